This is an optimization exercise on Yosys and OpenROAD, whose aim is small area, not a production implementation. At most, simulation tests tie the RTL to the original design; equivalence was not proved. The runs stand in the order in which they began. Some may have run side by side, so a run need not build on the results above it, and the first need not be the original design. Some runs may be left out. An edit can pass the tests and still lose a function that they never use. No functional check of the RTL was part of runs 3, 4 and 16. In runs 5 to 20 the design's own scripts or RTL, not TritonCTS, make the clock network. The clock port is modelled as an ideal driver, which makes a skipped or thinned clock tree look cheaper than it is; a real chip needs a root buffer or a tree. No activity file was given, so power comes from the tool's default toggle rates.

File: design.v
module kfcu (
    input  wire        clk,
    input  wire        rst,
    input  wire        cmd_valid,
    input  wire [3:0]  cmd_op,
    input  wire [15:0] cmd_arg,
    output wire        cmd_ready,
    output wire        rsp_valid,
    output wire [1:0]  rsp_err,
    output wire [15:0] rsp_data
);
    localparam [3:0] OP_NOP      = 4'h0;
    localparam [3:0] OP_INS_ENC  = 4'h1;
    localparam [3:0] OP_INS_DEC  = 4'h2;
    localparam [3:0] OP_MUTE_ENC = 4'h3;
    localparam [3:0] OP_MUTE_DEC = 4'h4;
    localparam [3:0] OP_CK_CLR   = 4'h5;
    localparam [3:0] OP_CK_ADD   = 4'h6;
    localparam [3:0] OP_CK_REC   = 4'h7;
    localparam [3:0] OP_CK_RD    = 4'h8;
    localparam [3:0] OP_CK_STAT  = 4'h9;
    localparam [1:0] ST_OK      = 2'd0;
    localparam [1:0] ST_ILLEGAL = 2'd1;
    localparam [1:0] ST_RANGE   = 2'd2;
    localparam [1:0] ST_OVERRUN = 2'd3;
    localparam [6:0] REC_LEN  = 7'd103;
    localparam [7:0] CK_CONST = 8'hA5;
    reg [6:0]  acc;
    reg [6:0]  pos;
    reg [7:0]  stored;
    reg        svalid;
    reg [1:0]  last_err;
    reg [15:0] dout;
    reg        rvalid;
    localparam [6:0] CK_OFS = CK_CONST[6:0];
    reg [6:0]  acc_n;
    reg [6:0]  pos_n;
    reg [7:0]  stored_n;
    reg        svalid_n;
    reg [1:0]  err_n;
    reg [15:0] data_n;
    wire [7:0] arg_hi = cmd_arg[15:8];
    wire [7:0] arg_lo = cmd_arg[7:0];
    always @(*) begin
        acc_n    = acc;
        pos_n    = pos;
        stored_n = stored;
        svalid_n = svalid;
        err_n    = ST_OK;
        data_n   = 16'h0000;
        case (cmd_op)
            OP_NOP: begin
                if (cmd_arg != 16'h0000)
                    err_n = ST_RANGE;
            end
            OP_INS_ENC: begin
                if (cmd_arg[15:9] != 7'd0)
                    err_n = ST_RANGE;
                else
                    data_n = {6'd0, cmd_arg[8:7], 1'b0, cmd_arg[6:0]};
            end
            OP_INS_DEC: begin
                if (arg_hi > 8'd3 || arg_lo > 8'd127)
                    err_n = ST_RANGE;
                else
                    data_n = {7'd0, arg_hi[1:0], arg_lo[6:0]};
            end
            OP_MUTE_ENC: begin
                if (cmd_arg[15:4] != 12'd0)
                    err_n = ST_RANGE;
                else
                    data_n = {12'd0, cmd_arg[3:0]};
            end
            OP_MUTE_DEC: begin
                if (arg_hi != 8'd0 || arg_lo[7:4] != 4'd0)
                    err_n = ST_RANGE;
                else
                    data_n = {12'd0, arg_lo[3:0]};
            end
            OP_CK_CLR: begin
                if (cmd_arg != 16'h0000) begin
                    err_n = ST_RANGE;
                end else begin
                    acc_n    = 7'd0;
                    pos_n    = 7'd0;
                    stored_n = 8'h00;
                    svalid_n = 1'b0;
                    data_n   = {9'd0, CK_OFS};
                end
            end
            OP_CK_ADD: begin
                if (arg_hi != 8'd0) begin
                    err_n = ST_RANGE;
                end else begin
                    acc_n  = acc + arg_lo[6:0];
                    data_n = {9'd0, acc_n + CK_OFS};
                end
            end
            OP_CK_REC: begin
                if (arg_hi != 8'd0) begin
                    err_n = ST_RANGE;
                end else if (pos == REC_LEN) begin
                    err_n = ST_OVERRUN;
                end else begin
                    if (pos == 7'd0) begin
                        stored_n = arg_lo;
                        svalid_n = 1'b1;
                    end else begin
                        acc_n = acc + arg_lo[6:0];
                    end
                    pos_n  = pos + 7'd1;
                    data_n = {9'd0, acc_n + CK_OFS};
                end
            end
            OP_CK_RD: begin
                if (cmd_arg != 16'h0000)
                    err_n = ST_RANGE;
                else
                    data_n = {9'd0, acc + CK_OFS};
            end
            OP_CK_STAT: begin
                if (cmd_arg != 16'h0000)
                    err_n = ST_RANGE;
                else
                    data_n = {stored, svalid, pos};
            end
            default: begin
                err_n = ST_ILLEGAL;
            end
        endcase
        if (err_n != ST_OK) begin
            acc_n    = acc;
            pos_n    = pos;
            stored_n = stored;
            svalid_n = svalid;
            data_n   = 16'h0000;
        end
    end
    always @(posedge clk) begin
        if (rst) begin
            acc      <= 7'd0;
            pos      <= 7'd0;
            stored   <= 8'h00;
            svalid   <= 1'b0;
            last_err <= ST_OK;
            dout     <= 16'h0000;
            rvalid   <= 1'b0;
        end else if (cmd_valid) begin
            acc      <= acc_n;
            pos      <= pos_n;
            stored   <= stored_n;
            svalid   <= svalid_n;
            last_err <= err_n;
            dout     <= data_n;
            rvalid   <= 1'b1;
        end else begin
            rvalid   <= 1'b0;
        end
    end
    assign cmd_ready = 1'b1;
    assign rsp_valid = rvalid;
    assign rsp_err   = last_err;
    assign rsp_data  = dout;
endmodule
File: run.sh
#!/bin/bash
# synth_recipe.tcl (not shown) runs the flow's synth.tcl, then flattens the netlist and writes it again
# the make line also repeats each setting of config.mk as NAME=value (left out here)
make -C /OpenROAD-flow-scripts/flow DESIGN_CONFIG=/design/flow/config.mk WORK_HOME=/design/flow/orfs CLKGATE_MAP_FILE= SYNTH_SCRIPT=/design/flow/synth_recipe.tcl finish
File: config.mk
export PLATFORM = sky130hd
export DESIGN_NAME = kfcu
export DESIGN_NICKNAME = kfcu
export VERILOG_FILES = /design/flow/design.v
export SDC_FILE = /design/flow/constraint.sdc
export NUM_CORES = 4
export LEC_CHECK = 0
export CAP_MARGIN = 20
export CORE_MARGIN = 2
export CORE_UTILIZATION = 40
export PLACE_DENSITY = 0.6
export SLEW_MARGIN = 20
File: constraint.sdc
create_clock -name core_clock -period 6.0 [get_ports {clk}]
set_input_delay 1.2000 -clock core_clock [delete_from_list [all_inputs] [get_ports {clk}]]
set_output_delay 1.2000 -clock core_clock [all_outputs]
set_load 0.01 [all_outputs]
==> results of run 1 <==
[synthesized netlist by cell type (6+ instances only)]
| cell type | number | area, um2 |
|---|---|---|
| sky130_fd_sc_hd__a21oi_1 | 32 | 160 |
| sky130_fd_sc_hd__a22oi_1 | 17 | 128 |
| sky130_fd_sc_hd__o21ai_0 | 8 | 40.0 |
| sky130_fd_sc_hd__nand3_1 | 13 | 65.1 |
| sky130_fd_sc_hd__nor2b_1 | 7 | 43.8 |
| sky130_fd_sc_hd__inv_1 | 6 | 22.5 |
| sky130_fd_sc_hd__nor2_1 | 54 | 203 |
| sky130_fd_sc_hd__clkbuf_1 | 6 | 22.5 |
| sky130_fd_sc_hd__nand2_1 | 27 | 101 |
| sky130_fd_sc_hd__ha_1 | 11 | 138 |
| sky130_fd_sc_hd__mux2i_1 | 6 | 60.1 |
| sky130_fd_sc_hd__nor3_1 | 11 | 55.1 |
| sky130_fd_sc_hd__dfxtp_1 | 42 | 841 |
| sky130_fd_sc_hd__a211oi_1 | 8 | 60.1 |
| sky130_fd_sc_hd__xnor2_1 | 11 | 96.3 |
| sky130_fd_sc_hd__a21o_1 | 6 | 45.0 |
[report_power, final]
part / leakage (uW) / total, uW / internal (uW) / switching, uW
combinational: 0.000798 / 88.5 / 35.0 / 53.4
sequential: 0.000339 / 281 / 280 / 0.878
clock: 0.0000408 / 194 / 83.4 / 111
[kinds of logic (layout without fill, tap and decap cells)]
family / count (synthesis) / in the layout / synth area share (%)
and+or+nand+nor: 156 / 156 / 27.5
AOI/OAI and AO/OA: 116 / 116 / 26.7
DFF: 42 / 42 / 27.0
buffers and inverters: 28 / 57 / 6.38
xor gates and xnor gates: 15 / 15 / 4.21
adders and majority gates: 12 / 12 / 5.06
muxes: 9 / 9 / 3.01
other: 1 / 1 / 0.120
[layout make-up]
| class | instances | area [um2] |
|---|---|---|
| fillers | 760 | 4060 |
| multi-input cells | 309 | 2080 |
| flip-flops and latches | 42 | 841 |
| repair buffers | 43 | 425 |
| well taps | 102 | 128 |
| clock buffers | 5 | 68.8 |
| clock inverters | 3 | 23.8 |
| inverters | 6 | 22.5 |
[registers in the layout, indices dropped and copies added (netlist names)]
| name | flops |
|---|---|
| stored | 8 |
| svalid | 1 |
| last_err | 2 |
| rvalid | 1 |
| pos | 7 |
| acc | 7 |
| dout | 16 |
[worst paths after layout]
check	slack, ps	to	from
setup / recovery	1810	dout[5]$_SDFFE_PP0P_	cmd_arg[5]
hold / removal	450	dout[12]$_SDFFE_PP0P_	dout[12]$_SDFFE_PP0P_
setup reg to reg	2800	dout[6]$_SDFFE_PP0P_	pos[1]$_SDFFE_PP0P_
hold reg to reg	450	dout[12]$_SDFFE_PP0P_	dout[12]$_SDFFE_PP0P_
[worst min-delay path, delay by kind of cell, from the launching register on]
kind	cells	cell delay [ps]
flip-flops	1	320
AND/OR/NAND/NOR	1	50
AO/OA/AOI/OAI	1	50
[metal layers]
metal,up-vias,track usage [%]
met2,92,35.3
met3,14,4.03
met1,1406,27.7
li1,1460,-
met5,-,0
met4,0,5.60
[metrics by stage]
stage	setup WS [ps]	hold WS (ps)	total power, uW	util (%)	std cells
global route	1670	481	591	46.9	510
finish	1810	451	564	46.9	510
floorplan	2550	448	345	-	379
detailed placement	1590	444	375	45.7	502
global placement	1660	442	375	45.7	502
CTS	1890	457	569	46.9	510
==> impl_metrics.toml, run 1 <==
[route]
total_length_of_routed_met2_wires_um = 4110
number_of_vias_in_the_routed_layout = 2972
detailedRoute.firstPassIterationCount = 5
wl_per_cell_um = 17.2
met1Wirelength_um = 3990
drc = 0
postRouteAntennaNets = 0
dr.max_layer_used = "met4"
post_drt_via_cell_ratio = 5.83
drt_first_iter_violations = 255
routed_wl_um = 8750
met3_length_um = 522

[placement]
placement.cell_area_um2 = 3490
detailedPlacementHpwl_um = 6490
buffer_ports.inserted = 41
gp_routability_congestion = 0.862

[cts]
clk-insertion-delay-late_ps = 300
h-tree-depth = 2
clk_transition_reported_paths_ps = 90
clkSinkCount = 42
cts_root_buf = "sky130_fd_sc_hd__clkbuf_8"
post_cts_resize_count = 0
post-cts-setup-buffer-count = 0
cts_made_buffers = 5
cts_max_path_buffers = 2
tritoncts_clock_tree = "built"
holdBufCountCts = 0

[logic_synthesis]
synth_edf_count = 0
synth-seq-cells = 42
main_flop_type_after_synthesis = "sky130_fd_sc_hd__dfxtp_1"
yosysWarningCount = 1
post_synth_num_cell_types = 74
netlist_instances = 379
synthesis.area_um2 = 3120
synth_seq_area_share_pct = 27.0
postSynth.asyncResetShare_pct = 0
synth_fp_nets = 414
synth.avg_cell_area_um2 = 8.22

[worst_setup_path]
worst_r2r_path_cells = 10
timing.critical_path.cells = "clkdlybuf4s50_1 -> or4_4 -> nand4bb_4 -> nor4_2 -> and2_0 -> a221oi_1 -> o221a_2 -> nor3_1"
cp.required_ps = 6230
largest_stage_delay_on_the_critical_path_ps = 750
cp.arrival_ps = 4420
startpoint_type_of_the_worst_setup_path = "input pin"
crit_fanout = 15
cp-end-kind = "register"
cp_slowest_cell = "sky130_fd_sc_hd__and2_0"
cp_top_family = "simple AND/OR/NAND/NOR gates"
timing.critical_path.depth = 8
criticalPathCategory = "input pin to register"
timing.critical_path.buf_inv = 1

[min_path]
min_path_type = "register to register"
whs_path_depth = 2

[timing]
unrepaired_setup_endpoints_after_global_routing = "false"
tns_ps = 0
min_period_over_period_pct = 69.9
setup_viol = 0
final_hold_viol_count = 0
worst_slew_pin_slew_ps = 1030
clock.fmax_mhz = 239
timing.max_slew.rel_slack_pct = 30.8
final.min_clock_period_ps = 4190
slew_violations = 0
worst_clock_skew_ps = 5.50

[floorplan]
ioPinCount = 43
die_w_um = 92.3
floorplan_row_count = 32
design.die.area_um2 = 8510
placeable_core_region_um2 = 7650
die-height_um = 92.3
floorplan.initialDensity_pct = 40.8

[final_layout]
commonest_non_fill_non_tap_cells_in_the_layout = "54 x sky130_fd_sc_hd__nor2_1, 42 x sky130_fd_sc_hd__dfxtp_1, 41 x sky130_fd_sc_hd__clkdlybuf4s50_1"
area.growth.synth_to_final_pct = 15.1
layout.cells.most_common = "sky130_fd_sc_hd__nor2_1"
stdcell_area_um2 = 3590
antenna_cells_inserted = 0
design.final.nets = 442
layout-drive-gt1-share_pct = 8.33

[grt]
via_count_of_the_first_global_routing_pass = 2795
largest_net_degree_at_the_start_of_global_routing = 25
globalRoute.totalOverflow = 0
global_route.usage.total_pct = 21.1
grt_first_pass_wirelength_um = 14300
antenna_violations_before_repair = 0

[power_and_ir_drop]
leakagePower_uw = 0.00118
irDropWorstVdd_mv = 0.0809
power_density_over_the_cells_nw_per_um2 = 157

[job]
max_cap_violations = 0

[outcome]
status = "no timing/DRC/antenna violations"
==> inputs of run 2 (changes only) <==
==> design.v (replaced) <==
module kfcu (
    input  wire        clk,
    input  wire        rst,
    input  wire        cmd_valid,
    input  wire [3:0]  cmd_op,
    input  wire [15:0] cmd_arg,
    output wire        cmd_ready,
    output wire        rsp_valid,
    output wire [1:0]  rsp_err,
    output wire [15:0] rsp_data
);
    localparam [1:0] ST_OK      = 2'd0;
    localparam [1:0] ST_ILLEGAL = 2'd1;
    localparam [1:0] ST_RANGE   = 2'd2;
    localparam [1:0] ST_OVERRUN = 2'd3;
    localparam [6:0] REC_LEN = 7'd103;
    localparam [6:0] CK_OFS  = 7'h25;
    reg [6:0] ak;        
    reg [6:0] pos;
    reg [7:0] stored;
    reg [9:0] cd;        
    reg [1:0] last_err;
    reg       k_ck;      
    reg       k_st;      
    reg       k_cd;      
    reg       rvalid;
    wire svalid  = |pos;
    wire pos_end = (pos == REC_LEN);
    wire z_hi    = ~|cmd_arg[15:8];
    wire z_all   = z_hi & ~|cmd_arg[7:0];
    reg       ok;
    reg [1:0] err_n;
    always @(*) begin
        case (cmd_op)
            4'h0, 4'h5,
            4'h8, 4'h9: ok = z_all;
            4'h1:       ok = ~|cmd_arg[15:9];
            4'h2:       ok = ~|cmd_arg[15:10] & ~cmd_arg[7];
            4'h3, 4'h4: ok = ~|cmd_arg[15:4];
            4'h6:       ok = z_hi;
            4'h7:       ok = z_hi & ~pos_end;
            default:    ok = 1'b0;
        endcase
        if (cmd_op[3] & (cmd_op[2] | cmd_op[1]))
            err_n = ST_ILLEGAL;
        else if (cmd_op == 4'h7 ? !z_hi : !ok)
            err_n = ST_RANGE;
        else if (!ok)
            err_n = ST_OVERRUN;
        else
            err_n = ST_OK;
    end
    wire is_ck  = (cmd_op == 4'h5) | (cmd_op == 4'h6) | (cmd_op == 4'h7) | (cmd_op == 4'h8);
    wire is_cd  = ~cmd_op[3] & (~cmd_op[2] | ~(cmd_op[1] | cmd_op[0]));
    wire do_clr = ok & (cmd_op == 4'h5);
    wire do_add = ok & ((cmd_op == 4'h6) | ((cmd_op == 4'h7) & svalid));
    wire do_inc = ok & (cmd_op == 4'h7);
    always @(posedge clk) begin
        if (rst | (cmd_valid & do_clr)) begin
            ak  <= CK_OFS;
            pos <= 7'd0;
        end else if (cmd_valid) begin
            if (do_add) ak <= ak + cmd_arg[6:0];
            if (do_inc) pos <= pos + 7'd1;
        end
        if (!svalid)
            stored <= cmd_arg[7:0];
        if (cmd_valid)
            cd <= {cmd_arg[8] & ~cmd_op[1], cmd_arg[7] | cmd_arg[9],
                   cmd_arg[8] & cmd_op[1], cmd_arg[6:0]};
        if (rst) begin
            last_err <= ST_OK;
            k_ck     <= 1'b0;
            k_st     <= 1'b0;
            k_cd     <= 1'b0;
        end else if (cmd_valid) begin
            last_err <= err_n;
            k_ck     <= ok & is_ck;
            k_st     <= ok & (cmd_op == 4'h9);
            k_cd     <= ok & is_cd;
        end
        rvalid <= ~rst & cmd_valid;
    end
    wire st_sv = k_st & svalid;
    assign cmd_ready = 1'b1;
    assign rsp_valid = rvalid;
    assign rsp_err   = last_err;
    assign rsp_data  = {{8{st_sv}} & stored, 8'h00}
                     | {6'd0, {3{k_cd}} & cd[9:7], 7'd0}
                     | {8'd0, st_sv, {7{k_st}} & pos}
                     | {9'd0, {7{k_ck}} & ak}
                     | {9'd0, {7{k_cd}} & cd[6:0]};
endmodule
==> impl_metrics.toml, run 2 <==
[floorplan]
placeable_core_region_um2 = 5170
design.die.area_um2 = 6030
floorplan.initialDensity_pct = 41.9
die_w_um = 77.6
ioPinCount = 43
floorplan_row_count = 26
die-height_um = 77.6

[final_layout]
registers.top_by_ff_count = "cd"
top_regs = "cd: 10 flops, stored: 8 flops"
utilization_pct = 53.1
commonest_non_fill_non_tap_cells_in_the_layout = "41 x sky130_fd_sc_hd__clkdlybuf4s50_1, 20 x sky130_fd_sc_hd__dfxtp_1, 18 x sky130_fd_sc_hd__edfxtp_1"
post_route_insts_no_fill = 323
design.final.nets = 284
layout-drive-gt1-share_pct = 11.1
antenna_cells_inserted = 0
area.growth.synth_to_final_pct = 26.6
layout.cells.most_common = "sky130_fd_sc_hd__clkdlybuf4s50_1"
largest_register_ff_count = 10
stdcell_area_um2 = 2750

[route]
detailedRoute.firstPassIterationCount = 4
number_of_vias_in_the_routed_layout = 1748
wl_per_cell_um = 15.1
post_drt_via_cell_ratio = 5.41
routed_wl_um = 4890
drt_first_iter_violations = 142
drc = 0
postRouteAntennaNets = 0

[min_path]
min_path_type = "register to register"
whs_path_depth = 2
min-delay-start = "last_err[1]$_SDFFE_PP0P_"
min_to = "last_err[1]$_SDFFE_PP0P_"

[placement]
detailedPlacementHpwl_um = 3690
placement.cell_area_um2 = 2630
place.detailed.instances = 315
gp_routability_congestion = 0.818
buffer_ports.inserted = 41

[timing]
worst_slew_pin_slew_ps = 552
tns_ps = 0
min_period_over_period_pct = 61.4
setup_viol = 0
final_hold_viol_count = 0
unrepaired_setup_endpoints_after_global_routing = "false"
slew_violations = 0
timing.max_slew.rel_slack_pct = 63.1
final.min_clock_period_ps = 3680
clock.fmax_mhz = 272
worst_clock_skew_ps = 3.41

[logic_synthesis]
yosys.area.top_type_share_pct = 24.9
synth-seq-cells = 38
synth_edf_count = 18
synth.avg_cell_area_um2 = 10.3
synth_fp_nets = 243
synth.cells.most_frequent = "20 x sky130_fd_sc_hd__dfxtp_1, 18 x sky130_fd_sc_hd__edfxtp_1, 16 x sky130_fd_sc_hd__inv_1, 16 x sky130_fd_sc_hd__nor2_1"
yosys.area.top_type = "sky130_fd_sc_hd__edfxtp_1"
synth_seq_area_share_pct = 43.4
postSynth.asyncResetShare_pct = 0
yosysWarningCount = 1
main_flop_type_after_synthesis = "sky130_fd_sc_hd__dfxtp_1"
synthMostInstantiatedCell = "sky130_fd_sc_hd__dfxtp_1"
post_synth_num_cell_types = 58
synth_top_cells_by_area = "sky130_fd_sc_hd__edfxtp_1 25%, sky130_fd_sc_hd__dfxtp_1 18%, sky130_fd_sc_hd__ha_1 4.6%"
netlist_instances = 211
synthesis.area_um2 = 2170

[grt]
via_count_of_the_first_global_routing_pass = 1792
antenna_violations_before_repair = 0
grt_first_pass_wirelength_um = 8770
largest_net_degree_at_the_start_of_global_routing = 17
globalRoute.totalOverflow = 0
global_route.usage.total_pct = 18.5

[cts]
clkSinkCount = 38
post-cts-setup-buffer-count = 0
h-tree-depth = 2
cts_root_buf = "sky130_fd_sc_hd__clkbuf_8"
clk_transition_reported_paths_ps = 80
clk-insertion-delay-late_ps = 290
holdBufCountCts = 0
tritoncts_clock_tree = "built"
cts_made_buffers = 5
cts_max_path_buffers = 2
post_cts_resize_count = 0

[power_and_ir_drop]
power_density_over_the_cells_nw_per_um2 = 203
fin_total_pwr_uw = 557
irDropWorstVdd_mv = 0.139
leakagePower_uw = 0.00104

[worst_setup_path]
criticalPathCategory = "register to output port"
crit_fanout = 10
cp-end-kind = "output port"
critical_path.reg2reg.startpoint = "ak[0]$_SDFFE_PP1P_"
startpoint_type_of_the_worst_setup_path = "register"
worst_r2r_path_cells = 9
reg2reg_setup_slack_ps = 3770
cp.arrival_ps = 2480
r2r-end = "ak[6]$_SDFFE_PP0P_"
cp.required_ps = 4800

[outcome]
status = "no timing/DRC/antenna violations"

[job]
max_cap_violations = 0
-- run 2: area by class of cell --
cell class / instances / area (um2)
fillers: 471 / 2430
multi-input cells: 148 / 1120
flip-flops and latches: 38 / 941
repair buffers: 43 / 425
well taps: 70 / 87.6
clock buffers: 5 / 68.8
inverters: 16 / 60.1
clock inverters: 3 / 45.0
-- run 2: layer usage --
| layer | vias up | part of all wire, % | GRT usage, % |
|---|---|---|---|
| li1 | 863 | - | - |
| met4 | 0 | 1.7 | 7.14 |
| met1 | 828 | 47 | 26.2 |
| met2 | 47 | 46 | 27.6 |
| met3 | 10 | 4.9 | 3.72 |
| met5 | - | 0 | 0 |
-- run 2: worst max path at each step --
stage | from | end | slack, ps | cells after the start
after floorplan | pos[0]$_SDFFE_PP0P_ | rsp_data[8] | 2630 | 6
after global placement | cmd_op[1] | pos[5]$_SDFFE_PP0P_ | 2330 | 7
after detailed placement | cmd_op[0] | pos[5]$_SDFFE_PP0P_ | 2290 | 7
after CTS | pos[0]$_SDFFE_PP0P_ | rsp_data[10] | 2300 | 8
after global routing | pos[1]$_SDFFE_PP0P_ | rsp_data[11] | 2110 | 8
final | pos[0]$_SDFFE_PP0P_ | rsp_data[8] | 2320 | 8
-- run 2: cells by family (layout without fill, tap and decap cells) --
family	Yosys count	after routing	synth area share [%]
simple gates	75	75	21.5
compound gates	51	51	19.2
flops	38	38	43.4
buf+inv	25	67	5.08
fa+ha+maj	9	9	5.54
xor+xnor	7	7	2.83
mux	5	5	2.37
other cells	1	1	0.173
-- run 2: power by group --
part	leakage, uW	switching, uW	total, uW	internal (uW)
registers	0.000344	2.58	283	281
clock network	0.0000504	92.7	216	124
logic	0.000646	30.1	57.2	27.1
total	0.00104	125	557	432
-- run 2: critical path, stage by stage, from the launching register on --
cell and delay, ps:
sky130_fd_sc_hd__dfxtp_1 340, sky130_fd_sc_hd__inv_1 110, sky130_fd_sc_hd__ha_1 140, sky130_fd_sc_hd__or4b_1 440, sky130_fd_sc_hd__nor3_1 150, sky130_fd_sc_hd__buf_4 210, sky130_fd_sc_hd__nor2_1 130, sky130_fd_sc_hd__a22o_1 200
sky130_fd_sc_hd__clkdlybuf4s50_1 470
-- run 2: metrics by stage --
step | hold WS (ps) | worst slack [ps]
2_1_floorplan | 439 | 2630
3_3_place_gp | 457 | 2330
3_5_place_dp | 465 | 2290
4_1_cts | 476 | 2300
5_1_grt | 509 | 2110
6_report | 472 | 2320
==> inputs of run 3 (changes only) <==
==> design.v (replaced) <==
module kfcu (
    input  wire        clk,
    input  wire        rst,
    input  wire        cmd_valid,
    input  wire [3:0]  cmd_op,
    input  wire [15:0] cmd_arg,
    output wire        cmd_ready,
    output wire        rsp_valid,
    output wire [1:0]  rsp_err,
    output wire [15:0] rsp_data
);
    localparam [6:0] REC_LEN = 7'd103;
    localparam [6:0] CK_OFS  = 7'h25;
    localparam [2:0] K_STAT = 3'b000;    
    localparam [2:0] K_CK   = 3'b001;    
    localparam [2:0] K_ILL  = 3'b010;    
    localparam [2:0] K_ENC  = 3'b011;    
    localparam [2:0] K_RNG  = 3'b100;    
    localparam [2:0] K_OVR  = 3'b110;    
    localparam [2:0] K_DEC  = 3'b111;    
    reg [6:0] ak;        
    reg [6:0] pos;
    reg [7:0] stored;
    reg [8:0] cd;        
    reg [2:0] kind;
    reg       rvalid;
    wire svalid  = |pos;
    wire pos_end = (pos == REC_LEN);
    wire z_hi    = ~|cmd_arg[15:8];
    wire z_all   = z_hi & ~|cmd_arg[7:0];
    reg       ok;
    reg [2:0] kind_n;
    always @(*) begin
        case (cmd_op)
            4'h0, 4'h5,
            4'h8, 4'h9: ok = z_all;
            4'h1:       ok = ~|cmd_arg[15:9];
            4'h2:       ok = ~|cmd_arg[15:10] & ~cmd_arg[7];
            4'h3, 4'h4: ok = ~|cmd_arg[15:4];
            4'h6, 4'h7: ok = z_hi;
            default:    ok = 1'b0;
        endcase
        if (cmd_op[3] & (cmd_op[2] | cmd_op[1]))
            kind_n = K_ILL;
        else if (!ok)
            kind_n = K_RNG;
        else if (cmd_op == 4'h7 && pos_end)
            kind_n = K_OVR;
        else if (cmd_op == 4'h9)
            kind_n = K_STAT;
        else if (cmd_op[3] | cmd_op[2] & (cmd_op[1] | cmd_op[0]))
            kind_n = K_CK;
        else if (cmd_op[1])
            kind_n = K_DEC;
        else
            kind_n = K_ENC;
    end
    wire done   = ok & ~(cmd_op == 4'h7 && pos_end);
    wire do_clr = done & (cmd_op == 4'h5);
    wire do_add = done & ((cmd_op == 4'h6) | ((cmd_op == 4'h7) & svalid));
    wire do_inc = done & (cmd_op == 4'h7);
    always @(posedge clk) begin
        if (rst | (cmd_valid & do_clr)) begin
            ak  <= CK_OFS;
            pos <= 7'd0;
        end else if (cmd_valid) begin
            if (do_add) ak <= ak + cmd_arg[6:0];
            if (do_inc) pos <= pos + 7'd1;
        end
        if (!svalid)
            stored <= cmd_arg[7:0];
        if (cmd_valid)
            cd <= {cmd_arg[8], cmd_arg[7] | cmd_arg[9], cmd_arg[6:0]};
        if (rst)
            kind <= K_STAT;
        else if (cmd_valid)
            kind <= kind_n;
        rvalid <= ~rst & cmd_valid;
    end
    wire sel_st  = (kind == K_STAT);
    wire sel_ck  = (kind == K_CK);
    wire sel_enc = (kind == K_ENC);
    wire sel_dec = (kind == K_DEC);
    wire sel_cd  = kind[1] & kind[0];
    wire st_sv   = sel_st & svalid;
    assign cmd_ready = 1'b1;
    assign rsp_valid = rvalid;
    assign rsp_err   = kind[2:1] & {2{~kind[0]}};
    assign rsp_data  = {{8{st_sv}} & stored, 8'h00}
                     | {6'd0, sel_enc & cd[8], sel_cd & cd[7], sel_dec & cd[8], 7'd0}
                     | {8'd0, st_sv, {7{sel_st}} & pos}
                     | {9'd0, {7{sel_ck}} & ak}
                     | {9'd0, {7{sel_cd}} & cd[6:0]};
endmodule
==> flow/run.sh (new file) <==
#!/bin/bash
# Own layout flow: the standard ORFS flow with
#  - an area-oriented ABC mapping script in synthesis (registers unchanged),
#  - port buffers of the smallest buffer cell,
#  - CTS without dummy loads.
set -euo pipefail
W=$(pwd)
# Copy of the ORFS scripts with our ABC script, used only by synthesis.
rm -rf "$W/scripts_syn"
cp -r "$FLOW_HOME/scripts" "$W/scripts_syn"
cp "$W/flow/abc.script" "$W/scripts_syn/abc_speed.script"
cat > "$W/own_synth.tcl" <<EOT
set ::env(SCRIPTS_DIR) $W/scripts_syn
source $W/synth_recipe.tcl
EOT
sed "s#SYNTH_SCRIPT=[^ ]*#SYNTH_SCRIPT=$W/own_synth.tcl#" standard.sh > own.sh
grep -q own_synth.tcl own.sh
export BUFFER_PORTS_ARGS="-buffer_cell sky130_fd_sc_hd__buf_1"
export CTS_ARGS="-sink_clustering_enable -repair_clock_nets -dont_use_dummy_load"
bash own.sh synth > synth.log 2>&1
bash own.sh > layout.log 2>&1
==> flow/abc.script (new file) <==
strash
dch -f
map -a
&get -n
&st
&dch
&nf -R 1000
&put
topo
dnsize
==> standard.sh (new file) <==
#!/bin/bash
# synth_recipe.tcl (not shown) runs the flow's synth.tcl, then flattens the netlist and writes it again
# the make line also repeats each setting of config.mk as NAME=value (left out here)
make -C /OpenROAD-flow-scripts/flow DESIGN_CONFIG=/design/flow/config.mk WORK_HOME=/design/flow/orfs CLKGATE_MAP_FILE= SYNTH_SCRIPT=/design/flow/synth_recipe.tcl "${@:-finish}"
removed: run.sh
==> impl_metrics.toml, run 3 <==
[grt]
largest_net_degree_at_the_start_of_global_routing = 18
grt_first_pass_wirelength_um = 6860
globalRoute.totalOverflow = 0
via_count_of_the_first_global_routing_pass = 1431
global_route.usage.total_pct = 17.8
antenna_violations_before_repair = 0

[timing]
min_period_over_period_pct = 59.6
tns_ps = 0
unrepaired_setup_endpoints_after_global_routing = "false"
worst_slew_pin_slew_ps = 1060
final.min_clock_period_ps = 3580
timing.final.ws_setup_ps = 2420
final_hold_viol_count = 0
clock.fmax_mhz = 280
setup_viol = 0
timing.max_slew.rel_slack_pct = 28.9
slew_violations = 0
worst_clock_skew_ps = 21.5

[cts]
clk-insertion-delay-late_ps = 290
holdBufCountCts = 0
post-cts-setup-buffer-count = 0
h-tree-depth = 2
cts_root_buf = "sky130_fd_sc_hd__clkbuf_8"
clkSinkCount = 35
clk_transition_reported_paths_ps = 70
cts_max_path_buffers = 2
tritoncts_clock_tree = "built"
cts_made_buffers = 5
post_cts_resize_count = 0

[logic_synthesis]
synthesis.area_um2 = 1800
main_flop_type_after_synthesis = "sky130_fd_sc_hd__dfxtp_1"
yosysWarningCount = 1
synth_seq_area_share_pct = 48.4
yosys.area.top_type = "sky130_fd_sc_hd__edfxtp_1"
netlist_instances = 185
post_synth_num_cell_types = 39
yosys.area.top_type_share_pct = 28.4
synth.cells.most_frequent = "20 x sky130_fd_sc_hd__a21oi_1, 20 x sky130_fd_sc_hd__nand2_1, 18 x sky130_fd_sc_hd__dfxtp_1, 17 x sky130_fd_sc_hd__edfxtp_1"
synth_fp_nets = 217
synth_edf_count = 17
synth-seq-cells = 35
synth_top_cells_by_area = "sky130_fd_sc_hd__edfxtp_1 28%, sky130_fd_sc_hd__dfxtp_1 20%, sky130_fd_sc_hd__a21oi_1 5.6%"
postSynth.asyncResetShare_pct = 0
synth.avg_cell_area_um2 = 9.73

[power_and_ir_drop]
switching_part_of_the_total_power_pct = 22.8
power_frac_seq_pct = 58.4
power_frac_clock_pct = 33.1
cell_internal_pwr_uw = 348
netSwitchingPower_uw = 103
power_density_over_the_cells_nw_per_um2 = 216
leakagePower_uw = 0.000765
combinationalPowerShare_pct = 8.5
irDropWorstVdd_mv = 0.0884

[final_layout]
layout.cells.most_common = "sky130_fd_sc_hd__buf_1"
commonest_non_fill_non_tap_cells_in_the_layout = "41 x sky130_fd_sc_hd__buf_1, 20 x sky130_fd_sc_hd__nand2_1, 20 x sky130_fd_sc_hd__a21oi_1"
fillerInstances = 429
layout-drive-gt1-share_pct = 2.60
area.growth.synth_to_final_pct = 16.0
registers.top_by_ff_count = "cd"
largest_register_ff_count = 9
design.final.nets = 265
antenna_cells_inserted = 0
top_regs = "cd: 9 flops, stored: 8 flops"

[route]
drc = 0
post_drt_via_cell_ratio = 5.45
drt_first_iter_violations = 93
wl_per_cell_um = 15.2
number_of_vias_in_the_routed_layout = 1541
postRouteAntennaNets = 0
routed_wl_um = 4310
detailedRoute.firstPassIterationCount = 4

[worst_setup_path]
cp.required_ps = 4800
r2r-end = "pos[6]$_SDFFE_PP0P_"
worst_setup_path_startpoint = "kind[0]$_SDFFE_PP0P_"
crit_end = "rsp_data[9]"
worst_r2r_path_cells = 10
startpoint_type_of_the_worst_setup_path = "register"
cp.arrival_ps = 2380
reg2reg_setup_slack_ps = 3750
cp-end-kind = "output port"
criticalPathCategory = "register to output port"
crit_fanout = 9
critical_path.reg2reg.startpoint = "pos[0]$_SDFFE_PP0P_"

[placement]
buffer_ports.inserted = 41
detailedPlacementHpwl_um = 3260
detailedPlace.worstSlack_ps = 2330
gp_routability_congestion = 0.884

[floorplan]
design.die.area_um2 = 5050
die-height_um = 71.1
ioPinCount = 43
floorplan.initialDensity_pct = 41.4
die_w_um = 71.1
floorplan_row_count = 24
placeable_core_region_um2 = 4350

[job]
max_cap_violations = 0

[outcome]
status = "no timing/DRC/antenna violations"

[min_path]
min_path_type = "register to register"
## run 3: cell types whose count changed after synthesis, sizes merged, moves of 4 or more
cell / delta
nand2: +10
a21oi: +9
nand3: -5
inv: -16
nor2: -6
o211ai: -6
a211oi: +5
clkbuf: -5
clkinv: +11
a222oi: -4
mux2i: -4
## run 3: layout make-up
| type | instances | area (um2) | share of cell area [%] |
|---|---|---|---|
| repair buffers | 42 | 161 | 7.73 |
| multi-input cells | 138 | 881 | 42.2 |
| well taps | 52 | 65.1 | 3.12 |
| clock buffers | 5 | 68.8 | 3.30 |
| flip-flops and latches | 35 | 871 | 41.7 |
| inverters | 11 | 41.3 | 1.98 |
## run 3: power by group through the flow
stage                     logic (uW)  registers, uW  clock network (uW)
after CTS                       38.3            263                 152
final                           38.2            263                 150
after floorplan                 20.3            267                   0
after global placement          37.7            268                   0
after detailed placement        38.1            269                   0
after global routing            43.1            264                 162
## run 3: worst max-delay path: stages, from the launching register on
cell and delay (ps):
sky130_fd_sc_hd__dfxtp_1 350, sky130_fd_sc_hd__nor3_1 800, sky130_fd_sc_hd__nor2b_1 560, sky130_fd_sc_hd__nand2_1 100, sky130_fd_sc_hd__o21ai_0 120, sky130_fd_sc_hd__buf_1 180
## run 3: worst min-delay path by stage
stage	end	startpoint	slack (ps)	cells past startpoint
after floorplan	ak[6]$_SDFFE_PP0P_	ak[6]$_SDFFE_PP0P_	430	1
after global placement	ak[6]$_SDFFE_PP0P_	ak[6]$_SDFFE_PP0P_	450	1
after detailed placement	ak[6]$_SDFFE_PP0P_	ak[6]$_SDFFE_PP0P_	460	1
after CTS	ak[6]$_SDFFE_PP0P_	ak[6]$_SDFFE_PP0P_	470	1
after global routing	ak[6]$_SDFFE_PP0P_	ak[6]$_SDFFE_PP0P_	490	1
final	ak[6]$_SDFFE_PP0P_	ak[6]$_SDFFE_PP0P_	460	1
## run 3: per-stage QoR
stage / power (uW) / area [um2] / instances / hold slack (ps) / util, %
6_report: 451 / 2090 / 283 / 462 / 48.0
5_1_grt: 469 / 2090 / 283 / 486 / 48.0
4_1_cts: 454 / 2090 / 283 / 471 / 48.0
3_5_place_dp: 307 / 2020 / 278 / 461 / 46.4
3_3_place_gp: 306 / 2020 / 278 / 451 / 46.4
2_1_floorplan: 288 / 1800 / 185 / 428 / -
## run 3: layer usage
metal	share of wire, %	vias up	global-route usage (%)
met5	0	-	0
met4	1.2	0	5.03
met3	4.3	5	4.42
met2	49	31	30.8
met1	46	714	22.0
li1	-	791	-
## run 3: cell families after synthesis
logic type	count (synthesis)	share of synthesized area, %
flops	35	48.4
buf+inv	12	2.71
simple gates	71	21.1
compound gates	52	18.5
fa+ha+maj	9	6.67
xor+xnor	5	2.43
other cells	1	0.208
==> inputs of run 4 (changes only) <==
==> run.sh (new file) <==
#!/bin/bash
# synth_recipe.tcl (not shown) runs the flow's synth.tcl, then flattens the netlist and writes it again
# the make line also repeats each setting of config.mk as NAME=value (left out here)
make -C /OpenROAD-flow-scripts/flow DESIGN_CONFIG=/design/flow/config.mk WORK_HOME=/design/flow/orfs CLKGATE_MAP_FILE= SYNTH_SCRIPT=/design/flow/synth_recipe.tcl finish
removed: flow/run.sh
removed: flow/abc.script
removed: standard.sh
==> impl_metrics.toml, run 4 <==
[logic_synthesis]
yosys.area.top_type = "sky130_fd_sc_hd__edfxtp_1"
postSynth.asyncResetShare_pct = 0
yosysWarningCount = 1
yosys.area_share.xor_xnor_pct = 2.53
synth_top_cells_by_area = "sky130_fd_sc_hd__edfxtp_1 25%, sky130_fd_sc_hd__dfxtp_1 17%, sky130_fd_sc_hd__a22o_1 5.9%"
synth.avg_cell_area_um2 = 9.58
synth.cells.most_frequent = "18 x sky130_fd_sc_hd__dfxtp_1, 17 x sky130_fd_sc_hd__edfxtp_1, 14 x sky130_fd_sc_hd__a21oi_1, 14 x sky130_fd_sc_hd__a22o_1, 14 x sky130_fd_sc_hd__inv_1"
yosys.area.top_type_share_pct = 24.5
synth-seq-cells = 35
synth_edf_count = 17
fraction_of_the_mapped_netlist_area_in_simple_logic_gates_pct = 22.4
main_combinational_cell_family_by_area_after_synthesis = "simple AND/OR/NAND/NOR gates"
adder_cell_share_of_the_synthesized_area_pct = 5.78
synth_fp_nets = 249
synthesis.area_um2 = 2080
post_synth_num_cell_types = 54
synth_seq_area_share_pct = 41.9
yosys-mux-area-fraction_pct = 0.963
synthMostInstantiatedCell = "sky130_fd_sc_hd__dfxtp_1"
main_flop_type_after_synthesis = "sky130_fd_sc_hd__dfxtp_1"
netlist_instances = 217
fraction_of_the_mapped_netlist_area_in_compound_gates_pct = 21.9

[worst_setup_path]
cp-end-kind = "output port"
crit_fanout = 13
timing.critical_path.depth = 8
timing.critical_path.buf_inv = 3
largest_stage_delay_on_the_critical_path_ps = 580
critical_path.reg2reg.startpoint = "pos[0]$_SDFFE_PP0P_"
worst_setup_path_startpoint = "pos[0]$_SDFFE_PP0P_"
r2r-end = "pos[3]$_SDFFE_PP0P_"
startpoint_type_of_the_worst_setup_path = "register"
worst_r2r_path_cells = 7
cp_top_family = "simple AND/OR/NAND/NOR gates"
crit_end = "rsp_data[7]"
reg2reg_setup_slack_ps = 3390
cp.required_ps = 4800
timing.critical_path.cells = "inv_1 -> ha_1 -> or4b_2 -> nor3_1 -> buf_4 -> nor2b_1 -> a41o_1 -> clkdlybuf4s50_1"
cp.arrival_ps = 2670
cp_slowest_cell = "sky130_fd_sc_hd__or4b_2"
criticalPathCategory = "register to output port"

[timing]
clock.fmax_mhz = 258
tns_ps = 0
final_hold_viol_count = 0
final.min_clock_period_ps = 3870
slew_violations = 0
min_period_over_period_pct = 64.6
setup_viol = 0
unrepaired_setup_endpoints_after_global_routing = "false"
worst_clock_skew_ps = 6.07
worst_slew_pin_slew_ps = 917
timing.max_slew.rel_slack_pct = 38.5

[final_layout]
commonest_non_fill_non_tap_cells_in_the_layout = "41 x sky130_fd_sc_hd__clkdlybuf4s50_1, 18 x sky130_fd_sc_hd__dfxtp_1, 17 x sky130_fd_sc_hd__edfxtp_1"
registers.top_by_ff_count = "cd"
top_regs = "cd: 9 flops, stored: 8 flops"
final-seq-area_um2 = 871
antenna_cells_inserted = 0
multi_input_gate_area_in_the_final_layout_um2 = 1120
fillerInstances = 492
design.final.nets = 291
layout.cells.most_common = "sky130_fd_sc_hd__clkdlybuf4s50_1"
largest_register_ff_count = 9
area.growth.synth_to_final_pct = 28.3
layout-drive-gt1-share_pct = 7.31

[floorplan]
floorplan.initialDensity_pct = 41.0
die_w_um = 76.1
die-height_um = 76.1
placeable_core_region_um2 = 5070
floorplan_row_count = 26
design.die.area_um2 = 5790
ioPinCount = 43

[placement]
gp_routability_congestion = 0.799
buffer_ports.inserted = 41
detailedPlacementHpwl_um = 4150

[power_and_ir_drop]
leakagePower_uw = 0.000973
power_density_over_the_cells_nw_per_um2 = 200
irDropWorstVdd_mv = 0.0883
fin_total_pwr_uw = 534

[route]
met1Wirelength_um = 2700
post_drt_via_cell_ratio = 5.53
postRouteAntennaNets = 0
drc = 0
number_of_vias_in_the_routed_layout = 1826
routed_wl_um = 5570
dr.max_layer_used = "met4"
detailedRoute.firstPassIterationCount = 4
wl_per_cell_um = 16.9
drt_first_iter_violations = 140
met3_length_um = 273
total_length_of_routed_met2_wires_um = 2530

[job]
max_cap_violations = 0

[min_path]
min_path_type = "register to register"

[cts]
clk_transition_reported_paths_ps = 70
clkSinkCount = 35
post-cts-setup-buffer-count = 0
cts_root_buf = "sky130_fd_sc_hd__clkbuf_8"
tritoncts_clock_tree = "built"
cts_made_buffers = 5
post_cts_resize_count = 0
h-tree-depth = 2
clk-insertion-delay-late_ps = 280
holdBufCountCts = 0
cts_max_path_buffers = 2

[grt]
globalRoute.totalOverflow = 0
via_count_of_the_first_global_routing_pass = 1743
grt_first_pass_wirelength_um = 9250
global_route.usage.total_pct = 20.2
largest_net_degree_at_the_start_of_global_routing = 17
antenna_violations_before_repair = 0

[outcome]
status = "no timing/DRC/antenna violations"
[run 4: cell types whose count changed after synthesis, moves of 5 or more]
cell                       delta
sky130_fd_sc_hd__and2_1       +6
sky130_fd_sc_hd__a21oi_1      -6
sky130_fd_sc_hd__inv_1       +14
sky130_fd_sc_hd__nand2_1     -11
sky130_fd_sc_hd__clkbuf_1     +7
sky130_fd_sc_hd__and2_0       -8
sky130_fd_sc_hd__a22o_1      +13
sky130_fd_sc_hd__clkinv_1    -11
sky130_fd_sc_hd__nand2b_1     +5
[run 4: cell families after synthesis]
| group | count (synthesis) |
|---|---|
| AND/OR/NAND/NOR | 78 |
| AO/OA/AOI/OAI | 63 |
| flip-flops | 35 |
| buffers and inverters | 23 |
| adder cells (fa/ha/maj) | 9 |
| XOR/XNOR | 6 |
| multiplexers | 2 |
| other | 1 |
[run 4: final cells by class]
type	instances	area share, %
multi-input cells	159	41.9
flip-flops and latches	35	32.6
repair buffers	44	16.2
well taps	70	3.28
clock buffers	5	2.58
inverters	14	1.97
clock inverters	3	1.45
[run 4: worst min path at each step]
stage                                  start                 end  slack (ps)  cells after the start
after floorplan           ak[0]$_SDFFE_PP1P_  ak[0]$_SDFFE_PP1P_         450                      2
after global placement    ak[0]$_SDFFE_PP1P_  ak[0]$_SDFFE_PP1P_         470                      2
after detailed placement  ak[0]$_SDFFE_PP1P_  ak[0]$_SDFFE_PP1P_         480                      2
after CTS                 ak[0]$_SDFFE_PP1P_  ak[0]$_SDFFE_PP1P_         490                      2
after global routing      ak[0]$_SDFFE_PP1P_  ak[0]$_SDFFE_PP1P_         510                      2
final                     ak[0]$_SDFFE_PP1P_  ak[0]$_SDFFE_PP1P_         490                      2
[run 4: metrics by stage]
step	instance area, um2	hold slack [ps]	setup slack [ps]	instances	utilization [%]
4_1_cts	2670	487	2100	330	52.6
2_1_floorplan	2080	453	2320	217	-
3_3_place_gp	2560	474	1910	322	50.5
6_report	2670	490	2130	330	52.6
3_5_place_dp	2560	477	1900	322	50.5
5_1_grt	2670	508	1990	330	52.6
[run 4: worst reg2reg max path: stages (launching register included)]
cell	delay, ps
sky130_fd_sc_hd__dfxtp_1	360
sky130_fd_sc_hd__ha_1	260
sky130_fd_sc_hd__and3_1	220
sky130_fd_sc_hd__a31o_2	280
sky130_fd_sc_hd__nor4_1	690
sky130_fd_sc_hd__nand2b_1	170
sky130_fd_sc_hd__and4b_1	240
sky130_fd_sc_hd__or2_2	280
[run 4: routing by layer]
layer  GRT usage (%)  vias up
met4            4.73        0
met2            31.1       50
met3            4.62        6
li1                -      911
met5               0        -
met1            29.1      859
[run 4: where the power goes]
| group | leakage, uW | total, uW | switching [uW] | internal (uW) |
|---|---|---|---|---|
| registers | 0.000319 | 265 | 5.01 | 260 |
| clock network | 0.0000556 | 203 | 82.0 | 122 |
| logic | 0.000598 | 65.3 | 33.6 | 31.7 |
==> inputs of run 5 (changes only) <==
--- a/design.v
+++ b/design.v
@@ -61,9 +61,28 @@
     wire do_inc = done & (cmd_op == 4'h7);
+    wire       add_en = cmd_valid & do_add;
+    wire       inc_en = cmd_valid & do_inc;
+    wire       clr    = rst | (cmd_valid & do_clr);
+    wire [6:0] addend = cmd_arg[6:0] & {7{add_en}};
+    wire [7:0] ac;
+    wire [6:0] ak_sum;
+    wire [7:0] pc;
+    wire [6:0] pos_inc;
+    assign ac[0] = 1'b0;
+    assign pc[0] = inc_en;
+    genvar i;
+    generate
+        for (i = 0; i < 7; i = i + 1) begin : g_add
+            assign ak_sum[i]  = ak[i] ^ addend[i] ^ ac[i];
+            assign ac[i+1]    = (ak[i] & addend[i]) | (ak[i] & ac[i]) | (addend[i] & ac[i]);
+            assign pos_inc[i] = pos[i] ^ pc[i];
+            assign pc[i+1]    = pos[i] & pc[i];
+        end
+    endgenerate
     always @(posedge clk) begin
-        if (rst | (cmd_valid & do_clr)) begin
+        if (clr) begin
             ak  <= CK_OFS;
             pos <= 7'd0;
-        end else if (cmd_valid) begin
-            if (do_add) ak <= ak + cmd_arg[6:0];
-            if (do_inc) pos <= pos + 7'd1;
+        end else begin
+            ak  <= ak_sum;
+            pos <= pos_inc;
         end
==> flow/run.sh (new file) <==
#!/bin/bash
# Own layout flow: the standard ORFS flow (standard.sh) with
#  - an area-oriented ABC mapping script in synthesis (the rest of the
#    synthesis, and so the registers and their names, is unchanged),
#  - port buffers of the smallest buffer cell (buf_1),
#  - a clock tree of a few clock buffers fed from the clock port, built
#    after CTS in place of its H-tree (the design has 35 registers).
# Each tool run's output goes to its own log file in this folder.
set -euo pipefail
W=$(pwd)
rm -rf "$W/scripts_syn"
cp -r "$FLOW_HOME/scripts" "$W/scripts_syn"
cp "$W/flow/abc.script" "$W/scripts_syn/abc_speed.script"
cat > "$W/own_synth.tcl" <<EOT
set ::env(SCRIPTS_DIR) $W/scripts_syn
source $W/synth_recipe.tcl
EOT
sed "s#SYNTH_SCRIPT=[^ ]*#SYNTH_SCRIPT=$W/own_synth.tcl#" standard.sh > own.sh
grep -q own_synth.tcl own.sh
export BUFFER_PORTS_ARGS="-buffer_cell sky130_fd_sc_hd__buf_1"
export CTS_ARGS="-sink_clustering_enable -repair_clock_nets -dont_use_dummy_load"
export POST_CTS_TCL="$W/flow/clock_buffers.tcl"
export KF_CLKBUF_CELL=${KF_CLKBUF_CELL:-sky130_fd_sc_hd__clkbuf_4}
export KF_CLKBUF_COUNT=${KF_CLKBUF_COUNT:-4}
bash own.sh synth > synth.log 2>&1
bash own.sh floorplan > floorplan.log 2>&1
bash own.sh place > place.log 2>&1
bash own.sh cts > cts.log 2>&1
bash own.sh route > route.log 2>&1
bash own.sh finish > finish.log 2>&1
==> flow/abc.script (new file) <==
strash
dch -f
map -a
&get -n
&st
&dch
&nf -R 1000
&put
topo
dnsize
==> flow/clock_buffers.tcl (new file) <==
# Replace the clock tree that CTS built with k clock buffers driven straight
# from the clock port, each driving one band of the register clock pins.
proc kf_clock_buffers { cell k } {
  set block [ord::get_db_block]
  set clk [$block findNet clk]
  set sinks {}
  set tree_insts {}
  set tree_nets {}
  set todo [list $clk]
  while { [llength $todo] } {
    set net [lindex $todo 0]
    set todo [lrange $todo 1 end]
    foreach it [$net getITerms] {
      if { [$it isOutputSignal] } { continue }
      set inst [$it getInst]
      set m [[$inst getMaster] getName]
      if { [string match "sky130_fd_sc_hd__clkbuf_*" $m] || [string match "sky130_fd_sc_hd__clkinv*" $m] || [string match "sky130_fd_sc_hd__buf_*" $m] } {
        lappend tree_insts $inst
        foreach o [$inst getITerms] {
          if { [$o isOutputSignal] && [$o getNet] ne "NULL" } {
            lappend tree_nets [$o getNet]
            lappend todo [$o getNet]
          }
        }
      } else {
        lappend sinks $it
      }
    }
  }
  puts "kf_clock_buffers: [llength $sinks] sinks, removing [llength $tree_insts] tree cells"
  set pts {}
  foreach it $sinks {
    set loc [[$it getInst] getLocation]
    lappend pts [list $it [lindex $loc 0] [lindex $loc 1]]
    $it disconnect
  }
  foreach inst $tree_insts { odb::dbInst_destroy $inst }
  foreach net $tree_nets { odb::dbNet_destroy $net }
  # k groups: sort by y into bands, which suits a small square core
  set pts [lsort -integer -index 2 $pts]
  set n [llength $pts]
  set master [[ord::get_db] findMaster $cell]
  for { set g 0 } { $g < $k } { incr g } {
    set lo [expr {($g * $n) / $k}]
    set hi [expr {(($g + 1) * $n) / $k - 1}]
    set grp [lrange $pts $lo $hi]
    set buf [odb::dbInst_create $block $master clkroot_buf_$g]
    set net [odb::dbNet_create $block clkroot_net_$g]
    $net setSigType CLOCK
    [$buf findITerm A] connect $clk
    [$buf findITerm X] connect $net
    set sx 0; set sy 0
    foreach p $grp {
      [lindex $p 0] connect $net
      set sx [expr {$sx + [lindex $p 1]}]
      set sy [expr {$sy + [lindex $p 2]}]
    }
    set m [llength $grp]
    $buf setLocation [expr {$sx / $m}] [expr {$sy / $m}]
    $buf setPlacementStatus PLACED
  }
}

kf_clock_buffers $::env(KF_CLKBUF_CELL) $::env(KF_CLKBUF_COUNT)
detailed_placement
check_placement -verbose
estimate_parasitics -placement
report_clock_skew
report_check_types -max_slew -max_capacitance
==> standard.sh (new file) <==
#!/bin/bash
# synth_recipe.tcl (not shown) runs the flow's synth.tcl, then flattens the netlist and writes it again
# the make line also repeats each setting of config.mk as NAME=value (left out here)
make -C /OpenROAD-flow-scripts/flow DESIGN_CONFIG=/design/flow/config.mk WORK_HOME=/design/flow/orfs CLKGATE_MAP_FILE= SYNTH_SCRIPT=/design/flow/synth_recipe.tcl "${@:-finish}"
removed: run.sh
==> impl_metrics.toml, run 5 <==
[logic_synthesis]
synth_edf_count = 17
post_synth_num_cell_types = 33
synth_top_cells_by_area = "sky130_fd_sc_hd__edfxtp_1 30%, sky130_fd_sc_hd__dfxtp_1 21%, sky130_fd_sc_hd__and2_0 8.8%"
postSynth.asyncResetShare_pct = 0
synth.cells.most_frequent = "24 x sky130_fd_sc_hd__and2_0, 19 x sky130_fd_sc_hd__nand2_1, 18 x sky130_fd_sc_hd__dfxtp_1, 17 x sky130_fd_sc_hd__edfxtp_1, 10 x sky130_fd_sc_hd__nor2_1"
synthesis.area_um2 = 1710
netlist_instances = 159
yosys.area.top_type_share_pct = 29.9
synth-seq-cells = 35
synthMostInstantiatedCell = "sky130_fd_sc_hd__and2_0"
synth.avg_cell_area_um2 = 10.7
main_flop_type_after_synthesis = "sky130_fd_sc_hd__dfxtp_1"
yosysWarningCount = 1
yosys.area.top_type = "sky130_fd_sc_hd__edfxtp_1"
synth_fp_nets = 194
synth_seq_area_share_pct = 51.1

[route]
wl_per_cell_um = 15.5
post_drt_via_cell_ratio = 5.34
number_of_vias_in_the_routed_layout = 1357
drc = 0
postRouteAntennaNets = 0
detailedRoute.firstPassIterationCount = 4
routed_wl_um = 3930
drt_first_iter_violations = 107

[floorplan]
die_w_um = 69.3
die-height_um = 69.3
design.die.area_um2 = 4800
placeable_core_region_um2 = 4060
ioPinCount = 43
floorplan_row_count = 23
floorplan.initialDensity_pct = 42.0

[grt]
antenna_violations_before_repair = 0
met2_usage_pct = 28.3
gr-usage-met1_pct = 26.1
largest_net_degree_at_the_start_of_global_routing = 17
met3_usage_pct = 3.05
globalRoute.totalOverflow = 0
grt_first_pass_wirelength_um = 6940
gr-max-usage-layer = "met2"
global_route.usage.total_pct = 18.2
via_count_of_the_first_global_routing_pass = 1409

[final_layout]
commonest_non_fill_non_tap_cells_in_the_layout = "41 x sky130_fd_sc_hd__buf_1, 24 x sky130_fd_sc_hd__and2_0, 19 x sky130_fd_sc_hd__nand2_1"
fillerInstances = 416
largest_register_ff_count = 9
top_regs = "cd: 9 flops, stored: 8 flops"
design.final.nets = 241
registers.top_by_ff_count = "cd"
post_route_insts_no_fill = 254
antenna_cells_inserted = 0
layout.cells.most_common = "sky130_fd_sc_hd__buf_1"
area.growth.synth_to_final_pct = 15.2
layout-drive-gt1-share_pct = 3.43

[timing]
final_hold_viol_count = 0
slew_violations = 0
hold-worst-slack_ps = 534
worst_clock_skew_ps = 6.42
min_period_over_period_pct = 89.6
tns_ps = 0
setup_viol = 0
worst_slew_pin_slew_ps = 1120
timing.max_slew.rel_slack_pct = 25.0
final.min_clock_period_ps = 5380
unrepaired_setup_endpoints_after_global_routing = "false"
clock.fmax_mhz = 186

[job]
max_cap_violations = 0

[placement]
gp_routability_congestion = 0.953
detailedPlacementHpwl_um = 3000
buffer_ports.inserted = 41
place.detailed.instances = 250

[worst_setup_path]
startpoint_type_of_the_worst_setup_path = "input pin"
cp.arrival_ps = 5430
crit_fanout = 8
criticalPathCategory = "input pin to register"
cp-end-kind = "register"
cp.required_ps = 6060

[cts]
clkSinkCount = 35
clk_transition_reported_paths_ps = 90
clk-insertion-delay-late_ps = 160

[min_path]
min_path_type = "register to register"

[outcome]
status = "no timing/DRC/antenna violations"

[power_and_ir_drop]
leakagePower_uw = 0.000736
irDropWorstVdd_mv = 0.0681
power_density_over_the_cells_nw_per_um2 = 193
==> run 5: changes by cell type after synthesis, sizes merged, moves of 5 or more <==
cell    previous run  this run
and2               6        24
inv               14         0
a22o              14         1
nand2              9        19
a21oi             14         6
clkbuf             7         0
o21ai              9         3
clkinv             0         5
nor3               7         2
==> run 5: power breakdown <==
| group | switching, uW | internal, uW | leakage (uW) |
|---|---|---|---|
| combinational | 18.9 | 8.35 | 0.000399 |
| clock | 57.8 | 31.9 | 0.0000184 |
| sequential | 3.49 | 259 | 0.000319 |
==> run 5: layout make-up <==
type                       instances  area [um2]  share of cell area [%]
buffer                             4        30.0                    1.53
inverter                           5        18.8                   0.955
multi-input combinational        118         821                    41.8
sequential                        35         871                    44.3
tap                               50        62.6                    3.18
timing repair buffer              42         161                    8.22
==> run 5: final timing paths <==
check                       startpoint              endpoint  slack [ps]  cells after the start
setup / recovery             cmd_op[0]      ak[6]$_SDFF_PP0_         620                     20
hold / removal    kind[1]$_SDFFE_PP0P_  kind[1]$_SDFFE_PP0P_         530                      2
setup reg to reg     pos[0]$_SDFF_PP0_      ak[6]$_SDFF_PP0_        1590                     16
hold reg to reg   kind[1]$_SDFFE_PP0P_  kind[1]$_SDFFE_PP0P_         530                      2
==> run 5: routing by layer <==
layer  vias up  wire length [um]
li1        662                 -
met5         -                 0
met4         0                34
met2        54              1780
met3         4               227
met1       637              1890
==> run 5: logic make-up after synthesis <==
group           after synthesis  share of synthesized area, %
simple gates                 77                          24.3
flops                        35                          51.1
compound gates               26                          10.9
fa+ha+maj                    12                          11.0
buf+inv                       6                          1.54
xor+xnor                      2                          1.03
other cells                   1                         0.220
==> run 5: through the flow <==
stage          worst slack (ps)  instance area [um2]  util, %  total power [uW]
2_1_floorplan              1110                 1710        -               278
3_3_place_gp                715                 1930     47.5               294
5_1_grt                     286                 1960     48.4               400
3_5_place_dp                487                 1930     47.5               295
6_report                    624                 1960     48.4               380
==> run 5: critical path: stages <==
cell and delay, ps:
sky130_fd_sc_hd__buf_1 240, sky130_fd_sc_hd__clkinv_1 170, sky130_fd_sc_hd__o21a_1 190, sky130_fd_sc_hd__o21ai_0 170, sky130_fd_sc_hd__o31ai_1 100, sky130_fd_sc_hd__a21oi_1 130, sky130_fd_sc_hd__or4_1 140, sky130_fd_sc_hd__a21oi_1 120
sky130_fd_sc_hd__and4_1 270, sky130_fd_sc_hd__and2_0 180, sky130_fd_sc_hd__ha_1 190, sky130_fd_sc_hd__fa_1 380, sky130_fd_sc_hd__fa_1 390, sky130_fd_sc_hd__fa_1 380, sky130_fd_sc_hd__fa_1 380, sky130_fd_sc_hd__fa_1 380
sky130_fd_sc_hd__xor2_1 190, sky130_fd_sc_hd__nand3_1 100, sky130_fd_sc_hd__nand2_1 70, sky130_fd_sc_hd__nor2_1 60
==> inputs of run 6 (changes only) <==
--- a/design.v
+++ b/design.v
@@ -11,3 +11,2 @@
 );
-    localparam [6:0] REC_LEN = 7'd103;
     localparam [6:0] CK_OFS  = 7'h25;
@@ -27,3 +26,3 @@
     wire svalid  = |pos;
-    wire pos_end = (pos == REC_LEN);
+    wire pos_end = pos[6] & pos[5] & pos[2] & pos[1] & pos[0];
     wire z_hi    = ~|cmd_arg[15:8];
--- a/flow/run.sh
+++ b/flow/run.sh
@@ -4,3 +4,4 @@
 #    synthesis, and so the registers and their names, is unchanged),
-#  - port buffers of the smallest buffer cell (buf_1),
+#  - port buffers, and the buffer synthesis puts on the constant output,
+#    of the smallest buffer cell (buf_1),
 #  - a clock tree of a few clock buffers fed from the clock port, built
@@ -15,2 +16,3 @@
 set ::env(SCRIPTS_DIR) $W/scripts_syn
+set ::env(MIN_BUF_CELL_AND_PORTS) "sky130_fd_sc_hd__buf_1 A X"
 source $W/synth_recipe.tcl
@@ -23,3 +25,3 @@
 export KF_CLKBUF_CELL=${KF_CLKBUF_CELL:-sky130_fd_sc_hd__clkbuf_4}
-export KF_CLKBUF_COUNT=${KF_CLKBUF_COUNT:-4}
+export KF_CLKBUF_COUNT=${KF_CLKBUF_COUNT:-3}
 bash own.sh synth > synth.log 2>&1
==> impl_metrics.toml, run 6 <==
[logic_synthesis]
synth-seq-cells = 35
yosys.area.top_type_share_pct = 30.3
synthMostInstantiatedCell = "sky130_fd_sc_hd__and2_0"
main_flop_type_after_synthesis = "sky130_fd_sc_hd__dfxtp_1"
netlist_instances = 159
yosysWarningCount = 1
synth_edf_count = 17
synth.avg_cell_area_um2 = 10.6
synth_fp_nets = 194
synth_top_cells_by_area = "sky130_fd_sc_hd__edfxtp_1 30%, sky130_fd_sc_hd__dfxtp_1 21%, sky130_fd_sc_hd__and2_0 8.6%"
synth_seq_area_share_pct = 51.7
post_synth_num_cell_types = 30
yosys.area.top_type = "sky130_fd_sc_hd__edfxtp_1"
synth.cells.most_frequent = "23 x sky130_fd_sc_hd__and2_0, 19 x sky130_fd_sc_hd__nand2_1, 18 x sky130_fd_sc_hd__dfxtp_1, 17 x sky130_fd_sc_hd__edfxtp_1, 12 x sky130_fd_sc_hd__nor2_1"
synthesis.area_um2 = 1680
postSynth.asyncResetShare_pct = 0

[cts]
clk-insertion-delay-late_ps = 180
clk_transition_reported_paths_ps = 120
clkSinkCount = 35

[grt]
via_count_of_the_first_global_routing_pass = 1245
grt_first_pass_wirelength_um = 5980
antenna_violations_before_repair = 0
global_route.usage.total_pct = 17.4
largest_net_degree_at_the_start_of_global_routing = 16
globalRoute.totalOverflow = 0

[timing]
tns_ps = 0
min_period_over_period_pct = 90.6
setup_viol = 0
final_hold_viol_count = 0
worst_slew_pin_slew_ps = 995
final.min_clock_period_ps = 5440
worst_clock_skew_ps = 13.6
unrepaired_setup_endpoints_after_global_routing = "false"
clock.fmax_mhz = 184
slew_violations = 0
timing.max_slew.rel_slack_pct = 33.2

[job]
max_cap_violations = 0

[worst_setup_path]
cp.arrival_ps = 5520
cp_slowest_cell = "sky130_fd_sc_hd__fa_1"
timing.critical_path.buf_inv = 1
cp-end-kind = "register"
cp_top_family = "adder cells"
crit_fanout = 8
timing.critical_path.cells = "buf_1 -> nand2b_1 -> nor3b_1 -> a21oi_1 -> o22ai_1 -> a21oi_1 -> nor4_1 -> a41oi_1 -> nor2_1 -> and4_1 -> and2_0 -> ha_1 -> fa_1 -> fa_1 -> fa_1 -> fa_1 -> fa_1 -> xor2_1 -> nand3_1 -> nand2_1 -> nor2_1"
cpMostUsedCell = "sky130_fd_sc_hd__fa_1"
cp.required_ps = 6080
largest_stage_delay_on_the_critical_path_ps = 400
startpoint_type_of_the_worst_setup_path = "input pin"
criticalPathCategory = "input pin to register"

[final_layout]
final-seq-area_um2 = 871
commonest_non_fill_non_tap_cells_in_the_layout = "41 x sky130_fd_sc_hd__buf_1, 23 x sky130_fd_sc_hd__and2_0, 19 x sky130_fd_sc_hd__nand2_1"
largest_register_ff_count = 9
design.final.nets = 241
top_regs = "cd: 9 flops, stored: 8 flops"
layout.cells.most_common = "sky130_fd_sc_hd__buf_1"
antenna_cells_inserted = 0
post_route_insts_no_fill = 254
fillerInstances = 408
layout-drive-gt1-share_pct = 3.43
stdcell_area_um2 = 1950
area.growth.synth_to_final_pct = 15.6
registers.top_by_ff_count = "cd"
multi_input_gate_area_in_the_final_layout_um2 = 802

[placement]
gp_routability_congestion = 1.01
placement.cell_area_um2 = 1920
place.detailed.instances = 251
detailedPlacementHpwl_um = 2940
buffer_ports.inserted = 41

[route]
number_of_vias_in_the_routed_layout = 1346
drc = 0
drt_first_iter_violations = 103
postRouteAntennaNets = 0
wl_per_cell_um = 14.9
detailedRoute.firstPassIterationCount = 5
post_drt_via_cell_ratio = 5.30
routed_wl_um = 3790

[floorplan]
die_w_um = 68.9
ioPinCount = 43
die-height_um = 68.9
floorplan_row_count = 23
floorplan.initialDensity_pct = 41.8
placeable_core_region_um2 = 4030
design.die.area_um2 = 4740

[outcome]
status = "no timing/DRC/antenna violations"

[power_and_ir_drop]
irDropWorstVdd_mv = 0.0717
leakagePower_uw = 0.000744
power_density_over_the_cells_nw_per_um2 = 191

[min_path]
min_path_type = "register to register"
[run 6: cell count changes in the layout (fill, tap and decap cells not counted), moves of 2 or more]
cell and change:
sky130_fd_sc_hd__o21a_1 -2, sky130_fd_sc_hd__nand2b_1 +2, sky130_fd_sc_hd__nor2_1 +2, sky130_fd_sc_hd__a21oi_1 +2, sky130_fd_sc_hd__o22ai_1 +2
[run 6: path summary, 6_finish.rpt]
| path | startpoint | endpoint | slack [ps] | cells after the start |
|---|---|---|---|---|
| min | kind[0]$_SDFFE_PP0P_ | kind[0]$_SDFFE_PP0P_ | 590 | 2 |
| max | cmd_op[1] | ak[6]$_SDFF_PP0_ | 560 | 21 |
| min reg2reg | kind[0]$_SDFFE_PP0P_ | kind[0]$_SDFFE_PP0P_ | 590 | 2 |
| max reg2reg | pos[0]$_SDFF_PP0_ | ak[6]$_SDFF_PP0_ | 1570 | 16 |
[run 6: power by group]
part / switching (uW) / internal [uW] / leakage, uW
clock network: 57.6 / 24.1 / 0.0000138
registers: 3.42 / 259 / 0.000319
logic: 18.8 / 8.89 / 0.000411
total: 79.8 / 292 / 0.000744
[run 6: stage by stage]
step | power [uW] | utilization, % | setup slack, ps | hold slack (ps)
floorplan | 278 | - | 1100 | 524
global placement | 295 | 47.6 | 712 | 549
detailed placement | 296 | 47.6 | 437 | 570
global route | 387 | 48.3 | 322 | 620
finish | 372 | 48.3 | 561 | 587
[run 6: cell families after synthesis]
group	share of synthesized area [%]
flops	51.7
xor+xnor	1.04
other cells	0.223
fa+ha+maj	11.2
buf+inv	1.34
compound gates	9.89
simple gates	24.6
[run 6: worst register-to-register path, cell delays in order, from the launching register on]
cell and delay (ps):
sky130_fd_sc_hd__dfxtp_1 380, sky130_fd_sc_hd__or4_1 550, sky130_fd_sc_hd__nor4_2 170, sky130_fd_sc_hd__buf_4 230, sky130_fd_sc_hd__nand2_1 60, sky130_fd_sc_hd__and4_1 230
sky130_fd_sc_hd__and2_0 180, sky130_fd_sc_hd__ha_1 190, sky130_fd_sc_hd__fa_1 380, sky130_fd_sc_hd__fa_1 380, sky130_fd_sc_hd__fa_1 380, sky130_fd_sc_hd__fa_1 400
sky130_fd_sc_hd__fa_1 380, sky130_fd_sc_hd__xor2_1 190, sky130_fd_sc_hd__nand3_1 100, sky130_fd_sc_hd__nand2_1 70, sky130_fd_sc_hd__nor2_1 50
[run 6: cell type report]
cell class	count	share of cell area [%]
Sequential cell	35	44.8
Multi-Input combinational cell	118	41.2
Timing Repair Buffer	43	8.68
Tap cell	50	3.22
Buffer	3	1.16
Inverter	5	0.965
[run 6: routing by layer]
metal,up-vias,wire length (um),global-route usage (%)
li1,658,-,-
met1,623,1610,23.6
met2,57,1840,28.6
met3,8,278,2.27
met4,0,65,6.13
met5,-,0,0
==> inputs of run 7 (changes only) <==
--- a/flow/run.sh
+++ b/flow/run.sh
@@ -25,3 +25,3 @@
 export KF_CLKBUF_CELL=${KF_CLKBUF_CELL:-sky130_fd_sc_hd__clkbuf_4}
-export KF_CLKBUF_COUNT=${KF_CLKBUF_COUNT:-3}
+export KF_CLKBUF_COUNT=${KF_CLKBUF_COUNT:-4}
 bash own.sh synth > synth.log 2>&1
==> impl_metrics.toml, run 7 <==
[grt]
largest_net_degree_at_the_start_of_global_routing = 16
antenna_violations_before_repair = 0
grt_first_pass_wirelength_um = 6020
via_count_of_the_first_global_routing_pass = 1264
global_route.usage.total_pct = 17.7
globalRoute.totalOverflow = 0

[floorplan]
placeable_core_region_um2 = 4030
floorplan_row_count = 23
die_w_um = 68.9
design.die.area_um2 = 4740
floorplan.initialDensity_pct = 41.8
die-height_um = 68.9
ioPinCount = 43

[timing]
worst_clock_skew_ps = 13.7
timing.max_slew.rel_slack_pct = 31.3
worst_slew_pin_slew_ps = 1020
clock.fmax_mhz = 182
min_period_over_period_pct = 91.7
unrepaired_setup_endpoints_after_global_routing = "false"
setup_viol = 0
timing.final.ws_setup_ps = 500
final_hold_viol_count = 0
slew_violations = 0
tns_ps = 0
final.min_clock_period_ps = 5500

[cts]
clk-insertion-delay-late_ps = 160
clkSinkCount = 35
clk_transition_reported_paths_ps = 100

[route]
number_of_vias_in_the_routed_layout = 1363
wl_per_cell_um = 14.8
drt_first_iter_violations = 82
postRouteAntennaNets = 0
post_drt_via_cell_ratio = 5.35
routed_wl_um = 3780
drc = 0
detailedRoute.firstPassIterationCount = 4

[logic_synthesis]
main_flop_type_after_synthesis = "sky130_fd_sc_hd__dfxtp_1"
synth-seq-cells = 35
synth.cells.most_frequent = "23 x sky130_fd_sc_hd__and2_0, 19 x sky130_fd_sc_hd__nand2_1, 18 x sky130_fd_sc_hd__dfxtp_1, 17 x sky130_fd_sc_hd__edfxtp_1, 12 x sky130_fd_sc_hd__nor2_1"
synth.avg_cell_area_um2 = 10.6
yosysWarningCount = 1
synth_top_cells_by_area = "sky130_fd_sc_hd__edfxtp_1 30%, sky130_fd_sc_hd__dfxtp_1 21%, sky130_fd_sc_hd__and2_0 8.6%"
synth_seq_area_share_pct = 51.7
post_synth_num_cell_types = 30
synthesis.area_um2 = 1680
yosys.area.top_type = "sky130_fd_sc_hd__edfxtp_1"
synth_fp_nets = 194
yosys.area.top_type_share_pct = 30.3
synth_edf_count = 17
postSynth.asyncResetShare_pct = 0
netlist_instances = 159
synthMostInstantiatedCell = "sky130_fd_sc_hd__and2_0"

[final_layout]
commonest_non_fill_non_tap_cells_in_the_layout = "41 x sky130_fd_sc_hd__buf_1, 23 x sky130_fd_sc_hd__and2_0, 19 x sky130_fd_sc_hd__nand2_1"
registers.top_by_ff_count = "cd"
design.final.nets = 242
top_regs = "cd: 9 flops, stored: 8 flops"
area.growth.synth_to_final_pct = 16.1
utilization_pct = 48.5
layout-drive-gt1-share_pct = 3.90
antenna_cells_inserted = 0
multi_input_gate_area_in_the_final_layout_um2 = 802
fillerInstances = 409
layout.cells.most_common = "sky130_fd_sc_hd__buf_1"
largest_register_ff_count = 9
final-seq-area_um2 = 871

[outcome]
status = "no timing/DRC/antenna violations"

[power_and_ir_drop]
netSwitchingPower_uw = 80.1
switching_part_of_the_total_power_pct = 21.1
power_frac_clock_pct = 23.6
leakagePower_uw = 0.000748
power_frac_seq_pct = 69.1
cell_internal_pwr_uw = 300
power_density_over_the_cells_nw_per_um2 = 195
irDropWorstVdd_mv = 0.0734
combinationalPowerShare_pct = 7.3

[worst_setup_path]
cp_slowest_cell = "sky130_fd_sc_hd__fa_1"
timing.critical_path.buf_inv = 1
cp-end-kind = "register"
reg2reg_setup_slack_ps = 1570
cp_top_family = "adder cells"
cpMostUsedCell = "sky130_fd_sc_hd__fa_1"
largest_stage_delay_on_the_critical_path_ps = 400
critical_path.reg2reg.startpoint = "pos[0]$_SDFF_PP0_"
timing.critical_path.cells = "buf_1 -> nand2b_1 -> nor3b_1 -> a21oi_1 -> o22ai_1 -> a21oi_1 -> nor4_1 -> a41oi_1 -> nor2_1 -> and4_1 -> and2_0 -> ha_1 -> fa_1 -> fa_1 -> fa_1 -> fa_1 -> fa_1 -> xor2_1 -> nand3_1 -> nand2_1 -> nor2_1"
worst_setup_path_startpoint = "cmd_op[1]"
cp.arrival_ps = 5560
cp.required_ps = 6060
startpoint_type_of_the_worst_setup_path = "input pin"
worst_r2r_path_cells = 16
criticalPathCategory = "input pin to register"
r2r-end = "ak[6]$_SDFF_PP0_"
crit_fanout = 8

[placement]
detailedPlace.worstSlack_ps = 437
buffer_ports.inserted = 41
gp_routability_congestion = 1.01
detailedPlacementHpwl_um = 2940

[min_path]
min_path_type = "register to register"
min-delay-start = "kind[0]$_SDFFE_PP0P_"
whs_path_depth = 2
min_to = "kind[0]$_SDFFE_PP0P_"

[job]
max_cap_violations = 0
run 7: cell counts after synthesis:
No cell type changed its count.
run 7: worst max-delay path by stage:
stage	endpoint	slack (ps)	cells after the start
after floorplan	ak[6]$_SDFF_PP0_	1100	20
after global placement	ak[6]$_SDFF_PP0_	710	21
after detailed placement	ak[6]$_SDFF_PP0_	440	21
after global routing	ak[6]$_SDFF_PP0_	290	21
final	ak[6]$_SDFF_PP0_	500	21
run 7: area by class of cell:
type | count | share of cell area (%)
Timing Repair Buffer | 43 | 8.65
Tap cell | 50 | 3.20
Multi-Input combinational cell | 118 | 41.1
Sequential cell | 35 | 44.6
Buffer | 4 | 1.54
Inverter | 5 | 0.961
run 7: layer usage:
layer	vias to the layer above	part of all wire (%)	track usage, %
met3	9	7.0	3.57
met5	-	0	0
met4	0	1.7	7.11
li1	662	-	-
met1	629	43	23.6
met2	63	48	28.1
run 7: kinds of logic after synthesis:
kind of cell | count (synthesis) | share of synthesized area, %
AND/OR/NAND/NOR | 78 | 24.6
AO/OA/AOI/OAI | 25 | 9.89
adder cells (fa/ha/maj) | 12 | 11.2
other | 1 | 0.223
XOR/XNOR | 2 | 1.04
flip-flops | 35 | 51.7
buffers and inverters | 6 | 1.34
run 7: power by group through the flow:
| stage | clock [uW] | sequential (uW) | combinational [uW] |
|---|---|---|---|
| 6_report | 89.7 | 263 | 27.8 |
| 5_1_grt | 100 | 264 | 31.1 |
| 3_5_place_dp | 0 | 268 | 27.1 |
| 3_3_place_gp | 0 | 268 | 26.5 |
| 2_1_floorplan | 0 | 267 | 10.8 |
run 7: tightest hold or removal path: cells and delay by family, from the launching register on:
family,cells,cell delay [ps]
flops,1,360
compound gates,1,140
simple gates,1,40
run 7: through the flow:
step                cell area [um2]  instances  hold WS (ps)  power (uW)
floorplan                      1680        159           524         278
global placement               1920        251           549         295
detailed placement             1920        251           570         296
global route                   1950        255           619         395
finish                         1950        255           579         380
==> inputs of run 8 (changes only) <==
--- a/config.mk
+++ b/config.mk
@@ -7,6 +7,7 @@
 export LEC_CHECK = 0
-export CAP_MARGIN = 20
+export CAP_MARGIN = 0
 export CORE_MARGIN = 2
 export CORE_UTILIZATION = 40
+export GPL_TIMING_DRIVEN = 0
 export PLACE_DENSITY = 0.6
-export SLEW_MARGIN = 20
+export SLEW_MARGIN = 0
==> impl_metrics.toml, run 8 <==
[outcome]
status = "no timing/DRC/antenna violations"

[logic_synthesis]
synthesis.area_um2 = 1680
synth_seq_area_share_pct = 51.7
post_synth_num_cell_types = 30
synth.avg_cell_area_um2 = 10.6
synth_top_cells_by_area = "sky130_fd_sc_hd__edfxtp_1 30%, sky130_fd_sc_hd__dfxtp_1 21%, sky130_fd_sc_hd__and2_0 8.6%"
yosys.area_share.xor_xnor_pct = 1.04
adder_cell_share_of_the_synthesized_area_pct = 11.2
yosys.area.top_type = "sky130_fd_sc_hd__edfxtp_1"
main_flop_type_after_synthesis = "sky130_fd_sc_hd__dfxtp_1"
synth-seq-cells = 35
postSynth.asyncResetShare_pct = 0
main_combinational_cell_family_by_area_after_synthesis = "simple AND/OR/NAND/NOR gates"
fraction_of_the_mapped_netlist_area_in_simple_logic_gates_pct = 24.6
yosys.area.top_type_share_pct = 30.3
synth_fp_nets = 194
synth_edf_count = 17
synthMostInstantiatedCell = "sky130_fd_sc_hd__and2_0"
yosysWarningCount = 1
fraction_of_the_mapped_netlist_area_in_compound_gates_pct = 9.89
synth.cells.most_frequent = "23 x sky130_fd_sc_hd__and2_0, 19 x sky130_fd_sc_hd__nand2_1, 18 x sky130_fd_sc_hd__dfxtp_1, 17 x sky130_fd_sc_hd__edfxtp_1, 12 x sky130_fd_sc_hd__nor2_1"
netlist_instances = 159
yosys-mux-area-fraction_pct = 0

[grt]
via_count_of_the_first_global_routing_pass = 1221
gr-max-usage-layer = "met2"
antenna_violations_before_repair = 0
grt_first_pass_wirelength_um = 5780
largest_net_degree_at_the_start_of_global_routing = 16
met3_usage_pct = 2.60
met2_usage_pct = 28.2
globalRoute.totalOverflow = 0
gr-usage-met1_pct = 22.6
global_route.usage.total_pct = 16.9

[route]
detailedRoute.firstPassIterationCount = 4
drc = 0
wl_per_cell_um = 14.7
postRouteAntennaNets = 0
number_of_vias_in_the_routed_layout = 1329
post_drt_via_cell_ratio = 5.21
drt_first_iter_violations = 91
routed_wl_um = 3740

[timing]
clock.fmax_mhz = 181
tns_ps = 0
timing.max_slew.rel_slack_pct = 25.8
setup_viol = 0
unrepaired_setup_endpoints_after_global_routing = "false"
slew_violations = 0
timing.final.ws_setup_ps = 471
worst_slew_pin_slew_ps = 1110
final_hold_viol_count = 0
worst_clock_skew_ps = 20.9
min_period_over_period_pct = 92.2
final.min_clock_period_ps = 5530

[cts]
clkSinkCount = 35
clk_transition_reported_paths_ps = 100
clk-insertion-delay-late_ps = 170

[final_layout]
layout-drive-gt1-share_pct = 2.93
multi_input_gate_area_in_the_final_layout_um2 = 796
top_regs = "cd: 9 flops, stored: 8 flops"
final-seq-area_um2 = 871
largest_register_ff_count = 9
registers.top_by_ff_count = "cd"
design.final.nets = 242
layout.cells.most_common = "sky130_fd_sc_hd__buf_1"
fillerInstances = 406
antenna_cells_inserted = 0
commonest_non_fill_non_tap_cells_in_the_layout = "42 x sky130_fd_sc_hd__buf_1, 23 x sky130_fd_sc_hd__and2_0, 19 x sky130_fd_sc_hd__nand2_1"
area.growth.synth_to_final_pct = 15.5

[placement]
gp_routability_congestion = 0.960
buffer_ports.inserted = 41
detailedPlace.worstSlack_ps = 368
detailedPlacementHpwl_um = 2860

[power_and_ir_drop]
power_density_over_the_cells_nw_per_um2 = 197
irDropWorstVdd_mv = 0.0601
leakagePower_uw = 0.000744
fin_total_pwr_uw = 383

[worst_setup_path]
r2r-end = "ak[6]$_SDFF_PP0_"
criticalPathCategory = "input pin to register"
critical_path.reg2reg.startpoint = "pos[0]$_SDFF_PP0_"
cp.required_ps = 6060
reg2reg_setup_slack_ps = 1600
cp.arrival_ps = 5590
crit_fanout = 8
cp-end-kind = "register"
worst_r2r_path_cells = 15
startpoint_type_of_the_worst_setup_path = "input pin"

[floorplan]
floorplan.initialDensity_pct = 41.8
ioPinCount = 43
design.die.area_um2 = 4740
die-height_um = 68.9
placeable_core_region_um2 = 4030
die_w_um = 68.9
floorplan_row_count = 23

[min_path]
min-delay-start = "kind[1]$_SDFFE_PP0P_"
min_path_type = "register to register"
min_to = "kind[1]$_SDFFE_PP0P_"
whs_path_depth = 2

[job]
max_cap_violations = 0
run 8: power breakdown:
group | total [uW] | switching [uW] | internal (uW)
registers | 263 | 3.36 | 259
clock network | 93.3 | 61.3 | 32.0
logic | 26.4 | 18.0 | 8.47
run 8: how the worst max path moves through the flow:
stage / to / depth (start not counted) / startpoint
after floorplan: ak[6]$_SDFF_PP0_ / 20 / cmd_op[1]
after global placement: ak[6]$_SDFF_PP0_ / 21 / cmd_op[1]
after detailed placement: ak[6]$_SDFF_PP0_ / 21 / cmd_op[1]
after global routing: ak[6]$_SDFF_PP0_ / 21 / cmd_op[1]
final: ak[6]$_SDFF_PP0_ / 21 / cmd_op[1]
run 8: critical path, cell delays in order:
cell,delay (ps)
sky130_fd_sc_hd__buf_1,230
sky130_fd_sc_hd__nand2b_1,180
sky130_fd_sc_hd__nor3b_1,70
sky130_fd_sc_hd__a21oi_1,120
sky130_fd_sc_hd__o22ai_1,80
sky130_fd_sc_hd__a21oi_1,150
sky130_fd_sc_hd__nor4_1,60
sky130_fd_sc_hd__a41oi_1,250
sky130_fd_sc_hd__nor2_1,140
sky130_fd_sc_hd__and4_1,300
sky130_fd_sc_hd__and2_0,210
sky130_fd_sc_hd__ha_1,200
sky130_fd_sc_hd__fa_1,400
sky130_fd_sc_hd__fa_1,400
sky130_fd_sc_hd__fa_1,390
sky130_fd_sc_hd__fa_1,400
sky130_fd_sc_hd__fa_1,390
sky130_fd_sc_hd__xor2_1,200
sky130_fd_sc_hd__nand3_1,100
sky130_fd_sc_hd__nand2_1,70
sky130_fd_sc_hd__nor2_1,50
run 8: layout make-up:
type	count	area share, %
well taps	50	3.22
inverters	5	0.966
flip-flops and latches	35	44.8
plain buffers	5	1.74
multi-input cells	118	41.0
repair buffers	42	8.31
run 8: routing by layer:
metal / wire, um / vias to the layer above
li1: - / 666
met1: 1660 / 610
met2: 1750 / 53
met3: 334 / 0
met4: 0 / 0
met5: 0 / -
run 8: cells by family after synthesis:
group | count (synthesis)
AO/OA/AOI/OAI | 25
XOR/XNOR | 2
adder cells (fa/ha/maj) | 12
buffers and inverters | 6
flip-flops | 35
other | 1
AND/OR/NAND/NOR | 78
run 8: stage by stage:
step	utilization (%)	cell area, um2	hold WS, ps	std cells
finish	48.2	1940	584	255
detailed placement	47.5	1910	559	251
global route	48.2	1940	633	255
floorplan	-	1680	524	159
global placement	47.1	1900	543	250
==> inputs of run 9 (changes only) <==
--- a/config.mk
+++ b/config.mk
@@ -7,3 +7,3 @@
 export LEC_CHECK = 0
-export CAP_MARGIN = 0
+export CAP_MARGIN = 20
 export CORE_MARGIN = 2
@@ -12,2 +12,2 @@
 export PLACE_DENSITY = 0.6
-export SLEW_MARGIN = 0
+export SLEW_MARGIN = 20
==> impl_metrics.toml, run 9 <==
[power_and_ir_drop]
irDropWorstVdd_mv = 0.0625
leakagePower_uw = 0.000743
fin_total_pwr_uw = 382
power_density_over_the_cells_nw_per_um2 = 196

[job]
max_cap_violations = 0

[floorplan]
ioPinCount = 43
die-height_um = 68.9
floorplan_row_count = 23
die_w_um = 68.9
design.die.area_um2 = 4740
floorplan.initialDensity_pct = 41.8
placeable_core_region_um2 = 4030

[grt]
via_count_of_the_first_global_routing_pass = 1210
globalRoute.totalOverflow = 0
global_route.usage.total_pct = 16.8
antenna_violations_before_repair = 0
grt_first_pass_wirelength_um = 5720
largest_net_degree_at_the_start_of_global_routing = 16

[final_layout]
antenna_cells_inserted = 0
design.final.nets = 242
utilization_pct = 48.3
registers.top_by_ff_count = "cd"
top_regs = "cd: 9 flops, stored: 8 flops"
multi_input_gate_area_in_the_final_layout_um2 = 802
final-seq-area_um2 = 871
largest_register_ff_count = 9
commonest_non_fill_non_tap_cells_in_the_layout = "42 x sky130_fd_sc_hd__buf_1, 23 x sky130_fd_sc_hd__and2_0, 19 x sky130_fd_sc_hd__nand2_1"
layout-drive-gt1-share_pct = 3.41
fillerInstances = 408
area.growth.synth_to_final_pct = 15.7
layout.cells.most_common = "sky130_fd_sc_hd__buf_1"

[timing]
clock.fmax_mhz = 183
final.min_clock_period_ps = 5470
slew_violations = 0
min_period_over_period_pct = 91.2
worst_slew_pin_slew_ps = 948
worst_clock_skew_ps = 13.8
final_hold_viol_count = 0
unrepaired_setup_endpoints_after_global_routing = "false"
setup_viol = 0
timing.max_slew.rel_slack_pct = 36.7
tns_ps = 0

[worst_setup_path]
worst_setup_path_startpoint = "cmd_op[1]"
criticalPathCategory = "input pin to register"
crit_end = "ak[6]$_SDFF_PP0_"
cp.arrival_ps = 5540
worst_r2r_path_cells = 15
cp.required_ps = 6070
crit_fanout = 8
reg2reg_setup_slack_ps = 1520
startpoint_type_of_the_worst_setup_path = "input pin"
cp-end-kind = "register"
critical_path.reg2reg.startpoint = "pos[0]$_SDFF_PP0_"
r2r-end = "ak[6]$_SDFF_PP0_"

[placement]
detailedPlacementHpwl_um = 2860
buffer_ports.inserted = 41
gp_routability_congestion = 0.960

[route]
drc = 0
postRouteAntennaNets = 0
wl_per_cell_um = 14.6
detailedRoute.firstPassIterationCount = 4
drt_first_iter_violations = 70
number_of_vias_in_the_routed_layout = 1338
routed_wl_um = 3730
post_drt_via_cell_ratio = 5.25

[logic_synthesis]
yosysWarningCount = 1
synth_edf_count = 17
main_flop_type_after_synthesis = "sky130_fd_sc_hd__dfxtp_1"
post_synth_num_cell_types = 30
synth-seq-cells = 35
synth_top_cells_by_area = "sky130_fd_sc_hd__edfxtp_1 30%, sky130_fd_sc_hd__dfxtp_1 21%, sky130_fd_sc_hd__and2_0 8.6%"
synth_seq_area_share_pct = 51.7
yosys.area.top_type = "sky130_fd_sc_hd__edfxtp_1"
yosys.area.top_type_share_pct = 30.3
synthesis.area_um2 = 1680
netlist_instances = 159
synthMostInstantiatedCell = "sky130_fd_sc_hd__and2_0"
synth_fp_nets = 194
synth.avg_cell_area_um2 = 10.6
postSynth.asyncResetShare_pct = 0
synth.cells.most_frequent = "23 x sky130_fd_sc_hd__and2_0, 19 x sky130_fd_sc_hd__nand2_1, 18 x sky130_fd_sc_hd__dfxtp_1, 17 x sky130_fd_sc_hd__edfxtp_1, 12 x sky130_fd_sc_hd__nor2_1"

[outcome]
status = "no timing/DRC/antenna violations"

[cts]
clk-insertion-delay-late_ps = 160
clkSinkCount = 35
clk_transition_reported_paths_ps = 110

[min_path]
min_path_type = "register to register"
## run 9: cell counts after synthesis
Identical to the previous run, type by type.
## run 9: final cells by class
class | instances | share of cell area [%]
Sequential cell | 35 | 44.7
Timing Repair Buffer | 42 | 8.16
Tap cell | 50 | 3.21
Multi-Input combinational cell | 118 | 41.2
Inverter | 5 | 0.964
Buffer | 5 | 1.74
## run 9: through the flow
stage / hold slack (ps) / area [um2] / cells / worst slack (ps)
5_1_grt: 621 / 1950 / 255 / 235
2_1_floorplan: 524 / 1680 / 159 / 1100
6_report: 580 / 1950 / 255 / 529
3_3_place_gp: 543 / 1900 / 250 / 482
3_5_place_dp: 553 / 1910 / 251 / 386
## run 9: logic make-up (layout without fill, tap and decap cells)
group	after synthesis	count (layout)	share of synthesized area (%)
AOI/OAI and AO/OA	25	25	9.89
DFF	35	35	51.7
xor gates and xnor gates	2	2	1.04
buffers and inverters	6	52	1.34
and+or+nand+nor	78	78	24.6
adders and majority gates	12	12	11.2
other	1	1	0.223
## run 9: worst min-delay path by stage
stage | cells after the start | start | to
2_1_floorplan | 2 | kind[1]$_SDFFE_PP0P_ | kind[1]$_SDFFE_PP0P_
3_3_place_gp | 2 | ak[0]$_SDFF_PP1_ | ak[0]$_SDFF_PP1_
3_5_place_dp | 2 | ak[0]$_SDFF_PP1_ | ak[0]$_SDFF_PP1_
5_1_grt | 2 | ak[0]$_SDFF_PP1_ | ak[0]$_SDFF_PP1_
6_report | 2 | ak[0]$_SDFF_PP1_ | ak[0]$_SDFF_PP1_
## run 9: worst max-delay path: stages
cell and delay [ps]:
sky130_fd_sc_hd__buf_1 230, sky130_fd_sc_hd__nand2b_1 180, sky130_fd_sc_hd__nor3b_1 80, sky130_fd_sc_hd__a21oi_1 130, sky130_fd_sc_hd__o22ai_1 80, sky130_fd_sc_hd__a21oi_1 150
sky130_fd_sc_hd__nor4_1 70, sky130_fd_sc_hd__a41oi_1 240, sky130_fd_sc_hd__nor2_1 140, sky130_fd_sc_hd__and4_1 280, sky130_fd_sc_hd__and2_0 190, sky130_fd_sc_hd__ha_1 190
sky130_fd_sc_hd__fa_1 400, sky130_fd_sc_hd__fa_1 400, sky130_fd_sc_hd__fa_1 390, sky130_fd_sc_hd__fa_1 400, sky130_fd_sc_hd__fa_1 390, sky130_fd_sc_hd__xor2_1 190
sky130_fd_sc_hd__nand3_1 100, sky130_fd_sc_hd__nand2_1 70, sky130_fd_sc_hd__nor2_1 50
## run 9: layer usage
metal / routed length, um / vias to the layer above / global-route usage [%]
met5: 0 / - / 0
met4: 44 / 0 / 5.15
met3: 250 / 4 / 3.08
met2: 1750 / 43 / 27.9
met1: 1680 / 631 / 22.3
li1: - / 660 / -
## run 9: power breakdown
part | internal (uW) | switching [uW]
Clock | 32.0 | 61.1
Combinational | 8.59 | 18.1
Sequential | 259 | 3.27
==> inputs of run 10 (changes only) <==
--- a/flow/run.sh
+++ b/flow/run.sh
@@ -25,3 +25,3 @@
 export KF_CLKBUF_CELL=${KF_CLKBUF_CELL:-sky130_fd_sc_hd__clkbuf_4}
-export KF_CLKBUF_COUNT=${KF_CLKBUF_COUNT:-4}
+export KF_CLKBUF_COUNT=${KF_CLKBUF_COUNT:-3}
 bash own.sh synth > synth.log 2>&1
--- a/config.mk
+++ b/config.mk
@@ -9,5 +9,4 @@
 export CORE_MARGIN = 2
-export CORE_UTILIZATION = 40
-export GPL_TIMING_DRIVEN = 0
-export PLACE_DENSITY = 0.6
+export CORE_UTILIZATION = 70
+export PLACE_DENSITY = 0.85
 export SLEW_MARGIN = 20
==> impl_metrics.toml, run 10 <==
[worst_setup_path]
cp.required_ps = 6080
largest_stage_delay_on_the_critical_path_ps = 400
cp_slowest_cell = "sky130_fd_sc_hd__fa_1"
timing.critical_path.cells = "buf_1 -> nand2b_1 -> nor3b_1 -> a21oi_1 -> o22ai_1 -> a21oi_1 -> nor4_1 -> a41oi_1 -> nor2_1 -> and4_1 -> and2_0 -> ha_1 -> fa_1 -> fa_1 -> fa_1 -> fa_1 -> fa_1 -> xor2_1 -> nand3_1 -> nand2_1 -> nor2_1"
startpoint_type_of_the_worst_setup_path = "input pin"
cp.arrival_ps = 5630
crit_fanout = 8
cpMostUsedCell = "sky130_fd_sc_hd__fa_1"
criticalPathCategory = "input pin to register"
cp_top_family = "adder cells"
cp-end-kind = "register"
timing.critical_path.buf_inv = 1

[final_layout]
registers.top_by_ff_count = "cd"
post_route_insts_no_fill = 231
layout.cells.most_common = "sky130_fd_sc_hd__buf_1"
largest_register_ff_count = 9
stdcell_area_um2 = 1900
antenna_cells_inserted = 0
area.growth.synth_to_final_pct = 13.2
top_regs = "cd: 9 flops, stored: 8 flops"
layout-drive-gt1-share_pct = 2.46
commonest_non_fill_non_tap_cells_in_the_layout = "41 x sky130_fd_sc_hd__buf_1, 23 x sky130_fd_sc_hd__and2_0, 19 x sky130_fd_sc_hd__nand2_1"
design.final.nets = 240

[floorplan]
ioPinCount = 43
placeable_core_region_um2 = 2230
floorplan.initialDensity_pct = 75.4
die_w_um = 53.0
design.die.area_um2 = 2810
die-height_um = 53.0
floorplan_row_count = 17

[power_and_ir_drop]
leakagePower_uw = 0.000737
power_density_over_the_cells_nw_per_um2 = 196
irDropWorstVdd_mv = 0.156

[cts]
clkSinkCount = 35
clk_transition_reported_paths_ps = 120
clk-insertion-delay-late_ps = 170

[timing]
unrepaired_setup_endpoints_after_global_routing = "false"
final.min_clock_period_ps = 5550
slew_violations = 0
setup_viol = 0
worst_clock_skew_ps = 2.14
min_period_over_period_pct = 92.5
final_hold_viol_count = 0
timing.max_slew.rel_slack_pct = 34.0
clock.fmax_mhz = 180
worst_slew_pin_slew_ps = 988
tns_ps = 0

[outcome]
status = "no timing/DRC/antenna violations"

[logic_synthesis]
synth_top_cells_by_area = "sky130_fd_sc_hd__edfxtp_1 30%, sky130_fd_sc_hd__dfxtp_1 21%, sky130_fd_sc_hd__and2_0 8.6%"
post_synth_num_cell_types = 30
synth_fp_nets = 194
yosys.area.top_type = "sky130_fd_sc_hd__edfxtp_1"
synthMostInstantiatedCell = "sky130_fd_sc_hd__and2_0"
synthesis.area_um2 = 1680
yosysWarningCount = 1
yosys.area.top_type_share_pct = 30.3
synth-seq-cells = 35
main_flop_type_after_synthesis = "sky130_fd_sc_hd__dfxtp_1"
synth_edf_count = 17
synth.avg_cell_area_um2 = 10.6
netlist_instances = 159
postSynth.asyncResetShare_pct = 0
synth_seq_area_share_pct = 51.7
synth.cells.most_frequent = "23 x sky130_fd_sc_hd__and2_0, 19 x sky130_fd_sc_hd__nand2_1, 18 x sky130_fd_sc_hd__dfxtp_1, 17 x sky130_fd_sc_hd__edfxtp_1, 12 x sky130_fd_sc_hd__nor2_1"

[route]
wl_per_cell_um = 17.2
postRouteAntennaNets = 0
post_drt_via_cell_ratio = 6.26
drt_first_iter_violations = 92
drc = 0
detailedRoute.firstPassIterationCount = 5
number_of_vias_in_the_routed_layout = 1446
routed_wl_um = 3970

[placement]
detailedPlacementHpwl_um = 2940
placement.cell_area_um2 = 1880
place.detailed.instances = 228
gp_routability_congestion = 0.877
buffer_ports.inserted = 41

[grt]
largest_net_degree_at_the_start_of_global_routing = 16
grt_first_pass_wirelength_um = 6380
antenna_violations_before_repair = 0
via_count_of_the_first_global_routing_pass = 1351
global_route.usage.total_pct = 32.1
globalRoute.totalOverflow = 0

[min_path]
min_path_type = "register to register"

[job]
max_cap_violations = 0
## run 10: cell counts after synthesis
No cell type changed its count.
## run 10: worst reg2reg max path: stages, from the launching register on
cell,delay (ps)
sky130_fd_sc_hd__dfxtp_1,380
sky130_fd_sc_hd__or4_1,530
sky130_fd_sc_hd__nor4_1,220
sky130_fd_sc_hd__buf_4,240
sky130_fd_sc_hd__nand2_1,60
sky130_fd_sc_hd__and4_1,240
sky130_fd_sc_hd__and2_0,200
sky130_fd_sc_hd__ha_1,200
sky130_fd_sc_hd__fa_1,400
sky130_fd_sc_hd__fa_1,390
sky130_fd_sc_hd__fa_1,390
sky130_fd_sc_hd__fa_1,390
sky130_fd_sc_hd__fa_1,400
sky130_fd_sc_hd__xor2_1,210
sky130_fd_sc_hd__nand3_1,100
sky130_fd_sc_hd__nand2_1,80
sky130_fd_sc_hd__nor2_1,60
## run 10: through the flow
stage	util [%]	setup slack (ps)	hold slack (ps)	total power, uW
3_5_place_dp	84.0	452	570	294
3_3_place_gp	84.0	750	552	293
2_1_floorplan	-	1100	524	278
6_report	85.3	449	601	373
5_1_grt	85.3	193	617	387
## run 10: metal layers
| layer | routed length [um] | vias to the layer above | track usage [%] |
|---|---|---|---|
| li1 | - | 659 | - |
| met1 | 1540 | 689 | 41.3 |
| met2 | 1970 | 82 | 55.6 |
| met3 | 324 | 16 | 4.52 |
| met4 | 139 | 0 | 10.3 |
| met5 | 0 | - | 0 |
## run 10: cells by family after synthesis
group                      Yosys count  share of synthesized area (%)
AOI/OAI and AO/OA                   25                           9.89
xor gates and xnor gates             2                           1.04
adders and majority gates           12                           11.2
buffers and inverters                6                           1.34
DFF                                 35                           51.7
other                                1                          0.223
and+or+nand+nor                     78                           24.6
## run 10: path summary, 6_finish.rpt
path,start,to,slack [ps],cells after the start
worst max-delay path,cmd_op[1],ak[6]$_SDFF_PP0_,450,21
worst min-delay path,ak[0]$_SDFF_PP1_,ak[0]$_SDFF_PP1_,600,2
worst max register to register,pos[0]$_SDFF_PP0_,ak[6]$_SDFF_PP0_,1400,16
worst min register to register,ak[0]$_SDFF_PP1_,ak[0]$_SDFF_PP1_,600,2
## run 10: power by group
part           internal (uW)  switching, uW  leakage, uW
registers                260           3.41     0.000319
clock network           24.1           58.3    0.0000138
logic                   8.44           19.2     0.000405
total                    292           80.9     0.000737
## run 10: layout make-up
type,count,area (um2)
Sequential cell,35,871
Multi-Input combinational cell,118,796
Fill cell,127,329
Timing Repair Buffer,42,161
Tap cell,28,35.0
Buffer,3,22.5
Inverter,5,18.8
==> inputs of run 11 (changes only) <==
--- a/flow/run.sh
+++ b/flow/run.sh
@@ -24,4 +24,4 @@
 export POST_CTS_TCL="$W/flow/clock_buffers.tcl"
-export KF_CLKBUF_CELL=${KF_CLKBUF_CELL:-sky130_fd_sc_hd__clkbuf_4}
-export KF_CLKBUF_COUNT=${KF_CLKBUF_COUNT:-3}
+export KF_CLKBUF_CELL=${KF_CLKBUF_CELL:-sky130_fd_sc_hd__clkbuf_8}
+export KF_CLKBUF_COUNT=${KF_CLKBUF_COUNT:-2}
 bash own.sh synth > synth.log 2>&1
==> impl_metrics.toml, run 11 <==
[outcome]
status = "no timing/DRC/antenna violations"

[logic_synthesis]
yosys.area.top_type = "sky130_fd_sc_hd__edfxtp_1"
synth_seq_area_share_pct = 51.7
postSynth.asyncResetShare_pct = 0
synth.avg_cell_area_um2 = 10.6
synth_fp_nets = 194
synthesis.area_um2 = 1680
synth.cells.most_frequent = "23 x sky130_fd_sc_hd__and2_0, 19 x sky130_fd_sc_hd__nand2_1, 18 x sky130_fd_sc_hd__dfxtp_1, 17 x sky130_fd_sc_hd__edfxtp_1, 12 x sky130_fd_sc_hd__nor2_1"
synth_edf_count = 17
yosysWarningCount = 1
yosys.area.top_type_share_pct = 30.3
netlist_instances = 159
post_synth_num_cell_types = 30
synthMostInstantiatedCell = "sky130_fd_sc_hd__and2_0"
main_flop_type_after_synthesis = "sky130_fd_sc_hd__dfxtp_1"
synth-seq-cells = 35
synth_top_cells_by_area = "sky130_fd_sc_hd__edfxtp_1 30%, sky130_fd_sc_hd__dfxtp_1 21%, sky130_fd_sc_hd__and2_0 8.6%"

[placement]
detailedPlacementHpwl_um = 2940
buffer_ports.inserted = 41
gp_routability_congestion = 0.877

[timing]
slew_violations = 0
worst_slew_pin_slew_ps = 993
setup_viol = 0
worst_clock_skew_ps = 9.13
unrepaired_setup_endpoints_after_global_routing = "false"
final.min_clock_period_ps = 5570
timing.max_slew.rel_slack_pct = 33.3
min_period_over_period_pct = 92.8
tns_ps = 0
clock.fmax_mhz = 180
final_hold_viol_count = 0

[worst_setup_path]
startpoint_type_of_the_worst_setup_path = "input pin"
cp.arrival_ps = 5640
criticalPathCategory = "input pin to register"
cp.required_ps = 6070
cp-end-kind = "register"
crit_fanout = 8

[route]
number_of_vias_in_the_routed_layout = 1434
detailedRoute.firstPassIterationCount = 4
routed_wl_um = 4080
drc = 0
postRouteAntennaNets = 0
drt_first_iter_violations = 85
post_drt_via_cell_ratio = 6.23
wl_per_cell_um = 17.7

[final_layout]
area.growth.synth_to_final_pct = 13.5
design.final.nets = 239
commonest_non_fill_non_tap_cells_in_the_layout = "41 x sky130_fd_sc_hd__buf_1, 23 x sky130_fd_sc_hd__and2_0, 19 x sky130_fd_sc_hd__nand2_1"
layout.cells.most_common = "sky130_fd_sc_hd__buf_1"
layout-drive-gt1-share_pct = 1.98
top_regs = "cd: 9 flops, stored: 8 flops"
antenna_cells_inserted = 0
registers.top_by_ff_count = "cd"
largest_register_ff_count = 9

[floorplan]
design.die.area_um2 = 2810
die_w_um = 53.0
ioPinCount = 43
floorplan_row_count = 17
placeable_core_region_um2 = 2230
floorplan.initialDensity_pct = 75.4
die-height_um = 53.0

[grt]
antenna_violations_before_repair = 0
largest_net_degree_at_the_start_of_global_routing = 19
global_route.usage.total_pct = 32.8
via_count_of_the_first_global_routing_pass = 1370
globalRoute.totalOverflow = 0
grt_first_pass_wirelength_um = 6420

[power_and_ir_drop]
power_density_over_the_cells_nw_per_um2 = 199
netSwitchingPower_uw = 81.3
irDropWorstVdd_mv = 0.212
fin_total_pwr_uw = 380
combinationalPowerShare_pct = 7.3
leakagePower_uw = 0.000738
power_frac_clock_pct = 23.6
cell_internal_pwr_uw = 299
power_frac_seq_pct = 69.1
switching_part_of_the_total_power_pct = 21.4

[cts]
clk-insertion-delay-late_ps = 160
clkSinkCount = 35
clk_transition_reported_paths_ps = 110

[min_path]
min_path_type = "register to register"

[job]
max_cap_violations = 0
## run 11: power by group through the flow
stage,combinational (uW),sequential (uW),clock (uW)
final,27.7,263,89.7
after global placement,24.9,268,0
after global routing,30.4,264,96.9
after floorplan,10.8,267,0
after detailed placement,26.0,268,0
## run 11: metal layers
metal	global-route usage [%]	share of wire, %	wire length (um)
met5	0	0	0
met3	4.52	7.8	319
met1	41.5	38	1540
met4	13.2	3.4	138
met2	56.5	51	2080
## run 11: path summary, 6_finish.rpt
check,from,to,slack (ps),cells after the start
hold / removal,ak[0]$_SDFF_PP1_,ak[0]$_SDFF_PP1_,590,2
setup reg to reg,pos[0]$_SDFF_PP0_,ak[6]$_SDFF_PP0_,1430,16
hold reg to reg,ak[0]$_SDFF_PP1_,ak[0]$_SDFF_PP1_,590,2
setup / recovery,cmd_op[1],ak[6]$_SDFF_PP0_,430,21
## run 11: kinds of logic after synthesis
logic type | count (synthesis) | synth area share [%]
buffers and inverters | 6 | 1.34
xor gates and xnor gates | 2 | 1.04
adders and majority gates | 12 | 11.2
and+or+nand+nor | 78 | 24.6
other | 1 | 0.223
DFF | 35 | 51.7
AOI/OAI and AO/OA | 25 | 9.89
## run 11: final cells by class
class | count | area [um2]
buffer | 2 | 27.5
fill | 125 | 324
inverter | 5 | 18.8
multi-input combinational | 118 | 796
sequential | 35 | 871
tap | 28 | 35.0
timing repair buffer | 42 | 161
## run 11: metrics by stage
stage	util [%]	setup slack (ps)	instances	cell area [um2]	hold slack (ps)
detailed placement	84.0	452	228	1880	570
global route	85.5	211	230	1910	615
global placement	84.0	750	228	1880	552
finish	85.5	433	230	1910	594
floorplan	-	1100	159	1680	524
## run 11: critical path, stage by stage
cell	delay, ps
sky130_fd_sc_hd__buf_1	220
sky130_fd_sc_hd__nand2b_1	190
sky130_fd_sc_hd__nor3b_1	90
sky130_fd_sc_hd__a21oi_1	140
sky130_fd_sc_hd__o22ai_1	80
sky130_fd_sc_hd__a21oi_1	150
sky130_fd_sc_hd__nor4_1	80
sky130_fd_sc_hd__a41oi_1	250
sky130_fd_sc_hd__nor2_1	150
sky130_fd_sc_hd__and4_1	290
sky130_fd_sc_hd__and2_0	190
sky130_fd_sc_hd__ha_1	190
sky130_fd_sc_hd__fa_1	400
sky130_fd_sc_hd__fa_1	390
sky130_fd_sc_hd__fa_1	390
sky130_fd_sc_hd__fa_1	390
sky130_fd_sc_hd__fa_1	400
sky130_fd_sc_hd__xor2_1	200
sky130_fd_sc_hd__nand3_1	100
sky130_fd_sc_hd__nand2_1	80
sky130_fd_sc_hd__nor2_1	50
==> inputs of run 12 (changes only) <==
--- a/flow/run.sh
+++ b/flow/run.sh
@@ -24,4 +24,4 @@
 export POST_CTS_TCL="$W/flow/clock_buffers.tcl"
-export KF_CLKBUF_CELL=${KF_CLKBUF_CELL:-sky130_fd_sc_hd__clkbuf_8}
-export KF_CLKBUF_COUNT=${KF_CLKBUF_COUNT:-2}
+export KF_CLKBUF_CELL=${KF_CLKBUF_CELL:-sky130_fd_sc_hd__clkbuf_4}
+export KF_CLKBUF_COUNT=${KF_CLKBUF_COUNT:-4}
 bash own.sh synth > synth.log 2>&1
==> impl_metrics.toml, run 12 <==
[outcome]
status = "no timing/DRC/antenna violations"

[logic_synthesis]
synth.avg_cell_area_um2 = 10.6
synthMostInstantiatedCell = "sky130_fd_sc_hd__and2_0"
netlist_instances = 159
synth_top_cells_by_area = "sky130_fd_sc_hd__edfxtp_1 30%, sky130_fd_sc_hd__dfxtp_1 21%, sky130_fd_sc_hd__and2_0 8.6%"
postSynth.asyncResetShare_pct = 0
yosys.area_share.xor_xnor_pct = 1.04
synth_fp_nets = 194
yosysWarningCount = 1
yosys.area.top_type = "sky130_fd_sc_hd__edfxtp_1"
synth.cells.most_frequent = "23 x sky130_fd_sc_hd__and2_0, 19 x sky130_fd_sc_hd__nand2_1, 18 x sky130_fd_sc_hd__dfxtp_1, 17 x sky130_fd_sc_hd__edfxtp_1, 12 x sky130_fd_sc_hd__nor2_1"
synth_edf_count = 17
main_flop_type_after_synthesis = "sky130_fd_sc_hd__dfxtp_1"
main_combinational_cell_family_by_area_after_synthesis = "simple AND/OR/NAND/NOR gates"
post_synth_num_cell_types = 30
synthesis.area_um2 = 1680
synth_seq_area_share_pct = 51.7
synth-seq-cells = 35
adder_cell_share_of_the_synthesized_area_pct = 11.2
yosys.area.top_type_share_pct = 30.3
fraction_of_the_mapped_netlist_area_in_simple_logic_gates_pct = 24.6
fraction_of_the_mapped_netlist_area_in_compound_gates_pct = 9.89
yosys-mux-area-fraction_pct = 0

[power_and_ir_drop]
netSwitchingPower_uw = 82.4
combinationalPowerShare_pct = 7.3
switching_part_of_the_total_power_pct = 21.6
power_frac_seq_pct = 68.8
power_density_over_the_cells_nw_per_um2 = 200
cell_internal_pwr_uw = 300
irDropWorstVdd_mv = 0.219
leakagePower_uw = 0.000742
power_frac_clock_pct = 23.9

[floorplan]
floorplan_row_count = 17
placeable_core_region_um2 = 2230
ioPinCount = 43
die_w_um = 53.0
die-height_um = 53.0
floorplan.initialDensity_pct = 75.4
design.die.area_um2 = 2810

[timing]
unrepaired_setup_endpoints_after_global_routing = "false"
worst_slew_pin_slew_ps = 988
min_period_over_period_pct = 92.9
final.min_clock_period_ps = 5580
final_hold_viol_count = 0
worst_clock_skew_ps = 12.7
setup_viol = 0
clock.fmax_mhz = 179
timing.max_slew.rel_slack_pct = 34.0
tns_ps = 0
slew_violations = 0

[placement]
place.detailed.instances = 228
gp_routability_congestion = 0.877
buffer_ports.inserted = 41
detailedPlacementHpwl_um = 2940

[worst_setup_path]
cp_slowest_cell = "sky130_fd_sc_hd__fa_1"
cp.required_ps = 6060
worst_r2r_path_cells = 16
crit_fanout = 8
worst_setup_path_startpoint = "cmd_op[1]"
startpoint_type_of_the_worst_setup_path = "input pin"
cp-end-kind = "register"
cp.arrival_ps = 5640
timing.critical_path.cells = "buf_1 -> nand2b_1 -> nor3b_1 -> a21oi_1 -> o22ai_1 -> a21oi_1 -> nor4_1 -> a41oi_1 -> nor2_1 -> and4_1 -> and2_0 -> ha_1 -> fa_1 -> fa_1 -> fa_1 -> fa_1 -> fa_1 -> xor2_1 -> nand3_1 -> nand2_1 -> nor2_1"
critical_path.reg2reg.startpoint = "pos[0]$_SDFF_PP0_"
largest_stage_delay_on_the_critical_path_ps = 400
cpMostUsedCell = "sky130_fd_sc_hd__fa_1"
criticalPathCategory = "input pin to register"

[job]
max_cap_violations = 0

[final_layout]
design.final.nets = 241
area.growth.synth_to_final_pct = 13.6
top_regs = "cd: 9 flops, stored: 8 flops"
final-seq-area_um2 = 871
commonest_non_fill_non_tap_cells_in_the_layout = "41 x sky130_fd_sc_hd__buf_1, 23 x sky130_fd_sc_hd__and2_0, 19 x sky130_fd_sc_hd__nand2_1"
layout-drive-gt1-share_pct = 2.94
largest_register_ff_count = 9
post_route_insts_no_fill = 232
fillerInstances = 125
registers.top_by_ff_count = "cd"
multi_input_gate_area_in_the_final_layout_um2 = 796
antenna_cells_inserted = 0
layout.cells.most_common = "sky130_fd_sc_hd__buf_1"

[grt]
global_route.usage.total_pct = 33.5
globalRoute.totalOverflow = 0
largest_net_degree_at_the_start_of_global_routing = 16
via_count_of_the_first_global_routing_pass = 1368
grt_first_pass_wirelength_um = 6530
antenna_violations_before_repair = 0

[route]
drc = 0
drt_first_iter_violations = 89
wl_per_cell_um = 18.0
postRouteAntennaNets = 0
routed_wl_um = 4180
number_of_vias_in_the_routed_layout = 1476
detailedRoute.firstPassIterationCount = 7
post_drt_via_cell_ratio = 6.36

[min_path]
min_path_type = "register to register"
whs_path_depth = 2
min-delay-start = "ak[0]$_SDFF_PP1_"

[cts]
clk_transition_reported_paths_ps = 100
clk-insertion-delay-late_ps = 160
clkSinkCount = 35
run 12: critical path: cells and delay by family:
family,cells,cell delay (ps)
xor gates and xnor gates,1,200
and+or+nand+nor,9,1230
AOI/OAI and AO/OA,4,600
adders and majority gates,6,2180
buffers and inverters,1,220
run 12: final cells by class:
class	count	share of cell area, %
sequential	35	45.5
multi-input combinational	118	41.6
timing repair buffer	42	8.44
tap	28	1.83
buffer	4	1.57
inverter	5	0.982
run 12: logic make-up after synthesis:
group           after synthesis
flops                        35
xor+xnor                      2
compound gates               25
other cells                   1
buf+inv                       6
simple gates                 78
fa+ha+maj                    12
run 12: final timing paths:
check / endpoint / slack, ps
worst max-delay path: ak[6]$_SDFF_PP0_ / 420
worst max register to register: ak[6]$_SDFF_PP0_ / 1430
worst min register to register: ak[0]$_SDFF_PP1_ / 590
worst min-delay path: ak[0]$_SDFF_PP1_ / 590
run 12: stage by stage:
stage | hold WS, ps | utilization (%) | power, uW | setup slack, ps | cell area [um2]
after floorplan | 524 | - | 278 | 1100 | 1680
after global placement | 552 | 84.0 | 293 | 750 | 1880
after detailed placement | 570 | 84.0 | 294 | 452 | 1880
after global routing | 612 | 85.6 | 393 | 203 | 1910
final | 590 | 85.6 | 382 | 423 | 1910
run 12: power by group through the flow:
stage	Combinational, uW	Clock [uW]	Sequential (uW)
after floorplan	10.8	0	267
after detailed placement	26.0	0	268
after global placement	24.9	0	268
after global routing	30.5	98.5	264
final	27.9	91.5	263
run 12: metal layers:
layer | vias up | GRT usage (%) | part of all wire [%]
li1 | 660 | - | -
met1 | 698 | 42.2 | 38
met2 | 98 | 56.9 | 48
met3 | 20 | 6.78 | 9.5
met4 | 0 | 12.4 | 4.0
met5 | - | 0 | 0
==> inputs of run 13 (changes only) <==
--- a/flow/run.sh
+++ b/flow/run.sh
@@ -24,4 +24,4 @@
 export POST_CTS_TCL="$W/flow/clock_buffers.tcl"
-export KF_CLKBUF_CELL=${KF_CLKBUF_CELL:-sky130_fd_sc_hd__clkbuf_4}
-export KF_CLKBUF_COUNT=${KF_CLKBUF_COUNT:-4}
+export KF_CLKBUF_CELL=sky130_fd_sc_hd__clkbuf_4
+export KF_CLKBUF_COUNT=4
 bash own.sh synth > synth.log 2>&1
--- a/config.mk
+++ b/config.mk
@@ -9,3 +9,3 @@
 export CORE_MARGIN = 2
-export CORE_UTILIZATION = 70
+export CORE_UTILIZATION = 50
 export PLACE_DENSITY = 0.85
==> impl_metrics.toml, run 13 <==
[grt]
via_count_of_the_first_global_routing_pass = 1140
global_route.usage.total_pct = 20.0
largest_net_degree_at_the_start_of_global_routing = 16
grt_first_pass_wirelength_um = 5430
antenna_violations_before_repair = 0
globalRoute.totalOverflow = 0

[route]
dr.max_layer_used = "met4"
total_length_of_routed_met2_wires_um = 1890
number_of_vias_in_the_routed_layout = 1366
postRouteAntennaNets = 0
met1Wirelength_um = 1560
detailedRoute.firstPassIterationCount = 4
routed_wl_um = 3730
drc = 0
post_drt_via_cell_ratio = 5.44
met3_length_um = 234
wl_per_cell_um = 14.9
drt_first_iter_violations = 96

[logic_synthesis]
synth.cells.most_frequent = "23 x sky130_fd_sc_hd__and2_0, 19 x sky130_fd_sc_hd__nand2_1, 18 x sky130_fd_sc_hd__dfxtp_1, 17 x sky130_fd_sc_hd__edfxtp_1, 12 x sky130_fd_sc_hd__nor2_1"
main_combinational_cell_family_by_area_after_synthesis = "simple AND/OR/NAND/NOR gates"
fraction_of_the_mapped_netlist_area_in_compound_gates_pct = 9.89
yosys.area.top_type_share_pct = 30.3
synth_edf_count = 17
synth_top_cells_by_area = "sky130_fd_sc_hd__edfxtp_1 30%, sky130_fd_sc_hd__dfxtp_1 21%, sky130_fd_sc_hd__and2_0 8.6%"
fraction_of_the_mapped_netlist_area_in_simple_logic_gates_pct = 24.6
synthMostInstantiatedCell = "sky130_fd_sc_hd__and2_0"
adder_cell_share_of_the_synthesized_area_pct = 11.2
main_flop_type_after_synthesis = "sky130_fd_sc_hd__dfxtp_1"
post_synth_num_cell_types = 30
synth.avg_cell_area_um2 = 10.6
synth_seq_area_share_pct = 51.7
postSynth.asyncResetShare_pct = 0
yosysWarningCount = 1
yosys.area.top_type = "sky130_fd_sc_hd__edfxtp_1"
yosys.area_share.xor_xnor_pct = 1.04
synth-seq-cells = 35
netlist_instances = 159
synth_fp_nets = 194
synthesis.area_um2 = 1680
yosys-mux-area-fraction_pct = 0

[worst_setup_path]
r2r-end = "ak[6]$_SDFF_PP0_"
cp_slowest_cell = "sky130_fd_sc_hd__fa_1"
cpMostUsedCell = "sky130_fd_sc_hd__fa_1"
timing.critical_path.cells = "buf_1 -> nand2b_1 -> nor3b_1 -> a21oi_1 -> o22ai_1 -> a21oi_1 -> nor4_1 -> a41oi_1 -> nor2_1 -> and4_1 -> and2_0 -> ha_1 -> fa_1 -> fa_1 -> fa_1 -> fa_1 -> fa_1 -> xor2_1 -> nand3_1 -> nand2_1 -> nor2_1"
cp.arrival_ps = 5410
criticalPathCategory = "input pin to register"
critical_path.reg2reg.startpoint = "pos[0]$_SDFF_PP0_"
crit_fanout = 8
startpoint_type_of_the_worst_setup_path = "input pin"
cp.required_ps = 6060
cp-end-kind = "register"
worst_r2r_path_cells = 16
largest_stage_delay_on_the_critical_path_ps = 390
reg2reg_setup_slack_ps = 1610

[placement]
detailedPlacementHpwl_um = 2780
gp_routability_congestion = 0.969
buffer_ports.inserted = 41
detailedPlace.worstSlack_ps = 541

[power_and_ir_drop]
irDropWorstVdd_mv = 0.0688
leakagePower_uw = 0.000748
fin_total_pwr_uw = 379
power_density_over_the_cells_nw_per_um2 = 195

[outcome]
status = "no timing/DRC/antenna violations"

[timing]
tns_ps = 0
min_period_over_period_pct = 89.2
clock.fmax_mhz = 187
setup_viol = 0
timing.final.ws_setup_ps = 649
final_hold_viol_count = 0
timing.max_slew.rel_slack_pct = 29.7
unrepaired_setup_endpoints_after_global_routing = "false"
slew_violations = 0
worst_clock_skew_ps = 11.0
final.min_clock_period_ps = 5350
worst_slew_pin_slew_ps = 1050

[final_layout]
layout-drive-gt1-share_pct = 3.90
commonest_non_fill_non_tap_cells_in_the_layout = "41 x sky130_fd_sc_hd__buf_1, 23 x sky130_fd_sc_hd__and2_0, 19 x sky130_fd_sc_hd__nand2_1"
area.growth.synth_to_final_pct = 15.8
antenna_cells_inserted = 0
largest_register_ff_count = 9
registers.top_by_ff_count = "cd"
design.final.nets = 242
top_regs = "cd: 9 flops, stored: 8 flops"
layout.cells.most_common = "sky130_fd_sc_hd__buf_1"

[floorplan]
die-height_um = 62.0
floorplan.initialDensity_pct = 51.2
ioPinCount = 43
placeable_core_region_um2 = 3280
die_w_um = 62.0
design.die.area_um2 = 3850
floorplan_row_count = 21

[cts]
clkSinkCount = 35
clk_transition_reported_paths_ps = 100
clk-insertion-delay-late_ps = 160

[min_path]
min_to = "ak[0]$_SDFF_PP1_"
whs_path_depth = 2
min_path_type = "register to register"
min-delay-start = "ak[0]$_SDFF_PP1_"

[job]
max_cap_violations = 0
==> run 13: kinds of logic (layout without fill, tap and decap cells) <==
| kind of cell | after synthesis | count (layout) |
|---|---|---|
| xor+xnor | 2 | 2 |
| fa+ha+maj | 12 | 12 |
| compound gates | 25 | 25 |
| flops | 35 | 35 |
| other cells | 1 | 1 |
| simple gates | 78 | 78 |
| buf+inv | 6 | 52 |
==> run 13: how the worst max path moves through the flow <==
stage | startpoint | to | slack [ps] | depth (start not counted)
after global routing | cmd_op[1] | ak[6]$_SDFF_PP0_ | 450 | 21
after detailed placement | cmd_op[1] | ak[6]$_SDFF_PP0_ | 540 | 21
after global placement | cmd_op[1] | ak[6]$_SDFF_PP0_ | 710 | 21
final | cmd_op[1] | ak[6]$_SDFF_PP0_ | 650 | 21
after floorplan | cmd_op[1] | ak[6]$_SDFF_PP0_ | 1100 | 20
==> run 13: worst max-delay path: cells and delay by family <==
kind / cells / cell delay, ps
simple gates: 9 / 1090
buf+inv: 1 / 230
xor+xnor: 1 / 190
fa+ha+maj: 6 / 2130
compound gates: 4 / 560
==> run 13: per-layer routing <==
metal | GRT usage (%) | vias up
li1 | - | 659
met1 | 28.4 | 645
met2 | 32.0 | 57
met3 | 2.48 | 5
met4 | 6.38 | 0
met5 | 0 | -
==> run 13: layout make-up <==
type	count	area, um2
inverter	5	18.8
sequential	35	871
buffer	4	30.0
multi-input combinational	118	802
fill	288	1340
tap	46	57.6
timing repair buffer	43	169
==> run 13: where the power goes <==
part / leakage (uW) / internal, uW / switching [uW]
Combinational: 0.000411 / 8.88 / 18.7
Clock: 0.0000184 / 31.9 / 56.9
Sequential: 0.000319 / 259 / 3.33
Total: 0.000748 / 300 / 78.9
==> run 13: per-stage QoR <==
stage | area (um2) | util (%) | std cells | hold WS, ps
after floorplan | 1680 | - | 159 | 524
after global placement | 1910 | 58.2 | 247 | 550
after detailed placement | 1910 | 58.2 | 247 | 551
after global routing | 1950 | 59.3 | 251 | 602
final | 1950 | 59.3 | 251 | 575
==> inputs of run 14 (changes only) <==
--- a/config.mk
+++ b/config.mk
@@ -8,4 +8,4 @@
 export CAP_MARGIN = 20
-export CORE_MARGIN = 2
-export CORE_UTILIZATION = 50
+export CORE_AREA = 2.3 2.72 58.88 59.84
+export DIE_AREA = 0 0 61.18 62.56
 export PLACE_DENSITY = 0.85
==> impl_metrics.toml, run 14 <==
[grt]
met2_usage_pct = 31.1
gr-max-usage-layer = "met2"
met3_usage_pct = 3.31
grt_first_pass_wirelength_um = 5730
antenna_violations_before_repair = 0
global_route.usage.total_pct = 20.3
globalRoute.totalOverflow = 0
largest_net_degree_at_the_start_of_global_routing = 16
via_count_of_the_first_global_routing_pass = 1252
gr-usage-met1_pct = 29.3

[cts]
clk-insertion-delay-late_ps = 160
clkSinkCount = 35
clk_transition_reported_paths_ps = 90

[timing]
timing.max_slew.rel_slack_pct = 31.5
clock.fmax_mhz = 187
unrepaired_setup_endpoints_after_global_routing = "false"
setup_viol = 0
final.min_clock_period_ps = 5340
worst_clock_skew_ps = 13.5
final_hold_viol_count = 0
slew_violations = 0
tns_ps = 0
worst_slew_pin_slew_ps = 1020
min_period_over_period_pct = 89.0

[logic_synthesis]
synth_fp_nets = 194
synth_top_cells_by_area = "sky130_fd_sc_hd__edfxtp_1 30%, sky130_fd_sc_hd__dfxtp_1 21%, sky130_fd_sc_hd__and2_0 8.6%"
postSynth.asyncResetShare_pct = 0
synth-seq-cells = 35
yosysWarningCount = 1
yosys.area.top_type_share_pct = 30.3
yosys.area.top_type = "sky130_fd_sc_hd__edfxtp_1"
post_synth_num_cell_types = 30
main_combinational_cell_family_by_area_after_synthesis = "simple AND/OR/NAND/NOR gates"
fraction_of_the_mapped_netlist_area_in_simple_logic_gates_pct = 24.6
synthesis.area_um2 = 1680
yosys.area_share.xor_xnor_pct = 1.04
synth.avg_cell_area_um2 = 10.6
synth_edf_count = 17
fraction_of_the_mapped_netlist_area_in_compound_gates_pct = 9.89
synth.cells.most_frequent = "23 x sky130_fd_sc_hd__and2_0, 19 x sky130_fd_sc_hd__nand2_1, 18 x sky130_fd_sc_hd__dfxtp_1, 17 x sky130_fd_sc_hd__edfxtp_1, 12 x sky130_fd_sc_hd__nor2_1"
main_flop_type_after_synthesis = "sky130_fd_sc_hd__dfxtp_1"
synthMostInstantiatedCell = "sky130_fd_sc_hd__and2_0"
synth_seq_area_share_pct = 51.7
adder_cell_share_of_the_synthesized_area_pct = 11.2
netlist_instances = 159
yosys-mux-area-fraction_pct = 0

[floorplan]
placeable_core_region_um2 = 3230
ioPinCount = 43
floorplan.initialDensity_pct = 52.1
floorplan_row_count = 21
die-height_um = 62.6
design.die.area_um2 = 3830
die_w_um = 61.2

[min_path]
min-delay-start = "kind[1]$_SDFFE_PP0P_"
whs_path_depth = 2
min_to = "kind[1]$_SDFFE_PP0P_"
min_path_type = "register to register"

[worst_setup_path]
cp-end-kind = "register"
cp.arrival_ps = 5400
startpoint_type_of_the_worst_setup_path = "input pin"
critical_path.reg2reg.startpoint = "pos[0]$_SDFF_PP0_"
crit_fanout = 8
reg2reg_setup_slack_ps = 1540
worst_r2r_path_cells = 16
criticalPathCategory = "input pin to register"
cp.required_ps = 6060
r2r-end = "ak[6]$_SDFF_PP0_"
worst_setup_path_startpoint = "cmd_op[1]"

[route]
number_of_vias_in_the_routed_layout = 1335
drc = 0
wl_per_cell_um = 14.0
postRouteAntennaNets = 0
post_drt_via_cell_ratio = 5.32
drt_first_iter_violations = 73
routed_wl_um = 3510
detailedRoute.firstPassIterationCount = 4

[final_layout]
antenna_cells_inserted = 0
largest_register_ff_count = 9
stdcell_area_um2 = 1940
design.final.nets = 242
top_regs = "cd: 9 flops, stored: 8 flops"
layout.cells.most_common = "sky130_fd_sc_hd__buf_1"
registers.top_by_ff_count = "cd"
fillerInstances = 274
layout-drive-gt1-share_pct = 3.41
commonest_non_fill_non_tap_cells_in_the_layout = "41 x sky130_fd_sc_hd__buf_1, 23 x sky130_fd_sc_hd__and2_0, 19 x sky130_fd_sc_hd__nand2_1"
area.growth.synth_to_final_pct = 15.4

[power_and_ir_drop]
leakagePower_uw = 0.000748
irDropWorstVdd_mv = 0.0899
power_density_over_the_cells_nw_per_um2 = 195
fin_total_pwr_uw = 379

[outcome]
status = "no timing/DRC/antenna violations"

[placement]
placement.cell_area_um2 = 1910
gp_routability_congestion = 0.924
buffer_ports.inserted = 41
detailedPlacementHpwl_um = 2670

[job]
max_cap_violations = 0
==> run 14: cell counts after synthesis <==
Identical to the previous run, type by type.
==> run 14: cells by family (layout without fill, tap and decap cells) <==
kind of cell / count (synthesis) / after routing
simple gates: 78 / 78
fa+ha+maj: 12 / 12
buf+inv: 6 / 52
other cells: 1 / 1
flops: 35 / 35
compound gates: 25 / 25
xor+xnor: 2 / 2
==> run 14: metal layers <==
metal  up-vias  share of wire, %
li1        659                 -
met1       624                45
met2        48                49
met3         4               4.9
met4         0               1.1
met5         -                 0
==> run 14: how the worst max path moves through the flow <==
stage                        to  slack [ps]
6_report       ak[6]$_SDFF_PP0_         660
3_5_place_dp   ak[6]$_SDFF_PP0_         530
2_1_floorplan  ak[6]$_SDFF_PP0_        1100
3_3_place_gp   ak[6]$_SDFF_PP0_         700
5_1_grt        ak[6]$_SDFF_PP0_         340
==> run 14: layout make-up <==
type | instances | area, um2 | area share, %
repair buffers | 43 | 169 | 8.70
plain buffers | 4 | 30.0 | 1.55
flip-flops and latches | 35 | 871 | 44.8
inverters | 5 | 18.8 | 0.966
multi-input cells | 118 | 796 | 41.0
well taps | 46 | 57.6 | 2.96
==> run 14: where the power goes <==
part / leakage (uW) / internal, uW / switching (uW)
clock network: 0.0000184 / 31.9 / 57.5
registers: 0.000319 / 259 / 3.22
logic: 0.000411 / 8.78 / 17.8
==> run 14: worst max-delay path, stage by stage <==
cell and delay (ps):
sky130_fd_sc_hd__buf_1 210, sky130_fd_sc_hd__nand2b_1 160, sky130_fd_sc_hd__nor3b_1 70, sky130_fd_sc_hd__a21oi_1 120
sky130_fd_sc_hd__o22ai_1 80, sky130_fd_sc_hd__a21oi_1 140, sky130_fd_sc_hd__nor4_1 60, sky130_fd_sc_hd__a41oi_1 220
sky130_fd_sc_hd__nor2_1 120, sky130_fd_sc_hd__and4_1 270, sky130_fd_sc_hd__and2_0 200, sky130_fd_sc_hd__ha_1 190
sky130_fd_sc_hd__fa_1 390, sky130_fd_sc_hd__fa_1 380, sky130_fd_sc_hd__fa_1 390, sky130_fd_sc_hd__fa_1 390
sky130_fd_sc_hd__fa_1 380, sky130_fd_sc_hd__xor2_1 210, sky130_fd_sc_hd__nand3_1 100, sky130_fd_sc_hd__nand2_1 70
sky130_fd_sc_hd__nor2_1 50
==> run 14: per-stage QoR <==
stage	std cells	hold slack (ps)	worst slack [ps]	utilization, %
floorplan	159	524	1100	-
global placement	247	552	696	59.2
detailed placement	247	559	526	59.2
global route	251	611	338	60.1
finish	251	577	659	60.1
==> inputs of run 15 (changes only) <==
--- a/flow/run.sh
+++ b/flow/run.sh
@@ -24,4 +24,4 @@
 export POST_CTS_TCL="$W/flow/clock_buffers.tcl"
-export KF_CLKBUF_CELL=sky130_fd_sc_hd__clkbuf_4
-export KF_CLKBUF_COUNT=4
+export KF_CLKBUF_CELL=sky130_fd_sc_hd__clkbuf_8
+export KF_CLKBUF_COUNT=2
 bash own.sh synth > synth.log 2>&1
==> impl_metrics.toml, run 15 <==
[grt]
globalRoute.totalOverflow = 0
grt_first_pass_wirelength_um = 5720
antenna_violations_before_repair = 0
largest_net_degree_at_the_start_of_global_routing = 19
via_count_of_the_first_global_routing_pass = 1233
global_route.usage.total_pct = 20.1

[min_path]
min_path_type = "register to register"
min-delay-start = "kind[0]$_SDFFE_PP0P_"

[worst_setup_path]
worst_setup_path_startpoint = "cmd_op[1]"
cpMostUsedCell = "sky130_fd_sc_hd__fa_1"
largest_stage_delay_on_the_critical_path_ps = 390
crit_fanout = 8
cp-end-kind = "register"
cp.arrival_ps = 5400
criticalPathCategory = "input pin to register"
cp.required_ps = 6060
cp_slowest_cell = "sky130_fd_sc_hd__fa_1"
critical_path.reg2reg.startpoint = "pos[0]$_SDFF_PP0_"
timing.critical_path.cells = "buf_1 -> nand2b_1 -> nor3b_1 -> a21oi_1 -> o22ai_1 -> a21oi_1 -> nor4_1 -> a41oi_1 -> nor2_1 -> and4_1 -> and2_0 -> ha_1 -> fa_1 -> fa_1 -> fa_1 -> fa_1 -> fa_1 -> xor2_1 -> nand3_1 -> nand2_1 -> nor2_1"
startpoint_type_of_the_worst_setup_path = "input pin"

[route]
wl_per_cell_um = 14.1
drc = 0
postRouteAntennaNets = 0
detailedRoute.firstPassIterationCount = 4
drt_first_iter_violations = 111
routed_wl_um = 3530
post_drt_via_cell_ratio = 5.35
number_of_vias_in_the_routed_layout = 1338

[timing]
setup_viol = 0
worst_slew_pin_slew_ps = 945
min_period_over_period_pct = 88.9
slew_violations = 0
timing.max_slew.rel_slack_pct = 36.9
final.min_clock_period_ps = 5330
clock.fmax_mhz = 187
worst_clock_skew_ps = 1.07
unrepaired_setup_endpoints_after_global_routing = "false"
tns_ps = 0
final_hold_viol_count = 0
timing.final.ws_setup_ps = 665

[cts]
clk_transition_reported_paths_ps = 100
clkSinkCount = 35
clk-insertion-delay-late_ps = 160

[final_layout]
antenna_cells_inserted = 0
top_regs = "cd: 9 flops, stored: 8 flops"
layout-drive-gt1-share_pct = 2.94
commonest_non_fill_non_tap_cells_in_the_layout = "41 x sky130_fd_sc_hd__buf_1, 23 x sky130_fd_sc_hd__and2_0, 19 x sky130_fd_sc_hd__nand2_1"
stdcell_area_um2 = 1950
layout.cells.most_common = "sky130_fd_sc_hd__buf_1"
area.growth.synth_to_final_pct = 15.7
design.final.nets = 241
post_route_insts_no_fill = 250
largest_register_ff_count = 9
registers.top_by_ff_count = "cd"

[job]
max_cap_violations = 0

[logic_synthesis]
synth_fp_nets = 194
yosys.area.top_type = "sky130_fd_sc_hd__edfxtp_1"
synth.cells.most_frequent = "23 x sky130_fd_sc_hd__and2_0, 19 x sky130_fd_sc_hd__nand2_1, 18 x sky130_fd_sc_hd__dfxtp_1, 17 x sky130_fd_sc_hd__edfxtp_1, 12 x sky130_fd_sc_hd__nor2_1"
synth-seq-cells = 35
postSynth.asyncResetShare_pct = 0
yosys.area.top_type_share_pct = 30.3
synthesis.area_um2 = 1680
yosysWarningCount = 1
post_synth_num_cell_types = 30
netlist_instances = 159
synthMostInstantiatedCell = "sky130_fd_sc_hd__and2_0"
synth_top_cells_by_area = "sky130_fd_sc_hd__edfxtp_1 30%, sky130_fd_sc_hd__dfxtp_1 21%, sky130_fd_sc_hd__and2_0 8.6%"
synth_edf_count = 17
main_flop_type_after_synthesis = "sky130_fd_sc_hd__dfxtp_1"
synth_seq_area_share_pct = 51.7
synth.avg_cell_area_um2 = 10.6

[power_and_ir_drop]
irDropWorstVdd_mv = 0.0987
fin_total_pwr_uw = 378
power_density_over_the_cells_nw_per_um2 = 194
leakagePower_uw = 0.000749

[floorplan]
floorplan.initialDensity_pct = 52.1
placeable_core_region_um2 = 3230
floorplan_row_count = 21
die-height_um = 62.6
ioPinCount = 43
die_w_um = 61.2
design.die.area_um2 = 3830

[outcome]
status = "no timing/DRC/antenna violations"

[placement]
place.detailed.instances = 247
gp_routability_congestion = 0.924
detailedPlace.worstSlack_ps = 526
detailedPlacementHpwl_um = 2670
buffer_ports.inserted = 41
placement.cell_area_um2 = 1910
[run 15: layout make-up]
type                    instances  area [um2]
flip-flops and latches         35         871
inverters                       5        18.8
well taps                      46        57.6
multi-input cells             118         796
plain buffers                   2        27.5
repair buffers                 44         176
fillers                       277        1280
[run 15: layer usage]
metal  share of wire [%]  global-route usage [%]  wire length, um  vias up
met1                  46                    28.7             1610      615
li1                    -                       -                -      660
met3                 4.9                    2.07              173        5
met5                   0                       0                0        -
met2                  48                    31.6             1680       58
met4                 1.7                    6.25               60        0
[run 15: cells by family after synthesis]
kind of cell / after synthesis / synth area share [%]
DFF: 35 / 51.7
xor gates and xnor gates: 2 / 1.04
and+or+nand+nor: 78 / 24.6
buffers and inverters: 6 / 1.34
adders and majority gates: 12 / 11.2
AOI/OAI and AO/OA: 25 / 9.89
other: 1 / 0.223
[run 15: power breakdown]
| part | internal, uW | leakage, uW | switching (uW) |
|---|---|---|---|
| Combinational | 9.15 | 0.000415 | 18.0 |
| Sequential | 259 | 0.000319 | 3.28 |
| Clock | 31.0 | 0.0000144 | 56.9 |
[run 15: per-stage QoR]
step / hold slack [ps] / util [%]
2_1_floorplan: 524 / -
3_3_place_gp: 552 / 59.2
6_report: 582 / 60.2
5_1_grt: 615 / 60.2
3_5_place_dp: 559 / 59.2
[run 15: final timing paths]
kind	to	slack [ps]	cells after the start
setup reg to reg	ak[6]$_SDFF_PP0_	1560	16
hold / removal	kind[0]$_SDFFE_PP0P_	580	2
setup / recovery	ak[6]$_SDFF_PP0_	670	21
hold reg to reg	kind[0]$_SDFFE_PP0P_	580	2
[run 15: worst max-delay path, delay by kind of cell]
family / cells / cell delay, ps
fa+ha+maj: 6 / 2120
simple gates: 9 / 1100
compound gates: 4 / 560
buf+inv: 1 / 220
xor+xnor: 1 / 210
==> inputs of run 16 (changes only) <==
--- a/design.v
+++ b/design.v
@@ -11,10 +11,11 @@
 );
+    localparam [6:0] REC_LEN = 7'd103;
     localparam [6:0] CK_OFS  = 7'h25;
-    localparam [2:0] K_STAT = 3'b000;    
-    localparam [2:0] K_CK   = 3'b001;    
-    localparam [2:0] K_ILL  = 3'b010;    
-    localparam [2:0] K_ENC  = 3'b011;    
-    localparam [2:0] K_RNG  = 3'b100;    
-    localparam [2:0] K_OVR  = 3'b110;    
-    localparam [2:0] K_DEC  = 3'b111;    
+    localparam [2:0] K_STAT = 3'd6;
+    localparam [2:0] K_CK   = 3'd0;
+    localparam [2:0] K_ILL  = 3'd3;
+    localparam [2:0] K_ENC  = 3'd5;
+    localparam [2:0] K_RNG  = 3'd1;
+    localparam [2:0] K_OVR  = 3'd2;
+    localparam [2:0] K_DEC  = 3'd7;
     reg [6:0] ak;        
@@ -97,7 +98,17 @@
     end
-    wire sel_st  = (kind == K_STAT);
-    wire sel_ck  = (kind == K_CK);
-    wire sel_enc = (kind == K_ENC);
-    wire sel_dec = (kind == K_DEC);
-    wire sel_cd  = kind[1] & kind[0];
+    reg sel_st, sel_ck, sel_enc, sel_dec, sel_cd;
+    reg [1:0] err_o;
+    always @(*) begin
+        {sel_st, sel_ck, sel_enc, sel_dec, sel_cd, err_o} = 7'bxxxxxxx;
+        case (kind)
+            K_STAT: {sel_st, sel_ck, sel_enc, sel_dec, sel_cd, err_o} = 7'b1000000;
+            K_CK:   {sel_st, sel_ck, sel_enc, sel_dec, sel_cd, err_o} = 7'b0100000;
+            K_ENC:  {sel_st, sel_ck, sel_enc, sel_dec, sel_cd, err_o} = 7'b0010100;
+            K_DEC:  {sel_st, sel_ck, sel_enc, sel_dec, sel_cd, err_o} = 7'b0001100;
+            K_ILL:  {sel_st, sel_ck, sel_enc, sel_dec, sel_cd, err_o} = 7'b0000001;
+            K_RNG:  {sel_st, sel_ck, sel_enc, sel_dec, sel_cd, err_o} = 7'b0000010;
+            K_OVR:  {sel_st, sel_ck, sel_enc, sel_dec, sel_cd, err_o} = 7'b0000011;
+            default: ;
+        endcase
+    end
     wire st_sv   = sel_st & svalid;
@@ -105,3 +116,3 @@
     assign rsp_valid = rvalid;
-    assign rsp_err   = kind[2:1] & {2{~kind[0]}};
+    assign rsp_err   = err_o;
     assign rsp_data  = {{8{st_sv}} & stored, 8'h00}
--- a/flow/run.sh
+++ b/flow/run.sh
@@ -24,4 +24,4 @@
 export POST_CTS_TCL="$W/flow/clock_buffers.tcl"
-export KF_CLKBUF_CELL=sky130_fd_sc_hd__clkbuf_8
-export KF_CLKBUF_COUNT=2
+export KF_CLKBUF_CELL=sky130_fd_sc_hd__clkbuf_4
+export KF_CLKBUF_COUNT=4
 bash own.sh synth > synth.log 2>&1
==> impl_metrics.toml, run 16 <==
[worst_setup_path]
startpoint_type_of_the_worst_setup_path = "input pin"
cp.required_ps = 6100
cp-end-kind = "register"
worst_r2r_path_cells = 15
cp_slowest_cell = "sky130_fd_sc_hd__fa_1"
timing.critical_path.cells = "buf_1 -> nor2_1 -> nand3_1 -> o31ai_1 -> o21ai_0 -> o21ai_0 -> a21oi_1 -> nor3_1 -> a21oi_1 -> nor4_1 -> and3_1 -> and3_1 -> and2_0 -> ha_1 -> fa_1 -> fa_1 -> fa_1 -> fa_1 -> fa_1 -> xor2_1 -> o21ai_0 -> a21oi_1"
cp.arrival_ps = 5660
r2r-end = "ak[6]$_SDFF_PP0_"
largest_stage_delay_on_the_critical_path_ps = 400
criticalPathCategory = "input pin to register"
reg2reg_setup_slack_ps = 1580
crit_fanout = 8
cpMostUsedCell = "sky130_fd_sc_hd__fa_1"
critical_path.reg2reg.startpoint = "pos[5]$_SDFF_PP0_"

[timing]
tns_ps = 0
final.min_clock_period_ps = 5560
worst_clock_skew_ps = 11.8
setup_viol = 0
timing.max_slew.rel_slack_pct = 27.3
clock.fmax_mhz = 180
final_hold_viol_count = 0
min_period_over_period_pct = 92.6
worst_slew_pin_slew_ps = 1080
unrepaired_setup_endpoints_after_global_routing = "false"
slew_violations = 0

[logic_synthesis]
synth_top_cells_by_area = "sky130_fd_sc_hd__edfxtp_1 31%, sky130_fd_sc_hd__dfxtp_1 22%, sky130_fd_sc_hd__and2_0 8.2%"
postSynth.asyncResetShare_pct = 0
netlist_instances = 152
yosysWarningCount = 1
yosys.area.top_type = "sky130_fd_sc_hd__edfxtp_1"
synth_fp_nets = 187
synth-seq-cells = 35
yosys.area.top_type_share_pct = 30.5
synth.avg_cell_area_um2 = 11.0
post_synth_num_cell_types = 31
synth_edf_count = 17
synthesis.area_um2 = 1670
main_flop_type_after_synthesis = "sky130_fd_sc_hd__dfxtp_1"
synth_seq_area_share_pct = 52.1
synth.cells.most_frequent = "22 x sky130_fd_sc_hd__and2_0, 18 x sky130_fd_sc_hd__dfxtp_1, 17 x sky130_fd_sc_hd__edfxtp_1, 9 x sky130_fd_sc_hd__clkinv_1, 9 x sky130_fd_sc_hd__nor2_1"
synthMostInstantiatedCell = "sky130_fd_sc_hd__and2_0"

[final_layout]
area.growth.synth_to_final_pct = 15.0
layout-drive-gt1-share_pct = 3.05
antenna_cells_inserted = 0
multi_input_gate_area_in_the_final_layout_um2 = 771
final-seq-area_um2 = 871
top_regs = "cd: 9 flops, stored: 8 flops"
registers.top_by_ff_count = "cd"
fillerInstances = 268
commonest_non_fill_non_tap_cells_in_the_layout = "41 x sky130_fd_sc_hd__buf_1, 22 x sky130_fd_sc_hd__and2_0, 18 x sky130_fd_sc_hd__dfxtp_1"
largest_register_ff_count = 9
design.final.nets = 234
layout.cells.most_common = "sky130_fd_sc_hd__buf_1"

[grt]
largest_net_degree_at_the_start_of_global_routing = 15
grt_first_pass_wirelength_um = 5990
antenna_violations_before_repair = 0
via_count_of_the_first_global_routing_pass = 1352
global_route.usage.total_pct = 20.8
globalRoute.totalOverflow = 0

[power_and_ir_drop]
combinationalPowerShare_pct = 11.2
netSwitchingPower_uw = 92.0
leakagePower_uw = 0.000740
power_frac_seq_pct = 66.3
power_frac_clock_pct = 22.6
switching_part_of_the_total_power_pct = 23.0
cell_internal_pwr_uw = 308
irDropWorstVdd_mv = 0.0896
fin_total_pwr_uw = 400
power_density_over_the_cells_nw_per_um2 = 208

[route]
drt_first_iter_violations = 71
number_of_vias_in_the_routed_layout = 1339
detailedRoute.firstPassIterationCount = 4
routed_wl_um = 3540
post_drt_via_cell_ratio = 5.51
postRouteAntennaNets = 0
drc = 0
wl_per_cell_um = 14.6

[min_path]
whs_path_depth = 1
min-delay-start = "pos[6]$_SDFF_PP0_"
min_path_type = "register to register"
min_to = "pos[6]$_SDFF_PP0_"

[floorplan]
die_w_um = 61.2
placeable_core_region_um2 = 3230
floorplan_row_count = 21
floorplan.initialDensity_pct = 51.8
die-height_um = 62.6
design.die.area_um2 = 3830
ioPinCount = 43

[outcome]
status = "no timing/DRC/antenna violations"

[cts]
clkSinkCount = 35
clk-insertion-delay-late_ps = 160
clk_transition_reported_paths_ps = 100

[placement]
detailedPlacementHpwl_um = 2680
gp_routability_congestion = 0.819
buffer_ports.inserted = 41

[job]
max_cap_violations = 0
-- run 16: cell count changes after synthesis, sizes merged, moves of 4 or more --
cell    delta
o21ai      +4
a22oi      -4
clkinv     +4
a222oi     +4
nand2     -12
-- run 16: how the worst max path moves through the flow --
stage          cells after the start  startpoint  slack [ps]               end
2_1_floorplan                     21   cmd_op[1]         980  ak[6]$_SDFF_PP0_
3_3_place_gp                      22   cmd_op[1]         430  ak[6]$_SDFF_PP0_
3_5_place_dp                      22   cmd_op[1]         280  ak[6]$_SDFF_PP0_
5_1_grt                           22   cmd_op[1]          60  ak[6]$_SDFF_PP0_
6_report                          22   cmd_op[1]         440  ak[6]$_SDFF_PP0_
-- run 16: cell type report --
class / instances / share of cell area (%)
Inverter: 9 / 1.76
Sequential cell: 35 / 45.3
Timing Repair Buffer: 42 / 8.39
Tap cell: 46 / 2.99
Multi-Input combinational cell: 107 / 40.1
Buffer: 4 / 1.56
-- run 16: logic make-up after synthesis --
group	Yosys count	share of synthesized area, %
DFF	35	52.1
adders and majority gates	12	11.2
buffers and inverters	10	2.24
other	1	0.224
and+or+nand+nor	64	21.5
AOI/OAI and AO/OA	28	11.7
xor gates and xnor gates	2	1.05
-- run 16: power by group through the flow --
| stage | Sequential, uW | Clock, uW | Combinational, uW |
|---|---|---|---|
| detailed placement | 270 | 0 | 44.4 |
| floorplan | 269 | 0 | 23.4 |
| global placement | 270 | 0 | 43.6 |
| finish | 265 | 90.1 | 44.6 |
| global route | 266 | 97.3 | 49.9 |
-- run 16: metal layers --
metal | global-route usage (%) | share of wire (%) | up-vias
li1 | - | - | 647
met1 | 27.2 | 44 | 638
met2 | 33.9 | 50 | 49
met3 | 2.69 | 4.9 | 5
met4 | 8.70 | 1.7 | 0
met5 | 0 | 0 | -
-- run 16: through the flow --
step	instances	instance area [um2]	worst slack, ps	utilization, %	hold WS (ps)
after floorplan	152	1670	975	-	455
final	243	1920	443	59.5	532
after global routing	243	1920	62.8	59.5	578
after detailed placement	239	1890	283	58.6	516
after global placement	239	1890	435	58.6	497
-- run 16: critical path: cells and delay by family --
kind / cells / cell delay (ps)
AND/OR/NAND/NOR: 7 / 1000
AO/OA/AOI/OAI: 7 / 880
adder cells (fa/ha/maj): 6 / 2140
buffers and inverters: 1 / 230
XOR/XNOR: 1 / 170
==> inputs of run 17 (changes only) <==
--- a/design.v
+++ b/design.v
@@ -11,3 +11,2 @@
 );
-    localparam [6:0] REC_LEN = 7'd103;
     localparam [6:0] CK_OFS  = 7'h25;
==> impl_metrics.toml, run 17 <==
[timing]
unrepaired_setup_endpoints_after_global_routing = "false"
min_period_over_period_pct = 92.6
final_hold_viol_count = 0
hold-worst-slack_ps = 532
setup_viol = 0
slew_violations = 0
worst_slew_pin_slew_ps = 1080
timing.max_slew.rel_slack_pct = 27.3
worst_clock_skew_ps = 11.8
tns_ps = 0
final.min_clock_period_ps = 5560
clock.fmax_mhz = 180

[logic_synthesis]
synthMostInstantiatedCell = "sky130_fd_sc_hd__and2_0"
yosys.area.top_type_share_pct = 30.5
synth_fp_nets = 187
netlist_instances = 152
synth.cells.most_frequent = "22 x sky130_fd_sc_hd__and2_0, 18 x sky130_fd_sc_hd__dfxtp_1, 17 x sky130_fd_sc_hd__edfxtp_1, 9 x sky130_fd_sc_hd__clkinv_1, 9 x sky130_fd_sc_hd__nor2_1"
main_flop_type_after_synthesis = "sky130_fd_sc_hd__dfxtp_1"
synth_seq_area_share_pct = 52.1
postSynth.asyncResetShare_pct = 0
synth_edf_count = 17
post_synth_num_cell_types = 31
synth_top_cells_by_area = "sky130_fd_sc_hd__edfxtp_1 31%, sky130_fd_sc_hd__dfxtp_1 22%, sky130_fd_sc_hd__and2_0 8.2%"
synth-seq-cells = 35
yosys.area.top_type = "sky130_fd_sc_hd__edfxtp_1"
yosysWarningCount = 1
synth.avg_cell_area_um2 = 11.0
synthesis.area_um2 = 1670

[power_and_ir_drop]
irDropWorstVdd_mv = 0.0896
combinationalPowerShare_pct = 11.2
netSwitchingPower_uw = 92.0
power_density_over_the_cells_nw_per_um2 = 208
power_frac_seq_pct = 66.3
cell_internal_pwr_uw = 308
power_frac_clock_pct = 22.6
switching_part_of_the_total_power_pct = 23.0
leakagePower_uw = 0.000740

[cts]
clk_transition_reported_paths_ps = 100
clk-insertion-delay-late_ps = 160
clkSinkCount = 35

[worst_setup_path]
timing.critical_path.cells = "buf_1 -> nor2_1 -> nand3_1 -> o31ai_1 -> o21ai_0 -> o21ai_0 -> a21oi_1 -> nor3_1 -> a21oi_1 -> nor4_1 -> and3_1 -> and3_1 -> and2_0 -> ha_1 -> fa_1 -> fa_1 -> fa_1 -> fa_1 -> fa_1 -> xor2_1 -> o21ai_0 -> a21oi_1"
criticalPathCategory = "input pin to register"
cp.required_ps = 6100
cp_top_family = "adder cells"
cp_slowest_cell = "sky130_fd_sc_hd__fa_1"
crit_fanout = 8
reg2reg_setup_slack_ps = 1580
timing.critical_path.buf_inv = 1
cp-end-kind = "register"
largest_stage_delay_on_the_critical_path_ps = 400
cpMostUsedCell = "sky130_fd_sc_hd__fa_1"
cp.arrival_ps = 5660
startpoint_type_of_the_worst_setup_path = "input pin"

[grt]
antenna_violations_before_repair = 0
global_route.usage.total_pct = 20.8
via_count_of_the_first_global_routing_pass = 1352
grt_first_pass_wirelength_um = 5990
globalRoute.totalOverflow = 0
largest_net_degree_at_the_start_of_global_routing = 15

[job]
max_cap_violations = 0

[final_layout]
utilization_pct = 59.5
fillerInstances = 268
area.growth.synth_to_final_pct = 15.0
post_route_insts_no_fill = 243
antenna_cells_inserted = 0
top_regs = "cd: 9 flops, stored: 8 flops"
largest_register_ff_count = 9
design.final.nets = 234
registers.top_by_ff_count = "cd"
commonest_non_fill_non_tap_cells_in_the_layout = "41 x sky130_fd_sc_hd__buf_1, 22 x sky130_fd_sc_hd__and2_0, 18 x sky130_fd_sc_hd__dfxtp_1"
layout-drive-gt1-share_pct = 3.05
layout.cells.most_common = "sky130_fd_sc_hd__buf_1"

[min_path]
min_path_type = "register to register"

[route]
number_of_vias_in_the_routed_layout = 1339
drt_first_iter_violations = 71
routed_wl_um = 3540
postRouteAntennaNets = 0
wl_per_cell_um = 14.6
post_drt_via_cell_ratio = 5.51
detailedRoute.firstPassIterationCount = 4
drc = 0

[outcome]
status = "no timing/DRC/antenna violations"

[placement]
gp_routability_congestion = 0.819
detailedPlacementHpwl_um = 2680
place.detailed.instances = 239
buffer_ports.inserted = 41

[floorplan]
die-height_um = 62.6
floorplan.initialDensity_pct = 51.8
floorplan_row_count = 21
placeable_core_region_um2 = 3230
design.die.area_um2 = 3830
die_w_um = 61.2
ioPinCount = 43
==> run 17: final cells by class <==
type,count,area [um2],area share (%)
Buffer,4,30.0,1.56
Tap cell,46,57.6,2.99
Sequential cell,35,871,45.3
Timing Repair Buffer,42,161,8.39
Inverter,9,33.8,1.76
Multi-Input combinational cell,107,771,40.1
==> run 17: cells by family (layout without fill, tap and decap cells) <==
family | count (synthesis) | in the layout | share of synthesized area [%]
and+or+nand+nor | 64 | 64 | 21.5
xor gates and xnor gates | 2 | 2 | 1.05
adders and majority gates | 12 | 12 | 11.2
other | 1 | 1 | 0.224
buffers and inverters | 10 | 55 | 2.24
AOI/OAI and AO/OA | 28 | 28 | 11.7
DFF | 35 | 35 | 52.1
==> run 17: worst paths after layout <==
kind / from / end / cells after the start
max: cmd_op[1] / ak[6]$_SDFF_PP0_ / 22
min: pos[6]$_SDFF_PP0_ / pos[6]$_SDFF_PP0_ / 1
max reg2reg: pos[5]$_SDFF_PP0_ / ak[6]$_SDFF_PP0_ / 15
min reg2reg: pos[6]$_SDFF_PP0_ / pos[6]$_SDFF_PP0_ / 1
==> run 17: power by group through the flow <==
stage / clock, uW / combinational, uW / sequential, uW
global route: 97.3 / 49.9 / 266
floorplan: 0 / 23.4 / 269
finish: 90.1 / 44.6 / 265
detailed placement: 0 / 44.4 / 270
global placement: 0 / 43.6 / 270
==> run 17: metrics by stage <==
| stage | power (uW) | area (um2) | setup slack (ps) |
|---|---|---|---|
| finish | 400 | 1920 | 443 |
| global placement | 313 | 1890 | 435 |
| global route | 413 | 1920 | 62.8 |
| floorplan | 292 | 1670 | 975 |
| detailed placement | 315 | 1890 | 283 |
==> run 17: metal layers <==
metal | part of all wire [%] | vias to the layer above | track usage, %
li1 | - | 647 | -
met5 | 0 | - | 0
met3 | 4.9 | 5 | 2.69
met1 | 44 | 638 | 27.2
met2 | 50 | 49 | 33.9
met4 | 1.7 | 0 | 8.70
==> inputs of run 18 (changes only) <==
--- a/flow/run.sh
+++ b/flow/run.sh
@@ -6,2 +6,4 @@
 #    of the smallest buffer cell (buf_1),
+#  - one buf_2 in front of each gate output whose slew is over the repair
+#    limit after global placement (before repair_design),
 #  - a clock tree of a few clock buffers fed from the clock port, built
@@ -24,2 +26,3 @@
 export POST_CTS_TCL="$W/flow/clock_buffers.tcl"
+export PRE_RESIZE_TCL="$W/flow/slew_buffers.tcl"
 export KF_CLKBUF_CELL=sky130_fd_sc_hd__clkbuf_4
==> flow/slew_buffers.tcl (new file) <==
estimate_parasitics -placement
set kf_block [ord::get_db_block]
set kf_limit [expr {1.5 * (1.0 - $::env(SLEW_MARGIN) / 100.0)}]
set kf_master [[ord::get_db] findMaster sky130_fd_sc_hd__buf_2]
set kf_n 0
foreach inst [$kf_block getInsts] {
  set m [[$inst getMaster] getName]
  if { [string match "*buf*" $m] || [string match "*df*" $m] || [string match "*conb*" $m] } { continue }
  foreach it [$inst getITerms] {
    if { ![$it isOutputSignal] } { continue }
    set net [$it getNet]
    if { $net eq "NULL" } { continue }
    set pin [get_pins "[$inst getName]/[[$it getMTerm] getName]"]
    set s [expr {max([get_property $pin slew_max_rise], [get_property $pin slew_max_fall])}]
    if { $s <= $kf_limit } { continue }
    set loads {}
    foreach l [$net getITerms] { if { [$l isInputSignal] } { lappend loads $l } }
    if { [llength $loads] < 2 || [llength [$net getBTerms]] > 0 } { continue }
    set buf [odb::dbInst_create $kf_block $kf_master "kf_slewbuf_$kf_n"]
    set nn [odb::dbNet_create $kf_block "kf_slewnet_$kf_n"]
    foreach l $loads { $l disconnect; $l connect $nn }
    [$buf findITerm A] connect $net
    [$buf findITerm X] connect $nn
    set loc [$inst getLocation]
    $buf setLocation [lindex $loc 0] [lindex $loc 1]
    $buf setPlacementStatus PLACED
    puts "kf_slew_buffers: [$inst getName] ($m) slew $s, [llength $loads] loads buffered"
    incr kf_n
  }
}
puts "kf_slew_buffers: $kf_n buffers"
estimate_parasitics -placement
--- a/config.mk
+++ b/config.mk
@@ -10,2 +10,3 @@
 export DIE_AREA = 0 0 61.18 62.56
+export GPL_TIMING_DRIVEN = 0
 export PLACE_DENSITY = 0.85
==> impl_metrics.toml, run 18 <==
[outcome]
status = "no timing/DRC/antenna violations"

[power_and_ir_drop]
power_density_over_the_cells_nw_per_um2 = 209
irDropWorstVdd_mv = 0.0763
leakagePower_uw = 0.000738

[logic_synthesis]
synthMostInstantiatedCell = "sky130_fd_sc_hd__and2_0"
synth.cells.most_frequent = "22 x sky130_fd_sc_hd__and2_0, 18 x sky130_fd_sc_hd__dfxtp_1, 17 x sky130_fd_sc_hd__edfxtp_1, 9 x sky130_fd_sc_hd__clkinv_1, 9 x sky130_fd_sc_hd__nor2_1"
synth-seq-cells = 35
synth.avg_cell_area_um2 = 11.0
post_synth_num_cell_types = 31
synth_seq_area_share_pct = 52.1
yosysWarningCount = 1
synth_fp_nets = 187
synth_top_cells_by_area = "sky130_fd_sc_hd__edfxtp_1 31%, sky130_fd_sc_hd__dfxtp_1 22%, sky130_fd_sc_hd__and2_0 8.2%"
postSynth.asyncResetShare_pct = 0
yosys.area.top_type = "sky130_fd_sc_hd__edfxtp_1"
netlist_instances = 152
synthesis.area_um2 = 1670
synth_edf_count = 17
yosys.area.top_type_share_pct = 30.5
main_flop_type_after_synthesis = "sky130_fd_sc_hd__dfxtp_1"

[grt]
via_count_of_the_first_global_routing_pass = 1234
grt_first_pass_wirelength_um = 5660
antenna_violations_before_repair = 0
largest_net_degree_at_the_start_of_global_routing = 15
global_route.usage.total_pct = 19.8
globalRoute.totalOverflow = 0

[route]
detailedRoute.firstPassIterationCount = 4
met3_length_um = 142
wl_per_cell_um = 14.0
drt_first_iter_violations = 82
total_length_of_routed_met2_wires_um = 1650
drc = 0
routed_wl_um = 3420
post_drt_via_cell_ratio = 5.26
dr.max_layer_used = "met4"
met1Wirelength_um = 1590
number_of_vias_in_the_routed_layout = 1284
postRouteAntennaNets = 0

[final_layout]
fillerInstances = 286
antenna_cells_inserted = 0
largest_register_ff_count = 9
top_regs = "cd: 9 flops, stored: 8 flops"
commonest_non_fill_non_tap_cells_in_the_layout = "42 x sky130_fd_sc_hd__buf_1, 22 x sky130_fd_sc_hd__and2_0, 18 x sky130_fd_sc_hd__dfxtp_1"
layout.cells.most_common = "sky130_fd_sc_hd__buf_1"
area.growth.synth_to_final_pct = 14.7
stdcell_area_um2 = 1920
registers.top_by_ff_count = "cd"
design.final.nets = 235
layout-drive-gt1-share_pct = 2.53

[worst_setup_path]
criticalPathCategory = "input pin to register"
crit_fanout = 8
cp.arrival_ps = 5690
reg2reg_setup_slack_ps = 1410
critical_path.reg2reg.startpoint = "pos[5]$_SDFF_PP0_"
startpoint_type_of_the_worst_setup_path = "input pin"
cp-end-kind = "register"
worst_setup_path_startpoint = "cmd_op[1]"
cp.required_ps = 6100

[floorplan]
die-height_um = 62.6
ioPinCount = 43
placeable_core_region_um2 = 3230
die_w_um = 61.2
design.die.area_um2 = 3830
floorplan_row_count = 21
floorplan.initialDensity_pct = 51.8

[job]
max_cap_violations = 0

[placement]
placement.cell_area_um2 = 1890
gp_routability_congestion = 0.822
buffer_ports.inserted = 41
detailedPlace.worstSlack_ps = 224
detailedPlacementHpwl_um = 2590

[cts]
clk_transition_reported_paths_ps = 100
clkSinkCount = 35
clk-insertion-delay-late_ps = 160

[timing]
timing.final.ws_setup_ps = 404
final_hold_viol_count = 0
clock.fmax_mhz = 179
slew_violations = 0
unrepaired_setup_endpoints_after_global_routing = "false"
tns_ps = 0
worst_slew_pin_slew_ps = 1030
worst_clock_skew_ps = 16.6
min_period_over_period_pct = 93.3
setup_viol = 0
final.min_clock_period_ps = 5600
timing.max_slew.rel_slack_pct = 30.8

[min_path]
min-delay-start = "pos[6]$_SDFF_PP0_"
min_path_type = "register to register"
[run 18: kinds of logic after synthesis]
| group | synth area share, % |
|---|---|
| AND/OR/NAND/NOR | 21.5 |
| flip-flops | 52.1 |
| AO/OA/AOI/OAI | 11.7 |
| adder cells (fa/ha/maj) | 11.2 |
| buffers and inverters | 2.24 |
| XOR/XNOR | 1.05 |
| other | 0.224 |
[run 18: through the flow]
step	total power [uW]	std cells	hold slack, ps	util [%]
5_1_grt	418	244	561	59.4
3_3_place_gp	313	239	476	58.3
3_5_place_dp	314	240	492	58.5
2_1_floorplan	292	152	455	-
6_report	402	244	520	59.4
[run 18: where the power goes]
| part | internal, uW | leakage, uW | switching, uW |
|---|---|---|---|
| registers | 260 | 0.000319 | 4.53 |
| clock network | 32.0 | 0.0000184 | 61.2 |
| logic | 15.7 | 0.000400 | 28.3 |
| total | 308 | 0.000738 | 94.0 |
[run 18: area by class of cell]
cell class                      count  area, um2  share of cell area [%]
Inverter                            9       33.8                    1.76
Buffer                              6       38.8                    2.02
Timing Repair Buffer               41        154                    8.02
Multi-Input combinational cell    107        764                    39.8
Tap cell                           46       57.6                    3.00
Sequential cell                    35        871                    45.4
[run 18: critical path, cell delays in order]
cell,delay (ps)
sky130_fd_sc_hd__buf_1,220
sky130_fd_sc_hd__nor2_1,100
sky130_fd_sc_hd__nand3_1,130
sky130_fd_sc_hd__o31ai_1,80
sky130_fd_sc_hd__o21ai_0,140
sky130_fd_sc_hd__o21ai_0,90
sky130_fd_sc_hd__a21oi_1,160
sky130_fd_sc_hd__nor3_1,60
sky130_fd_sc_hd__a21oi_1,110
sky130_fd_sc_hd__nor4_1,80
sky130_fd_sc_hd__and3_1,200
sky130_fd_sc_hd__and3_1,260
sky130_fd_sc_hd__and2_0,190
sky130_fd_sc_hd__ha_1,190
sky130_fd_sc_hd__fa_1,390
sky130_fd_sc_hd__fa_1,420
sky130_fd_sc_hd__fa_1,420
sky130_fd_sc_hd__fa_1,390
sky130_fd_sc_hd__fa_1,400
sky130_fd_sc_hd__xor2_1,170
sky130_fd_sc_hd__o21ai_0,110
sky130_fd_sc_hd__a21oi_1,160
[run 18: path summary, 6_finish.rpt]
check / to / cells after the start
min reg2reg: pos[6]$_SDFF_PP0_ / 1
min: pos[6]$_SDFF_PP0_ / 1
max: ak[6]$_SDFF_PP0_ / 22
max reg2reg: ak[6]$_SDFF_PP0_ / 15
[run 18: layer usage]
metal  global-route usage (%)  up-vias
met2                     32.3       35
met1                     27.1      599
met4                     4.89        0
met5                        0        -
met3                     3.11        5
li1                         -      645
==> inputs of run 19 (changes only) <==
--- a/flow/run.sh
+++ b/flow/run.sh
@@ -4,4 +4,5 @@
 #    synthesis, and so the registers and their names, is unchanged),
-#  - port buffers, and the buffer synthesis puts on the constant output,
-#    of the smallest buffer cell (buf_1),
+#  - port buffers of the smallest buffer cell (buf_1), and no synthesis
+#    buffer on the constant output (the tie cell drives it, as in the
+#    standard flow once global placement has removed that buffer),
 #  - one buf_2 in front of each gate output whose slew is over the repair
@@ -18,3 +19,3 @@
 set ::env(SCRIPTS_DIR) $W/scripts_syn
-set ::env(MIN_BUF_CELL_AND_PORTS) "sky130_fd_sc_hd__buf_1 A X"
+set ::env(SYNTH_INSBUF) 0
 source $W/synth_recipe.tcl
==> impl_metrics.toml, run 19 <==
[outcome]
status = "no timing/DRC/antenna violations"

[power_and_ir_drop]
leakagePower_uw = 0.000739
fin_total_pwr_uw = 398
netSwitchingPower_uw = 90.7
switching_part_of_the_total_power_pct = 22.8
power_frac_clock_pct = 22.5
irDropWorstVdd_mv = 0.0671
power_density_over_the_cells_nw_per_um2 = 208
cell_internal_pwr_uw = 308
power_frac_seq_pct = 66.4
combinationalPowerShare_pct = 11.0

[logic_synthesis]
synth.cells.most_frequent = "22 x sky130_fd_sc_hd__and2_0, 18 x sky130_fd_sc_hd__dfxtp_1, 17 x sky130_fd_sc_hd__edfxtp_1, 9 x sky130_fd_sc_hd__clkinv_1, 9 x sky130_fd_sc_hd__nor2_1"
synth_seq_area_share_pct = 52.2
synth_fp_nets = 186
yosysWarningCount = 1
synthesis.area_um2 = 1670
synthMostInstantiatedCell = "sky130_fd_sc_hd__and2_0"
synth_top_cells_by_area = "sky130_fd_sc_hd__edfxtp_1 31%, sky130_fd_sc_hd__dfxtp_1 22%, sky130_fd_sc_hd__and2_0 8.2%"
netlist_instances = 151
postSynth.asyncResetShare_pct = 0
post_synth_num_cell_types = 30
main_flop_type_after_synthesis = "sky130_fd_sc_hd__dfxtp_1"
synth-seq-cells = 35
yosys.area.top_type_share_pct = 30.6
synth.avg_cell_area_um2 = 11.1
yosys.area.top_type = "sky130_fd_sc_hd__edfxtp_1"
synth_edf_count = 17

[floorplan]
die_w_um = 61.2
placeable_core_region_um2 = 3230
die-height_um = 62.6
floorplan.initialDensity_pct = 51.6
design.die.area_um2 = 3830
floorplan_row_count = 21
ioPinCount = 43

[timing]
min_period_over_period_pct = 93.3
clock.fmax_mhz = 179
worst_clock_skew_ps = 2.98
slew_violations = 0
final.min_clock_period_ps = 5600
worst_slew_pin_slew_ps = 991
timing.max_slew.rel_slack_pct = 33.9
unrepaired_setup_endpoints_after_global_routing = "false"
timing.final.ws_setup_ps = 400
tns_ps = 0
setup_viol = 0
final_hold_viol_count = 0

[placement]
detailedPlacementHpwl_um = 2580
detailedPlace.worstSlack_ps = 192
buffer_ports.inserted = 41
gp_routability_congestion = 0.803

[route]
number_of_vias_in_the_routed_layout = 1302
drc = 0
post_drt_via_cell_ratio = 5.36
wl_per_cell_um = 14.0
detailedRoute.firstPassIterationCount = 5
drt_first_iter_violations = 74
postRouteAntennaNets = 0
routed_wl_um = 3400

[final_layout]
layout.cells.most_common = "sky130_fd_sc_hd__buf_1"
top_regs = "cd: 9 flops, stored: 8 flops"
design.final.nets = 234
commonest_non_fill_non_tap_cells_in_the_layout = "40 x sky130_fd_sc_hd__buf_1, 22 x sky130_fd_sc_hd__and2_0, 18 x sky130_fd_sc_hd__dfxtp_1"
registers.top_by_ff_count = "cd"
multi_input_gate_area_in_the_final_layout_um2 = 764
largest_register_ff_count = 9
utilization_pct = 59.3
area.growth.synth_to_final_pct = 14.8
layout-drive-gt1-share_pct = 3.05
antenna_cells_inserted = 0
final-seq-area_um2 = 871
fillerInstances = 281

[worst_setup_path]
cp-end-kind = "register"
cp.arrival_ps = 5690
criticalPathCategory = "input pin to register"
cp.required_ps = 6090
crit_fanout = 7
startpoint_type_of_the_worst_setup_path = "input pin"

[cts]
clk-insertion-delay-late_ps = 160
clk_transition_reported_paths_ps = 90
clkSinkCount = 35

[grt]
global_route.usage.total_pct = 19.9
antenna_violations_before_repair = 0
globalRoute.totalOverflow = 0
largest_net_degree_at_the_start_of_global_routing = 15
grt_first_pass_wirelength_um = 5630
via_count_of_the_first_global_routing_pass = 1228

[job]
max_cap_violations = 0

[min_path]
min_path_type = "register to register"
run 19: cell types whose count changed after synthesis:
cell / change
sky130_fd_sc_hd__buf_1: -1
run 19: power by group through the flow:
stage               combinational (uW)  sequential (uW)  clock [uW]
global placement                  43.2              270           0
finish                            44.0              265        89.8
global route                      49.7              266        96.1
detailed placement                43.6              270           0
floorplan                         23.2              269           0
run 19: path summary, 6_finish.rpt:
| path | startpoint | to | slack (ps) | cells past startpoint |
|---|---|---|---|---|
| setup reg to reg | pos[5]$_SDFF_PP0_ | ak[6]$_SDFF_PP0_ | 1360 | 15 |
| hold reg to reg | pos[6]$_SDFF_PP0_ | pos[6]$_SDFF_PP0_ | 510 | 1 |
| setup / recovery | cmd_op[2] | ak[6]$_SDFF_PP0_ | 400 | 22 |
| hold / removal | pos[6]$_SDFF_PP0_ | pos[6]$_SDFF_PP0_ | 510 | 1 |
run 19: final cells by class:
cell class | count | share of cell area (%)
Sequential cell | 35 | 45.4
Multi-Input combinational cell | 107 | 39.9
Timing Repair Buffer | 41 | 8.09
Tap cell | 46 | 3.00
Buffer | 5 | 1.83
Inverter | 9 | 1.76
run 19: per-layer routing:
metal / wire, um / GRT usage (%) / vias up
met1: 1520 / 25.8 / 604
met5: 0 / 0 / -
met3: 139 / 3.52 / 7
li1: - / - / 648
met2: 1700 / 33.5 / 43
met4: 53 / 5.43 / 0
run 19: logic make-up (layout without fill, tap and decap cells):
family | Yosys count | count (layout) | share of synthesized area, %
AOI/OAI and AO/OA | 28 | 28 | 11.8
xor gates and xnor gates | 2 | 2 | 1.05
adders and majority gates | 12 | 12 | 11.2
buffers and inverters | 9 | 55 | 2.02
DFF | 35 | 35 | 52.2
other | 1 | 1 | 0.225
and+or+nand+nor | 64 | 64 | 21.5
run 19: critical path, cell delays in order:
cell,delay [ps]
sky130_fd_sc_hd__buf_1,170
sky130_fd_sc_hd__nor2_1,80
sky130_fd_sc_hd__nand3_1,120
sky130_fd_sc_hd__o31ai_1,80
sky130_fd_sc_hd__o21ai_0,160
sky130_fd_sc_hd__o21ai_0,100
sky130_fd_sc_hd__a21oi_1,170
sky130_fd_sc_hd__nor3_1,70
sky130_fd_sc_hd__a21oi_1,120
sky130_fd_sc_hd__nor4_1,100
sky130_fd_sc_hd__and3_1,220
sky130_fd_sc_hd__and3_1,260
sky130_fd_sc_hd__and2_0,190
sky130_fd_sc_hd__ha_1,190
sky130_fd_sc_hd__fa_1,380
sky130_fd_sc_hd__fa_1,410
sky130_fd_sc_hd__fa_1,410
sky130_fd_sc_hd__fa_1,390
sky130_fd_sc_hd__fa_1,390
sky130_fd_sc_hd__xor2_1,180
sky130_fd_sc_hd__o21ai_0,120
sky130_fd_sc_hd__a21oi_1,190
run 19: through the flow:
step	area, um2	hold slack [ps]	std cells
3_5_place_dp	1890	485	239
3_3_place_gp	1880	475	238
5_1_grt	1920	573	243
6_report	1920	511	243
2_1_floorplan	1670	455	151
==> inputs of run 20 (changes only) <==
--- a/flow/run.sh
+++ b/flow/run.sh
@@ -7,3 +7,3 @@
 #    standard flow once global placement has removed that buffer),
-#  - one buf_2 in front of each gate output whose slew is over the repair
+#  - one buf_1 in front of each gate output whose slew is over the repair
 #    limit after global placement (before repair_design),
--- a/flow/slew_buffers.tcl
+++ b/flow/slew_buffers.tcl
@@ -3,3 +3,3 @@
 set kf_limit [expr {1.5 * (1.0 - $::env(SLEW_MARGIN) / 100.0)}]
-set kf_master [[ord::get_db] findMaster sky130_fd_sc_hd__buf_2]
+set kf_master [[ord::get_db] findMaster sky130_fd_sc_hd__buf_1]
 set kf_n 0
==> impl_metrics.toml, run 20 <==
[worst_setup_path]
worst_setup_path_startpoint = "cmd_op[1]"
cp-end-kind = "register"
cp.required_ps = 6080
critical_path.reg2reg.startpoint = "pos[5]$_SDFF_PP0_"
cp.arrival_ps = 5780
startpoint_type_of_the_worst_setup_path = "input pin"
crit_fanout = 8
worst_r2r_path_cells = 15
criticalPathCategory = "input pin to register"

[floorplan]
placeable_core_region_um2 = 3230
die-height_um = 62.6
die_w_um = 61.2
design.die.area_um2 = 3830
ioPinCount = 43
floorplan.initialDensity_pct = 51.6
floorplan_row_count = 21

[logic_synthesis]
synth_seq_area_share_pct = 52.2
synth-seq-cells = 35
post_synth_num_cell_types = 30
adder_cell_share_of_the_synthesized_area_pct = 11.2
synthMostInstantiatedCell = "sky130_fd_sc_hd__and2_0"
fraction_of_the_mapped_netlist_area_in_simple_logic_gates_pct = 21.5
synth.cells.most_frequent = "22 x sky130_fd_sc_hd__and2_0, 18 x sky130_fd_sc_hd__dfxtp_1, 17 x sky130_fd_sc_hd__edfxtp_1, 9 x sky130_fd_sc_hd__clkinv_1, 9 x sky130_fd_sc_hd__nor2_1"
yosysWarningCount = 1
netlist_instances = 151
main_flop_type_after_synthesis = "sky130_fd_sc_hd__dfxtp_1"
postSynth.asyncResetShare_pct = 0
synth_edf_count = 17
synth.avg_cell_area_um2 = 11.1
yosys.area.top_type_share_pct = 30.6
fraction_of_the_mapped_netlist_area_in_compound_gates_pct = 11.8
yosys-mux-area-fraction_pct = 0
synth_top_cells_by_area = "sky130_fd_sc_hd__edfxtp_1 31%, sky130_fd_sc_hd__dfxtp_1 22%, sky130_fd_sc_hd__and2_0 8.2%"
main_combinational_cell_family_by_area_after_synthesis = "simple AND/OR/NAND/NOR gates"
synth_fp_nets = 186
synthesis.area_um2 = 1670
yosys.area.top_type = "sky130_fd_sc_hd__edfxtp_1"
yosys.area_share.xor_xnor_pct = 1.05

[route]
drc = 0
drt_first_iter_violations = 70
number_of_vias_in_the_routed_layout = 1310
postRouteAntennaNets = 0
routed_wl_um = 3390
detailedRoute.firstPassIterationCount = 5
wl_per_cell_um = 13.9
post_drt_via_cell_ratio = 5.39

[grt]
globalRoute.totalOverflow = 0
antenna_violations_before_repair = 0
via_count_of_the_first_global_routing_pass = 1203
global_route.usage.total_pct = 19.3
largest_net_degree_at_the_start_of_global_routing = 15
grt_first_pass_wirelength_um = 5490

[job]
max_cap_violations = 0

[timing]
worst_slew_pin_slew_ps = 944
min_period_over_period_pct = 94.9
setup_viol = 0
tns_ps = 0
worst_clock_skew_ps = 8.39
timing.max_slew.rel_slack_pct = 37.1
slew_violations = 0
unrepaired_setup_endpoints_after_global_routing = "false"
final.min_clock_period_ps = 5690
final_hold_viol_count = 0
clock.fmax_mhz = 176

[min_path]
whs_path_depth = 1
min-delay-start = "pos[6]$_SDFF_PP0_"
min_path_type = "register to register"

[final_layout]
final-seq-area_um2 = 871
layout-drive-gt1-share_pct = 2.03
area.growth.synth_to_final_pct = 14.7
post_route_insts_no_fill = 243
registers.top_by_ff_count = "cd"
largest_register_ff_count = 9
stdcell_area_um2 = 1910
top_regs = "cd: 9 flops, stored: 8 flops"
commonest_non_fill_non_tap_cells_in_the_layout = "42 x sky130_fd_sc_hd__buf_1, 22 x sky130_fd_sc_hd__and2_0, 18 x sky130_fd_sc_hd__dfxtp_1"
fillerInstances = 285
multi_input_gate_area_in_the_final_layout_um2 = 764
antenna_cells_inserted = 0
layout.cells.most_common = "sky130_fd_sc_hd__buf_1"
design.final.nets = 234

[placement]
buffer_ports.inserted = 41
placement.cell_area_um2 = 1880
place.detailed.instances = 239
gp_routability_congestion = 0.803
detailedPlacementHpwl_um = 2570

[power_and_ir_drop]
leakagePower_uw = 0.000735
power_density_over_the_cells_nw_per_um2 = 208
irDropWorstVdd_mv = 0.0675
fin_total_pwr_uw = 398

[cts]
clk_transition_reported_paths_ps = 90
clk-insertion-delay-late_ps = 160
clkSinkCount = 35

[outcome]
status = "no timing/DRC/antenna violations"
## run 20: layer usage
metal	GRT usage, %	vias to the layer above	part of all wire [%]
met4	4.89	0	0.74
met3	3.31	5	5.6
met5	0	-	0
li1	-	644	-
met1	24.9	607	43
met2	32.7	54	50
## run 20: power by group
| group | leakage, uW | total [uW] | switching, uW | internal [uW] |
|---|---|---|---|---|
| Combinational | 0.000398 | 43.8 | 28.3 | 15.6 |
| Clock | 0.0000184 | 89.2 | 57.3 | 31.9 |
| Sequential | 0.000319 | 265 | 4.50 | 260 |
## run 20: cell families after synthesis
group,after synthesis
simple gates,64
flops,35
compound gates,28
fa+ha+maj,12
buf+inv,9
xor+xnor,2
other cells,1
## run 20: area by class of cell
| type | count | share of cell area [%] |
|---|---|---|
| multi-input combinational | 107 | 39.9 |
| sequential | 35 | 45.5 |
| tap | 46 | 3.01 |
| inverter | 9 | 1.76 |
| timing repair buffer | 41 | 8.04 |
| buffer | 5 | 1.76 |
## run 20: final timing paths
path	slack [ps]	endpoint
worst max-delay path	310	ak[6]$_SDFF_PP0_
worst min-delay path	510	pos[6]$_SDFF_PP0_
worst max register to register	1220	ak[6]$_SDFF_PP0_
worst min register to register	510	pos[6]$_SDFF_PP0_
## run 20: critical path, cell delays in order
cell	delay, ps
sky130_fd_sc_hd__buf_1	230
sky130_fd_sc_hd__nor2_1	100
sky130_fd_sc_hd__nand3_1	130
sky130_fd_sc_hd__o31ai_1	80
sky130_fd_sc_hd__o21ai_0	160
sky130_fd_sc_hd__o21ai_0	110
sky130_fd_sc_hd__a21oi_1	170
sky130_fd_sc_hd__nor3_1	70
sky130_fd_sc_hd__a21oi_1	120
sky130_fd_sc_hd__nor4_1	100
sky130_fd_sc_hd__and3_1	210
sky130_fd_sc_hd__and3_1	250
sky130_fd_sc_hd__and2_0	190
sky130_fd_sc_hd__ha_1	190
sky130_fd_sc_hd__fa_1	380
sky130_fd_sc_hd__fa_1	400
sky130_fd_sc_hd__fa_1	410
sky130_fd_sc_hd__fa_1	390
sky130_fd_sc_hd__fa_1	390
sky130_fd_sc_hd__xor2_1	180
sky130_fd_sc_hd__o21ai_0	120
sky130_fd_sc_hd__a21oi_1	200
## run 20: through the flow
stage	util [%]	hold WS (ps)	setup slack, ps
floorplan	-	455	975
global route	59.2	574	16.0
global placement	58.2	475	340
detailed placement	58.3	485	169
finish	59.2	506	307

afterwards: timing with drivers on the ports:
Ports are ideal in the flow. The routed layouts listed here were re-timed in OpenROAD. Step 1 assumes that a clkbuf_16 drives the clock port and a buf_2 every other input. Step 2, shift: input delay + t, output delay - t, t = (earliest + latest rising clock arrival at the registers) / 2. This alone moves slack from input paths to output paths. Three values: ideal, step 1, step 2; two values: the first two.
| run | shift t [ns] | slack for setup (ns) | worst setup path after step 2 | worst register clock-pin slew, ns |
|---|---|---|---|---|
| run 1 | 0.327 | 1.808 / 1.817 / 1.490 | input to register | 0.09 / 0.09 |
| run 2 | 0.312 | 2.319 / 2.293 / 2.280 | input to register | 0.08 / 0.08 |
| run 3 | 0.305 | 2.423 / 2.396 / 2.218 | input to register | 0.07 / 0.07 |
| run 4 | 0.306 | 2.126 / 2.100 / 1.896 | input to register | 0.07 / 0.07 |
| run 5 | 0.193 | 0.624 / 0.639 / 0.446 | input to register | 0.09 / 0.09 |
| run 6 | 0.207 | 0.561 / 0.576 / 0.369 | input to register | 0.12 / 0.12 |
| run 7 | 0.190 | 0.500 / 0.516 / 0.326 | input to register | 0.10 / 0.10 |
| run 8 | 0.196 | 0.471 / 0.484 / 0.289 | input to register | 0.11 / 0.11 |
| run 9 | 0.196 | 0.529 / 0.545 / 0.349 | input to register | 0.11 / 0.11 |
| run 10 | 0.204 | 0.449 / 0.459 / 0.255 | input to register | 0.12 / 0.12 |
| run 11 | 0.194 | 0.433 / 0.446 / 0.253 | input to register | 0.11 / 0.11 |
| run 12 | 0.193 | 0.423 / 0.442 / 0.249 | input to register | 0.10 / 0.10 |
| run 13 | 0.191 | 0.649 / 0.666 / 0.476 | input to register | 0.10 / 0.10 |
| run 14 | 0.192 | 0.659 / 0.673 / 0.481 | input to register | 0.10 / 0.10 |
| run 15 | 0.193 | 0.665 / 0.676 / 0.484 | input to register | 0.10 / 0.10 |
| run 16 | 0.195 | 0.443 / 0.462 / 0.267 | input to register | 0.10 / 0.10 |
| run 17 | 0.195 | 0.443 / 0.462 / 0.267 | input to register | 0.10 / 0.10 |
| run 18 | 0.196 | 0.404 / 0.423 / 0.227 | input to register | 0.10 / 0.10 |
| run 19 | 0.193 | 0.400 / 0.417 / 0.224 | input to register | 0.09 / 0.09 |
| run 20 | 0.192 | 0.307 / 0.324 / 0.133 | input to register | 0.10 / 0.10 |
After both steps setup and hold are still met in every run listed. The setup slack of run 1, which loses most, moves by +0.009 ns with the drivers and by -0.318 ns with both steps.
